Context: an optimization exercise on an open-source flow, tuned for small area, a short achievable clock period and few clock cycles. The choices shown serve that exercise and are no tape-out recipe.
The RTL was checked by simulation tests, not by an equivalence proof against the original design.
Runs are listed by start time; runs that overlapped did not see each other's results, and the first one shown may already differ from the original design.
The series may have gaps, and a smaller design here may also do less where the tests do not look.

==> flow/config.mk <==
export PLATFORM = sky130hd
export DESIGN_NAME = qfu
export DESIGN_NICKNAME = qfu
export VERILOG_FILES = /design/flow/design.v
export SDC_FILE = /design/flow/constraint.sdc
export NUM_CORES = 4
export LEC_CHECK = 0
export CAP_MARGIN = 20
export CORE_MARGIN = 2
export CORE_UTILIZATION = 40
export PLACE_DENSITY = 0.6
export SLEW_MARGIN = 20
export SYNTH_MEMORY_MAX_BITS = 8192
==> flow/constraint.sdc <==
create_clock -name core_clock -period 14.0 [get_ports {clk}]
set_input_delay 2.8000 -clock core_clock [delete_from_list [all_inputs] [get_ports {clk}]]
set_output_delay 2.8000 -clock core_clock [all_outputs]
set_load 0.01 [all_outputs]
==> flow/design.v <==
module qfu_sintab (
    input  wire [8:0]  addr,
    output reg  [15:0] data
);
    always @(*) begin
        case (addr)
            9'd0: data = 16'h0324;
            9'd1: data = 16'h0000;
            9'd2: data = 16'h0324;
            9'd3: data = 16'h0324;
            9'd4: data = 16'h0323;
            9'd5: data = 16'h0648;
            9'd6: data = 16'h0321;
            9'd7: data = 16'h096b;
            9'd8: data = 16'h031f;
            9'd9: data = 16'h0c8c;
            9'd10: data = 16'h031d;
            9'd11: data = 16'h0fab;
            9'd12: data = 16'h031a;
            9'd13: data = 16'h12c8;
            9'd14: data = 16'h0317;
            9'd15: data = 16'h15e2;
            9'd16: data = 16'h0313;
            9'd17: data = 16'h18f9;
            9'd18: data = 16'h030e;
            9'd19: data = 16'h1c0c;
            9'd20: data = 16'h030a;
            9'd21: data = 16'h1f1a;
            9'd22: data = 16'h0304;
            9'd23: data = 16'h2224;
            9'd24: data = 16'h02ff;
            9'd25: data = 16'h2528;
            9'd26: data = 16'h02f8;
            9'd27: data = 16'h2827;
            9'd28: data = 16'h02f2;
            9'd29: data = 16'h2b20;
            9'd30: data = 16'h02eb;
            9'd31: data = 16'h2e11;
            9'd32: data = 16'h02e3;
            9'd33: data = 16'h30fc;
            9'd34: data = 16'h02db;
            9'd35: data = 16'h33df;
            9'd36: data = 16'h02d3;
            9'd37: data = 16'h36bb;
            9'd38: data = 16'h02ca;
            9'd39: data = 16'h398d;
            9'd40: data = 16'h02c1;
            9'd41: data = 16'h3c57;
            9'd42: data = 16'h02b7;
            9'd43: data = 16'h3f18;
            9'd44: data = 16'h02ad;
            9'd45: data = 16'h41cf;
            9'd46: data = 16'h02a2;
            9'd47: data = 16'h447b;
            9'd48: data = 16'h0297;
            9'd49: data = 16'h471e;
            9'd50: data = 16'h028c;
            9'd51: data = 16'h49b5;
            9'd52: data = 16'h0280;
            9'd53: data = 16'h4c41;
            9'd54: data = 16'h0274;
            9'd55: data = 16'h4ec1;
            9'd56: data = 16'h0267;
            9'd57: data = 16'h5135;
            9'd58: data = 16'h025a;
            9'd59: data = 16'h539c;
            9'd60: data = 16'h024d;
            9'd61: data = 16'h55f6;
            9'd62: data = 16'h0240;
            9'd63: data = 16'h5844;
            9'd64: data = 16'h0232;
            9'd65: data = 16'h5a83;
            9'd66: data = 16'h0223;
            9'd67: data = 16'h5cb5;
            9'd68: data = 16'h0215;
            9'd69: data = 16'h5ed8;
            9'd70: data = 16'h0206;
            9'd71: data = 16'h60ed;
            9'd72: data = 16'h01f7;
            9'd73: data = 16'h62f3;
            9'd74: data = 16'h01e7;
            9'd75: data = 16'h64ea;
            9'd76: data = 16'h01d7;
            9'd77: data = 16'h66d1;
            9'd78: data = 16'h01c7;
            9'd79: data = 16'h68a8;
            9'd80: data = 16'h01b7;
            9'd81: data = 16'h6a6f;
            9'd82: data = 16'h01a6;
            9'd83: data = 16'h6c25;
            9'd84: data = 16'h0195;
            9'd85: data = 16'h6dcb;
            9'd86: data = 16'h0184;
            9'd87: data = 16'h6f60;
            9'd88: data = 16'h0172;
            9'd89: data = 16'h70e4;
            9'd90: data = 16'h0161;
            9'd91: data = 16'h7256;
            9'd92: data = 16'h014f;
            9'd93: data = 16'h73b7;
            9'd94: data = 16'h013d;
            9'd95: data = 16'h7506;
            9'd96: data = 16'h012b;
            9'd97: data = 16'h7643;
            9'd98: data = 16'h0118;
            9'd99: data = 16'h776d;
            9'd100: data = 16'h0106;
            9'd101: data = 16'h7886;
            9'd102: data = 16'h00f3;
            9'd103: data = 16'h798b;
            9'd104: data = 16'h00e0;
            9'd105: data = 16'h7a7e;
            9'd106: data = 16'h00cd;
            9'd107: data = 16'h7b5e;
            9'd108: data = 16'h00ba;
            9'd109: data = 16'h7c2b;
            9'd110: data = 16'h00a7;
            9'd111: data = 16'h7ce5;
            9'd112: data = 16'h0093;
            9'd113: data = 16'h7d8c;
            9'd114: data = 16'h0080;
            9'd115: data = 16'h7e1f;
            9'd116: data = 16'h006c;
            9'd117: data = 16'h7e9f;
            9'd118: data = 16'h0059;
            9'd119: data = 16'h7f0b;
            9'd120: data = 16'h0045;
            9'd121: data = 16'h7f63;
            9'd122: data = 16'h0031;
            9'd123: data = 16'h7fa8;
            9'd124: data = 16'h001e;
            9'd125: data = 16'h7fda;
            9'd126: data = 16'h000a;
            9'd127: data = 16'h7ff7;
            9'd128: data = 16'hfff6;
            9'd129: data = 16'h7fff;
            9'd130: data = 16'hffe2;
            9'd131: data = 16'h7ff7;
            9'd132: data = 16'hffcf;
            9'd133: data = 16'h7fda;
            9'd134: data = 16'hffbb;
            9'd135: data = 16'h7fa8;
            9'd136: data = 16'hffa7;
            9'd137: data = 16'h7f63;
            9'd138: data = 16'hff94;
            9'd139: data = 16'h7f0b;
            9'd140: data = 16'hff80;
            9'd141: data = 16'h7e9f;
            9'd142: data = 16'hff6d;
            9'd143: data = 16'h7e1f;
            9'd144: data = 16'hff59;
            9'd145: data = 16'h7d8c;
            9'd146: data = 16'hff46;
            9'd147: data = 16'h7ce5;
            9'd148: data = 16'hff33;
            9'd149: data = 16'h7c2b;
            9'd150: data = 16'hff20;
            9'd151: data = 16'h7b5e;
            9'd152: data = 16'hff0d;
            9'd153: data = 16'h7a7e;
            9'd154: data = 16'hfefa;
            9'd155: data = 16'h798b;
            9'd156: data = 16'hfee8;
            9'd157: data = 16'h7886;
            9'd158: data = 16'hfed5;
            9'd159: data = 16'h776d;
            9'd160: data = 16'hfec3;
            9'd161: data = 16'h7643;
            9'd162: data = 16'hfeb1;
            9'd163: data = 16'h7506;
            9'd164: data = 16'hfe9f;
            9'd165: data = 16'h73b7;
            9'd166: data = 16'hfe8e;
            9'd167: data = 16'h7256;
            9'd168: data = 16'hfe7c;
            9'd169: data = 16'h70e4;
            9'd170: data = 16'hfe6b;
            9'd171: data = 16'h6f60;
            9'd172: data = 16'hfe5a;
            9'd173: data = 16'h6dcb;
            9'd174: data = 16'hfe49;
            9'd175: data = 16'h6c25;
            9'd176: data = 16'hfe39;
            9'd177: data = 16'h6a6f;
            9'd178: data = 16'hfe29;
            9'd179: data = 16'h68a8;
            9'd180: data = 16'hfe19;
            9'd181: data = 16'h66d0;
            9'd182: data = 16'hfe09;
            9'd183: data = 16'h64e9;
            9'd184: data = 16'hfdfa;
            9'd185: data = 16'h62f3;
            9'd186: data = 16'hfdeb;
            9'd187: data = 16'h60ed;
            9'd188: data = 16'hfddd;
            9'd189: data = 16'h5ed8;
            9'd190: data = 16'hfdce;
            9'd191: data = 16'h5cb5;
            9'd192: data = 16'hfdc0;
            9'd193: data = 16'h5a83;
            9'd194: data = 16'hfdb3;
            9'd195: data = 16'h5844;
            9'd196: data = 16'hfda6;
            9'd197: data = 16'h55f6;
            9'd198: data = 16'hfd99;
            9'd199: data = 16'h539c;
            9'd200: data = 16'hfd8c;
            9'd201: data = 16'h5135;
            9'd202: data = 16'hfd80;
            9'd203: data = 16'h4ec1;
            9'd204: data = 16'hfd74;
            9'd205: data = 16'h4c41;
            9'd206: data = 16'hfd69;
            9'd207: data = 16'h49b5;
            9'd208: data = 16'hfd5e;
            9'd209: data = 16'h471e;
            9'd210: data = 16'hfd53;
            9'd211: data = 16'h447b;
            9'd212: data = 16'hfd49;
            9'd213: data = 16'h41cf;
            9'd214: data = 16'hfd3f;
            9'd215: data = 16'h3f18;
            9'd216: data = 16'hfd36;
            9'd217: data = 16'h3c57;
            9'd218: data = 16'hfd2d;
            9'd219: data = 16'h398d;
            9'd220: data = 16'hfd25;
            9'd221: data = 16'h36bb;
            9'd222: data = 16'hfd1d;
            9'd223: data = 16'h33df;
            9'd224: data = 16'hfd15;
            9'd225: data = 16'h30fc;
            9'd226: data = 16'hfd0e;
            9'd227: data = 16'h2e11;
            9'd228: data = 16'hfd08;
            9'd229: data = 16'h2b20;
            9'd230: data = 16'hfd01;
            9'd231: data = 16'h2827;
            9'd232: data = 16'hfcfc;
            9'd233: data = 16'h2528;
            9'd234: data = 16'hfcf6;
            9'd235: data = 16'h2224;
            9'd236: data = 16'hfcf2;
            9'd237: data = 16'h1f1a;
            9'd238: data = 16'hfced;
            9'd239: data = 16'h1c0c;
            9'd240: data = 16'hfce9;
            9'd241: data = 16'h18f9;
            9'd242: data = 16'hfce6;
            9'd243: data = 16'h15e2;
            9'd244: data = 16'hfce3;
            9'd245: data = 16'h12c8;
            9'd246: data = 16'hfce1;
            9'd247: data = 16'h0fab;
            9'd248: data = 16'hfcdf;
            9'd249: data = 16'h0c8c;
            9'd250: data = 16'hfcdd;
            9'd251: data = 16'h096b;
            9'd252: data = 16'hfcdc;
            9'd253: data = 16'h0648;
            9'd254: data = 16'hfcdc;
            9'd255: data = 16'h0324;
            9'd256: data = 16'hfcdc;
            9'd257: data = 16'h0000;
            9'd258: data = 16'hfcdc;
            9'd259: data = 16'hfcdc;
            9'd260: data = 16'hfcdd;
            9'd261: data = 16'hf9b8;
            9'd262: data = 16'hfcdf;
            9'd263: data = 16'hf695;
            9'd264: data = 16'hfce1;
            9'd265: data = 16'hf374;
            9'd266: data = 16'hfce3;
            9'd267: data = 16'hf055;
            9'd268: data = 16'hfce6;
            9'd269: data = 16'hed38;
            9'd270: data = 16'hfce9;
            9'd271: data = 16'hea1e;
            9'd272: data = 16'hfced;
            9'd273: data = 16'he707;
            9'd274: data = 16'hfcf2;
            9'd275: data = 16'he3f4;
            9'd276: data = 16'hfcf6;
            9'd277: data = 16'he0e6;
            9'd278: data = 16'hfcfc;
            9'd279: data = 16'hdddc;
            9'd280: data = 16'hfd01;
            9'd281: data = 16'hdad8;
            9'd282: data = 16'hfd08;
            9'd283: data = 16'hd7d9;
            9'd284: data = 16'hfd0e;
            9'd285: data = 16'hd4e0;
            9'd286: data = 16'hfd15;
            9'd287: data = 16'hd1ef;
            9'd288: data = 16'hfd1d;
            9'd289: data = 16'hcf04;
            9'd290: data = 16'hfd25;
            9'd291: data = 16'hcc21;
            9'd292: data = 16'hfd2d;
            9'd293: data = 16'hc945;
            9'd294: data = 16'hfd36;
            9'd295: data = 16'hc673;
            9'd296: data = 16'hfd3f;
            9'd297: data = 16'hc3a9;
            9'd298: data = 16'hfd49;
            9'd299: data = 16'hc0e8;
            9'd300: data = 16'hfd53;
            9'd301: data = 16'hbe31;
            9'd302: data = 16'hfd5e;
            9'd303: data = 16'hbb85;
            9'd304: data = 16'hfd69;
            9'd305: data = 16'hb8e2;
            9'd306: data = 16'hfd74;
            9'd307: data = 16'hb64b;
            9'd308: data = 16'hfd80;
            9'd309: data = 16'hb3bf;
            9'd310: data = 16'hfd8c;
            9'd311: data = 16'hb13f;
            9'd312: data = 16'hfd99;
            9'd313: data = 16'haecb;
            9'd314: data = 16'hfda6;
            9'd315: data = 16'hac64;
            9'd316: data = 16'hfdb3;
            9'd317: data = 16'haa0a;
            9'd318: data = 16'hfdc0;
            9'd319: data = 16'ha7bc;
            9'd320: data = 16'hfdce;
            9'd321: data = 16'ha57d;
            9'd322: data = 16'hfddd;
            9'd323: data = 16'ha34b;
            9'd324: data = 16'hfdeb;
            9'd325: data = 16'ha128;
            9'd326: data = 16'hfdfa;
            9'd327: data = 16'h9f13;
            9'd328: data = 16'hfe09;
            9'd329: data = 16'h9d0d;
            9'd330: data = 16'hfe19;
            9'd331: data = 16'h9b16;
            9'd332: data = 16'hfe29;
            9'd333: data = 16'h992f;
            9'd334: data = 16'hfe39;
            9'd335: data = 16'h9758;
            9'd336: data = 16'hfe49;
            9'd337: data = 16'h9591;
            9'd338: data = 16'hfe5a;
            9'd339: data = 16'h93db;
            9'd340: data = 16'hfe6b;
            9'd341: data = 16'h9235;
            9'd342: data = 16'hfe7c;
            9'd343: data = 16'h90a0;
            9'd344: data = 16'hfe8e;
            9'd345: data = 16'h8f1c;
            9'd346: data = 16'hfe9f;
            9'd347: data = 16'h8daa;
            9'd348: data = 16'hfeb1;
            9'd349: data = 16'h8c49;
            9'd350: data = 16'hfec3;
            9'd351: data = 16'h8afa;
            9'd352: data = 16'hfed5;
            9'd353: data = 16'h89bd;
            9'd354: data = 16'hfee8;
            9'd355: data = 16'h8893;
            9'd356: data = 16'hfefa;
            9'd357: data = 16'h877a;
            9'd358: data = 16'hff0d;
            9'd359: data = 16'h8675;
            9'd360: data = 16'hff20;
            9'd361: data = 16'h8582;
            9'd362: data = 16'hff33;
            9'd363: data = 16'h84a2;
            9'd364: data = 16'hff46;
            9'd365: data = 16'h83d5;
            9'd366: data = 16'hff59;
            9'd367: data = 16'h831b;
            9'd368: data = 16'hff6d;
            9'd369: data = 16'h8274;
            9'd370: data = 16'hff80;
            9'd371: data = 16'h81e1;
            9'd372: data = 16'hff94;
            9'd373: data = 16'h8161;
            9'd374: data = 16'hffa7;
            9'd375: data = 16'h80f5;
            9'd376: data = 16'hffbb;
            9'd377: data = 16'h809d;
            9'd378: data = 16'hffcf;
            9'd379: data = 16'h8058;
            9'd380: data = 16'hffe2;
            9'd381: data = 16'h8026;
            9'd382: data = 16'hfff6;
            9'd383: data = 16'h8009;
            9'd384: data = 16'h000a;
            9'd385: data = 16'h8000;
            9'd386: data = 16'h001e;
            9'd387: data = 16'h8009;
            9'd388: data = 16'h0031;
            9'd389: data = 16'h8026;
            9'd390: data = 16'h0045;
            9'd391: data = 16'h8058;
            9'd392: data = 16'h0059;
            9'd393: data = 16'h809d;
            9'd394: data = 16'h006c;
            9'd395: data = 16'h80f5;
            9'd396: data = 16'h0080;
            9'd397: data = 16'h8161;
            9'd398: data = 16'h0093;
            9'd399: data = 16'h81e1;
            9'd400: data = 16'h00a7;
            9'd401: data = 16'h8274;
            9'd402: data = 16'h00ba;
            9'd403: data = 16'h831b;
            9'd404: data = 16'h00cd;
            9'd405: data = 16'h83d5;
            9'd406: data = 16'h00e0;
            9'd407: data = 16'h84a2;
            9'd408: data = 16'h00f3;
            9'd409: data = 16'h8582;
            9'd410: data = 16'h0106;
            9'd411: data = 16'h8675;
            9'd412: data = 16'h0118;
            9'd413: data = 16'h877a;
            9'd414: data = 16'h012b;
            9'd415: data = 16'h8893;
            9'd416: data = 16'h013d;
            9'd417: data = 16'h89bd;
            9'd418: data = 16'h014f;
            9'd419: data = 16'h8afa;
            9'd420: data = 16'h0161;
            9'd421: data = 16'h8c49;
            9'd422: data = 16'h0172;
            9'd423: data = 16'h8daa;
            9'd424: data = 16'h0184;
            9'd425: data = 16'h8f1c;
            9'd426: data = 16'h0195;
            9'd427: data = 16'h90a0;
            9'd428: data = 16'h01a6;
            9'd429: data = 16'h9235;
            9'd430: data = 16'h01b7;
            9'd431: data = 16'h93db;
            9'd432: data = 16'h01c7;
            9'd433: data = 16'h9591;
            9'd434: data = 16'h01d7;
            9'd435: data = 16'h9758;
            9'd436: data = 16'h01e7;
            9'd437: data = 16'h9930;
            9'd438: data = 16'h01f7;
            9'd439: data = 16'h9b17;
            9'd440: data = 16'h0206;
            9'd441: data = 16'h9d0d;
            9'd442: data = 16'h0215;
            9'd443: data = 16'h9f13;
            9'd444: data = 16'h0223;
            9'd445: data = 16'ha128;
            9'd446: data = 16'h0232;
            9'd447: data = 16'ha34b;
            9'd448: data = 16'h0240;
            9'd449: data = 16'ha57d;
            9'd450: data = 16'h024d;
            9'd451: data = 16'ha7bc;
            9'd452: data = 16'h025a;
            9'd453: data = 16'haa0a;
            9'd454: data = 16'h0267;
            9'd455: data = 16'hac64;
            9'd456: data = 16'h0274;
            9'd457: data = 16'haecb;
            9'd458: data = 16'h0280;
            9'd459: data = 16'hb13f;
            9'd460: data = 16'h028c;
            9'd461: data = 16'hb3bf;
            9'd462: data = 16'h0297;
            9'd463: data = 16'hb64b;
            9'd464: data = 16'h02a2;
            9'd465: data = 16'hb8e2;
            9'd466: data = 16'h02ad;
            9'd467: data = 16'hbb85;
            9'd468: data = 16'h02b7;
            9'd469: data = 16'hbe31;
            9'd470: data = 16'h02c1;
            9'd471: data = 16'hc0e8;
            9'd472: data = 16'h02ca;
            9'd473: data = 16'hc3a9;
            9'd474: data = 16'h02d3;
            9'd475: data = 16'hc673;
            9'd476: data = 16'h02db;
            9'd477: data = 16'hc945;
            9'd478: data = 16'h02e3;
            9'd479: data = 16'hcc21;
            9'd480: data = 16'h02eb;
            9'd481: data = 16'hcf04;
            9'd482: data = 16'h02f2;
            9'd483: data = 16'hd1ef;
            9'd484: data = 16'h02f8;
            9'd485: data = 16'hd4e0;
            9'd486: data = 16'h02ff;
            9'd487: data = 16'hd7d9;
            9'd488: data = 16'h0304;
            9'd489: data = 16'hdad8;
            9'd490: data = 16'h030a;
            9'd491: data = 16'hdddc;
            9'd492: data = 16'h030e;
            9'd493: data = 16'he0e6;
            9'd494: data = 16'h0313;
            9'd495: data = 16'he3f4;
            9'd496: data = 16'h0317;
            9'd497: data = 16'he707;
            9'd498: data = 16'h031a;
            9'd499: data = 16'hea1e;
            9'd500: data = 16'h031d;
            9'd501: data = 16'hed38;
            9'd502: data = 16'h031f;
            9'd503: data = 16'hf055;
            9'd504: data = 16'h0321;
            9'd505: data = 16'hf374;
            9'd506: data = 16'h0323;
            9'd507: data = 16'hf695;
            9'd508: data = 16'h0324;
            9'd509: data = 16'hf9b8;
            9'd510: data = 16'h0324;
            9'd511: data = 16'hfcdc;
            default: data = 16'h0000;
        endcase
    end
endmodule
module qfu (
    input  wire        clk,
    input  wire        rst,           
    input  wire        host_valid,
    input  wire        host_we,
    input  wire [4:0]  host_addr,
    input  wire [31:0] host_wdata,
    output wire        host_ready,
    output reg  [31:0] host_rdata,
    output reg         mem_req,
    output reg         mem_we,
    output reg  [15:0] mem_addr,
    output reg  [15:0] mem_wdata,
    input  wire        mem_ready,
    input  wire [15:0] mem_rdata
);
    localparam [7:0] OP_LDI      = 8'h01,
                     OP_HI       = 8'h02,
                     OP_LO       = 8'h03,
                     OP_PACK     = 8'h04,
                     OP_CVT_N    = 8'h10,
                     OP_CVT_S    = 8'h11,
                     OP_CVT_1516 = 8'h12,
                     OP_CVT_Q15  = 8'h13,
                     OP_CVT_Q16  = 8'h14,
                     OP_ABS      = 8'h20,
                     OP_M1515    = 8'h21,
                     OP_M1516    = 8'h22,
                     OP_M151616  = 8'h23,
                     OP_M1616    = 8'h24,
                     OP_M3216    = 8'h25,
                     OP_M32U16   = 8'h26,
                     OP_M161616  = 8'h27,
                     OP_M1616U16 = 8'h28,
                     OP_M16161616= 8'h29,
                     OP_VMUL     = 8'h2A,
                     OP_DIV      = 8'h2B,
                     OP_INTERP   = 8'h30,
                     OP_LUT      = 8'h31,
                     OP_SIN      = 8'h40;
    localparam [2:0] S_IDLE   = 3'd0,
                     S_EXEC   = 3'd1,
                     S_DIV    = 3'd2,
                     S_VRD    = 3'd3,
                     S_VWR    = 3'd4,
                     S_LRD1   = 3'd5,
                     S_LRD2   = 3'd6;
    reg  [2:0]  state;
    reg         ill;
    reg  [31:0] cmd;
    reg  [31:0] regs [0:15];
    wire busy = (state != S_IDLE);
    wire host_nostall = (host_addr == 5'd17) || (host_addr > 5'd17) ||
                        (host_addr == 5'd16 && !host_we);
    assign host_ready = host_nostall || !busy;
    wire host_fire    = host_valid && host_ready;
    wire host_reg_wr  = host_fire && host_we && (host_addr < 5'd16);
    wire host_cmd_wr  = host_fire && host_we && (host_addr == 5'd16);
    always @(*) begin
        if (host_addr < 5'd16)
            host_rdata = regs[host_addr[3:0]];
        else if (host_addr == 5'd17)
            host_rdata = {30'd0, ill, busy};
        else
            host_rdata = 32'd0;
    end
    function legal_cmd(input [31:0] w);
        begin
            case (w[31:24])
                OP_LDI:                                    legal_cmd = (w[19:16] == 4'd0);
                OP_HI, OP_LO,
                OP_CVT_N, OP_CVT_S, OP_CVT_1516,
                OP_CVT_Q15, OP_CVT_Q16, OP_ABS, OP_SIN:    legal_cmd = (w[15:0] == 16'd0);
                OP_PACK,
                OP_M1515, OP_M1516, OP_M151616, OP_M1616,
                OP_M3216, OP_M32U16, OP_M161616,
                OP_M1616U16, OP_M16161616, OP_DIV,
                OP_LUT:                                    legal_cmd = (w[11:0] == 12'd0);
                OP_VMUL, OP_INTERP:                        legal_cmd = (w[7:0] == 8'd0);
                default:                                   legal_cmd = 1'b0;
            endcase
        end
    endfunction
    wire [7:0]  op   = cmd[31:24];
    wire [3:0]  rd   = cmd[23:20];
    wire [3:0]  ra   = cmd[19:16];
    wire [3:0]  rb   = cmd[15:12];
    wire [3:0]  rc   = cmd[11:8];
    wire [15:0] imm  = cmd[15:0];
    wire [31:0] xa = regs[ra];
    wire [31:0] xb = regs[rb];
    wire [31:0] xc = regs[rc];
    wire [15:0] cvt_n   = {xa[14:0], 1'b0};
    wire [15:0] cvt_s   = xa[15] ? 16'h0000 : {xa[14:0], 1'b0};
    wire [15:0] cvt_q15 = {1'b0, xa[15:1]};
    wire [15:0] cvt_q16 = (xa[31:16] == 16'h0000) ? xa[15:0] :
                          (xa[31] ? 16'h0000 : 16'hFFFF);
    wire [15:0] abs_r   = (xa[15:0] == 16'h8000) ? 16'h7FFF :
                          (xa[15] ? (16'd0 - xa[15:0]) : xa[15:0]);
    wire signed [31:0] p_1515   = $signed(xa[15:0]) * $signed(xb[15:0]);
    wire signed [32:0] p_1516   = $signed(xa[15:0]) * $signed({1'b0, xb[15:0]});
    wire signed [48:0] p_151616 = $signed(xa[15:0]) * $signed({1'b0, xb});
    wire        [31:0] p_1616   = xa[15:0] * xb[15:0];
    wire        [47:0] p_3216   = xa * xb[15:0];
    wire        [63:0] p_3232   = xa * xb;
    wire signed [16:0] int_d = $signed({xb[15], xb[15:0]}) - $signed({xa[15], xa[15:0]});
    wire signed [33:0] int_p = int_d * $signed({1'b0, xc[15:0]});
    wire signed [33:0] int_q = (int_p + 34'sd32768) >>> 16;
    wire        [15:0] int_r = xa[15:0] + int_q[15:0];
    wire [15:0] sin_slope, sin_icpt;
    qfu_sintab u_rom_s (.addr({xa[15:8], 1'b0}), .data(sin_slope));
    qfu_sintab u_rom_i (.addr({xa[15:8], 1'b1}), .data(sin_icpt));
    wire signed [24:0] sin_p = $signed(sin_slope) * $signed({1'b0, xa[7:0]});
    wire signed [24:0] sin_m = sin_p >>> 8;
    wire        [15:0] sin_r = sin_icpt + sin_m[15:0];
    reg [31:0] exec_res;
    always @(*) begin
        case (op)
            OP_LDI:       exec_res = {16'd0, imm};
            OP_HI:        exec_res = {16'd0, xa[31:16]};
            OP_LO:        exec_res = {16'd0, xa[15:0]};
            OP_PACK:      exec_res = {xa[15:0], xb[15:0]};
            OP_CVT_N:     exec_res = {16'd0, cvt_n};
            OP_CVT_S:     exec_res = {16'd0, cvt_s};
            OP_CVT_1516:  exec_res = {16'd0, xa[15:0]};
            OP_CVT_Q15:   exec_res = {16'd0, cvt_q15};
            OP_CVT_Q16:   exec_res = {16'd0, cvt_q16};
            OP_ABS:       exec_res = {16'd0, abs_r};
            OP_M1515:     exec_res = {16'd0, p_1515[30:15]};
            OP_M1516:     exec_res = {16'd0, p_1516[31:16]};
            OP_M151616:   exec_res = {16'd0, p_151616[31:16]};
            OP_M1616:     exec_res = {16'd0, p_1616[31:16]};
            OP_M3216:     exec_res = p_3216[47:16];
            OP_M32U16:    exec_res = p_3216[31:0];
            OP_M161616:   exec_res = p_3216[47:16];
            OP_M1616U16:  exec_res = p_3216[31:0];
            OP_M16161616: exec_res = p_3232[47:16];
            OP_INTERP:    exec_res = {16'd0, int_r};
            OP_SIN:       exec_res = {16'd0, sin_r};
            default:      exec_res = 32'd0;
        endcase
    end
    reg [31:0] div_q;        
    reg [16:0] div_r;        
    reg [15:0] div_d;
    reg [4:0]  div_cnt;
    wire [16:0] div_sh   = {div_r[15:0], div_q[31]};
    wire [17:0] div_diff = {1'b0, div_sh} - {2'b00, div_d};
    wire        div_ge   = !div_diff[17];
    reg [15:0] v_dst, v_src, v_s, v_len, v_i;
    wire signed [32:0] v_p = $signed(mem_rdata) * $signed({1'b0, v_s});
    reg [15:0] l_base;
    reg [7:0]  l_idx, l_w;
    reg [15:0] l_y1;
    wire signed [16:0] l_d = $signed({mem_rdata[15], mem_rdata}) - $signed({l_y1[15], l_y1});
    wire signed [25:0] l_p = l_d * $signed({1'b0, l_w});
    wire signed [25:0] l_q = (l_p + 26'sd128) >>> 8;
    wire        [15:0] l_r = l_y1 + l_q[15:0];
    always @(posedge clk) begin
        if (rst) begin
            state   <= S_IDLE;
            ill     <= 1'b0;
            mem_req <= 1'b0;
            mem_we  <= 1'b0;
        end else begin
            case (state)
                S_IDLE: begin
                    if (host_cmd_wr) begin
                        if (legal_cmd(host_wdata)) begin
                            cmd   <= host_wdata;
                            state <= S_EXEC;
                        end else begin
                            ill   <= 1'b1;
                        end
                    end
                end
                S_EXEC: begin
                    case (op)
                        OP_DIV: begin
                            div_q   <= {xa[15:0], 16'd0};
                            div_r   <= 17'd0;
                            div_d   <= xb[15:0];
                            div_cnt <= 5'd0;
                            state   <= S_DIV;
                        end
                        OP_VMUL: begin
                            v_dst    <= regs[rd][15:0];
                            v_src    <= xa[15:0];
                            v_s      <= xb[15:0];
                            v_len    <= xc[15:0];
                            v_i      <= 16'd0;
                            mem_req  <= 1'b1;
                            mem_we   <= 1'b0;
                            mem_addr <= xa[15:0];
                            state    <= S_VRD;
                        end
                        OP_LUT: begin
                            l_base   <= xa[15:0];
                            l_idx    <= xb[15:8];
                            l_w      <= xb[7:0];
                            mem_req  <= 1'b1;
                            mem_we   <= 1'b0;
                            mem_addr <= xa[15:0] + {8'd0, xb[15:8]};
                            state    <= S_LRD1;
                        end
                        default: begin
                            regs[rd] <= exec_res;
                            state    <= S_IDLE;
                        end
                    endcase
                end
                S_DIV: begin
                    div_q <= {div_q[30:0], div_ge};
                    div_r <= div_ge ? div_diff[16:0] : div_sh;
                    div_cnt <= div_cnt + 5'd1;
                    if (div_cnt == 5'd31) begin
                        regs[rd] <= {div_q[30:0], div_ge};
                        state    <= S_IDLE;
                    end
                end
                S_VRD: begin
                    if (mem_ready) begin
                        mem_we    <= 1'b1;
                        mem_addr  <= v_dst + v_i;
                        mem_wdata <= v_p[31:16];
                        state     <= S_VWR;
                    end
                end
                S_VWR: begin
                    if (mem_ready) begin
                        v_i <= v_i + 16'd1;
                        if (v_i + 16'd1 == v_len) begin
                            mem_req <= 1'b0;
                            mem_we  <= 1'b0;
                            state   <= S_IDLE;
                        end else begin
                            mem_we   <= 1'b0;
                            mem_addr <= v_src + v_i + 16'd1;
                            state    <= S_VRD;
                        end
                    end
                end
                S_LRD1: begin
                    if (mem_ready) begin
                        l_y1     <= mem_rdata;
                        mem_addr <= l_base + {8'd0, l_idx} + 16'd1;
                        state    <= S_LRD2;
                    end
                end
                S_LRD2: begin
                    if (mem_ready) begin
                        regs[rd] <= {16'd0, l_r};
                        mem_req  <= 1'b0;
                        state    <= S_IDLE;
                    end
                end
                default: state <= S_IDLE;
            endcase
            if (host_reg_wr)
                regs[host_addr[3:0]] <= host_wdata;
        end
    end
endmodule
==> flow/run.sh <==
#!/bin/bash
# synth_recipe.tcl (not shown) runs the flow's synth.tcl, then flattens the netlist and writes it again
# the make line also repeats each setting of config.mk as NAME=value (left out here)
make -C /OpenROAD-flow-scripts/flow DESIGN_CONFIG=/design/flow/config.mk WORK_HOME=/design/flow/orfs CLKGATE_MAP_FILE= SYNTH_SCRIPT=/design/flow/synth_recipe.tcl finish
==> impl_metrics.json, run 1 <==
{
  "hp-class": "flop to flop",
  "top_usage_layer": "met2",
  "finalWeightedCongestion": 1.07,
  "dr_total_vias": 108000,
  "final_common_cell": "inv_1",
  "grt_pass1_vias": 112000,
  "synth_cells": 13800,
  "crit_slowest_cell": "buf_4",
  "clkSinkCount": 791,
  "cts_tree": "done",
  "wl_mm": 549,
  "dieArea_sq_mm": 0.355,
  "slowest_delay_ps": 590,
  "worst_setup_path_start_kind": "flop",
  "detail-route-antenna-nets": 0,
  "fin_crit_ps": 13430,
  "synth_comb_area_leader": "adder cells",
  "required_ps": 14490,
  "crit_arrival_ps": 13920,
  "dp_hpwl_mm": 422,
  "criticalPathCategory": "flop to flop",
  "rows": 217,
  "grt_max_degree": 87,
  "hold_viol_final": 0,
  "synth_xor_area_share_pct": 2.73,
  "grt_antenna_before_repair": 44,
  "path_depth": 55,
  "die_w_microns": 596,
  "area_growth_pct": 9.23,
  "synth_flop_cell": "edfxtp_1",
  "muxShareOfSynthArea_pct": 10.4,
  "wl_per_cell_microns": 29.4,
  "setup_violations": 0,
  "clk_pin_slew_ps": 70,
  "regArea_sq_mm": 0.0236,
  "cpMostUsedCell": "a21o_1",
  "multiInputGateArea_sq_mm": 0.103,
  "synth_fa_ha_area_share_pct": 42.5,
  "drc": 0,
  "dieHeight_microns": 596,
  "synth_edf_count": 773,
  "synth_cell_types": 99,
  "synth.avg_cell_area_sq_um": 10.1,
  "crit_end": "regs[5][12]",
  "cap_violations": 0,
  "r2r-end": "regs[5][12]",
  "end_kind": "flop",
  "cts_hold_buf": 0,
  "reg2reg_slack_ps": 570,
  "synth_seq_cells": 791,
  "slew_headroom_pct": 7.35,
  "clk_latency_ps": 880,
  "layout_setup_ws_ps": 570,
  "htreeDepth": 3,
  "place_ws_ps": 59.8,
  "fill_cells": 33200,
  "min_period_over_period_pct": 95.9,
  "drt_pass1_iterations": 9,
  "cts_max_path_buffers": 4,
  "fmax_mhz": 74.5,
  "port_buffers": 124,
  "status": "timing/DRC/antenna clean",
  "numCtsBuffers": 99,
  "synth_nets": 17200,
  "grt.overflow.total": 0,
  "grtUsageMet3_pct": 9.25,
  "grt.total_usage_pct": 31.2,
  "coreArea_sq_mm": 0.349,
  "ys_seq_area_share_pct": 16.8,
  "initial_core_util_pct": 40.1,
  "syn_area_sq_mm": 0.140,
  "crit_buf_inv": 7,
  "layout_common_cells": "inv_1 (3,064), fa_1 (2,336), nand2_1 (1,364), ha_1 (1,019), nor2_1 (904)",
  "drt_iter0_drc": 13800,
  "cpLargestDelayFamily": "compound AO/OA/AOI/OAI gates",
  "synth-simple-area-share_pct": 9.85,
  "critPathMaxFanout": 34,
  "worst_pin_slew_ps": 1390,
  "holdCritStartpoint": "cmd[17]",
  "grt_first_pass_wirelength_mm": 797,
  "fin_skew_ps": 70.4,
  "synth_warnings": 2,
  "pin_count": 125,
  "nets": 17400,
  "stdcell_area_sq_mm": 0.153,
  "worstRegToRegCells": 55,
  "post_dp_cell_area_sq_mm": 0.149,
  "viasPerCell": 5.82,
  "final_max_slew_viol_count": 0,
  "ys_async_sr_fraction_pct": 0,
  "drive_above_1_share_pct": 10.7,
  "root_buffer": "clkbuf_16",
  "synth_compound_area_share_pct": 7.61,
  "met2_usage_pct": 46.6,
  "grt_use_met1_pct": 39.5
}
## metrics by stage
stage	instances	hold slack, ps	util [%]	setup TNS [ps]
2_1_floorplan	13800	408	-	0
3_3_place_gp	18400	439	42.8	0
3_5_place_dp	18400	430	42.8	0
4_1_cts	18600	449	43.8	0
5_1_grt	18600	486	43.8	-4100
6_report	18600	450	43.8	0
## cell families after synthesis
kind of cell             after synthesis
AO/OA/AOI/OAI                       1632
XOR/XNOR                             436
adder cells (fa/ha/maj)             3355
buffers and inverters               3721
flip-flops                           791
multiplexers                         727
AND/OR/NAND/NOR                     3151
## worst min-delay path: stages, from the launching register on
cell      delay, ps
edfxtp_1        330
nand2_1          50
nand2_1          40
## synthesized netlist by cell type, types with 103 or more instances
cell,count,share of area (%)
a21oi_1,401,1.4
inv_1,3079,8.3
nor2_1,926,2.5
o21ai_0,364,1.3
buf_1,110,0.29
nand3_1,103,0.37
edfxtp_1,773,17
xnor2_1,301,1.9
xor2_1,135,0.84
nand2_1,1364,3.7
a21o_1,116,0.62
fa_1,2336,33
mux4_2,573,9.2
ha_1,1019,9.1
nor3_1,126,0.45
and2_1,285,1.3
clkbuf_1,466,1.2
## registers in the layout (all words and copies together) (netlist names), 3 cells and up, named ones only
signal and cells:
v_i 16, div_r 16, state 3, mem_addr 16, v_s 16, div_q 32, l_w 8, l_base 16
div_cnt 5, v_dst 16, v_src 16, mem_wdata 16, l_y1 16, regs 512, cmd 32, div_d 16
v_len 16, l_idx 8
## what timing repair did
action | 4_1_cts | 5_1_grt
resized for setup | 0 | 30
setup buffers | 0 | 3
setup endpoints to repair | 0 | 208
## routing by layer
layer | routed length, microns | vias to the layer above
met3 | 67800 | 1574
li1 | - | 45000
met2 | 238000 | 6580
met4 | 42400 | 28
met1 | 200000 | 55300
met5 | 169 | -
## layout make-up
| type | count | share of cell area (%) |
|---|---|---|
| repair buffers | 649 | 3.61 |
| multi-input cells | 9301 | 67.3 |
| inverters | 3095 | 7.60 |
| flip-flops and latches | 791 | 15.4 |
| clock inverters | 68 | 0.560 |
| diodes | 24 | 0.0393 |
| clock buffers | 112 | 1.66 |
| well taps | 4599 | 3.76 |
## how the worst min path moves through the flow
stage,endpoint,slack [ps],depth (start not counted)
final,flop,450,2
after global routing,flop,490,2
after CTS,flop,450,2
after detailed placement,flop,430,2
after global placement,flop,440,2
after floorplan,flop,410,2
Testbench counts, summed over its fixed seeds: cycles 13,996.
Power of run 1 is not shown: the default activity estimate is doubtful for this run.
==> run 2, diff against run 1 <==
==> flow/design.v (replaced) <==
module qfu_sintab (
    input  wire [7:0]  u,
    output wire [15:0] slope,
    output wire [15:0] icpt
);
    reg [9:0]  sp;
    reg [14:0] ip;
    wire [5:0] vs = u[6] ? ~u[5:0] : u[5:0];
    always @(*) begin
        case (vs)
            6'd0: sp = 10'd804;
            6'd1: sp = 10'd804;
            6'd2: sp = 10'd803;
            6'd3: sp = 10'd801;
            6'd4: sp = 10'd799;
            6'd5: sp = 10'd797;
            6'd6: sp = 10'd794;
            6'd7: sp = 10'd791;
            6'd8: sp = 10'd787;
            6'd9: sp = 10'd782;
            6'd10: sp = 10'd778;
            6'd11: sp = 10'd772;
            6'd12: sp = 10'd767;
            6'd13: sp = 10'd760;
            6'd14: sp = 10'd754;
            6'd15: sp = 10'd747;
            6'd16: sp = 10'd739;
            6'd17: sp = 10'd731;
            6'd18: sp = 10'd723;
            6'd19: sp = 10'd714;
            6'd20: sp = 10'd705;
            6'd21: sp = 10'd695;
            6'd22: sp = 10'd685;
            6'd23: sp = 10'd674;
            6'd24: sp = 10'd663;
            6'd25: sp = 10'd652;
            6'd26: sp = 10'd640;
            6'd27: sp = 10'd628;
            6'd28: sp = 10'd615;
            6'd29: sp = 10'd602;
            6'd30: sp = 10'd589;
            6'd31: sp = 10'd576;
            6'd32: sp = 10'd562;
            6'd33: sp = 10'd547;
            6'd34: sp = 10'd533;
            6'd35: sp = 10'd518;
            6'd36: sp = 10'd503;
            6'd37: sp = 10'd487;
            6'd38: sp = 10'd471;
            6'd39: sp = 10'd455;
            6'd40: sp = 10'd439;
            6'd41: sp = 10'd422;
            6'd42: sp = 10'd405;
            6'd43: sp = 10'd388;
            6'd44: sp = 10'd370;
            6'd45: sp = 10'd353;
            6'd46: sp = 10'd335;
            6'd47: sp = 10'd317;
            6'd48: sp = 10'd299;
            6'd49: sp = 10'd280;
            6'd50: sp = 10'd262;
            6'd51: sp = 10'd243;
            6'd52: sp = 10'd224;
            6'd53: sp = 10'd205;
            6'd54: sp = 10'd186;
            6'd55: sp = 10'd167;
            6'd56: sp = 10'd147;
            6'd57: sp = 10'd128;
            6'd58: sp = 10'd108;
            6'd59: sp = 10'd89;
            6'd60: sp = 10'd69;
            6'd61: sp = 10'd49;
            6'd62: sp = 10'd30;
            6'd63: sp = 10'd10;
            default: sp = 10'd0;
        endcase
    end
    always @(*) begin
        case (u[6:0])
            7'd0: ip = 15'd0;
            7'd1: ip = 15'd804;
            7'd2: ip = 15'd1608;
            7'd3: ip = 15'd2411;
            7'd4: ip = 15'd3212;
            7'd5: ip = 15'd4011;
            7'd6: ip = 15'd4808;
            7'd7: ip = 15'd5602;
            7'd8: ip = 15'd6393;
            7'd9: ip = 15'd7180;
            7'd10: ip = 15'd7962;
            7'd11: ip = 15'd8740;
            7'd12: ip = 15'd9512;
            7'd13: ip = 15'd10279;
            7'd14: ip = 15'd11040;
            7'd15: ip = 15'd11793;
            7'd16: ip = 15'd12540;
            7'd17: ip = 15'd13279;
            7'd18: ip = 15'd14011;
            7'd19: ip = 15'd14733;
            7'd20: ip = 15'd15447;
            7'd21: ip = 15'd16152;
            7'd22: ip = 15'd16847;
            7'd23: ip = 15'd17531;
            7'd24: ip = 15'd18206;
            7'd25: ip = 15'd18869;
            7'd26: ip = 15'd19521;
            7'd27: ip = 15'd20161;
            7'd28: ip = 15'd20789;
            7'd29: ip = 15'd21404;
            7'd30: ip = 15'd22006;
            7'd31: ip = 15'd22596;
            7'd32: ip = 15'd23171;
            7'd33: ip = 15'd23733;
            7'd34: ip = 15'd24280;
            7'd35: ip = 15'd24813;
            7'd36: ip = 15'd25331;
            7'd37: ip = 15'd25834;
            7'd38: ip = 15'd26321;
            7'd39: ip = 15'd26792;
            7'd40: ip = 15'd27247;
            7'd41: ip = 15'd27685;
            7'd42: ip = 15'd28107;
            7'd43: ip = 15'd28512;
            7'd44: ip = 15'd28900;
            7'd45: ip = 15'd29270;
            7'd46: ip = 15'd29623;
            7'd47: ip = 15'd29958;
            7'd48: ip = 15'd30275;
            7'd49: ip = 15'd30573;
            7'd50: ip = 15'd30854;
            7'd51: ip = 15'd31115;
            7'd52: ip = 15'd31358;
            7'd53: ip = 15'd31582;
            7'd54: ip = 15'd31787;
            7'd55: ip = 15'd31973;
            7'd56: ip = 15'd32140;
            7'd57: ip = 15'd32287;
            7'd58: ip = 15'd32415;
            7'd59: ip = 15'd32523;
            7'd60: ip = 15'd32611;
            7'd61: ip = 15'd32680;
            7'd62: ip = 15'd32730;
            7'd63: ip = 15'd32759;
            7'd64: ip = 15'd32767;
            7'd65: ip = 15'd32759;
            7'd66: ip = 15'd32730;
            7'd67: ip = 15'd32680;
            7'd68: ip = 15'd32611;
            7'd69: ip = 15'd32523;
            7'd70: ip = 15'd32415;
            7'd71: ip = 15'd32287;
            7'd72: ip = 15'd32140;
            7'd73: ip = 15'd31973;
            7'd74: ip = 15'd31787;
            7'd75: ip = 15'd31582;
            7'd76: ip = 15'd31358;
            7'd77: ip = 15'd31115;
            7'd78: ip = 15'd30854;
            7'd79: ip = 15'd30573;
            7'd80: ip = 15'd30275;
            7'd81: ip = 15'd29958;
            7'd82: ip = 15'd29623;
            7'd83: ip = 15'd29270;
            7'd84: ip = 15'd28900;
            7'd85: ip = 15'd28512;
            7'd86: ip = 15'd28107;
            7'd87: ip = 15'd27685;
            7'd88: ip = 15'd27247;
            7'd89: ip = 15'd26792;
            7'd90: ip = 15'd26320;
            7'd91: ip = 15'd25833;
            7'd92: ip = 15'd25331;
            7'd93: ip = 15'd24813;
            7'd94: ip = 15'd24280;
            7'd95: ip = 15'd23733;
            7'd96: ip = 15'd23171;
            7'd97: ip = 15'd22596;
            7'd98: ip = 15'd22006;
            7'd99: ip = 15'd21404;
            7'd100: ip = 15'd20789;
            7'd101: ip = 15'd20161;
            7'd102: ip = 15'd19521;
            7'd103: ip = 15'd18869;
            7'd104: ip = 15'd18206;
            7'd105: ip = 15'd17531;
            7'd106: ip = 15'd16847;
            7'd107: ip = 15'd16152;
            7'd108: ip = 15'd15447;
            7'd109: ip = 15'd14733;
            7'd110: ip = 15'd14011;
            7'd111: ip = 15'd13279;
            7'd112: ip = 15'd12540;
            7'd113: ip = 15'd11793;
            7'd114: ip = 15'd11040;
            7'd115: ip = 15'd10279;
            7'd116: ip = 15'd9512;
            7'd117: ip = 15'd8740;
            7'd118: ip = 15'd7962;
            7'd119: ip = 15'd7180;
            7'd120: ip = 15'd6393;
            7'd121: ip = 15'd5602;
            7'd122: ip = 15'd4808;
            7'd123: ip = 15'd4011;
            7'd124: ip = 15'd3212;
            7'd125: ip = 15'd2411;
            7'd126: ip = 15'd1608;
            7'd127: ip = 15'd804;
            default: ip = 15'd0;
        endcase
    end
    wire sneg = u[7] ^ u[6];
    assign slope = sneg ? (16'd0 - {6'd0, sp}) : {6'd0, sp};
    assign icpt  = (u == 8'd192) ? 16'h8000 : (u[7] ? (16'd0 - {1'b0, ip}) : {1'b0, ip});
endmodule
module qfu (
    input  wire        clk,
    input  wire        rst,           
    input  wire        host_valid,
    input  wire        host_we,
    input  wire [4:0]  host_addr,
    input  wire [31:0] host_wdata,
    output wire        host_ready,
    output reg  [31:0] host_rdata,
    output wire        mem_req,
    output wire        mem_we,
    output wire [15:0] mem_addr,
    output wire [15:0] mem_wdata,
    input  wire        mem_ready,
    input  wire [15:0] mem_rdata
);
    localparam [7:0] OP_LDI      = 8'h01,
                     OP_HI       = 8'h02,
                     OP_LO       = 8'h03,
                     OP_PACK     = 8'h04,
                     OP_CVT_N    = 8'h10,
                     OP_CVT_S    = 8'h11,
                     OP_CVT_1516 = 8'h12,
                     OP_CVT_Q15  = 8'h13,
                     OP_CVT_Q16  = 8'h14,
                     OP_ABS      = 8'h20,
                     OP_M1515    = 8'h21,
                     OP_M1516    = 8'h22,
                     OP_M151616  = 8'h23,
                     OP_M1616    = 8'h24,
                     OP_M3216    = 8'h25,
                     OP_M32U16   = 8'h26,
                     OP_M161616  = 8'h27,
                     OP_M1616U16 = 8'h28,
                     OP_M16161616= 8'h29,
                     OP_VMUL     = 8'h2A,
                     OP_DIV      = 8'h2B,
                     OP_INTERP   = 8'h30,
                     OP_LUT      = 8'h31,
                     OP_SIN      = 8'h40;
    localparam [2:0] S_IDLE = 3'd0,
                     S_EX   = 3'd1,    
                     S_DIV  = 3'd2,
                     S_VRD  = 3'd3,
                     S_VWR  = 3'd4,
                     S_LRD1 = 3'd5,
                     S_LRD2 = 3'd6;
    reg  [2:0]  state;
    reg  [1:0]  ph;
    reg         ill;
    reg  [31:0] cmd;
    reg  [511:0] rf;       
    reg  [16:0] dreg;      
    reg  [15:0] y1;        
    reg  [31:0] treg;      
    reg  [15:0] rrem;      
    reg  [15:0] cnt;       
    reg  [3:0]  pa, pb;      
    reg         x_dreg, x_hi, x_sgn;
    reg         y_dreg, y_y1, y_lo8, y_sgn;
    reg         z_fin, z_int, z_sin, z_full, z_hi;
    function [31:0] rf_word(input [511:0] v, input [3:0] a);
        reg [255:0] l1;
        reg [127:0] l2;
        reg [63:0]  l3;
        integer j;
        begin
            for (j = 0; j < 8; j = j + 1)
                l1[j*32 +: 32] = a[0] ? v[(2*j+1)*32 +: 32] : v[(2*j)*32 +: 32];
            for (j = 0; j < 4; j = j + 1)
                l2[j*32 +: 32] = a[1] ? l1[(2*j+1)*32 +: 32] : l1[(2*j)*32 +: 32];
            for (j = 0; j < 2; j = j + 1)
                l3[j*32 +: 32] = a[2] ? l2[(2*j+1)*32 +: 32] : l2[(2*j)*32 +: 32];
            rf_word = a[3] ? l3[63:32] : l3[31:0];
        end
    endfunction
    function legal_cmd(input [31:0] w);
        begin
            case (w[31:24])
                OP_LDI:                                    legal_cmd = (w[19:16] == 4'd0);
                OP_HI, OP_LO,
                OP_CVT_N, OP_CVT_S, OP_CVT_1516,
                OP_CVT_Q15, OP_CVT_Q16, OP_ABS, OP_SIN:    legal_cmd = (w[15:0] == 16'd0);
                OP_PACK,
                OP_M1515, OP_M1516, OP_M151616, OP_M1616,
                OP_M3216, OP_M32U16, OP_M161616,
                OP_M1616U16, OP_M16161616, OP_DIV,
                OP_LUT:                                    legal_cmd = (w[11:0] == 12'd0);
                OP_VMUL, OP_INTERP:                        legal_cmd = (w[7:0] == 8'd0);
                default:                                   legal_cmd = 1'b0;
            endcase
        end
    endfunction
    wire [7:0]  op   = cmd[31:24];
    wire [3:0]  rd   = cmd[23:20];
    wire [15:0] imm  = cmd[15:0];
    wire op_m23    = (op == OP_M151616);
    wire op_m2x    = (op == OP_M3216) | (op == OP_M32U16) |
                     (op == OP_M161616) | (op == OP_M1616U16);
    wire op_m29    = (op == OP_M16161616);
    wire op_interp = (op == OP_INTERP);
    wire op_sin    = (op == OP_SIN);
    wire op_lut    = (op == OP_LUT);
    wire op_div    = (op == OP_DIV);
    wire op_vmul   = (op == OP_VMUL);
    wire op_fin    = op_interp | op_sin | op_lut;     
    wire [1:0] ph_last = op_m29 ? 2'd3 :
                         (op_m23 | op_m2x | op_fin) ? 2'd1 : 2'd0;
    wire ex_last  = (state == S_EX) && (ph == ph_last) && !op_div && !op_vmul;
    wire div_last = (state == S_DIV) && (cnt[3:0] == 4'd15);
    wire wb_now   = ex_last || div_last;
    wire free_now = (state == S_IDLE) || wb_now;
    wire busy     = (state != S_IDLE);
    wire [3:0] ha = host_addr[3:0];
    wire h_reg   = !host_addr[4];
    wire h_cmd   = host_addr == 5'd16;
    wire h_free  = host_addr[4] && !(h_cmd && host_we);     
    wire h_rd_ok = free_now && !(wb_now && ha == rd);
    wire h_wr_ok = (state == S_IDLE) ||
                   (wb_now && (ha == rd || (ha != pa && ha != pb)));
    assign host_ready = h_free ||
                        (h_reg && (host_we ? h_wr_ok : h_rd_ok)) ||
                        (h_cmd && free_now);
    wire host_fire   = host_valid && host_ready;
    wire host_reg_wr = host_fire && host_we && h_reg;
    wire host_cmd_wr = host_fire && host_we && h_cmd;
    wire acc_cmd     = host_cmd_wr && legal_cmd(host_wdata);
    wire hold = wb_now && host_reg_wr && (ha != rd);
    always @(*) begin
        if (h_reg)
            host_rdata = rf_word(rf, ha);
        else if (host_addr == 5'd17)
            host_rdata = {30'd0, ill, busy};
        else
            host_rdata = 32'd0;
    end
    reg  [31:0] opa;
    reg  [15:0] opb;
    wire [31:0] xa = opa;
    wire [15:0] xb = opb;
    wire [16:0] mx = x_dreg ? dreg :
                     x_hi   ? {1'b0, xa[31:16]} :
                              {x_sgn & xa[15], xa[15:0]};
    wire [16:0] my = y_dreg ? dreg :
                     y_y1   ? {1'b0, y1} :
                     y_lo8  ? {1'b0, xb[7:0], 8'd0} :
                              {y_sgn & xb[15], xb};
    wire [31:0] mz = z_fin  ? {(z_int ? xa[15:0] : y1), (z_sin ? 16'h0000 : 16'h8000)} :
                     z_full ? treg :
                     z_hi   ? {16'd0, treg[31:16]} : 32'd0;
    wire [31:0] mp;
    qfu_mul u_mul (.mx(mx), .my(my), .mz(mz), .mp(mp));
    wire [15:0] cvt_q16 = (xa[31:16] == 16'h0000) ? xa[15:0] :
                          (xa[31] ? 16'h0000 : 16'hFFFF);
    wire [15:0] abs_r   = (xa[15:0] == 16'h8000) ? 16'h7FFF :
                          (xa[15] ? (16'd0 - xa[15:0]) : xa[15:0]);
    reg [15:0] dv_r;
    reg [31:0] dv_t;
    reg [16:0] dv_sh;
    reg [17:0] dv_diff;
    integer k;
    always @(*) begin
        dv_r = rrem;
        dv_t = treg;
        for (k = 0; k < 2; k = k + 1) begin
            dv_sh   = {dv_r, dv_t[31]};
            dv_diff = {1'b0, dv_sh} - {2'b00, dreg[15:0]};
            dv_t    = {dv_t[30:0], !dv_diff[17]};
            dv_r    = dv_diff[17] ? dv_sh[15:0] : dv_diff[15:0];
        end
    end
    wire dv_small = (xa[15:0] < xb);
    reg [31:0] ex_res;
    always @(*) begin
        case (op)
            OP_LDI:       ex_res = {16'd0, imm};
            OP_HI:        ex_res = {16'd0, xa[31:16]};
            OP_LO:        ex_res = {16'd0, xa[15:0]};
            OP_PACK:      ex_res = {xa[15:0], xb};
            OP_CVT_N:     ex_res = {16'd0, xa[14:0], 1'b0};
            OP_CVT_S:     ex_res = xa[15] ? 32'd0 : {16'd0, xa[14:0], 1'b0};
            OP_CVT_1516:  ex_res = {16'd0, xa[15:0]};
            OP_CVT_Q15:   ex_res = {17'd0, xa[15:1]};
            OP_CVT_Q16:   ex_res = {16'd0, cvt_q16};
            OP_ABS:       ex_res = {16'd0, abs_r};
            OP_M1515:     ex_res = {16'd0, mp[30:15]};
            OP_M151616:   ex_res = {16'd0, mp[15:0]};
            OP_M3216,
            OP_M161616:   ex_res = mp;
            OP_M32U16,
            OP_M1616U16,
            OP_M16161616: ex_res = {mp[15:0], treg[15:0]};
            OP_DIV:       ex_res = dv_t;
            default:      ex_res = {16'd0, mp[31:16]};    
        endcase
    end
    wire [7:0]  sin_u = xa[15:8] & {8{op_sin}};
    wire [15:0] sin_slope, sin_icpt;
    qfu_sintab u_rom (.u(sin_u), .slope(sin_slope), .icpt(sin_icpt));
    wire        lut_ph = (state == S_LRD2);
    wire [15:0] m_off  = op_lut ? {8'd0, xb[15:8]} : cnt;
    assign mem_addr  = xa[15:0] + m_off + {15'd0, lut_ph};
    assign mem_req   = (state == S_EX && ph == 2'd0 && (op_lut | op_vmul)) ||
                       state == S_VRD || state == S_VWR ||
                       state == S_LRD1 || state == S_LRD2;
    assign mem_we    = (state == S_VWR);
    assign mem_wdata = mp[31:16];
    wire [16:0] lut_d = {mem_rdata[15], mem_rdata} - {y1[15], y1};
    wire        rf_we = host_reg_wr || wb_now;
    wire [3:0]  rf_wa = host_reg_wr ? ha : rd;
    wire [31:0] rf_wd = host_reg_wr ? host_wdata : ex_res;
    genvar gw;
    generate
        for (gw = 0; gw < 16; gw = gw + 1) begin : g_rf
            always @(posedge clk) begin
                if (rf_we && rf_wa == gw)
                    rf[gw*32 +: 32] <= rf_wd;
            end
        end
    endgenerate
    reg [2:0] state_n;
    reg [1:0] ph_n;
    always @(*) begin
        state_n = state;
        ph_n    = ph;
        if (!hold) begin
            if (free_now)
                state_n = S_IDLE;
            case (state)
                S_EX: begin
                    ph_n = ph + 2'd1;
                    if (op_div)
                        state_n = S_DIV;
                    if (op_lut && ph == 2'd0)
                        state_n = mem_ready ? S_LRD2 : S_LRD1;
                    if (op_vmul)
                        state_n = mem_ready ? S_VWR : S_VRD;
                end
                S_LRD1: if (mem_ready) state_n = S_LRD2;
                S_LRD2: if (mem_ready) state_n = S_EX;
                S_VRD:  if (mem_ready) state_n = S_VWR;
                S_VWR:  if (mem_ready) state_n = (cnt + 16'd1 == xb) ? S_IDLE : S_VRD;
                default: ;
            endcase
            if (acc_cmd) begin
                state_n = S_EX;
                ph_n    = 2'd0;
            end
        end
    end
    wire [31:0] cmd_n = acc_cmd ? host_wdata : cmd;
    wire [7:0]  op_n  = cmd_n[31:24];
    wire [3:0]  rd_n  = cmd_n[23:20];
    wire [3:0]  ra_n  = cmd_n[19:16];
    wire [3:0]  rb_n  = cmd_n[15:12];
    wire [3:0]  rc_n  = cmd_n[11:8];
    wire n_m23    = (op_n == OP_M151616);
    wire n_m2x    = (op_n == OP_M3216) | (op_n == OP_M32U16) |
                    (op_n == OP_M161616) | (op_n == OP_M1616U16);
    wire n_m29    = (op_n == OP_M16161616);
    wire n_interp = (op_n == OP_INTERP);
    wire n_sin    = (op_n == OP_SIN);
    wire n_lut    = (op_n == OP_LUT);
    wire n_fin    = n_interp | n_sin | n_lut;
    wire n_vwr    = (state_n == S_VWR);
    wire n_swap   = n_m23 || (n_m29 && ph_n == 2'd0);
    wire [3:0]  pa_n  = n_vwr ? rd_n : (n_swap ? rb_n : ra_n);
    wire [3:0]  pb_n  = (n_vwr || (n_interp && ph_n == 2'd1)) ? rc_n :
                        (n_swap || n_sin) ? ra_n : rb_n;
    wire [31:0] rd_pa = rf_word(rf, pa_n);
    wire [31:0] rd_pb = rf_word(rf, pb_n);
    always @(posedge clk) begin
        if (rst) begin
            state <= S_IDLE;
            ill   <= 1'b0;
        end else begin
            state <= state_n;
            if (host_cmd_wr && !legal_cmd(host_wdata))
                ill <= 1'b1;
        end
        ph <= ph_n;
        if (acc_cmd)
            cmd <= host_wdata;
        pa  <= pa_n;
        pb  <= pb_n;
        opa <= (rf_we && rf_wa == pa_n) ? rf_wd : rd_pa;
        opb <= (rf_we && rf_wa == pb_n) ? rf_wd[15:0] : rd_pb[15:0];
        x_dreg <= n_fin || n_vwr;
        x_hi   <= ((n_m2x || n_m23) && ph_n == 2'd1) || (n_m29 && ph_n[0]);
        x_sgn  <= (op_n == OP_M1515) || (op_n == OP_M1516);
        y_dreg <= n_m29 && ph_n[1];
        y_y1   <= n_vwr;
        y_lo8  <= n_lut || n_sin;
        y_sgn  <= (op_n == OP_M1515) || n_m23;
        z_fin  <= n_fin && !n_vwr;
        z_int  <= n_interp;
        z_sin  <= n_sin;
        z_full <= n_m29 && ph_n == 2'd2;
        z_hi   <= (n_m23 || n_m2x || n_m29) && ph_n != 2'd0;
        if (!hold) begin
            case (state)
                S_EX: begin
                    treg <= mp;
                    if (op_m29 && ph == 2'd0)
                        dreg <= {1'b0, xa[31:16]};
                    if (op_interp)
                        dreg <= {xb[15], xb} - {xa[15], xa[15:0]};
                    if (op_sin) begin
                        dreg <= {sin_slope[15], sin_slope};
                        y1   <= sin_icpt;
                    end
                    if (op_div) begin
                        treg  <= dv_small ? 32'd0 : {xa[15:0], 16'd0};
                        rrem  <= dv_small ? xa[15:0] : 16'd0;
                        cnt   <= dv_small ? 16'd8 : 16'd0;
                        dreg  <= {1'b0, xb};
                    end
                    if (op_lut && ph == 2'd0 && mem_ready)
                        y1 <= mem_rdata;
                    if (op_vmul) begin
                        y1 <= xb;
                        if (mem_ready)
                            dreg <= {mem_rdata[15], mem_rdata};
                    end
                end
                S_DIV: begin
                    treg <= dv_t;
                    rrem <= dv_r;
                    cnt  <= cnt + 16'd1;
                end
                S_LRD1: if (mem_ready) y1 <= mem_rdata;
                S_LRD2: if (mem_ready) dreg <= lut_d;
                S_VRD:  if (mem_ready) dreg <= {mem_rdata[15], mem_rdata};
                S_VWR:  if (mem_ready) cnt <= cnt + 16'd1;
                default: ;
            endcase
        end
        if (acc_cmd)
            cnt <= 16'd0;
    end
endmodule
module qfu_mul (
    input  wire [16:0] mx,
    input  wire [16:0] my,
    input  wire [31:0] mz,
    output wire [31:0] mp
);
    wire [18:0] ye = {my[16], my, 1'b0};
    wire [18:0] xe = {mx[16], mx, 1'b0};
    wire b0_n = ye[2];
    wire b0_1 = ye[1] ^ ye[0];
    wire b0_2 = (ye[2] & ~ye[1] & ~ye[0]) | (~ye[2] & ye[1] & ye[0]);
    wire [17:0] pp0;
    genvar g0;
    generate for (g0 = 0; g0 <= 17; g0 = g0 + 1) begin : gpp0
        assign pp0[g0] = ((b0_1 & xe[g0+1]) | (b0_2 & xe[g0])) ^ b0_n;
    end endgenerate
    wire b1_n = ye[4];
    wire b1_1 = ye[3] ^ ye[2];
    wire b1_2 = (ye[4] & ~ye[3] & ~ye[2]) | (~ye[4] & ye[3] & ye[2]);
    wire [17:0] pp1;
    genvar g1;
    generate for (g1 = 0; g1 <= 17; g1 = g1 + 1) begin : gpp1
        assign pp1[g1] = ((b1_1 & xe[g1+1]) | (b1_2 & xe[g1])) ^ b1_n;
    end endgenerate
    wire b2_n = ye[6];
    wire b2_1 = ye[5] ^ ye[4];
    wire b2_2 = (ye[6] & ~ye[5] & ~ye[4]) | (~ye[6] & ye[5] & ye[4]);
    wire [17:0] pp2;
    genvar g2;
    generate for (g2 = 0; g2 <= 17; g2 = g2 + 1) begin : gpp2
        assign pp2[g2] = ((b2_1 & xe[g2+1]) | (b2_2 & xe[g2])) ^ b2_n;
    end endgenerate
    wire b3_n = ye[8];
    wire b3_1 = ye[7] ^ ye[6];
    wire b3_2 = (ye[8] & ~ye[7] & ~ye[6]) | (~ye[8] & ye[7] & ye[6]);
    wire [17:0] pp3;
    genvar g3;
    generate for (g3 = 0; g3 <= 17; g3 = g3 + 1) begin : gpp3
        assign pp3[g3] = ((b3_1 & xe[g3+1]) | (b3_2 & xe[g3])) ^ b3_n;
    end endgenerate
    wire b4_n = ye[10];
    wire b4_1 = ye[9] ^ ye[8];
    wire b4_2 = (ye[10] & ~ye[9] & ~ye[8]) | (~ye[10] & ye[9] & ye[8]);
    wire [17:0] pp4;
    genvar g4;
    generate for (g4 = 0; g4 <= 17; g4 = g4 + 1) begin : gpp4
        assign pp4[g4] = ((b4_1 & xe[g4+1]) | (b4_2 & xe[g4])) ^ b4_n;
    end endgenerate
    wire b5_n = ye[12];
    wire b5_1 = ye[11] ^ ye[10];
    wire b5_2 = (ye[12] & ~ye[11] & ~ye[10]) | (~ye[12] & ye[11] & ye[10]);
    wire [17:0] pp5;
    genvar g5;
    generate for (g5 = 0; g5 <= 17; g5 = g5 + 1) begin : gpp5
        assign pp5[g5] = ((b5_1 & xe[g5+1]) | (b5_2 & xe[g5])) ^ b5_n;
    end endgenerate
    wire b6_n = ye[14];
    wire b6_1 = ye[13] ^ ye[12];
    wire b6_2 = (ye[14] & ~ye[13] & ~ye[12]) | (~ye[14] & ye[13] & ye[12]);
    wire [17:0] pp6;
    genvar g6;
    generate for (g6 = 0; g6 <= 17; g6 = g6 + 1) begin : gpp6
        assign pp6[g6] = ((b6_1 & xe[g6+1]) | (b6_2 & xe[g6])) ^ b6_n;
    end endgenerate
    wire b7_n = ye[16];
    wire b7_1 = ye[15] ^ ye[14];
    wire b7_2 = (ye[16] & ~ye[15] & ~ye[14]) | (~ye[16] & ye[15] & ye[14]);
    wire [17:0] pp7;
    genvar g7;
    generate for (g7 = 0; g7 <= 17; g7 = g7 + 1) begin : gpp7
        assign pp7[g7] = ((b7_1 & xe[g7+1]) | (b7_2 & xe[g7])) ^ b7_n;
    end endgenerate
    wire b8_n = ye[18];
    wire b8_1 = ye[17] ^ ye[16];
    wire b8_2 = (ye[18] & ~ye[17] & ~ye[16]) | (~ye[18] & ye[17] & ye[16]);
    wire [17:0] pp8;
    genvar g8;
    generate for (g8 = 0; g8 <= 17; g8 = g8 + 1) begin : gpp8
        assign pp8[g8] = ((b8_1 & xe[g8+1]) | (b8_2 & xe[g8])) ^ b8_n;
    end endgenerate
    wire t1 = pp0[14] ^ pp1[12];
    wire t2 = pp0[14] & pp1[12];
    wire t3 = pp0[15] ^ pp1[13];
    wire t4 = pp0[15] & pp1[13];
    wire t5 = pp0[16] ^ pp1[14] ^ pp2[12];
    wire t6 = (pp0[16] & pp1[14]) | (pp0[16] & pp2[12]) | (pp1[14] & pp2[12]);
    wire t7 = pp3[10] ^ pp4[8];
    wire t8 = pp3[10] & pp4[8];
    wire t9 = ~pp0[17] ^ pp1[15] ^ pp2[13];
    wire t10 = (~pp0[17] & pp1[15]) | (~pp0[17] & pp2[13]) | (pp1[15] & pp2[13]);
    wire t11 = pp3[11] ^ pp4[9] ^ pp5[7];
    wire t12 = (pp3[11] & pp4[9]) | (pp3[11] & pp5[7]) | (pp4[9] & pp5[7]);
    wire t13 = pp1[16] ^ pp2[14] ^ pp3[12];
    wire t14 = (pp1[16] & pp2[14]) | (pp1[16] & pp3[12]) | (pp2[14] & pp3[12]);
    wire t15 = pp4[10] ^ pp5[8];
    wire t16 = pp4[10] & pp5[8];
    wire t17 = ~pp1[17] ^ pp2[15] ^ pp3[13];
    wire t18 = (~pp1[17] & pp2[15]) | (~pp1[17] & pp3[13]) | (pp2[15] & pp3[13]);
    wire t19 = pp2[16] ^ pp3[14];
    wire t20 = pp2[16] & pp3[14];
    wire t21 = pp0[8] ^ pp1[6];
    wire t22 = pp0[8] & pp1[6];
    wire t23 = pp0[9] ^ pp1[7];
    wire t24 = pp0[9] & pp1[7];
    wire t25 = pp0[10] ^ pp1[8] ^ pp2[6];
    wire t26 = (pp0[10] & pp1[8]) | (pp0[10] & pp2[6]) | (pp1[8] & pp2[6]);
    wire t27 = pp3[4] ^ pp4[2];
    wire t28 = pp3[4] & pp4[2];
    wire t29 = pp0[11] ^ pp1[9] ^ pp2[7];
    wire t30 = (pp0[11] & pp1[9]) | (pp0[11] & pp2[7]) | (pp1[9] & pp2[7]);
    wire t31 = pp3[5] ^ pp4[3];
    wire t32 = pp3[5] & pp4[3];
    wire t33 = pp0[12] ^ pp1[10] ^ pp2[8];
    wire t34 = (pp0[12] & pp1[10]) | (pp0[12] & pp2[8]) | (pp1[10] & pp2[8]);
    wire t35 = pp3[6] ^ pp4[4] ^ pp5[2];
    wire t36 = (pp3[6] & pp4[4]) | (pp3[6] & pp5[2]) | (pp4[4] & pp5[2]);
    wire t37 = pp6[0] ^ b6_n;
    wire t38 = pp6[0] & b6_n;
    wire t39 = pp0[13] ^ pp1[11] ^ pp2[9];
    wire t40 = (pp0[13] & pp1[11]) | (pp0[13] & pp2[9]) | (pp1[11] & pp2[9]);
    wire t41 = pp3[7] ^ pp4[5] ^ pp5[3];
    wire t42 = (pp3[7] & pp4[5]) | (pp3[7] & pp5[3]) | (pp4[5] & pp5[3]);
    wire t43 = pp6[1] ^ mz[13];
    wire t44 = pp6[1] & mz[13];
    wire t45 = pp2[10] ^ pp3[8] ^ pp4[6];
    wire t46 = (pp2[10] & pp3[8]) | (pp2[10] & pp4[6]) | (pp3[8] & pp4[6]);
    wire t47 = pp5[4] ^ pp6[2] ^ pp7[0];
    wire t48 = (pp5[4] & pp6[2]) | (pp5[4] & pp7[0]) | (pp6[2] & pp7[0]);
    wire t49 = b7_n ^ mz[14] ^ t1;
    wire t50 = (b7_n & mz[14]) | (b7_n & t1) | (mz[14] & t1);
    wire t51 = pp2[11] ^ pp3[9] ^ pp4[7];
    wire t52 = (pp2[11] & pp3[9]) | (pp2[11] & pp4[7]) | (pp3[9] & pp4[7]);
    wire t53 = pp5[5] ^ pp6[3] ^ pp7[1];
    wire t54 = (pp5[5] & pp6[3]) | (pp5[5] & pp7[1]) | (pp6[3] & pp7[1]);
    wire t55 = mz[15] ^ t2 ^ t3;
    wire t56 = (mz[15] & t2) | (mz[15] & t3) | (t2 & t3);
    wire t57 = pp5[6] ^ pp6[4] ^ pp7[2];
    wire t58 = (pp5[6] & pp6[4]) | (pp5[6] & pp7[2]) | (pp6[4] & pp7[2]);
    wire t59 = pp8[0] ^ b8_n ^ mz[16];
    wire t60 = (pp8[0] & b8_n) | (pp8[0] & mz[16]) | (b8_n & mz[16]);
    wire t61 = t4 ^ t5 ^ t7;
    wire t62 = (t4 & t5) | (t4 & t7) | (t5 & t7);
    wire t63 = pp6[5] ^ pp7[3] ^ pp8[1];
    wire t64 = (pp6[5] & pp7[3]) | (pp6[5] & pp8[1]) | (pp7[3] & pp8[1]);
    wire t65 = mz[17] ^ 1'b1 ^ t6;
    wire t66 = (mz[17] & 1'b1) | (mz[17] & t6) | (1'b1 & t6);
    wire t67 = t8 ^ t9 ^ t11;
    wire t68 = (t8 & t9) | (t8 & t11) | (t9 & t11);
    wire t69 = pp6[6] ^ pp7[4] ^ pp8[2];
    wire t70 = (pp6[6] & pp7[4]) | (pp6[6] & pp8[2]) | (pp7[4] & pp8[2]);
    wire t71 = mz[18] ^ 1'b1 ^ t10;
    wire t72 = (mz[18] & 1'b1) | (mz[18] & t10) | (1'b1 & t10);
    wire t73 = t12 ^ t13 ^ t15;
    wire t74 = (t12 & t13) | (t12 & t15) | (t13 & t15);
    wire t75 = pp4[11] ^ pp5[9] ^ pp6[7];
    wire t76 = (pp4[11] & pp5[9]) | (pp4[11] & pp6[7]) | (pp5[9] & pp6[7]);
    wire t77 = pp7[5] ^ pp8[3] ^ mz[19];
    wire t78 = (pp7[5] & pp8[3]) | (pp7[5] & mz[19]) | (pp8[3] & mz[19]);
    wire t79 = t14 ^ t16 ^ t17;
    wire t80 = (t14 & t16) | (t14 & t17) | (t16 & t17);
    wire t81 = pp4[12] ^ pp5[10] ^ pp6[8];
    wire t82 = (pp4[12] & pp5[10]) | (pp4[12] & pp6[8]) | (pp5[10] & pp6[8]);
    wire t83 = pp7[6] ^ pp8[4] ^ mz[20];
    wire t84 = (pp7[6] & pp8[4]) | (pp7[6] & mz[20]) | (pp8[4] & mz[20]);
    wire t85 = 1'b1 ^ t18 ^ t19;
    wire t86 = (1'b1 & t18) | (1'b1 & t19) | (t18 & t19);
    wire t87 = ~pp2[17] ^ pp3[15] ^ pp4[13];
    wire t88 = (~pp2[17] & pp3[15]) | (~pp2[17] & pp4[13]) | (pp3[15] & pp4[13]);
    wire t89 = pp5[11] ^ pp6[9] ^ pp7[7];
    wire t90 = (pp5[11] & pp6[9]) | (pp5[11] & pp7[7]) | (pp6[9] & pp7[7]);
    wire t91 = pp8[5] ^ mz[21] ^ t20;
    wire t92 = (pp8[5] & mz[21]) | (pp8[5] & t20) | (mz[21] & t20);
    wire t93 = pp3[16] ^ pp4[14] ^ pp5[12];
    wire t94 = (pp3[16] & pp4[14]) | (pp3[16] & pp5[12]) | (pp4[14] & pp5[12]);
    wire t95 = pp6[10] ^ pp7[8] ^ pp8[6];
    wire t96 = (pp6[10] & pp7[8]) | (pp6[10] & pp8[6]) | (pp7[8] & pp8[6]);
    wire t97 = mz[22] ^ 1'b1;
    wire t98 = mz[22] & 1'b1;
    wire t99 = ~pp3[17] ^ pp4[15] ^ pp5[13];
    wire t100 = (~pp3[17] & pp4[15]) | (~pp3[17] & pp5[13]) | (pp4[15] & pp5[13]);
    wire t101 = pp6[11] ^ pp7[9] ^ pp8[7];
    wire t102 = (pp6[11] & pp7[9]) | (pp6[11] & pp8[7]) | (pp7[9] & pp8[7]);
    wire t103 = pp4[16] ^ pp5[14] ^ pp6[12];
    wire t104 = (pp4[16] & pp5[14]) | (pp4[16] & pp6[12]) | (pp5[14] & pp6[12]);
    wire t105 = pp7[10] ^ pp8[8];
    wire t106 = pp7[10] & pp8[8];
    wire t107 = ~pp4[17] ^ pp5[15] ^ pp6[13];
    wire t108 = (~pp4[17] & pp5[15]) | (~pp4[17] & pp6[13]) | (pp5[15] & pp6[13]);
    wire t109 = pp5[16] ^ pp6[14];
    wire t110 = pp5[16] & pp6[14];
    wire t111 = pp0[4] ^ pp1[2];
    wire t112 = pp0[4] & pp1[2];
    wire t113 = pp0[5] ^ pp1[3];
    wire t114 = pp0[5] & pp1[3];
    wire t115 = pp0[6] ^ pp1[4] ^ pp2[2];
    wire t116 = (pp0[6] & pp1[4]) | (pp0[6] & pp2[2]) | (pp1[4] & pp2[2]);
    wire t117 = pp3[0] ^ b3_n;
    wire t118 = pp3[0] & b3_n;
    wire t119 = pp0[7] ^ pp1[5] ^ pp2[3];
    wire t120 = (pp0[7] & pp1[5]) | (pp0[7] & pp2[3]) | (pp1[5] & pp2[3]);
    wire t121 = pp3[1] ^ mz[7];
    wire t122 = pp3[1] & mz[7];
    wire t123 = pp2[4] ^ pp3[2] ^ pp4[0];
    wire t124 = (pp2[4] & pp3[2]) | (pp2[4] & pp4[0]) | (pp3[2] & pp4[0]);
    wire t125 = b4_n ^ mz[8] ^ t21;
    wire t126 = (b4_n & mz[8]) | (b4_n & t21) | (mz[8] & t21);
    wire t127 = pp2[5] ^ pp3[3] ^ pp4[1];
    wire t128 = (pp2[5] & pp3[3]) | (pp2[5] & pp4[1]) | (pp3[3] & pp4[1]);
    wire t129 = mz[9] ^ t22 ^ t23;
    wire t130 = (mz[9] & t22) | (mz[9] & t23) | (t22 & t23);
    wire t131 = pp5[0] ^ b5_n ^ mz[10];
    wire t132 = (pp5[0] & b5_n) | (pp5[0] & mz[10]) | (b5_n & mz[10]);
    wire t133 = t24 ^ t25 ^ t27;
    wire t134 = (t24 & t25) | (t24 & t27) | (t25 & t27);
    wire t135 = pp5[1] ^ mz[11] ^ t26;
    wire t136 = (pp5[1] & mz[11]) | (pp5[1] & t26) | (mz[11] & t26);
    wire t137 = t28 ^ t29 ^ t31;
    wire t138 = (t28 & t29) | (t28 & t31) | (t29 & t31);
    wire t139 = mz[12] ^ t30 ^ t32;
    wire t140 = (mz[12] & t30) | (mz[12] & t32) | (t30 & t32);
    wire t141 = t33 ^ t35 ^ t37;
    wire t142 = (t33 & t35) | (t33 & t37) | (t35 & t37);
    wire t143 = t34 ^ t36 ^ t38;
    wire t144 = (t34 & t36) | (t34 & t38) | (t36 & t38);
    wire t145 = t39 ^ t41 ^ t43;
    wire t146 = (t39 & t41) | (t39 & t43) | (t41 & t43);
    wire t147 = t40 ^ t42 ^ t44;
    wire t148 = (t40 & t42) | (t40 & t44) | (t42 & t44);
    wire t149 = t45 ^ t47 ^ t49;
    wire t150 = (t45 & t47) | (t45 & t49) | (t47 & t49);
    wire t151 = t46 ^ t48 ^ t50;
    wire t152 = (t46 & t48) | (t46 & t50) | (t48 & t50);
    wire t153 = t51 ^ t53 ^ t55;
    wire t154 = (t51 & t53) | (t51 & t55) | (t53 & t55);
    wire t155 = t52 ^ t54 ^ t56;
    wire t156 = (t52 & t54) | (t52 & t56) | (t54 & t56);
    wire t157 = t57 ^ t59 ^ t61;
    wire t158 = (t57 & t59) | (t57 & t61) | (t59 & t61);
    wire t159 = t58 ^ t60 ^ t62;
    wire t160 = (t58 & t60) | (t58 & t62) | (t60 & t62);
    wire t161 = t63 ^ t65 ^ t67;
    wire t162 = (t63 & t65) | (t63 & t67) | (t65 & t67);
    wire t163 = t64 ^ t66 ^ t68;
    wire t164 = (t64 & t66) | (t64 & t68) | (t66 & t68);
    wire t165 = t69 ^ t71 ^ t73;
    wire t166 = (t69 & t71) | (t69 & t73) | (t71 & t73);
    wire t167 = t70 ^ t72 ^ t74;
    wire t168 = (t70 & t72) | (t70 & t74) | (t72 & t74);
    wire t169 = t75 ^ t77 ^ t79;
    wire t170 = (t75 & t77) | (t75 & t79) | (t77 & t79);
    wire t171 = t76 ^ t78 ^ t80;
    wire t172 = (t76 & t78) | (t76 & t80) | (t78 & t80);
    wire t173 = t81 ^ t83 ^ t85;
    wire t174 = (t81 & t83) | (t81 & t85) | (t83 & t85);
    wire t175 = t82 ^ t84 ^ t86;
    wire t176 = (t82 & t84) | (t82 & t86) | (t84 & t86);
    wire t177 = t87 ^ t89 ^ t91;
    wire t178 = (t87 & t89) | (t87 & t91) | (t89 & t91);
    wire t179 = t88 ^ t90 ^ t92;
    wire t180 = (t88 & t90) | (t88 & t92) | (t90 & t92);
    wire t181 = t93 ^ t95 ^ t97;
    wire t182 = (t93 & t95) | (t93 & t97) | (t95 & t97);
    wire t183 = mz[23] ^ t94 ^ t96;
    wire t184 = (mz[23] & t94) | (mz[23] & t96) | (t94 & t96);
    wire t185 = t98 ^ t99 ^ t101;
    wire t186 = (t98 & t99) | (t98 & t101) | (t99 & t101);
    wire t187 = mz[24] ^ 1'b1 ^ t100;
    wire t188 = (mz[24] & 1'b1) | (mz[24] & t100) | (1'b1 & t100);
    wire t189 = t102 ^ t103 ^ t105;
    wire t190 = (t102 & t103) | (t102 & t105) | (t103 & t105);
    wire t191 = pp7[11] ^ pp8[9] ^ mz[25];
    wire t192 = (pp7[11] & pp8[9]) | (pp7[11] & mz[25]) | (pp8[9] & mz[25]);
    wire t193 = t104 ^ t106 ^ t107;
    wire t194 = (t104 & t106) | (t104 & t107) | (t106 & t107);
    wire t195 = pp7[12] ^ pp8[10] ^ mz[26];
    wire t196 = (pp7[12] & pp8[10]) | (pp7[12] & mz[26]) | (pp8[10] & mz[26]);
    wire t197 = 1'b1 ^ t108 ^ t109;
    wire t198 = (1'b1 & t108) | (1'b1 & t109) | (t108 & t109);
    wire t199 = ~pp5[17] ^ pp6[15] ^ pp7[13];
    wire t200 = (~pp5[17] & pp6[15]) | (~pp5[17] & pp7[13]) | (pp6[15] & pp7[13]);
    wire t201 = pp8[11] ^ mz[27] ^ t110;
    wire t202 = (pp8[11] & mz[27]) | (pp8[11] & t110) | (mz[27] & t110);
    wire t203 = pp6[16] ^ pp7[14] ^ pp8[12];
    wire t204 = (pp6[16] & pp7[14]) | (pp6[16] & pp8[12]) | (pp7[14] & pp8[12]);
    wire t205 = mz[28] ^ 1'b1;
    wire t206 = mz[28] & 1'b1;
    wire t207 = ~pp6[17] ^ pp7[15] ^ pp8[13];
    wire t208 = (~pp6[17] & pp7[15]) | (~pp6[17] & pp8[13]) | (pp7[15] & pp8[13]);
    wire t209 = pp7[16] ^ pp8[14];
    wire t210 = pp7[16] & pp8[14];
    wire t211 = pp0[2] ^ pp1[0];
    wire t212 = pp0[2] & pp1[0];
    wire t213 = pp0[3] ^ pp1[1];
    wire t214 = pp0[3] & pp1[1];
    wire t215 = pp2[0] ^ b2_n ^ mz[4];
    wire t216 = (pp2[0] & b2_n) | (pp2[0] & mz[4]) | (b2_n & mz[4]);
    wire t217 = pp2[1] ^ mz[5] ^ t112;
    wire t218 = (pp2[1] & mz[5]) | (pp2[1] & t112) | (mz[5] & t112);
    wire t219 = mz[6] ^ t114 ^ t115;
    wire t220 = (mz[6] & t114) | (mz[6] & t115) | (t114 & t115);
    wire t221 = t116 ^ t118 ^ t119;
    wire t222 = (t116 & t118) | (t116 & t119) | (t118 & t119);
    wire t223 = t120 ^ t122 ^ t123;
    wire t224 = (t120 & t122) | (t120 & t123) | (t122 & t123);
    wire t225 = t124 ^ t126 ^ t127;
    wire t226 = (t124 & t126) | (t124 & t127) | (t126 & t127);
    wire t227 = t128 ^ t130 ^ t131;
    wire t228 = (t128 & t130) | (t128 & t131) | (t130 & t131);
    wire t229 = t132 ^ t134 ^ t135;
    wire t230 = (t132 & t134) | (t132 & t135) | (t134 & t135);
    wire t231 = t136 ^ t138 ^ t139;
    wire t232 = (t136 & t138) | (t136 & t139) | (t138 & t139);
    wire t233 = t140 ^ t142 ^ t143;
    wire t234 = (t140 & t142) | (t140 & t143) | (t142 & t143);
    wire t235 = t144 ^ t146 ^ t147;
    wire t236 = (t144 & t146) | (t144 & t147) | (t146 & t147);
    wire t237 = t148 ^ t150 ^ t151;
    wire t238 = (t148 & t150) | (t148 & t151) | (t150 & t151);
    wire t239 = t152 ^ t154 ^ t155;
    wire t240 = (t152 & t154) | (t152 & t155) | (t154 & t155);
    wire t241 = t156 ^ t158 ^ t159;
    wire t242 = (t156 & t158) | (t156 & t159) | (t158 & t159);
    wire t243 = t160 ^ t162 ^ t163;
    wire t244 = (t160 & t162) | (t160 & t163) | (t162 & t163);
    wire t245 = t164 ^ t166 ^ t167;
    wire t246 = (t164 & t166) | (t164 & t167) | (t166 & t167);
    wire t247 = t168 ^ t170 ^ t171;
    wire t248 = (t168 & t170) | (t168 & t171) | (t170 & t171);
    wire t249 = t172 ^ t174 ^ t175;
    wire t250 = (t172 & t174) | (t172 & t175) | (t174 & t175);
    wire t251 = t176 ^ t178 ^ t179;
    wire t252 = (t176 & t178) | (t176 & t179) | (t178 & t179);
    wire t253 = t180 ^ t182 ^ t183;
    wire t254 = (t180 & t182) | (t180 & t183) | (t182 & t183);
    wire t255 = t184 ^ t186 ^ t187;
    wire t256 = (t184 & t186) | (t184 & t187) | (t186 & t187);
    wire t257 = t188 ^ t190 ^ t191;
    wire t258 = (t188 & t190) | (t188 & t191) | (t190 & t191);
    wire t259 = t192 ^ t194 ^ t195;
    wire t260 = (t192 & t194) | (t192 & t195) | (t194 & t195);
    wire t261 = t196 ^ t198 ^ t199;
    wire t262 = (t196 & t198) | (t196 & t199) | (t198 & t199);
    wire t263 = t200 ^ t202 ^ t203;
    wire t264 = (t200 & t202) | (t200 & t203) | (t202 & t203);
    wire t265 = mz[29] ^ t204 ^ t206;
    wire t266 = (mz[29] & t204) | (mz[29] & t206) | (t204 & t206);
    wire t267 = mz[30] ^ 1'b1 ^ t208;
    wire t268 = (mz[30] & 1'b1) | (mz[30] & t208) | (1'b1 & t208);
    wire t269 = ~pp7[17] ^ pp8[15] ^ mz[31];
    wire t270 = (~pp7[17] & pp8[15]) | (~pp7[17] & mz[31]) | (pp8[15] & mz[31]);
    wire t271 = pp0[0] ^ b0_n;
    wire t272 = pp0[0] & b0_n;
    wire t273 = pp0[1] ^ mz[1];
    wire t274 = pp0[1] & mz[1];
    wire t275 = b1_n ^ mz[2] ^ t211;
    wire t276 = (b1_n & mz[2]) | (b1_n & t211) | (mz[2] & t211);
    wire t277 = mz[3] ^ t212 ^ t213;
    wire t278 = (mz[3] & t212) | (mz[3] & t213) | (t212 & t213);
    wire t279 = t111 ^ t214 ^ t215;
    wire t280 = (t111 & t214) | (t111 & t215) | (t214 & t215);
    wire t281 = t113 ^ t216 ^ t217;
    wire t282 = (t113 & t216) | (t113 & t217) | (t216 & t217);
    wire t283 = t117 ^ t218 ^ t219;
    wire t284 = (t117 & t218) | (t117 & t219) | (t218 & t219);
    wire t285 = t121 ^ t220 ^ t221;
    wire t286 = (t121 & t220) | (t121 & t221) | (t220 & t221);
    wire t287 = t125 ^ t222 ^ t223;
    wire t288 = (t125 & t222) | (t125 & t223) | (t222 & t223);
    wire t289 = t129 ^ t224 ^ t225;
    wire t290 = (t129 & t224) | (t129 & t225) | (t224 & t225);
    wire t291 = t133 ^ t226 ^ t227;
    wire t292 = (t133 & t226) | (t133 & t227) | (t226 & t227);
    wire t293 = t137 ^ t228 ^ t229;
    wire t294 = (t137 & t228) | (t137 & t229) | (t228 & t229);
    wire t295 = t141 ^ t230 ^ t231;
    wire t296 = (t141 & t230) | (t141 & t231) | (t230 & t231);
    wire t297 = t145 ^ t232 ^ t233;
    wire t298 = (t145 & t232) | (t145 & t233) | (t232 & t233);
    wire t299 = t149 ^ t234 ^ t235;
    wire t300 = (t149 & t234) | (t149 & t235) | (t234 & t235);
    wire t301 = t153 ^ t236 ^ t237;
    wire t302 = (t153 & t236) | (t153 & t237) | (t236 & t237);
    wire t303 = t157 ^ t238 ^ t239;
    wire t304 = (t157 & t238) | (t157 & t239) | (t238 & t239);
    wire t305 = t161 ^ t240 ^ t241;
    wire t306 = (t161 & t240) | (t161 & t241) | (t240 & t241);
    wire t307 = t165 ^ t242 ^ t243;
    wire t308 = (t165 & t242) | (t165 & t243) | (t242 & t243);
    wire t309 = t169 ^ t244 ^ t245;
    wire t310 = (t169 & t244) | (t169 & t245) | (t244 & t245);
    wire t311 = t173 ^ t246 ^ t247;
    wire t312 = (t173 & t246) | (t173 & t247) | (t246 & t247);
    wire t313 = t177 ^ t248 ^ t249;
    wire t314 = (t177 & t248) | (t177 & t249) | (t248 & t249);
    wire t315 = t181 ^ t250 ^ t251;
    wire t316 = (t181 & t250) | (t181 & t251) | (t250 & t251);
    wire t317 = t185 ^ t252 ^ t253;
    wire t318 = (t185 & t252) | (t185 & t253) | (t252 & t253);
    wire t319 = t189 ^ t254 ^ t255;
    wire t320 = (t189 & t254) | (t189 & t255) | (t254 & t255);
    wire t321 = t193 ^ t256 ^ t257;
    wire t322 = (t193 & t256) | (t193 & t257) | (t256 & t257);
    wire t323 = t197 ^ t258 ^ t259;
    wire t324 = (t197 & t258) | (t197 & t259) | (t258 & t259);
    wire t325 = t201 ^ t260 ^ t261;
    wire t326 = (t201 & t260) | (t201 & t261) | (t260 & t261);
    wire t327 = t205 ^ t262 ^ t263;
    wire t328 = (t205 & t262) | (t205 & t263) | (t262 & t263);
    wire t329 = t207 ^ t264 ^ t265;
    wire t330 = (t207 & t264) | (t207 & t265) | (t264 & t265);
    wire t331 = t209 ^ t266 ^ t267;
    wire t332 = (t209 & t266) | (t209 & t267) | (t266 & t267);
    wire t333 = t210 ^ t268 ^ t269;
    wire t334 = (t210 & t268) | (t210 & t269) | (t268 & t269);
    wire [31:0] ra = {t332, t330, t328, t326, t324, t322, t320, t318, t316, t314, t312, t310, t308, t306, t304, t302, t300, t298, t296, t294, t292, t290, t288, t286, t284, t282, t280, t278, t276, t274, t272, mz[0]};
    wire [31:0] rb = {t333, t331, t329, t327, t325, t323, t321, t319, t317, t315, t313, t311, t309, t307, t305, t303, t301, t299, t297, t295, t293, t291, t289, t287, t285, t283, t281, t279, t277, t275, t273, t271};
    assign mp = ra + rb;
endmodule
--- a/flow/config.mk
+++ b/flow/config.mk
@@ -9,5 +9,6 @@
 export CORE_MARGIN = 2
 export CORE_UTILIZATION = 40
 export PLACE_DENSITY = 0.6
+export SETUP_SLACK_MARGIN = 5
 export SLEW_MARGIN = 20
 export SYNTH_MEMORY_MAX_BITS = 8192
==> run 2 against run 1 <==
Fmax up 34%; count of clock-buffer cells in the layout down 12; utilization up 2.8 points; critical endpoint is now mem_wdata[13]; via count down 44%; final cell count down 53%; final area down 54%; routed wire length down 49%; clock skew down 17 ps; non-clock buffer count down 137; hold slack better by 36 ps; critical path depth down 23; sequential share of layout area up 14 points.
==> impl_metrics.json, run 2 <==
{
  "status": "timing/DRC/antenna clean",
  "cap_violations": 0,
  "cts_max_path_buffers": 3,
  "worst_pin_slew_ps": 1290,
  "met2_usage_pct": 52.9,
  "cts_tree": "done",
  "synth_xor_area_share_pct": 2.64,
  "synth-simple-area-share_pct": 14.3,
  "setup_violations": 0,
  "grt_use_met1_pct": 45.5,
  "grt_max_degree": 153,
  "synth_nets": 7084,
  "drive_above_1_share_pct": 16.4,
  "clkSinkCount": 715,
  "synth_compound_area_share_pct": 25.3,
  "required_ps": 11200,
  "die_w_microns": 391,
  "synth_warnings": 2,
  "tns_ps": 0,
  "htreeDepth": 3,
  "end_kind": "output port",
  "final_max_slew_viol_count": 0,
  "coreArea_sq_mm": 0.149,
  "fill_cells": 14200,
  "synth_seq_cells": 715,
  "syn_area_sq_mm": 0.0600,
  "r2r-start": "y_y1",
  "crit_arrival_ps": 7250,
  "min_period_over_period_pct": 71.8,
  "critPathMaxFanout": 8,
  "critPathLaunch": "y_y1",
  "synth_cell_types": 120,
  "synth.avg_cell_area_sq_um": 8.95,
  "drt_iter0_drc": 9810,
  "synth_fa_ha_area_share_pct": 8.39,
  "grtUsageMet3_pct": 9.43,
  "yosys-top-cells-area": "edfxtp_1 (30%), mux4_2 (6.7%), o21ai_0 (4.8%)",
  "holdPathStages": 1,
  "area_growth_pct": 16.0,
  "dieHeight_microns": 391,
  "crit_slowest_cell": "fa_2",
  "fin_skew_ps": 53.6,
  "drt_pass1_iterations": 13,
  "holdCritStartpoint": "cmd[17]",
  "synth_edf_count": 601,
  "finalWeightedCongestion": 1.02,
  "hold_viol_final": 0,
  "worstRegToRegCells": 34,
  "drc": 0,
  "viasPerCell": 6.85,
  "cpMostUsedCell": "buf_4",
  "synth_cells": 6707,
  "root_buffer": "clkbuf_16",
  "numCtsBuffers": 83,
  "r2r-end": "opa[11]",
  "grt_antenna_before_repair": 19,
  "pin_count": 125,
  "grt.overflow.total": 0,
  "slew_headroom_pct": 13.8,
  "top_usage_layer": "met2",
  "hp-class": "flop to flop",
  "min_to": "cmd[17]",
  "grt.total_usage_pct": 35.2,
  "largest_register_ff_count": 512,
  "rsz0062_at_grt": "yes",
  "nets": 7072,
  "synth_flop_cell": "edfxtp_1",
  "yosysTopAreaCell": "edfxtp_1",
  "dr_total_vias": 60200,
  "reg2reg_slack_ps": 5670,
  "detail-route-antenna-nets": 0,
  "criticalPathCategory": "flop to output port",
  "wl_mm": 279,
  "slowest_delay_ps": 550,
  "port_buffers": 124,
  "synthTopCellsByCount": "nand2_1 (687), edfxtp_1 (601), o21ai_0 (579)",
  "dieArea_sq_mm": 0.153,
  "fin_crit_ps": 10050,
  "fmax_mhz": 99.5,
  "wl_per_cell_microns": 31.7,
  "grt_pass1_vias": 56100,
  "clk_pin_slew_ps": 70,
  "ys_async_sr_fraction_pct": 0,
  "muxShareOfSynthArea_pct": 8.92,
  "initial_core_util_pct": 40.2,
  "ys_seq_area_share_pct": 33.9,
  "synth_comb_area_leader": "compound AO/OA/AOI/OAI gates",
  "cts_hold_buf": 0,
  "final_common_cell": "nand2_1",
  "layout_common_cells": "nand2_1 (666), edfxtp_1 (601), o21ai_0 (540), a21oi_1 (464), nor2_1 (358)",
  "rows": 142,
  "synth_top_area_share_pct": 30.1,
  "grt_first_pass_wirelength_mm": 396,
  "clk_latency_ps": 710,
  "largest-register": "rf",
  "dp_hpwl_mm": 182,
  "post-synth-top-count-cell": "nand2_1",
  "worst_setup_path_start_kind": "flop"
}
run 2: cell type report:
| type | instances | area [sq um] | share of cell area (%) |
|---|---|---|---|
| Clock inverter | 51 | 628 | 0.902 |
| Multi-Input combinational cell | 4999 | 37800 | 54.2 |
| Tap cell | 2016 | 2520 | 3.62 |
| Clock buffer | 100 | 2140 | 3.07 |
| Timing Repair Buffer | 512 | 4720 | 6.78 |
| Antenna cell | 11 | 27.5 | 0.0395 |
| Inverter | 383 | 1480 | 2.12 |
| Timing Repair inverter | 1 | 7.51 | 0.0108 |
| Sequential cell | 715 | 20400 | 29.3 |
run 2: logic make-up after synthesis:
kind of cell | after synthesis
compound gates | 2342
flops | 715
xor+xnor | 181
buf+inv | 997
simple gates | 1850
mux | 302
fa+ha+maj | 320
run 2: repair_timing:
action / in CTS / in global routing
pin swaps: 69 / 75
setup endpoints to repair: 589 / 67
hold endpoints to repair: 0 / 0
cloned: 9 / 4
setup buffers: 112 / 40
gates resized for setup: 369 / 122
run 2: worst max-delay path by stage:
stage,end,depth (start not counted)
2_1_floorplan,mem_wdata[15],25
5_1_grt,mem_wdata[13],31
3_5_place_dp,mem_wdata[14],24
3_3_place_gp,mem_wdata[14],24
6_report,mem_wdata[13],32
4_1_cts,mem_wdata[15],27
run 2: routing by layer:
layer  wire length, microns  vias to the layer above
met5                     82                        -
met4                  19400                       14
met3                  36100                     1047
met2                 121000                     4721
met1                 103000                    29100
li1                       -                    25300
run 2: metrics by stage:
stage | worst slack [ps] | instance area, sq um | hold WS, ps | cells | utilization, %
floorplan | 4990 | 60400 | 436 | 6707 | -
global placement | 1910 | 63600 | 473 | 8461 | 42.6
detailed placement | 1680 | 63600 | 473 | 8461 | 42.6
CTS | 3930 | 68800 | 485 | 8733 | 46.0
global route | 3800 | 69600 | 494 | 8778 | 46.6
finish | 3950 | 69700 | 486 | 8788 | 46.6
run 2: critical path: cells and delay by family, from the launching register on:
kind | cells | cell delay, ps
buf+inv | 11 | 1330
fa+ha+maj | 5 | 2260
simple gates | 4 | 620
xor+xnor | 2 | 310
flops | 1 | 370
compound gates | 10 | 1650
Testbench counts for the RTL of run 2, summed over its fixed seeds: cycles 11,293.
Power of run 2 is left out: the tool's default activity adds up to more than one toggle a clock period on the data nets, which glitch-free logic cannot reach.
==> run 3, diff against run 2 <==
--- a/flow/design.v
+++ b/flow/design.v
@@ -265,14 +265,13 @@
     reg  [31:0] cmd;
     reg  [511:0] rf;       
     reg  [16:0] dreg;      
-    reg  [15:0] y1;        
     reg  [31:0] treg;      
     reg  [15:0] rrem;      
     reg  [15:0] cnt;       
     reg  [3:0]  pa, pb;      
-    reg         x_dreg, x_hi, x_sgn;
-    reg         y_dreg, y_y1, y_lo8, y_sgn;
-    reg         z_fin, z_int, z_sin, z_full, z_hi;
+    reg         x_dreg, x_hi, x_sgn, x_mem;
+    reg         y_dreg, y_lo8, y_sgn, y_lw, y_w;
+    reg         z_fin, z_int, z_sin, z_full, z_hi, z_128;
     function [31:0] rf_word(input [511:0] v, input [3:0] a);
         reg [255:0] l1;
         reg [127:0] l2;
@@ -306,7 +305,7 @@
         end
     endfunction
     wire [7:0]  op   = cmd[31:24];
-    wire [3:0]  rd   = cmd[23:20];
+    wire [3:0]  rd   = cmd[23:20];    
     wire [15:0] imm  = cmd[15:0];
     wire op_m23    = (op == OP_M151616);
     wire op_m2x    = (op == OP_M3216) | (op == OP_M32U16) |
@@ -317,12 +316,14 @@
     wire op_lut    = (op == OP_LUT);
     wire op_div    = (op == OP_DIV);
     wire op_vmul   = (op == OP_VMUL);
-    wire op_fin    = op_interp | op_sin | op_lut;     
+    wire op_fin    = op_interp | op_sin;     
     wire [1:0] ph_last = op_m29 ? 2'd3 :
                          (op_m23 | op_m2x | op_fin) ? 2'd1 : 2'd0;
-    wire ex_last  = (state == S_EX) && (ph == ph_last) && !op_div && !op_vmul;
-    wire div_last = (state == S_DIV) && (cnt[3:0] == 4'd15);
-    wire wb_now   = ex_last || div_last;
+    wire ex_last  = (state == S_EX) && (ph == ph_last) && !op_div && !op_vmul && !op_lut;
+    wire div_last = (state == S_DIV) && (cnt[3:0] == 4'd10);
+    wire lut_last = (state == S_LRD2) && mem_ready;          
+    wire wb_ff    = ex_last || div_last;                     
+    wire wb_now   = wb_ff || lut_last;
     wire free_now = (state == S_IDLE) || wb_now;
     wire busy     = (state != S_IDLE);
     wire [3:0] ha = host_addr[3:0];
@@ -330,19 +331,21 @@
     wire h_cmd   = host_addr == 5'd16;
     wire h_free  = host_addr[4] && !(h_cmd && host_we);     
     wire h_rd_ok = free_now && !(wb_now && ha == rd);
-    wire h_wr_ok = (state == S_IDLE) ||
-                   (wb_now && (ha == rd || (ha != pa && ha != pb)));
+    wire h_wr_ok = (state == S_IDLE) || (wb_now && ha == rd) ||
+                   (wb_ff && ha != pa && ha != pb);
+    wire h_cmd_ok = free_now && !(wb_now && (host_wdata[19:16] == rd || host_wdata[15:12] == rd));
     assign host_ready = h_free ||
                         (h_reg && (host_we ? h_wr_ok : h_rd_ok)) ||
-                        (h_cmd && free_now);
+                        (h_cmd && h_cmd_ok);
     wire host_fire   = host_valid && host_ready;
     wire host_reg_wr = host_fire && host_we && h_reg;
     wire host_cmd_wr = host_fire && host_we && h_cmd;
     wire acc_cmd     = host_cmd_wr && legal_cmd(host_wdata);
-    wire hold = wb_now && host_reg_wr && (ha != rd);
+    wire hold = wb_ff && host_reg_wr && (ha != rd);
+    wire [31:0] rd_pa;
     always @(*) begin
         if (h_reg)
-            host_rdata = rf_word(rf, ha);
+            host_rdata = rd_pa;
         else if (host_addr == 5'd17)
             host_rdata = {30'd0, ill, busy};
         else
@@ -352,37 +355,43 @@
     reg  [15:0] opb;
     wire [31:0] xa = opa;
     wire [15:0] xb = opb;
-    wire [16:0] mx = x_dreg ? dreg :
+    wire [16:0] mx = x_mem  ? {mem_rdata[15], mem_rdata} :
+                     x_dreg ? dreg :
                      x_hi   ? {1'b0, xa[31:16]} :
                               {x_sgn & xa[15], xa[15:0]};
+    wire [8:0]  lut_w1 = 9'd256 - {1'b0, xb[7:0]};           
     wire [16:0] my = y_dreg ? dreg :
-                     y_y1   ? {1'b0, y1} :
+                     y_lw   ? {8'd0, lut_w1} :
+                     y_w    ? {9'd0, xb[7:0]} :
                      y_lo8  ? {1'b0, xb[7:0], 8'd0} :
                               {y_sgn & xb[15], xb};
-    wire [31:0] mz = z_fin  ? {(z_int ? xa[15:0] : y1), (z_sin ? 16'h0000 : 16'h8000)} :
+    wire [31:0] mz = z_fin  ? {(z_int ? xa[15:0] : treg[15:0]), (z_sin ? 16'h0000 : 16'h8000)} :
                      z_full ? treg :
-                     z_hi   ? {16'd0, treg[31:16]} : 32'd0;
+                     z_hi   ? {16'd0, treg[31:16]} :
+                     z_128  ? 32'd128 : 32'd0;
     wire [31:0] mp;
     qfu_mul u_mul (.mx(mx), .my(my), .mz(mz), .mp(mp));
     wire [15:0] cvt_q16 = (xa[31:16] == 16'h0000) ? xa[15:0] :
                           (xa[31] ? 16'h0000 : 16'hFFFF);
     wire [15:0] abs_r   = (xa[15:0] == 16'h8000) ? 16'h7FFF :
                           (xa[15] ? (16'd0 - xa[15:0]) : xa[15:0]);
-    reg [15:0] dv_r;
-    reg [31:0] dv_t;
-    reg [16:0] dv_sh;
-    reg [17:0] dv_diff;
-    integer k;
-    always @(*) begin
-        dv_r = rrem;
-        dv_t = treg;
-        for (k = 0; k < 2; k = k + 1) begin
-            dv_sh   = {dv_r, dv_t[31]};
-            dv_diff = {1'b0, dv_sh} - {2'b00, dreg[15:0]};
-            dv_t    = {dv_t[30:0], !dv_diff[17]};
-            dv_r    = dv_diff[17] ? dv_sh[15:0] : dv_diff[15:0];
+    reg [15:0] dv_r1, dv_r2, dv_r3;
+    reg [31:0] dv_t1, dv_t2, dv_t3;
+    function [47:0] dv_step(input [15:0] r, input [31:0] t, input [15:0] d);
+        reg [16:0] sh;
+        reg [17:0] diff;
+        begin
+            sh      = {r, t[31]};
+            diff    = {1'b0, sh} - {2'b00, d};
+            dv_step = {(diff[17] ? sh[15:0] : diff[15:0]), t[30:0], !diff[17]};
         end
+    endfunction
+    always @(*) begin
+        {dv_r1, dv_t1} = dv_step(rrem,  treg,  dreg[15:0]);
+        {dv_r2, dv_t2} = dv_step(dv_r1, dv_t1, dreg[15:0]);
+        {dv_r3, dv_t3} = dv_step(dv_r2, dv_t2, dreg[15:0]);
     end
+    wire [31:0] dv_q = dv_t3;                        
     wire dv_small = (xa[15:0] < xb);
     reg [31:0] ex_res;
     always @(*) begin
@@ -404,22 +413,26 @@
             OP_M32U16,
             OP_M1616U16,
             OP_M16161616: ex_res = {mp[15:0], treg[15:0]};
-            OP_DIV:       ex_res = dv_t;
+            OP_DIV:       ex_res = dv_q;
+            OP_LUT:       ex_res = {16'd0, mp[23:8]};
             default:      ex_res = {16'd0, mp[31:16]};    
         endcase
     end
     wire [7:0]  sin_u = xa[15:8] & {8{op_sin}};
     wire [15:0] sin_slope, sin_icpt;
     qfu_sintab u_rom (.u(sin_u), .slope(sin_slope), .icpt(sin_icpt));
+    wire        lut_rd = (state == S_LRD1) || (state == S_LRD2);
     wire        lut_ph = (state == S_LRD2);
-    wire [15:0] m_off  = op_lut ? {8'd0, xb[15:8]} : cnt;
-    assign mem_addr  = xa[15:0] + m_off + {15'd0, lut_ph};
+    wire [15:0] m_off  = lut_rd ? 16'd0 : op_lut ? {8'd0, xb[15:8]} : cnt;
+    wire [15:0] m_base = (state == S_VRD) ? treg[15:0] :    
+                         lut_rd           ? dreg[15:0] :    
+                                            xa[15:0];       
+    assign mem_addr  = m_base + m_off + {15'd0, lut_ph};
     assign mem_req   = (state == S_EX && ph == 2'd0 && (op_lut | op_vmul)) ||
                        state == S_VRD || state == S_VWR ||
                        state == S_LRD1 || state == S_LRD2;
     assign mem_we    = (state == S_VWR);
-    assign mem_wdata = mp[31:16];
-    wire [16:0] lut_d = {mem_rdata[15], mem_rdata} - {y1[15], y1};
+    assign mem_wdata = treg[31:16];
     wire        rf_we = host_reg_wr || wb_now;
     wire [3:0]  rf_wa = host_reg_wr ? ha : rd;
     wire [31:0] rf_wd = host_reg_wr ? host_wdata : ex_res;
@@ -451,7 +464,6 @@
                         state_n = mem_ready ? S_VWR : S_VRD;
                 end
                 S_LRD1: if (mem_ready) state_n = S_LRD2;
-                S_LRD2: if (mem_ready) state_n = S_EX;
                 S_VRD:  if (mem_ready) state_n = S_VWR;
                 S_VWR:  if (mem_ready) state_n = (cnt + 16'd1 == xb) ? S_IDLE : S_VRD;
                 default: ;
@@ -462,12 +474,43 @@
             end
         end
     end
+    wire [3:0] ra = cmd[19:16];
+    wire [3:0] rb = cmd[15:12];
+    wire [3:0] rc = cmd[11:8];
+    wire [1:0] ph1 = ph + 2'd1;
+    reg  [3:0] pa_cont, pb_cont;
+    always @(*) begin
+        pa_cont = ra;
+        pb_cont = rb;
+        if (wb_ff) begin
+            pa_cont = pa;
+            pb_cont = pb;
+        end else if ((state == S_EX && op_vmul) || state == S_VRD || state == S_VWR) begin
+            pa_cont = rd;
+            pb_cont = rc;
+        end else if (state == S_EX) begin
+            if (op_m23) begin
+                pa_cont = rb;
+                pb_cont = ra;
+            end
+            if (op_m29 && ph1[1]) begin
+                pa_cont = rb;
+                pb_cont = ra;
+            end
+            if (op_interp)
+                pb_cont = rc;
+            if (op_sin)
+                pb_cont = ra;
+        end
+    end
+    wire        new_cmd = h_cmd && host_we && free_now;    
+    wire        pa_host = h_reg && !host_we && ((state == S_IDLE) || wb_ff || lut_ph);
+    wire [3:0]  pa_op   = new_cmd ? host_wdata[19:16] : pa_cont;
+    wire [3:0]  pb_op   = new_cmd ? host_wdata[15:12] : pb_cont;
+    assign      rd_pa   = rf_word(rf, pa_host ? ha : pa_op);
+    wire [31:0] rd_pb   = rf_word(rf, pb_op);
     wire [31:0] cmd_n = acc_cmd ? host_wdata : cmd;
     wire [7:0]  op_n  = cmd_n[31:24];
-    wire [3:0]  rd_n  = cmd_n[23:20];
-    wire [3:0]  ra_n  = cmd_n[19:16];
-    wire [3:0]  rb_n  = cmd_n[15:12];
-    wire [3:0]  rc_n  = cmd_n[11:8];
     wire n_m23    = (op_n == OP_M151616);
     wire n_m2x    = (op_n == OP_M3216) | (op_n == OP_M32U16) |
                     (op_n == OP_M161616) | (op_n == OP_M1616U16);
@@ -475,14 +518,11 @@
     wire n_interp = (op_n == OP_INTERP);
     wire n_sin    = (op_n == OP_SIN);
     wire n_lut    = (op_n == OP_LUT);
-    wire n_fin    = n_interp | n_sin | n_lut;
-    wire n_vwr    = (state_n == S_VWR);
-    wire n_swap   = n_m23 || (n_m29 && ph_n == 2'd0);
-    wire [3:0]  pa_n  = n_vwr ? rd_n : (n_swap ? rb_n : ra_n);
-    wire [3:0]  pb_n  = (n_vwr || (n_interp && ph_n == 2'd1)) ? rc_n :
-                        (n_swap || n_sin) ? ra_n : rb_n;
-    wire [31:0] rd_pa = rf_word(rf, pa_n);
-    wire [31:0] rd_pb = rf_word(rf, pb_n);
+    wire n_fin    = n_interp | n_sin;
+    wire n_lrd    = n_lut && (state_n == S_EX || state_n == S_LRD1);    
+    wire n_lrd2   = n_lut && (state_n == S_LRD2);                       
+    wire n_vmul   = (op_n == OP_VMUL);
+    wire n_vrd    = n_vmul && (state_n == S_EX || state_n == S_VRD);    
     always @(posedge clk) begin
         if (rst) begin
             state <= S_IDLE;
@@ -495,56 +535,58 @@
         ph <= ph_n;
         if (acc_cmd)
             cmd <= host_wdata;
-        pa  <= pa_n;
-        pb  <= pb_n;
-        opa <= (rf_we && rf_wa == pa_n) ? rf_wd : rd_pa;
-        opb <= (rf_we && rf_wa == pb_n) ? rf_wd[15:0] : rd_pb[15:0];
-        x_dreg <= n_fin || n_vwr;
-        x_hi   <= ((n_m2x || n_m23) && ph_n == 2'd1) || (n_m29 && ph_n[0]);
-        x_sgn  <= (op_n == OP_M1515) || (op_n == OP_M1516);
-        y_dreg <= n_m29 && ph_n[1];
-        y_y1   <= n_vwr;
-        y_lo8  <= n_lut || n_sin;
-        y_sgn  <= (op_n == OP_M1515) || n_m23;
-        z_fin  <= n_fin && !n_vwr;
+        pa  <= pa_op;
+        pb  <= pb_op;
+        opa <= rd_pa;
+        opb <= rd_pb[15:0];
+        x_mem  <= n_vrd || n_lrd || n_lrd2;
+        x_dreg <= n_fin;
+        x_hi   <= ((n_m2x || n_m23) && ph_n == 2'd1) || (n_m29 && ph_n != 2'd0);
+        x_sgn  <= (op_n == OP_M1515) || (op_n == OP_M1516) || (n_m23 && ph_n == 2'd0);
+        y_dreg <= (n_m29 && ph_n == 2'd3) || (n_vmul && state_n == S_VRD);
+        y_lo8  <= n_sin;
+        y_lw   <= n_lrd;
+        y_w    <= n_lrd2;
+        y_sgn  <= (op_n == OP_M1515) || (n_m23 && ph_n == 2'd1);
+        z_fin  <= n_fin;
         z_int  <= n_interp;
         z_sin  <= n_sin;
-        z_full <= n_m29 && ph_n == 2'd2;
+        z_full <= (n_m29 && ph_n == 2'd2) || n_lrd2;
+        z_128  <= n_lrd;
         z_hi   <= (n_m23 || n_m2x || n_m29) && ph_n != 2'd0;
         if (!hold) begin
             case (state)
                 S_EX: begin
                     treg <= mp;
-                    if (op_m29 && ph == 2'd0)
+                    if (op_m29 && ph == 2'd1)
                         dreg <= {1'b0, xa[31:16]};
                     if (op_interp)
                         dreg <= {xb[15], xb} - {xa[15], xa[15:0]};
                     if (op_sin) begin
-                        dreg <= {sin_slope[15], sin_slope};
-                        y1   <= sin_icpt;
+                        dreg       <= {sin_slope[15], sin_slope};
+                        treg[15:0] <= sin_icpt;
                     end
+                    if (op_lut)
+                        dreg <= {1'b0, mem_addr};
                     if (op_div) begin
-                        treg  <= dv_small ? 32'd0 : {xa[15:0], 16'd0};
-                        rrem  <= dv_small ? xa[15:0] : 16'd0;
-                        cnt   <= dv_small ? 16'd8 : 16'd0;
+                        treg    <= dv_small ? {xa[1:0], 30'd0} : {1'b0, xa[15:0], 15'd0};
+                        rrem    <= dv_small ? {2'b00, xa[15:2]} : 16'd0;
+                        cnt     <= dv_small ? 16'd5 : 16'd0;
                         dreg  <= {1'b0, xb};
                     end
-                    if (op_lut && ph == 2'd0 && mem_ready)
-                        y1 <= mem_rdata;
                     if (op_vmul) begin
-                        y1 <= xb;
-                        if (mem_ready)
-                            dreg <= {mem_rdata[15], mem_rdata};
+                        treg[15:0]  <= xa[15:0];
+                        dreg        <= {1'b0, xb};
+                        treg[31:16] <= mp[31:16];
                     end
                 end
                 S_DIV: begin
-                    treg <= dv_t;
-                    rrem <= dv_r;
+                    treg <= dv_t3;
+                    rrem <= dv_r3;
                     cnt  <= cnt + 16'd1;
                 end
-                S_LRD1: if (mem_ready) y1 <= mem_rdata;
-                S_LRD2: if (mem_ready) dreg <= lut_d;
-                S_VRD:  if (mem_ready) dreg <= {mem_rdata[15], mem_rdata};
+                S_LRD1: if (mem_ready) treg <= mp;      
+                S_VRD:  if (mem_ready) treg[31:16] <= mp[31:16];
                 S_VWR:  if (mem_ready) cnt <= cnt + 16'd1;
                 default: ;
             endcase
==> flow/config.mk (replaced) <==
export PLATFORM = sky130hd
export DESIGN_NAME = qfu
export DESIGN_NICKNAME = qfu
export VERILOG_FILES = /design/flow/design.v
export SDC_FILE = /design/flow/constraint.sdc
export NUM_CORES = 4
export LEC_CHECK = 0
export ABC_AREA = 1
export CAP_MARGIN = 20
export CORE_MARGIN = 2
export CORE_UTILIZATION = 50
export PLACE_DENSITY = 0.65
export SETUP_SLACK_MARGIN = 5
export SLEW_MARGIN = 20
export SYNTH_MEMORY_MAX_BITS = 8192
==> run 3 against run 2 <==
Utilization increased by 10 points; count of clock-buffer cells in the layout increased by 3; final cell count fell by 4.2%; die area shrank 28%; clock skew decreased by 0.74 ps; register-to-register slack got worse by 440 ps; hold slack lost 4.0 ps; sequential share of layout area increased by 3.6 points; via count decreased by 12%; final area is 13% lower; non-clock buffer count fell by 178; critical path depth shrank 15; critical path type is now input pin to output port; highest routed layer unchanged.
==> impl_metrics.json, run 3 <==
{
  "synth_cell_types": 75,
  "cts_hold_buf": 0,
  "met2_wirelength_mm": 101,
  "synth_fa_ha_area_share_pct": 9.41,
  "fill_cells": 9970,
  "detail-route-antenna-nets": 0,
  "synth_edf_count": 601,
  "yosys-top-cells-area": "edfxtp_1 (33%), nand2_1 (12%), inv_1 (5.4%)",
  "critPathLaunch": "host_addr[3]",
  "grt_max_degree": 138,
  "stdcell_area_sq_mm": 0.0608,
  "synth_xor_area_share_pct": 4.39,
  "synth_top_area_share_pct": 33.4,
  "min_period_over_period_pct": 64.1,
  "viasPerCell": 6.30,
  "cp_cell_sequence": "dlygate4sd2_1, nor2_1, inv_2, nor4_4, inv_2, nor2_4, nand2_4, o211ai_4, nand2_8, buf_4, clkbuf_16, nand2_1, o211ai_1, nand3_1, nand3_1, a21oi_1, clkdlybuf4s50_1",
  "ys_seq_area_share_pct": 37.0,
  "synth_seq_cells": 699,
  "slew_headroom_pct": 15.6,
  "hold_viol_final": 0,
  "clk_pin_slew_ps": 60,
  "dp_hpwl_mm": 161,
  "criticalPathCategory": "input pin to output port",
  "synth_cells": 6894,
  "drt_pass1_iterations": 9,
  "htreeDepth": 3,
  "synth-simple-area-share_pct": 22.8,
  "hp-class": "flop to flop",
  "area_growth_pct": 12.6,
  "slowest_delay_ps": 580,
  "r2r-start": "opb[0]",
  "synth_warnings": 2,
  "grt_antenna_before_repair": 12,
  "worst_setup_path_start_kind": "input pin",
  "largest_register_ff_count": 512,
  "place_ws_ps": 3220,
  "reg2reg_slack_ps": 5230,
  "clk_latency_ps": 700,
  "synth_nets": 7275,
  "clkSinkCount": 699,
  "muxShareOfSynthArea_pct": 0.0185,
  "dieArea_sq_mm": 0.111,
  "layout_common_cells": "nand2_1 (1,754), inv_1 (773), edfxtp_1 (601), nand3_1 (565), o21ai_0 (355)",
  "cap_violations": 0,
  "critPathMaxFanout": 30,
  "synth_comb_area_leader": "simple AND/OR/NAND/NOR gates",
  "final_max_slew_viol_count": 0,
  "crit_end": "host_rdata[3]",
  "wl_per_cell_microns": 27.8,
  "drt_iter0_drc": 7786,
  "ys_async_sr_fraction_pct": 0,
  "dieHeight_microns": 333,
  "cts_max_path_buffers": 3,
  "drc": 0,
  "final_common_cell": "nand2_1",
  "rows": 120,
  "grt.overflow.total": 0,
  "required_ps": 11200,
  "drive_above_1_share_pct": 8.99,
  "fmax_mhz": 112,
  "synthTopCellsByCount": "nand2_1 (1,783), inv_1 (783), edfxtp_1 (601)",
  "grt_pass1_vias": 48400,
  "post-synth-top-count-cell": "nand2_1",
  "coreArea_sq_mm": 0.107,
  "synth_flop_cell": "edfxtp_1",
  "fin_crit_ps": 8970,
  "r2r-end": "rf[368]",
  "port_buffers": 124,
  "numCtsBuffers": 81,
  "regArea_sq_mm": 0.0200,
  "die_w_microns": 333,
  "syn_area_sq_mm": 0.0541,
  "largest-register": "rf",
  "worstRegToRegCells": 31,
  "pin_count": 125,
  "end_kind": "output port",
  "rsz0062_at_grt": "yes",
  "post_dp_cell_area_sq_mm": 0.0564,
  "wl_met3_mm": 28.2,
  "fin_skew_ps": 52.9,
  "nets": 7318,
  "layout_setup_ws_ps": 5030,
  "worst_pin_slew_ps": 1260,
  "initial_core_util_pct": 50.4,
  "root_buffer": "clkbuf_16",
  "synth.avg_cell_area_sq_um": 7.84,
  "cts_tree": "done",
  "tns_ps": 0,
  "dr_total_vias": 53100,
  "yosysTopAreaCell": "edfxtp_1",
  "routed.top_layer": "met5",
  "synth_compound_area_share_pct": 16.9,
  "multiInputGateArea_sq_mm": 0.0297,
  "finalWeightedCongestion": 1.07,
  "status": "timing/DRC/antenna clean",
  "crit_arrival_ps": 6170,
  "wl_met1_mm": 91.3,
  "wl_mm": 234,
  "crit_slowest_cell": "clkdlybuf4s50_1",
  "grt_first_pass_wirelength_mm": 333,
  "grt.total_usage_pct": 40.7,
  "setup_violations": 0
}
## run 3: metal layers
layer,global-route usage [%],up-vias
met1,54.8,25200
met4,21.6,6
li1,-,23600
met2,60.7,3651
met3,9.67,689
met5,0,-
## run 3: area by class of cell
type	instances	area share (%)
Timing Repair inverter	2	0.0452
Timing Repair Buffer	334	5.56
Antenna cell	12	0.0494
Clock buffer	103	3.60
Multi-Input combinational cell	4972	48.8
Sequential cell	699	32.9
Clock inverter	48	0.792
Tap cell	1403	2.89
Inverter	847	5.34
## run 3: logic make-up (layout without fill, tap and decap cells)
group,Yosys count,in the layout
and+or+nand+nor,2902,2908
AOI/OAI and AO/OA,1472,1472
buffers and inverters,1229,1334
DFF,699,699
adders and majority gates,323,323
xor gates and xnor gates,268,268
muxes,1,1
other,0,12
## run 3: worst min-delay path by stage
stage                     start  endpoint  slack [ps]  cells after the start
after floorplan             ill       ill         460                      1
after global placement      ill       ill         460                      1
after detailed placement    ill       ill         470                      1
after CTS                   ill       ill         480                      1
after global routing        ill       ill         490                      1
final                       ill       ill         480                      1
## run 3: through the flow
stage	hold slack, ps	util [%]	std cells
after floorplan	458	-	6894
after global placement	464	52.6	8178
after detailed placement	469	52.6	8179
after CTS	482	55.8	8355
after global routing	490	56.7	8415
final	482	56.8	8420
## run 3: worst max-delay path: cells and delay by family
| kind | cells | cell delay, ps |
|---|---|---|
| simple gates | 8 | 1220 |
| buf+inv | 6 | 1490 |
| compound gates | 3 | 650 |
## run 3: what timing repair did
| action | 4_1_cts | 5_1_grt |
|---|---|---|
| pin swaps | 7 | 16 |
| setup endpoints to repair | 459 | 573 |
| resized for setup | 105 | 104 |
| gates cloned | 11 | 9 |
| setup buffers | 14 | 44 |
Testbench counts for the RTL of run 3, summed over its fixed seeds: cycles 10,962.
Power of run 3 is left out for the same reason.
==> run 4, diff against run 3 <==
--- a/flow/config.mk
+++ b/flow/config.mk
@@ -9,6 +9,7 @@
 export CAP_MARGIN = 20
 export CORE_MARGIN = 2
 export CORE_UTILIZATION = 50
+export CTS_BUF_LIST = sky130_fd_sc_hd__clkbuf_8
 export PLACE_DENSITY = 0.65
 export SETUP_SLACK_MARGIN = 5
 export SLEW_MARGIN = 20
==> run 4 against run 3 <==
Setup slack worse by 2.6 ps; die area is the same; clock skew grew 32 ps; routed wire length shrank 0.53%; via count barely moved; non-clock buffer count is 18 lower; synthesized cell count unchanged; flip-flop and latch count stayed put; global-route usage decreased by 0.13 points; largest cell class unchanged.
==> impl_metrics.json, run 4 <==
{
  "status": "timing/DRC/antenna clean",
  "slew_headroom_pct": 5.95,
  "required_ps": 11200,
  "wl_per_cell_microns": 27.6,
  "synth_flop_cell": "edfxtp_1",
  "drc": 0,
  "wl_mm": 233,
  "drive_above_1_share_pct": 8.99,
  "final_max_slew_viol_count": 0,
  "holdCritStartpoint": "ill",
  "synth_cells": 6894,
  "synth_cell_types": 75,
  "viasPerCell": 6.27,
  "grt_first_pass_wirelength_mm": 332,
  "pin_count": 125,
  "numCtsBuffers": 117,
  "initial_core_util_pct": 50.4,
  "die_w_microns": 333,
  "min_period_over_period_pct": 64.1,
  "yosysTopAreaCell": "edfxtp_1",
  "top_usage_layer": "met2",
  "worstRegToRegCells": 29,
  "grt_max_degree": 138,
  "synth_nets": 7275,
  "grt.total_usage_pct": 40.6,
  "coreArea_sq_mm": 0.107,
  "place_ws_ps": 3220,
  "setup_violations": 0,
  "root_buffer": "clkbuf_8",
  "r2r-start": "opb[0]",
  "synth_warnings": 2,
  "final_common_cell": "nand2_1",
  "fmax_mhz": 111,
  "worst_pin_slew_ps": 1400,
  "layout_common_cells": "nand2_1 (1,758), inv_1 (816), edfxtp_1 (601), nand3_1 (565), o21ai_0 (354)",
  "tns_ps": 0,
  "drt_iter0_drc": 7911,
  "dieArea_sq_mm": 0.111,
  "grt_use_met1_pct": 54.6,
  "synth_top_area_share_pct": 33.4,
  "holdPathStages": 1,
  "crit_arrival_ps": 6170,
  "hold_slack_ps": 480,
  "met2_usage_pct": 60.6,
  "synth_seq_cells": 699,
  "r2r-end": "rf[401]",
  "min_to": "ill",
  "layout_setup_ws_ps": 5030,
  "fin_crit_ps": 8970,
  "post-synth-top-count-cell": "nand2_1",
  "criticalPathCategory": "input pin to output port",
  "cts_tree": "done",
  "critPathMaxFanout": 52,
  "dp_hpwl_mm": 161,
  "finalWeightedCongestion": 1.07,
  "syn_area_sq_mm": 0.0541,
  "reg2reg_slack_ps": 5380,
  "grt.overflow.total": 0,
  "dieHeight_microns": 333,
  "ys_seq_area_share_pct": 37.0,
  "clkSinkCount": 699,
  "synth.avg_cell_area_sq_um": 7.84,
  "clk_pin_slew_ps": 60,
  "cts_hold_buf": 0,
  "rows": 120,
  "grt_antenna_before_repair": 10,
  "hold_viol_final": 0,
  "clk_latency_ps": 860,
  "grtUsageMet3_pct": 9.56,
  "area_growth_pct": 11.4,
  "drt_pass1_iterations": 8,
  "htreeDepth": 3,
  "yosys-top-cells-area": "edfxtp_1 (33%), nand2_1 (12%), inv_1 (5.4%)",
  "hp-class": "flop to flop",
  "dr_total_vias": 53100,
  "largest_register_ff_count": 512,
  "end_kind": "output port",
  "ys_async_sr_fraction_pct": 0,
  "cap_violations": 0,
  "detail-route-antenna-nets": 0,
  "critPathLaunch": "host_addr[3]",
  "fin_skew_ps": 84.5,
  "nets": 7335,
  "synthTopCellsByCount": "nand2_1 (1,783), inv_1 (783), edfxtp_1 (601)",
  "cts_max_path_buffers": 3,
  "worst_setup_path_start_kind": "input pin",
  "port_buffers": 124,
  "largest-register": "rf",
  "synth_edf_count": 601,
  "rsz0062_at_grt": "yes",
  "grt_pass1_vias": 48700
}
## run 4: cell counts after synthesis
No cell type changed its count.
## run 4: worst max-delay path by stage
stage,endpoint,slack (ps),cells past startpoint
3_5_place_dp,host_rdata[19],3220,16
3_3_place_gp,host_rdata[29],3300,16
5_1_grt,host_rdata[27],4920,18
4_1_cts,host_rdata[19],4930,19
6_report,host_rdata[20],5030,16
2_1_floorplan,rf[102],5180,26
## run 4: final cells by class
cell class,instances,area (sq um)
inverters,847,3250
clock inverters,85,522
diodes,9,22.5
flip-flops and latches,699,20000
multi-input cells,4972,29700
well taps,1403,1760
fillers,10100,47000
repair inverters,1,16.3
clock buffers,132,1820
repair buffers,316,3180
## run 4: kinds of logic after synthesis
kind of cell,Yosys count,synth area share [%]
compound gates,1472,16.9
xor+xnor,268,4.39
fa+ha+maj,323,9.41
buf+inv,1229,9.41
flops,699,37.0
mux,1,0.0185
simple gates,2902,22.8
## run 4: timing repair
item	CTS	global route
endpoints found under the setup margin	450	574
gates resized for setup	92	99
pin swaps	8	10
cloned	10	8
setup buffers	11	30
## run 4: critical path, stage by stage
cell and delay (ps):
dlygate4sd2_1 340, nor2_1 170, inv_2 70, nor4_4 250
inv_2 90, nor2_4 130, nand2_4 140, o21ai_4 250
nand2_4 170, nand2_8 240, buf_16 300, o211ai_1 130
nand3_1 110, nand3_1 150, a21oi_1 240, clkdlybuf4s50_1 560
## run 4: stage by stage
stage	std cells	cell area [sq um]	util [%]
2_1_floorplan	6894	54100	-
3_3_place_gp	8178	56400	52.6
3_5_place_dp	8179	56400	52.6
4_1_cts	8417	59400	55.4
5_1_grt	8462	60200	56.2
6_report	8464	60200	56.2
## run 4: metal layers
metal,share of wire [%],wire length (microns)
met5,0,0
met4,5.9,13700
met1,39,90600
met3,12,28100
met2,43,101000
Power of run 4 is left out for the same reason.
==> run 5, diff against run 4 <==
--- a/flow/config.mk
+++ b/flow/config.mk
@@ -8,9 +8,8 @@
 export ABC_AREA = 1
 export CAP_MARGIN = 20
 export CORE_MARGIN = 2
-export CORE_UTILIZATION = 50
-export CTS_BUF_LIST = sky130_fd_sc_hd__clkbuf_8
-export PLACE_DENSITY = 0.65
+export CORE_UTILIZATION = 40
+export PLACE_DENSITY = 0.6
 export SETUP_SLACK_MARGIN = 5
 export SLEW_MARGIN = 20
 export SYNTH_MEMORY_MAX_BITS = 8192
==> run 5 against run 4 <==
Clock skew rose by 4.9 ps; die area rose by 25%; still clean; critical path type unchanged; routed wire length rose by 2.2%; synthesized cell count did not move; fmax fell by 0.54%.
==> impl_metrics.json, run 5 <==
{
  "grt.total_usage_pct": 33.6,
  "final_max_slew_viol_count": 0,
  "pin_count": 125,
  "cts_tree": "done",
  "fin_skew_ps": 89.3,
  "grt_max_degree": 145,
  "required_ps": 11200,
  "critPathMaxFanout": 31,
  "crit_arrival_ps": 6220,
  "rsz0062_at_grt": "yes",
  "grt.overflow.total": 0,
  "wl_mm": 238,
  "numCtsBuffers": 81,
  "dieArea_sq_mm": 0.138,
  "fmax_mhz": 111,
  "criticalPathCategory": "input pin to output port",
  "post-synth-top-count-cell": "nand2_1",
  "synth_cells": 6894,
  "min_period_over_period_pct": 64.4,
  "drt_iter0_drc": 7134,
  "grt_pass1_vias": 48700,
  "yosys-top-cells-area": "edfxtp_1 (33%), nand2_1 (12%), inv_1 (5.4%)",
  "viasPerCell": 6.03,
  "fin_crit_ps": 9020,
  "hp-class": "flop to flop",
  "worst_pin_slew_ps": 1180,
  "drc": 0,
  "yosysTopAreaCell": "edfxtp_1",
  "dr_total_vias": 52700,
  "stdcell_area_sq_mm": 0.0610,
  "final_common_cell": "nand2_1",
  "clk_latency_ps": 720,
  "synth_xor_area_share_pct": 4.39,
  "post_dp_cell_area_sq_mm": 0.0568,
  "largest_register_ff_count": 512,
  "synth_warnings": 2,
  "cap_violations": 0,
  "coreArea_sq_mm": 0.134,
  "synth_seq_cells": 699,
  "largest-register": "rf",
  "synth_flop_cell": "edfxtp_1",
  "layout_common_cells": "nand2_1 (1,759), inv_1 (774), edfxtp_1 (601), nand3_1 (564), o21ai_0 (351)",
  "synth_comb_area_leader": "simple AND/OR/NAND/NOR gates",
  "tns_ps": 0,
  "synth_top_area_share_pct": 33.4,
  "worst_setup_path_start_kind": "input pin",
  "setup_violations": 0,
  "rows": 134,
  "port_buffers": 124,
  "initial_core_util_pct": 40.4,
  "synth-simple-area-share_pct": 22.8,
  "synth_nets": 7275,
  "clkSinkCount": 699,
  "synth_cell_types": 75,
  "slew_headroom_pct": 20.7,
  "synth_edf_count": 601,
  "root_buffer": "clkbuf_16",
  "die_w_microns": 372,
  "nets": 7281,
  "grtUsageMet3_pct": 8.05,
  "grt_first_pass_wirelength_mm": 340,
  "muxShareOfSynthArea_pct": 0.0185,
  "detail-route-antenna-nets": 0,
  "drt_pass1_iterations": 6,
  "synthTopCellsByCount": "nand2_1 (1,783), inv_1 (783), edfxtp_1 (601)",
  "htreeDepth": 3,
  "finalWeightedCongestion": 1.05,
  "syn_area_sq_mm": 0.0541,
  "clk_pin_slew_ps": 60,
  "synth_fa_ha_area_share_pct": 9.41,
  "synth_compound_area_share_pct": 16.9,
  "cts_max_path_buffers": 3,
  "grt_use_met1_pct": 44.8,
  "reg2reg_slack_ps": 5170,
  "end_kind": "output port",
  "status": "timing/DRC/antenna clean",
  "top_usage_layer": "met2",
  "met2_usage_pct": 50.6,
  "drive_above_1_share_pct": 8.59,
  "ys_seq_area_share_pct": 37.0,
  "wl_per_cell_microns": 27.3,
  "dp_hpwl_mm": 163,
  "ys_async_sr_fraction_pct": 0,
  "hold_viol_final": 0,
  "area_growth_pct": 12.8,
  "grt_antenna_before_repair": 15,
  "synth.avg_cell_area_sq_um": 7.84,
  "dieHeight_microns": 372
}
run 5: cell counts after synthesis:
Identical to the previous run, type by type.
run 5: critical path: stages:
cell and delay, ps:
dlygate4sd2_1 570, nand2_1 260, nand4_2 230, nand2_4 160
nand2_1 160, o211ai_4 100, buf_12 150, nand2_8 150
buf_12 130, bufbuf_16 360, o211ai_1 110, nand3_1 80
nand3_1 110, a21oi_2 250, clkdlybuf4s50_1 570
run 5: cells by family (layout without fill, tap and decap cells):
| logic type | count (synthesis) | after routing |
|---|---|---|
| AND/OR/NAND/NOR | 2902 | 2907 |
| AO/OA/AOI/OAI | 1472 | 1473 |
| buffers and inverters | 1229 | 1294 |
| flip-flops | 699 | 699 |
| adder cells (fa/ha/maj) | 323 | 323 |
| XOR/XNOR | 268 | 268 |
| multiplexers | 1 | 1 |
| other | 0 | 11 |
run 5: worst paths after layout:
kind | start | endpoint | cells after the start
hold reg to reg | ill | ill | 1
setup / recovery | mem_ready | host_rdata[19] | 15
hold / removal | ill | ill | 1
setup reg to reg | x_hi | rf[496] | 25
run 5: layout make-up:
cell class              count  area (sq um)
well taps                1768          2210
repair buffers            298          3010
fillers                 13300         72800
multi-input cells        4972         29700
clock buffers             106          2200
diodes                     11          27.5
inverters                 847          3230
clock inverters            42           527
flip-flops and latches    699         20000
repair inverters            1          11.3
run 5: per-stage QoR:
| stage | setup slack, ps | utilization (%) | std cells | hold WS [ps] |
|---|---|---|---|---|
| after floorplan | 5180 | - | 6894 | 458 |
| after global placement | 3070 | 42.5 | 8532 | 470 |
| after detailed placement | 2980 | 42.5 | 8533 | 483 |
| after CTS | 4950 | 45.2 | 8713 | 496 |
| after global routing | 4910 | 45.6 | 8738 | 507 |
| final | 4980 | 45.6 | 8744 | 490 |
run 5: metal layers:
layer,vias up,part of all wire [%]
li1,23500,-
met1,25200,39
met2,3370,43
met4,6,6.0
met3,689,12
met5,-,0.014
run 5: repair_timing:
action                     4_1_cts  5_1_grt
gates cloned                    15        4
pin swaps                       13       14
hold buffers                     0        0
setup buffers                   17       15
setup endpoints to repair      387      537
resized for setup              121       84
Power of run 5 is left out for the same reason.
==> run 6, diff against run 5 <==
--- a/flow/config.mk
+++ b/flow/config.mk
@@ -9,6 +9,7 @@
 export CAP_MARGIN = 20
 export CORE_MARGIN = 2
 export CORE_UTILIZATION = 40
+export CTS_BUF_LIST = sky130_fd_sc_hd__clkbuf_8
 export PLACE_DENSITY = 0.6
 export SETUP_SLACK_MARGIN = 5
 export SLEW_MARGIN = 20
==> run 6 against run 5 <==
Routed wire length is 0.28% higher; sequential share of layout area is 0.074 points higher; die area stayed put; area after synthesis stayed put; non-clock buffer count is 11 higher.
==> impl_metrics.json, run 6 <==
{
  "dieHeight_microns": 372,
  "clkSinkCount": 699,
  "dp_hpwl_mm": 163,
  "area_growth_pct": 12.6,
  "layout_common_cells": "nand2_1 (1,763), inv_1 (821), edfxtp_1 (601), nand3_1 (564), o21ai_0 (354)",
  "post-synth-top-count-cell": "nand2_1",
  "clk_pin_slew_ps": 60,
  "grt_antenna_before_repair": 16,
  "synth_xor_area_share_pct": 4.39,
  "grt.overflow.total": 0,
  "final_common_cell": "nand2_1",
  "tns_ps": 0,
  "syn_area_sq_mm": 0.0541,
  "root_buffer": "clkbuf_8",
  "die_w_microns": 372,
  "cts_hold_buf": 0,
  "synth_comb_area_leader": "simple AND/OR/NAND/NOR gates",
  "wl_per_cell_microns": 27.1,
  "finalWeightedCongestion": 1.05,
  "cap_violations": 0,
  "fin_crit_ps": 9000,
  "dieArea_sq_mm": 0.138,
  "synth_cells": 6894,
  "grt_pass1_vias": 49100,
  "numCtsBuffers": 120,
  "largest_register_ff_count": 512,
  "rows": 134,
  "holdCritStartpoint": "ill",
  "synth_nets": 7275,
  "rsz0062_at_grt": "yes",
  "hp-class": "flop to flop",
  "hold_viol_final": 0,
  "status": "timing/DRC/antenna clean",
  "port_buffers": 124,
  "synth_flop_cell": "edfxtp_1",
  "drive_above_1_share_pct": 9.06,
  "coreArea_sq_mm": 0.134,
  "setup_violations": 0,
  "largest-register": "rf",
  "synth_top_area_share_pct": 33.4,
  "ys_seq_area_share_pct": 37.0,
  "pin_count": 125,
  "initial_core_util_pct": 40.4,
  "synth_warnings": 2,
  "required_ps": 11200,
  "fmax_mhz": 111,
  "synth_cell_types": 75,
  "synth_seq_cells": 699,
  "critPathLaunch": "mem_ready",
  "wl_met1_mm": 93.9,
  "synth_compound_area_share_pct": 16.9,
  "nets": 7331,
  "critPathMaxFanout": 32,
  "htreeDepth": 3,
  "fin_cells": 8831,
  "synth_edf_count": 601,
  "met2_wirelength_mm": 102,
  "routed.top_layer": "met5",
  "worst_setup_path_start_kind": "input pin",
  "wl_met3_mm": 28.1,
  "viasPerCell": 6.03,
  "synthTopCellsByCount": "nand2_1 (1,783), inv_1 (783), edfxtp_1 (601)",
  "dr_total_vias": 53300,
  "slew_headroom_pct": 20.0,
  "end_kind": "output port",
  "ys_async_sr_fraction_pct": 0,
  "cts_tree": "done",
  "criticalPathCategory": "input pin to output port",
  "grt_first_pass_wirelength_mm": 341,
  "crit_arrival_ps": 6200,
  "yosys-top-cells-area": "edfxtp_1 (33%), nand2_1 (12%), inv_1 (5.4%)",
  "drc": 0,
  "synth.avg_cell_area_sq_um": 7.84,
  "worst_pin_slew_ps": 1190,
  "hold_slack_ps": 493,
  "dp.cells": 8533,
  "final_max_slew_viol_count": 0,
  "wl_mm": 239,
  "min_period_over_period_pct": 64.3,
  "yosysTopAreaCell": "edfxtp_1",
  "final_core_util_pct": 45.5,
  "synth_fa_ha_area_share_pct": 9.41,
  "r2r-start": "opb[9]",
  "detail-route-antenna-nets": 0,
  "fin_skew_ps": 87.1,
  "drt_iter0_drc": 7305,
  "clk_latency_ps": 910,
  "synth-simple-area-share_pct": 22.8,
  "grt_max_degree": 145,
  "drt_pass1_iterations": 9,
  "muxShareOfSynthArea_pct": 0.0185,
  "cts_max_path_buffers": 3,
  "grt.total_usage_pct": 33.7,
  "fill_cells": 13300
}
[run 6: changes by cell type in the layout (fill, tap and decap cells not counted), moves of 5 or more]
cell / before / now
clkbuf_8: 8 / 137
clkbuf_16: 84 / 3
inv_1: 774 / 821
clkbuf_1: 17 / 0
buf_4: 141 / 151
dfxtp_1: 93 / 88
dfxtp_2: 5 / 10
nand2_4: 16 / 11
[run 6: per-layer routing]
| metal | vias to the layer above | track usage, % |
|---|---|---|
| met5 | - | 0 |
| met4 | 8 | 17.5 |
| met3 | 745 | 7.73 |
| met2 | 3397 | 50.6 |
| met1 | 25500 | 45.2 |
| li1 | 23600 | - |
[run 6: cell type report]
| cell class | instances | area [sq um] | share of cell area (%) |
|---|---|---|---|
| clock inverter | 88 | 658 | 1.08 |
| timing repair buffer | 309 | 3130 | 5.15 |
| inverter | 847 | 3250 | 5.33 |
| clock buffer | 137 | 1890 | 3.10 |
| multi-input combinational | 4973 | 29700 | 48.8 |
| sequential | 699 | 20000 | 32.9 |
| antenna | 10 | 25.0 | 0.0411 |
| tap | 1768 | 2210 | 3.64 |
[run 6: path summary, 6_finish.rpt]
path                                      end  slack (ps)  cells past startpoint
worst max-delay path            host_rdata[5]        5000                     12
worst min-delay path                      ill         490                      1
worst max register to register        rf[279]        5140                     31
worst min register to register            ill         490                      1
[run 6: per-stage QoR]
stage               worst slack (ps)  instance area [sq um]
finish                          5000                  60900
global placement                3070                  56800
global route                    4920                  60800
CTS                             4990                  60200
detailed placement              2980                  56800
floorplan                       5180                  54100
[run 6: cells by family after synthesis]
group                      after synthesis
buffers and inverters                 1229
xor gates and xnor gates               268
muxes                                    1
AOI/OAI and AO/OA                     1472
and+or+nand+nor                       2902
DFF                                    699
adders and majority gates              323
[run 6: worst max-delay path, stage by stage]
cell             delay, ps
dlygate4sd2_1          550
nand2_1                250
nand4_2                220
nand2_4                150
buf_12                 160
o21ai_1                220
nand2_1                130
o21ai_4                100
buf_6                  460
nand3_1                250
a21oi_4                250
clkdlybuf4s50_1        580
[run 6: timing repair]
action / in CTS / in global routing
resized for setup: 112 / 75
cloned: 16 / 4
endpoints found under the setup margin: 317 / 548
pin swaps: 10 / 14
setup buffers: 9 / 33
Power of run 6 is left out for the same reason.
==> run 7, diff against run 6 <==
--- a/flow/config.mk
+++ b/flow/config.mk
@@ -8,9 +8,9 @@
 export ABC_AREA = 1
 export CAP_MARGIN = 20
 export CORE_MARGIN = 2
-export CORE_UTILIZATION = 40
+export CORE_UTILIZATION = 45
 export CTS_BUF_LIST = sky130_fd_sc_hd__clkbuf_8
-export PLACE_DENSITY = 0.6
+export PLACE_DENSITY = 0.62
 export SETUP_SLACK_MARGIN = 5
 export SLEW_MARGIN = 20
 export SYNTH_MEMORY_MAX_BITS = 8192
==> run 7 against run 6 <==
Still clean on timing, DRC and antenna; sequential share of layout area decreased by 0.071 points; final cell count decreased by 1.3%; fmax decreased by 0.16%; die area decreased by 11%; critical path type unchanged; critical endpoint is now host_rdata[14]; highest routed layer unchanged.
==> impl_metrics.json, run 7 <==
{
  "drive_above_1_share_pct": 9.66,
  "min_period_over_period_pct": 64.4,
  "wl_per_cell_microns": 27.6,
  "grt_pass1_vias": 49800,
  "drt_pass1_iterations": 8,
  "dp.cells": 8395,
  "critPathMaxFanout": 16,
  "hp-class": "flop to flop",
  "grt_antenna_before_repair": 18,
  "htreeDepth": 3,
  "dr_total_vias": 53700,
  "die_w_microns": 351,
  "synth_edf_count": 601,
  "pin_count": 125,
  "synth_cells": 6894,
  "final_common_cell": "nand2_1",
  "slowest_delay_ps": 620,
  "grt_max_degree": 182,
  "cts_max_path_buffers": 3,
  "slew_headroom_pct": 14.8,
  "post_dp_cell_area_sq_mm": 0.0567,
  "clk_latency_ps": 880,
  "worst_setup_path_start_kind": "input pin",
  "worst_pin_slew_ps": 1280,
  "synth_seq_cells": 699,
  "crit_slowest_cell": "dlygate4sd2_1",
  "post-synth-top-count-cell": "nand2_1",
  "clkSinkCount": 699,
  "cp_cell_sequence": "dlygate4sd2_1, nand2_1, nand4_2, nand2_4, o211ai_4, buf_4, buf_12, nand2_4, nand2_1, o211ai_1, nand3_1, nand3_1, a21oi_1, clkdlybuf4s50_1",
  "root_buffer": "clkbuf_8",
  "cap_violations": 0,
  "yosysTopAreaCell": "edfxtp_1",
  "rsz0062_at_grt": "yes",
  "grt.total_usage_pct": 38.3,
  "grt.overflow.total": 0,
  "synth_flop_cell": "edfxtp_1",
  "dieHeight_microns": 351,
  "required_ps": 11200,
  "drc": 0,
  "layout_common_cells": "nand2_1 (1,760), inv_1 (807), edfxtp_1 (601), nand3_1 (564), o21ai_0 (355)",
  "clk_pin_slew_ps": 60,
  "nets": 7380,
  "synth_cell_types": 75,
  "largest-register": "rf",
  "end_kind": "output port",
  "dp_hpwl_mm": 166,
  "ys_async_sr_fraction_pct": 0,
  "fmax_mhz": 111,
  "status": "timing/DRC/antenna clean",
  "ys_seq_area_share_pct": 37.0,
  "final_max_slew_viol_count": 0,
  "synth_top_area_share_pct": 33.4,
  "drt_iter0_drc": 8155,
  "cpLargestDelayFamily": "buffers and inverters",
  "fin_cells": 8720,
  "syn_area_sq_mm": 0.0541,
  "setup_violations": 0,
  "yosys-top-cells-area": "edfxtp_1 (33%), nand2_1 (12%), inv_1 (5.4%)",
  "fin_skew_ps": 70.6,
  "hold_viol_final": 0,
  "cts_hold_buf": 0,
  "grt_first_pass_wirelength_mm": 345,
  "cts_tree": "done",
  "coreArea_sq_mm": 0.119,
  "detail-route-antenna-nets": 0,
  "stdcell_area_sq_mm": 0.0610,
  "area_growth_pct": 12.8,
  "wl_mm": 241,
  "crit_arrival_ps": 6220,
  "largest_register_ff_count": 512,
  "finalWeightedCongestion": 1.05,
  "tns_ps": 0,
  "fin_crit_ps": 9020,
  "crit_buf_inv": 4,
  "port_buffers": 124,
  "rows": 127,
  "synth.avg_cell_area_sq_um": 7.84,
  "dieArea_sq_mm": 0.123,
  "synth_warnings": 2,
  "numCtsBuffers": 119,
  "criticalPathCategory": "input pin to output port",
  "initial_core_util_pct": 45.2,
  "synth_nets": 7275,
  "synthTopCellsByCount": "nand2_1 (1,783), inv_1 (783), edfxtp_1 (601)",
  "viasPerCell": 6.16
}
run 7: worst paths after layout:
check	cells past startpoint	start	endpoint	slack, ps
hold / removal	1	ill	ill	500
hold reg to reg	1	ill	ill	500
setup reg to reg	25	opa[13]	rf[16]	5170
setup / recovery	14	mem_ready	host_rdata[14]	4980
run 7: per-layer routing:
layer / track usage [%] / routed length, microns
met4: 20.0 / 14100
met5: 0 / 38
met1: 51.7 / 95200
met2: 57.7 / 104000
met3: 8.09 / 27200
run 7: what timing repair did:
| item | 4_1_cts | 5_1_grt |
|---|---|---|
| setup endpoints to repair | 533 | 538 |
| pin swaps | 8 | 10 |
| endpoints found under the hold margin | 0 | 0 |
| setup buffers | 18 | 52 |
| cloned | 19 | 5 |
| resized for setup | 130 | 78 |
run 7: kinds of logic after synthesis:
family	Yosys count	share of synthesized area, %
flip-flops	699	37.0
AND/OR/NAND/NOR	2902	22.8
buffers and inverters	1229	9.41
AO/OA/AOI/OAI	1472	16.9
XOR/XNOR	268	4.39
multiplexers	1	0.0185
adder cells (fa/ha/maj)	323	9.41
run 7: final cells by class:
cell class / count / area (sq um)
clock buffer: 130 / 1790
multi-input combinational: 4976 / 29700
timing repair buffer: 352 / 3470
tap: 1612 / 2020
inverter: 847 / 3260
sequential: 699 / 20000
fill: 11600 / 58500
clock inverter: 91 / 649
antenna: 9 / 22.5
timing repair inverter: 4 / 42.5
run 7: metrics by stage:
| stage | hold slack, ps | util [%] | setup slack (ps) |
|---|---|---|---|
| after floorplan | 458 | - | 5180 |
| after global placement | 472 | 47.5 | 3120 |
| after detailed placement | 476 | 47.5 | 3030 |
| final | 503 | 51.0 | 4980 |
| after global routing | 545 | 51.0 | 4930 |
| after CTS | 509 | 50.3 | 4980 |
run 7: worst reg2reg max path, cell delays in order (launching register included):
cell      delay (ps)
dfxtp_1         1160
o21ai_0          230
o21ai_0          980
o21ai_4          220
buf_4            280
o22ai_1          190
xor2_1           110
ha_1             290
inv_1             60
fa_1             440
fa_1             550
inv_1             60
fa_1             540
inv_1             60
fa_1             530
inv_1             40
ha_1             430
nand2_2          170
nor2_1           160
a21oi_2          130
xnor2_1          720
inv_1            200
o221ai_1         690
nand2_1           90
o21ai_0          110
buf_4            250
Power of run 7 is left out for the same reason.
==> run 8, diff against run 7 <==
--- a/flow/design.v
+++ b/flow/design.v
@@ -330,9 +330,13 @@
     wire h_reg   = !host_addr[4];
     wire h_cmd   = host_addr == 5'd16;
     wire h_free  = host_addr[4] && !(h_cmd && host_we);     
-    wire h_rd_ok = free_now && !(wb_now && ha == rd);
+    wire bg_rd   = (state == S_DIV) || (state == S_LRD1) || (state == S_LRD2) ||
+                   (state == S_EX && (op_div || op_lut));
+    wire h_rd_ok = free_now ? !(wb_now && ha == rd) : (bg_rd && ha != rd);
+    wire bg_wr   = busy && !wb_now && !op_vmul;
     wire h_wr_ok = (state == S_IDLE) || (wb_now && ha == rd) ||
-                   (wb_ff && ha != pa && ha != pb);
+                   (wb_ff && ha != pa && ha != pb) ||
+                   (bg_wr && ha != rd && ha != cmd[19:16] && ha != cmd[15:12] && ha != cmd[11:8]);
     wire h_cmd_ok = free_now && !(wb_now && (host_wdata[19:16] == rd || host_wdata[15:12] == rd));
     assign host_ready = h_free ||
                         (h_reg && (host_we ? h_wr_ok : h_rd_ok)) ||
@@ -504,7 +508,7 @@
         end
     end
     wire        new_cmd = h_cmd && host_we && free_now;    
-    wire        pa_host = h_reg && !host_we && ((state == S_IDLE) || wb_ff || lut_ph);
+    wire        pa_host = h_reg && !host_we && ((state == S_IDLE) || wb_ff || bg_rd);
     wire [3:0]  pa_op   = new_cmd ? host_wdata[19:16] : pa_cont;
     wire [3:0]  pb_op   = new_cmd ? host_wdata[15:12] : pb_cont;
     assign      rd_pa   = rf_word(rf, pa_host ? ha : pa_op);
--- a/flow/config.mk
+++ b/flow/config.mk
@@ -8,9 +8,9 @@
 export ABC_AREA = 1
 export CAP_MARGIN = 20
 export CORE_MARGIN = 2
-export CORE_UTILIZATION = 45
+export CORE_UTILIZATION = 40
 export CTS_BUF_LIST = sky130_fd_sc_hd__clkbuf_8
-export PLACE_DENSITY = 0.62
+export PLACE_DENSITY = 0.6
 export SETUP_SLACK_MARGIN = 5
 export SLEW_MARGIN = 20
 export SYNTH_MEMORY_MAX_BITS = 8192
==> run 8 against run 7 <==
Die area is 13% higher; critical path type is now input pin to flop; sequential share of layout area is 0.40 points lower; hold slack worse by 12 ps; setup slack better by 43 ps; final area is 1.3% higher.
==> impl_metrics.json, run 8 <==
{
  "fmax_mhz": 111,
  "synth_nets": 7444,
  "status": "timing/DRC/antenna clean",
  "holdPathStages": 2,
  "min_to": "ill",
  "r2r-start": "opb[2]",
  "dieHeight_microns": 372,
  "coreArea_sq_mm": 0.135,
  "drive_above_1_share_pct": 9.24,
  "ys_async_sr_fraction_pct": 0,
  "grt_first_pass_wirelength_mm": 357,
  "synth_cells": 7062,
  "drc": 0,
  "grt.total_usage_pct": 35.4,
  "hold_viol_final": 0,
  "grt_pass1_vias": 50300,
  "viasPerCell": 6.05,
  "fin_crit_ps": 8970,
  "ys_seq_area_share_pct": 36.9,
  "synth_flop_cell": "edfxtp_1",
  "synth_compound_area_share_pct": 17.5,
  "synthTopCellsByCount": "nand2_1 (1,685), inv_1 (850), edfxtp_1 (601)",
  "largest-register": "rf",
  "cpMostUsedCell": "fa_1",
  "clk_pin_slew_ps": 60,
  "grt_antenna_before_repair": 17,
  "pin_count": 125,
  "crit_slowest_cell": "fa_1",
  "synth_comb_area_leader": "simple AND/OR/NAND/NOR gates",
  "clkSinkCount": 699,
  "fin_skew_ps": 53.0,
  "min_period_over_period_pct": 64.1,
  "r2r-end": "rf[481]",
  "slowest_delay_ps": 610,
  "hp-class": "flop to flop",
  "critPathMaxFanout": 16,
  "syn_area_sq_mm": 0.0542,
  "initial_core_util_pct": 40.2,
  "htreeDepth": 3,
  "yosysTopAreaCell": "edfxtp_1",
  "setup_violations": 0,
  "cts_tree": "done",
  "yosys-top-cells-area": "edfxtp_1 (33%), nand2_1 (12%), inv_1 (5.9%)",
  "nets": 7530,
  "detail-route-antenna-nets": 0,
  "largest_register_ff_count": 512,
  "rows": 135,
  "cap_violations": 0,
  "synth_fa_ha_area_share_pct": 9.40,
  "port_buffers": 124,
  "root_buffer": "clkbuf_8",
  "cts_max_path_buffers": 3,
  "synth_warnings": 2,
  "worstRegToRegCells": 31,
  "dieArea_sq_mm": 0.139,
  "final_core_util_pct": 45.8,
  "dr_total_vias": 54700,
  "synth.avg_cell_area_sq_um": 7.68,
  "post-synth-top-count-cell": "nand2_1",
  "finalWeightedCongestion": 1.06,
  "worst_pin_slew_ps": 1220,
  "end_kind": "flop",
  "crit_buf_inv": 7,
  "required_ps": 14650,
  "numCtsBuffers": 121,
  "final_common_cell": "nand2_1",
  "grt.overflow.total": 0,
  "cpLargestDelayFamily": "adder cells",
  "synth_edf_count": 601,
  "die_w_microns": 372,
  "area_growth_pct": 13.8,
  "wl_per_cell_microns": 27.9,
  "synth_seq_cells": 699,
  "drt_iter0_drc": 8164,
  "layout_common_cells": "nand2_1 (1,661), inv_1 (888), edfxtp_1 (601), nand3_1 (566), o21ai_0 (564)",
  "synth_cell_types": 68,
  "dp_hpwl_mm": 170,
  "rsz0062_at_grt": "yes",
  "drt_pass1_iterations": 6,
  "post_dp_cell_area_sq_mm": 0.0573,
  "criticalPathCategory": "input pin to flop",
  "crit_arrival_ps": 9630,
  "slew_headroom_pct": 18.1,
  "grt_max_degree": 68,
  "holdCritStartpoint": "ill",
  "worst_setup_path_start_kind": "input pin",
  "cts_hold_buf": 0,
  "reg2reg_slack_ps": 5120,
  "final_max_slew_viol_count": 0,
  "path_depth": 24,
  "synth_xor_area_share_pct": 4.55,
  "wl_mm": 252,
  "synth-simple-area-share_pct": 22.2,
  "cp_cell_sequence": "clkdlybuf4s50_1, o21a_1, clkinvlp_4, buf_12, buf_4, o22ai_1, xor2_1, fa_1, fa_1, fa_1, fa_1, inv_1, ha_2, nand2_1, nor2_2, inv_1, nor3_1, a21oi_2, xnor2_1, a21oi_1, o21ai_0, o21ai_0, o21ai_1, buf_4",
  "muxShareOfSynthArea_pct": 0,
  "tns_ps": 0,
  "synth_top_area_share_pct": 33.3,
  "clk_latency_ps": 870,
  "stdcell_area_sq_mm": 0.0618
}
[run 8: cell types whose count changed in the layout (fill, tap and decap cells not counted), moves of 52 or more]
cell      change
o211ai_1    -148
nand2_1      -99
o21ai_0     +209
o21ai_1      +52
nor2_1       +65
inv_1        +81
[run 8: layer usage]
metal  up-vias  part of all wire [%]  track usage [%]
li1      24100                     -                -
met1     26200                    40             48.5
met2      3631                    43             52.6
met3       679                    11             7.34
met4        12                   5.8             17.7
met5         -                 0.030                0
[run 8: what timing repair did]
| action | CTS | global route |
|---|---|---|
| setup endpoints to repair | 532 | 521 |
| pin swaps | 18 | 10 |
| cloned | 19 | 4 |
| setup buffers | 34 | 24 |
| gates resized for setup | 185 | 103 |
[run 8: tightest hold or removal path: stages (launching register included)]
cell     delay, ps
dfxtp_1        320
inv_1           50
a21oi_1         60
[run 8: cell families after synthesis]
kind of cell / count (synthesis)
adder cells (fa/ha/maj): 324
buffers and inverters: 1291
AO/OA/AOI/OAI: 1620
XOR/XNOR: 280
AND/OR/NAND/NOR: 2848
flip-flops: 699
[run 8: worst max-delay path by stage]
stage | start | end | slack (ps)
global placement | mem_rdata[15] | rf[457] | 2340
floorplan | mem_rdata[11] | rf[123] | 5040
CTS | state[0] | mem_addr[14] | 5000
finish | mem_rdata[6] | rf[481] | 5030
global route | mem_rdata[9] | rf[155] | 4920
detailed placement | host_addr[4] | host_rdata[23] | 2530
[run 8: layout make-up]
class | instances | area [sq um]
repair buffers | 351 | 3590
multi-input cells | 5080 | 30000
repair inverters | 1 | 8.76
clock buffers | 133 | 1830
inverters | 894 | 3430
diodes | 11 | 27.5
clock inverters | 93 | 573
fillers | 13400 | 73200
flip-flops and latches | 699 | 20000
well taps | 1781 | 2230
[run 8: stage by stage]
step | hold slack [ps] | setup slack, ps | instances
after floorplan | 424 | 5040 | 7062
after CTS | 487 | 5000 | 9004
final | 491 | 5030 | 9043
after detailed placement | 478 | 2530 | 8725
after global placement | 456 | 2340 | 8725
after global routing | 507 | 4920 | 9034
Testbench counts for the RTL of run 8, summed over its fixed seeds: cycles 10,736.
Power of run 8 is not shown: the default activity estimate is doubtful for this run.
==> run 9, diff against run 8 <==
--- a/flow/config.mk
+++ b/flow/config.mk
@@ -8,9 +8,9 @@
 export ABC_AREA = 1
 export CAP_MARGIN = 20
 export CORE_MARGIN = 2
-export CORE_UTILIZATION = 40
+export CORE_UTILIZATION = 50
 export CTS_BUF_LIST = sky130_fd_sc_hd__clkbuf_8
-export PLACE_DENSITY = 0.6
+export PLACE_DENSITY = 0.65
 export SETUP_SLACK_MARGIN = 5
 export SLEW_MARGIN = 20
 export SYNTH_MEMORY_MAX_BITS = 8192
==> run 9 against run 8 <==
Still clean on timing, DRC and antenna; first-iteration DRC count down 7.2%; count of clock-buffer cells in the layout is 1 lower; routed wire length shrank 2.9%; sequential share of layout area rose by 0.36 points; flip-flop and latch count is the same; synthesized cell count is the same; final area fell by 1.2%; via count down 0.28%; largest cell class unchanged; highest routed layer unchanged.
==> impl_metrics.json, run 9 <==
{
  "die_w_microns": 333,
  "rows": 120,
  "synth_comb_area_leader": "simple AND/OR/NAND/NOR gates",
  "clkSinkCount": 699,
  "dr_total_vias": 54500,
  "synth_warnings": 2,
  "largest-register": "rf",
  "synth.avg_cell_area_sq_um": 7.68,
  "dp_hpwl_mm": 167,
  "end_kind": "output port",
  "critPathLaunch": "host_addr[3]",
  "numCtsBuffers": 117,
  "synth_nets": 7444,
  "grt_antenna_before_repair": 11,
  "initial_core_util_pct": 50.5,
  "detail-route-antenna-nets": 0,
  "drt_pass1_iterations": 6,
  "port_buffers": 124,
  "dieHeight_microns": 333,
  "final_max_slew_viol_count": 0,
  "tns_ps": 0,
  "final_common_cell": "nand2_1",
  "fin_skew_ps": 96.3,
  "grt_max_degree": 91,
  "layout_setup_ws_ps": 5130,
  "synth_seq_cells": 699,
  "grt.overflow.total": 0,
  "synth_cell_types": 68,
  "setup_violations": 0,
  "min_period_over_period_pct": 63.3,
  "root_buffer": "clkbuf_8",
  "dieArea_sq_mm": 0.111,
  "clk_latency_ps": 850,
  "wl_per_cell_microns": 28.3,
  "area_growth_pct": 12.5,
  "synth-simple-area-share_pct": 22.2,
  "syn_area_sq_mm": 0.0542,
  "largest_register_ff_count": 512,
  "cts_max_path_buffers": 3,
  "worstRegToRegCells": 31,
  "crit_arrival_ps": 6070,
  "muxShareOfSynthArea_pct": 0,
  "rsz0062_at_grt": "yes",
  "grt_first_pass_wirelength_mm": 347,
  "viasPerCell": 6.32,
  "grt.total_usage_pct": 42.5,
  "required_ps": 11200,
  "synth_fa_ha_area_share_pct": 9.40,
  "synthTopCellsByCount": "nand2_1 (1,685), inv_1 (850), edfxtp_1 (601)",
  "worst_setup_path_start_kind": "input pin",
  "critPathMaxFanout": 37,
  "slew_headroom_pct": 17.5,
  "wl_mm": 245,
  "drc": 0,
  "cap_violations": 0,
  "synth_xor_area_share_pct": 4.55,
  "holdPathStages": 2,
  "hold_viol_final": 0,
  "nets": 7505,
  "htreeDepth": 3,
  "yosys-top-cells-area": "edfxtp_1 (33%), nand2_1 (12%), inv_1 (5.9%)",
  "criticalPathCategory": "input pin to output port",
  "synth_flop_cell": "edfxtp_1",
  "place_ws_ps": 3090,
  "fmax_mhz": 113,
  "post-synth-top-count-cell": "nand2_1",
  "synth_compound_area_share_pct": 17.5,
  "synth_cells": 7062,
  "worst_pin_slew_ps": 1230,
  "synth_edf_count": 601,
  "grt_pass1_vias": 50100,
  "holdCritStartpoint": "ill",
  "coreArea_sq_mm": 0.107,
  "cts_tree": "done",
  "hp-class": "flop to flop",
  "ys_async_sr_fraction_pct": 0,
  "ys_seq_area_share_pct": 36.9,
  "drive_above_1_share_pct": 9.06,
  "status": "timing/DRC/antenna clean",
  "cts_hold_buf": 0,
  "synth_top_area_share_pct": 33.3,
  "finalWeightedCongestion": 1.09,
  "yosysTopAreaCell": "edfxtp_1",
  "r2r-start": "opb[1]",
  "fin_crit_ps": 8870,
  "pin_count": 125,
  "layout_common_cells": "nand2_1 (1,655), inv_1 (874), edfxtp_1 (601), nand3_1 (567), o21ai_0 (555)",
  "fill_cells": 10200,
  "drt_iter0_drc": 7573,
  "clk_pin_slew_ps": 60
}
[run 9: cell counts after synthesis]
No cell type changed its count.
[run 9: final cells by class]
class	instances	area [sq um]	area share [%]
multi-input cells	5079	30000	49.2
flip-flops and latches	699	20000	32.8
inverters	894	3420	5.60
repair buffers	329	3330	5.45
clock buffers	132	1820	2.98
well taps	1403	1760	2.88
clock inverters	92	658	1.08
repair inverters	3	28.8	0.0471
diodes	5	12.5	0.0205
[run 9: worst paths after layout]
path / endpoint / slack [ps]
min: ill / 460
max reg2reg: rf[50] / 5160
max: host_rdata[24] / 5130
min reg2reg: ill / 460
[run 9: cell families after synthesis]
family	after synthesis
compound gates	1620
xor+xnor	280
fa+ha+maj	324
buf+inv	1291
flops	699
simple gates	2848
[run 9: repair_timing]
item	CTS	global route
setup endpoints to repair	473	547
pin swaps	7	18
setup buffers	17	22
resized for setup	119	137
gates cloned	16	9
[run 9: layer usage]
metal	track usage, %	up-vias	share of wire (%)
met5	0	-	0.021
met4	24.4	8	6.9
met3	9.73	817	12
met2	63.6	3744	43
met1	56.5	25900	38
li1	-	24100	-
[run 9: worst max-delay path, cell delays in order]
cell and delay [ps]:
buf_2 180, nor2_1 120, inv_1 90, nor4_4 280
inv_1 100, nor2_4 180, nand2_8 140, o21ai_2 230
o21ai_4 120, buf_16 200, inv_16 170, buf_12 220
o211ai_1 140, nand3_1 100, nand3_1 90, a21oi_1 170
clkdlybuf4s50_1 590
[run 9: per-stage QoR]
step | instance area (sq um) | hold WS (ps) | util, % | instances
6_report | 61000 | 457 | 56.9 | 8636
5_1_grt | 61000 | 496 | 56.9 | 8634
4_1_cts | 60300 | 456 | 56.1 | 8599
3_5_place_dp | 56900 | 446 | 53.0 | 8342
3_3_place_gp | 56900 | 441 | 53.0 | 8341
2_1_floorplan | 54200 | 424 | - | 7062
Power of run 9 is not shown: the default activity estimate is doubtful for this run.
==> run 10, diff against run 9 <==
--- a/flow/config.mk
+++ b/flow/config.mk
@@ -8,9 +8,9 @@
 export ABC_AREA = 1
 export CAP_MARGIN = 20
 export CORE_MARGIN = 2
-export CORE_UTILIZATION = 50
+export CORE_UTILIZATION = 45
 export CTS_BUF_LIST = sky130_fd_sc_hd__clkbuf_8
-export PLACE_DENSITY = 0.65
+export PLACE_DENSITY = 0.62
 export SETUP_SLACK_MARGIN = 5
 export SLEW_MARGIN = 20
 export SYNTH_MEMORY_MAX_BITS = 8192
==> run 10 against run 9 <==
Still clean on timing, DRC and antenna; setup slack got worse by 81 ps; via count decreased by 0.87%; clock skew decreased by 24 ps.
==> impl_metrics.json, run 10 <==
{
  "status": "timing/DRC/antenna clean",
  "layout_common_cells": "nand2_1 (1,660), inv_1 (874), edfxtp_1 (601), nand3_1 (567), o21ai_0 (562)",
  "r2r-start": "opb[5]",
  "crit_arrival_ps": 9420,
  "synth_top_area_share_pct": 33.3,
  "slowest_delay_ps": 530,
  "synth_warnings": 2,
  "tns_ps": 0,
  "crit_slowest_cell": "fa_1",
  "synth.avg_cell_area_sq_um": 7.68,
  "largest-register": "rf",
  "required_ps": 14480,
  "criticalPathCategory": "input pin to flop",
  "post-synth-top-count-cell": "nand2_1",
  "min_period_over_period_pct": 63.9,
  "cts_tree": "done",
  "wl_per_cell_microns": 27.4,
  "fin_skew_ps": 72.8,
  "end_kind": "flop",
  "drt_pass1_iterations": 7,
  "routed.top_layer": "met5",
  "ys_seq_area_share_pct": 36.9,
  "drt_iter0_drc": 7639,
  "met2_wirelength_mm": 103,
  "grt_max_degree": 84,
  "dieHeight_microns": 351,
  "numCtsBuffers": 118,
  "largest_register_ff_count": 512,
  "clk_latency_ps": 860,
  "htreeDepth": 3,
  "reg2reg_slack_ps": 5200,
  "min_to": "ill",
  "clk_pin_slew_ps": 60,
  "yosys-top-cells-area": "edfxtp_1 (33%), nand2_1 (12%), inv_1 (5.9%)",
  "critPathMaxFanout": 16,
  "ys_async_sr_fraction_pct": 0,
  "wl_met1_mm": 97.2,
  "drc": 0,
  "syn_area_sq_mm": 0.0542,
  "synth_cells": 7062,
  "dr_total_vias": 54100,
  "wl_mm": 243,
  "crit_buf_inv": 9,
  "synth_edf_count": 601,
  "grt.overflow.total": 0,
  "rsz0062_at_grt": "yes",
  "clkSinkCount": 699,
  "holdPathStages": 2,
  "stdcell_area_sq_mm": 0.0611,
  "nets": 7518,
  "viasPerCell": 6.10,
  "final_common_cell": "nand2_1",
  "dieArea_sq_mm": 0.123,
  "holdCritStartpoint": "ill",
  "synth_seq_cells": 699,
  "slew_headroom_pct": 15.3,
  "finalWeightedCongestion": 1.06,
  "place_ws_ps": 2790,
  "area_growth_pct": 12.6,
  "post_dp_cell_area_sq_mm": 0.0572,
  "root_buffer": "clkbuf_8",
  "hold_viol_final": 0,
  "r2r-end": "rf[181]",
  "worst_setup_path_start_kind": "input pin",
  "layout_setup_ws_ps": 5050,
  "yosysTopAreaCell": "edfxtp_1",
  "wl_met3_mm": 28.3,
  "final_max_slew_viol_count": 0,
  "cpLargestDelayFamily": "adder cells",
  "hold_slack_ps": 455,
  "grt_antenna_before_repair": 14,
  "dp_hpwl_mm": 166,
  "initial_core_util_pct": 45.3,
  "port_buffers": 124,
  "fin_crit_ps": 8950,
  "synthTopCellsByCount": "nand2_1 (1,685), inv_1 (850), edfxtp_1 (601)",
  "worst_pin_slew_ps": 1260,
  "worstRegToRegCells": 35,
  "synth_cell_types": 68,
  "grt.total_usage_pct": 38.2,
  "hp-class": "flop to flop",
  "fmax_mhz": 112,
  "cts_max_path_buffers": 3,
  "drive_above_1_share_pct": 8.99,
  "synth_nets": 7444,
  "setup_violations": 0,
  "grt_pass1_vias": 49600,
  "grt_first_pass_wirelength_mm": 344,
  "cts_hold_buf": 0,
  "synth_flop_cell": "edfxtp_1",
  "cap_violations": 0,
  "coreArea_sq_mm": 0.120,
  "die_w_microns": 351,
  "detail-route-antenna-nets": 0,
  "rows": 127,
  "pin_count": 125
}
-- run 10: cell counts after synthesis --
Identical to the previous run, type by type.
-- run 10: area by class of cell --
class                           instances  area (sq um)
Timing Repair inverter                  2          17.5
Antenna cell                            7          17.5
Sequential cell                       699         20000
Clock buffer                          124          1710
Timing Repair Buffer                  343          3360
Multi-Input combinational cell       5078         29900
Inverter                              894          3430
Fill cell                           11700         58800
Tap cell                             1612          2020
Clock inverter                        101           597
-- run 10: per-layer routing --
layer | track usage, % | vias to the layer above
li1 | - | 24100
met1 | 52.6 | 25800
met2 | 56.4 | 3412
met3 | 8.59 | 676
met4 | 19.1 | 18
met5 | 0.235 | -
-- run 10: cell families after synthesis --
logic type,count (synthesis),synth area share (%)
compound gates,1620,17.5
buf+inv,1291,9.46
xor+xnor,280,4.55
fa+ha+maj,324,9.40
flops,699,36.9
simple gates,2848,22.2
-- run 10: worst register-to-register path: cells and delay by family (launching register included) --
family                   cells  cell delay (ps)
AO/OA/AOI/OAI                7             1280
flip-flops                   1              700
adder cells (fa/ha/maj)      6             2750
XOR/XNOR                     2              550
AND/OR/NAND/NOR              9             1520
buffers and inverters       11             1790
-- run 10: repair_timing --
action	CTS	global route
setup buffers	27	21
resized for setup	142	109
pin swaps	9	16
endpoints found under the setup margin	424	530
gates cloned	10	6
-- run 10: metrics by stage --
| stage | util, % | std cells |
|---|---|---|
| 3_5_place_dp | 47.8 | 8564 |
| 5_1_grt | 51.0 | 8855 |
| 2_1_floorplan | - | 7062 |
| 4_1_cts | 50.4 | 8826 |
| 3_3_place_gp | 47.8 | 8564 |
| 6_report | 51.0 | 8860 |
-- run 10: worst max-delay path by stage --
stage                        from              to  slack (ps)  depth (start not counted)
floorplan           mem_rdata[11]         rf[123]        5040                         27
finish               mem_rdata[9]         rf[138]        5050                         27
detailed placement   host_addr[1]   host_rdata[5]        2790                         14
CTS                       host_we  host_rdata[22]        5000                         15
global route         host_addr[3]   host_rdata[9]        4930                         18
global placement     host_addr[1]   host_rdata[5]        2870                         14
Power of run 10 is not shown: the default activity estimate is doubtful for this run.

==> static timing again, ports no longer ideal <==
Ports are ideal in the flow. The routed layouts listed here were re-timed in OpenROAD.
Step 1, drivers: a clkbuf_16 drives clk and a buf_2 each remaining input, both assumed.
Step 2 times the ports against the registers' clock, not the clock port: input delays grow and output delays shrink by t, the midpoint of the rising clock arrivals with the driver on.
Three values: ideal ports, drivers, drivers and shift; two values: the first two.
run | t, ns | setup slack, ns | worst setup path after step 2 | clock arrival spread, ns | cell pins on the clock port's net
run 1 | 0.919 | 0.570 / 0.570 / 0.216 | input to register | 0.071 / 0.071 | 1
run 2 | 0.762 | 3.952 / 3.878 / 4.163 | input to register | 0.054 / 0.054 | 1
run 3 | 0.752 | 5.032 / 4.965 / 4.358 | input to register | 0.056 / 0.057 | 1
run 4 | 0.889 | 5.029 / 4.964 / 4.279 | input to register | 0.085 / 0.085 | 1
run 5 | 0.754 | 4.980 / 4.942 / 4.403 | input to register | 0.090 / 0.089 | 1
run 6 | 0.938 | 4.998 / 4.939 / 4.244 | input to register | 0.087 / 0.087 | 1
run 7 | 0.914 | 4.984 / 4.963 / 4.194 | input to register | 0.076 / 0.076 | 1
run 8 | 0.915 | 5.026 / 4.975 / 4.162 | input to register | 0.053 / 0.053 | 1
run 9 | 0.869 | 5.134 / 5.072 / 4.297 | input to register | 0.097 / 0.097 | 1
run 10 | 0.902 | 5.052 / 4.997 / 4.202 | input to register | 0.073 / 0.073 | 1
After both steps every run listed still meets setup and hold. For run 8, which loses most, drivers alone change the setup slack by -0.051 ns; drivers and shift together by -0.864 ns.
